This is an optimization exercise on Yosys and OpenROAD, whose aim is small area, not a production implementation. At most, simulation tests tie the RTL to the original design; equivalence was not proved. The runs stand in the order in which they began. Some may have run side by side, so a run need not build on the results above it, and the first need not be the original design. Not every run is shown, and edits may drop behaviour that the tests do not exercise. For run 1, only the layout was checked, not whether the RTL still works. No driver is modelled on the clock port, so clocking that relies on it looks cheaper here than on a real chip. Power and IR drop assume default switching activity.

[flow/design.v]
module xbfs (
    input  wire        clk,
    input  wire        rst,           
    input  wire        cmd_valid,
    input  wire [15:0] cmd,
    input  wire [31:0] wdata,
    output reg  [31:0] rdata,
    output reg         rdata_valid,
    output wire        irq,
    output reg         frame_out,     
    output reg         rec_out        
);
    localparam [3:0] S_M0  = 4'd0, S_M1  = 4'd1, S_MID = 4'd2, S_LEN = 4'd3,
                     S_PAY = 4'd4, S_CKS = 4'd5, S_XLH = 4'd6, S_XLL = 4'd7,
                     S_XSK = 4'd8;
    localparam [2:0] T_H0 = 3'd0, T_H1 = 3'd1, T_H2 = 3'd2, T_VAL = 3'd3,
                     T_STOP = 3'd4;
    localparam E_CKERR = 0, E_EXTLEN = 1, E_SYNC_LOST = 2, E_DISCARD = 3,
               E_TRUNC = 4, E_REC_OVERRUN = 5, E_LEN_SHORT = 6,
               E_UNKNOWN_ID = 7, E_LEN_LONG = 8, E_BAD_CMD = 9, E_BAD_REG = 10,
               E_SYNC_ACQ = 16, E_FRAME_OK = 17, E_REC = 18;
    localparam [31:0] EV_MASK = 32'h000707FF;
    localparam NF = 46;               
    reg  [3:0]  fst;
    reg         sync_f;
    reg  [8:0]  fidx;
    reg  [7:0]  cur_len;
    reg  [7:0]  acc;
    reg  [16:0] skip_rem;
    reg  [7:0]  mid_r;                
    reg         cksel;
    reg  [18:0] irq_en;
    reg  [18:0] events;
    reg         lc_valid;
    reg  [4:0]  lc_code;
    reg  [31:0] cnt_discard, cnt_resync, cnt_syncloss, cnt_frame, cnt_ckerr,
                cnt_extlen;
    reg  [31:0] last_frame;
    reg         rec_pending;
    reg         rec_tr, rec_un, rec_sh, rec_lg;
    reg  [7:0]  rec_nrec;
    reg  [15:0] rec_lastunk;
    reg  [31:0] rec_seq;
    reg  [16:0] avail;
    reg  [32*NF-1:0] bank;            
    reg  [2:0]  tst;
    reg  [15:0] t_id;
    reg  [7:0]  t_vcnt;               
    reg  [4:0]  t_vidx;               
    reg         t_ext;                
    reg  [4:0]  t_field;
    reg  [4:0]  t_size;
    reg         p_tr, p_un, p_sh, p_lg;
    reg  [7:0]  p_nrec;
    reg  [15:0] p_lastunk;
    reg  [16:0] wk_av;
    reg  [32*NF-1:0] wk;              
    wire        is_byte  = cmd_valid && (cmd[15:8] == 8'h00);
    wire        is_read  = cmd_valid && ((cmd & 16'hFF80) == 16'h4000);
    wire        is_write = cmd_valid && ((cmd & 16'hFF80) == 16'h8000);
    wire        is_bad   = cmd_valid && !(is_byte || is_read || is_write);
    wire [6:0]  idx      = cmd[6:0];
    wire [7:0]  b        = cmd[7:0];
    function [10:0] tlv_lookup;       
        input [15:0] id;
        begin
            case (id)
                16'h1020: tlv_lookup = {1'b1, 5'd0,  5'd2};
                16'h1060: tlv_lookup = {1'b1, 5'd1,  5'd4};
                16'h1010: tlv_lookup = {1'b1, 5'd2,  5'd11};
                16'h2030: tlv_lookup = {1'b1, 5'd3,  5'd12};
                16'h2010: tlv_lookup = {1'b1, 5'd4,  5'd16};
                16'h4020: tlv_lookup = {1'b1, 5'd5,  5'd12};
                16'h4030: tlv_lookup = {1'b1, 5'd6,  5'd12};
                16'h8020: tlv_lookup = {1'b1, 5'd7,  5'd12};
                16'hC020: tlv_lookup = {1'b1, 5'd8,  5'd12};
                16'h5042: tlv_lookup = {1'b1, 5'd9,  5'd12};
                16'h5022: tlv_lookup = {1'b1, 5'd10, 5'd6};
                16'hD012: tlv_lookup = {1'b1, 5'd11, 5'd18};
                16'hE020: tlv_lookup = {1'b1, 5'd12, 5'd4};
                16'h0810: tlv_lookup = {1'b1, 5'd13, 5'd4};
                16'h3010: tlv_lookup = {1'b1, 5'd14, 5'd4};
                16'h4010: tlv_lookup = {1'b1, 5'd15, 5'd12};
                16'h8030: tlv_lookup = {1'b1, 5'd16, 5'd16};
                default:  tlv_lookup = {1'b0, 5'd0,  5'd0};
            endcase
        end
    endfunction
    function [8:0] field_map;
        input [4:0] f;
        input [4:0] k;
        reg   [5:0] base;
        reg   [4:0] g;
        reg   [4:0] j;
        begin
            field_map = 9'd0;
            base = 6'd0;
            case (f)
                5'd3:  base = 6'd5;    
                5'd4:  base = 6'd8;    
                5'd5:  base = 6'd12;   
                5'd6:  base = 6'd15;   
                5'd7:  base = 6'd18;   
                5'd8:  base = 6'd21;   
                5'd9:  base = 6'd24;   
                5'd10: base = 6'd28;   
                5'd11: base = 6'd30;   
                5'd12: base = 6'd36;   
                5'd13: base = 6'd37;   
                5'd14: base = 6'd38;   
                5'd15: base = 6'd39;   
                5'd16: base = 6'd42;   
                default: base = 6'd0;
            endcase
            case (f)
                5'd0:  
                    field_map = {1'b0, 6'd0, (k == 5'd0) ? 2'd1 : 2'd0};
                5'd1:  
                    field_map = {1'b0, 6'd1, 2'd3 - k[1:0]};
                5'd2:  
                    case (k)
                        5'd0, 5'd1, 5'd2, 5'd3:
                               field_map = {1'b0, 6'd2, 2'd3 - k[1:0]};
                        5'd4:  field_map = {1'b0, 6'd3, 2'd1};
                        5'd5:  field_map = {1'b0, 6'd3, 2'd0};
                        5'd6:  field_map = {1'b0, 6'd3, 2'd2};
                        5'd7:  field_map = {1'b0, 6'd3, 2'd3};
                        5'd8:  field_map = {1'b0, 6'd4, 2'd0};
                        5'd9:  field_map = {1'b0, 6'd4, 2'd1};
                        default: field_map = {1'b0, 6'd4, 2'd2};
                    endcase
                5'd9, 5'd10, 5'd11: begin  
                    g = k / 5'd6;
                    j = k - g * 5'd6;
                    if (j < 5'd4)
                        field_map = {1'b0, base + {g[4:0], 1'b0} + 6'd1, 2'd3 - j[1:0]};
                    else if (j == 5'd4)
                        field_map = {1'b1, base + {g[4:0], 1'b0}, 2'd1};
                    else
                        field_map = {1'b0, base + {g[4:0], 1'b0}, 2'd0};
                end
                default:  
                    field_map = {1'b0, base + {3'd0, k[4:2]}, 2'd3 - k[1:0]};
            endcase
        end
    endfunction
    wire        pay_step  = is_byte && (fst == S_PAY);
    wire        len_step  = is_byte && (fst == S_LEN) && (b != 8'hFF);
    wire [7:0]  poff      = fidx[7:0] - 8'd4;            
    wire [7:0]  rem_here  = cur_len - poff;              
    wire [7:0]  rem_after = rem_here - 8'd1;             
    wire [10:0] lk_cur    = tlv_lookup(t_id);
    wire [8:0]  fm        = field_map(t_field, t_vidx);
    wire        wk_we     = pay_step && (tst == T_VAL) && t_ext && (t_vidx < t_size);
    always @(posedge clk) begin
        if (rst || len_step) begin
            tst       <= T_H0;
            t_id      <= 16'd0;
            t_vcnt    <= 8'd0;
            t_vidx    <= 5'd0;
            t_ext     <= 1'b0;
            t_field   <= 5'd0;
            t_size    <= 5'd0;
            p_tr      <= 1'b0;
            p_un      <= 1'b0;
            p_sh      <= 1'b0;
            p_lg      <= 1'b0;
            p_nrec    <= 8'd0;
            p_lastunk <= 16'd0;
            wk_av     <= 17'd0;
        end else if (pay_step) begin
            case (tst)
                T_H0: begin
                    if (rem_here < 8'd3) begin
                        p_tr <= 1'b1;            
                        tst  <= T_STOP;
                    end else begin
                        t_id[15:8] <= b;
                        tst        <= T_H1;
                    end
                end
                T_H1: begin
                    t_id[7:0] <= b;
                    tst       <= T_H2;
                end
                T_H2: begin
                    p_nrec <= p_nrec + 8'd1;
                    if (b > rem_after) begin
                        p_tr <= 1'b1;            
                        tst  <= T_STOP;
                    end else begin
                        t_vcnt <= b;
                        t_vidx <= 5'd0;
                        t_ext  <= 1'b0;
                        if (lk_cur[10]) begin
                            t_field <= lk_cur[9:5];
                            t_size  <= lk_cur[4:0];
                            if (b < {3'd0, lk_cur[4:0]}) begin
                                p_sh <= 1'b1;
                            end else begin
                                if (b > {3'd0, lk_cur[4:0]})
                                    p_lg <= 1'b1;
                                t_ext <= 1'b1;
                                wk_av[lk_cur[9:5]] <= 1'b1;
                            end
                        end else begin
                            p_un      <= 1'b1;
                            p_lastunk <= t_id;
                        end
                        tst <= (b == 8'd0) ? T_H0 : T_VAL;
                    end
                end
                T_VAL: begin
                    t_vcnt <= t_vcnt - 8'd1;
                    if (t_vidx != 5'd31)
                        t_vidx <= t_vidx + 5'd1;
                    if (t_vcnt == 8'd1)
                        tst <= T_H0;
                end
                default: ;
            endcase
        end
    end
    genvar gi;
    generate
        for (gi = 0; gi < NF; gi = gi + 1) begin : g_wk
            always @(posedge clk) begin
                if (rst || len_step) begin
                    wk[32*gi +: 32] <= 32'd0;
                end else if (wk_we && fm[7:2] == gi) begin
                    case (fm[1:0])
                        2'd0: wk[32*gi +: 8]      <= b;
                        2'd1: wk[32*gi + 8 +: 8]  <= b;
                        2'd2: wk[32*gi + 16 +: 8] <= b;
                        2'd3: wk[32*gi + 24 +: 8] <= b;
                    endcase
                    if (fm[8])
                        wk[32*gi + 16 +: 16] <= {16{b[7]}};
                end
            end
        end
    endgenerate
    reg  [3:0]  fst_n;
    reg         sync_n;
    reg  [8:0]  fidx_n;
    reg  [7:0]  cur_len_n;
    reg  [7:0]  acc_n;
    reg  [16:0] skip_n;
    reg  [7:0]  mid_n;
    reg  [18:0] ev;                  
    reg  [1:0]  discard_inc;
    reg         inc_resync, inc_syncloss, inc_extlen, inc_frame, inc_ckerr;
    reg         commit_any;          
    reg         commit_ok;           
    reg         commit_rec;          
    reg  [7:0]  ck_exp;
    reg         soft_rst;
    reg  [31:0] rd_val;
    always @* begin
        fst_n        = fst;
        sync_n       = sync_f;
        fidx_n       = fidx;
        cur_len_n    = cur_len;
        acc_n        = acc;
        skip_n       = skip_rem;
        mid_n        = mid_r;
        ev           = 19'd0;
        discard_inc  = 2'd0;
        inc_resync   = 1'b0;
        inc_syncloss = 1'b0;
        inc_extlen   = 1'b0;
        inc_frame    = 1'b0;
        inc_ckerr    = 1'b0;
        commit_any   = 1'b0;
        commit_ok    = 1'b0;
        commit_rec   = 1'b0;
        ck_exp       = 8'd0 - (acc + (cksel ? 8'h00 : 8'hFF));
        soft_rst     = 1'b0;
        if (is_byte) begin
            case (fst)
                S_M0: begin
                    if (b == 8'hFA) begin
                        fidx_n = 9'd1;
                        fst_n  = S_M1;
                    end else begin
                        if (sync_f) begin
                            sync_n       = 1'b0;
                            inc_syncloss = 1'b1;
                            ev[E_SYNC_LOST] = 1'b1;
                        end
                        discard_inc  = 2'd1;
                        ev[E_DISCARD] = 1'b1;
                    end
                end
                S_M1: begin
                    if (b == 8'hFF) begin
                        fidx_n = 9'd2;
                        acc_n  = 8'd0;
                        fst_n  = S_MID;
                        if (!sync_f) begin
                            sync_n     = 1'b1;
                            inc_resync = 1'b1;
                            ev[E_SYNC_ACQ] = 1'b1;
                        end
                    end else begin
                        if (sync_f) begin
                            sync_n       = 1'b0;
                            inc_syncloss = 1'b1;
                            ev[E_SYNC_LOST] = 1'b1;
                        end
                        ev[E_DISCARD] = 1'b1;
                        if (b == 8'hFA) begin
                            discard_inc = 2'd1;
                            fidx_n      = 9'd1;
                            fst_n       = S_M1;
                        end else begin
                            discard_inc = 2'd2;
                            fidx_n      = 9'd0;
                            fst_n       = S_M0;
                        end
                    end
                end
                S_MID: begin
                    mid_n  = b;
                    fidx_n = 9'd3;
                    acc_n  = acc + b;
                    fst_n  = S_LEN;
                end
                S_LEN: begin
                    if (b != 8'hFF) begin
                        fidx_n    = 9'd4;
                        acc_n     = acc + b;
                        cur_len_n = b;
                        fst_n     = (b == 8'd0) ? S_CKS : S_PAY;
                    end else begin
                        inc_extlen = 1'b1;
                        ev[E_EXTLEN] = 1'b1;
                        fidx_n = 9'd0;
                        acc_n  = 8'd0;
                        fst_n  = S_XLH;
                    end
                end
                S_PAY: begin
                    fidx_n = fidx + 9'd1;
                    acc_n  = acc + b;
                    if (fidx + 9'd1 == 9'd4 + {1'b0, cur_len})
                        fst_n = S_CKS;
                end
                S_CKS: begin
                    commit_any = 1'b1;
                    if (b == ck_exp) begin
                        commit_ok = 1'b1;
                        inc_frame = 1'b1;
                        ev[E_FRAME_OK] = 1'b1;
                        if (mid_r == 8'h36) begin
                            commit_rec = 1'b1;
                            ev[E_REC]         = 1'b1;
                            ev[E_REC_OVERRUN] = rec_pending;
                            ev[E_TRUNC]       = p_tr;
                            ev[E_UNKNOWN_ID]  = p_un;
                            ev[E_LEN_SHORT]   = p_sh;
                            ev[E_LEN_LONG]    = p_lg;
                        end
                    end else begin
                        inc_ckerr = 1'b1;
                        ev[E_CKERR] = 1'b1;
                    end
                    fidx_n    = 9'd0;
                    cur_len_n = 8'd0;
                    acc_n     = 8'd0;
                    fst_n     = S_M0;
                end
                S_XLH: begin
                    skip_n = {1'b0, b, 8'd0};
                    fst_n  = S_XLL;
                end
                S_XLL: begin
                    skip_n = (skip_rem | {9'd0, b}) + 17'd1;
                    fst_n  = S_XSK;
                end
                S_XSK: begin
                    skip_n = skip_rem - 17'd1;
                    if (skip_rem == 17'd1)
                        fst_n = S_M0;
                end
                default: ;
            endcase
        end
        if (is_read && idx >= 7'd63)
            ev[E_BAD_REG] = 1'b1;
        if (is_write) begin
            case (idx)
                7'd0:  soft_rst = wdata[0];
                7'd2, 7'd3, 7'd4, 7'd5, 7'd6, 7'd7, 7'd8, 7'd9, 7'd10, 7'd12: ;
                default: ev[E_BAD_REG] = 1'b1;
            endcase
        end
        if (is_bad)
            ev[E_BAD_CMD] = 1'b1;
    end
    wire [31:0] sw = bank[32*36 +: 32];      
    wire [31:0] status_dec = {20'd0, sw[28:27], sw[26], sw[25:23], sw[22],
                              sw[21], sw[4:3], sw[2], sw[1]};
    always @* begin
        case (idx)
            7'd0:  rd_val = {30'd0, cksel, 1'b0};
            7'd1:  rd_val = {7'd0, fidx, cur_len, 3'd0, fst, sync_f};
            7'd2:  rd_val = {13'd0, events};
            7'd3:  rd_val = {13'd0, irq_en};
            7'd4:  rd_val = {lc_valid, 26'd0, lc_code};
            7'd5:  rd_val = cnt_discard;
            7'd6:  rd_val = cnt_resync;
            7'd7:  rd_val = cnt_syncloss;
            7'd8:  rd_val = cnt_frame;
            7'd9:  rd_val = cnt_ckerr;
            7'd10: rd_val = cnt_extlen;
            7'd11: rd_val = last_frame;
            7'd12: rd_val = {rec_lastunk, rec_nrec, 3'd0, rec_lg, rec_sh,
                             rec_un, rec_tr, rec_pending};
            7'd13: rd_val = rec_seq;
            7'd14: rd_val = {15'd0, avail};
            7'd15: rd_val = status_dec;
            7'd16: rd_val = {acc, 7'd0, skip_rem};
            default: begin
                if (idx >= 7'd17 && idx <= 7'd62)
                    rd_val = bank[32*(idx - 7'd17) +: 32];
                else
                    rd_val = 32'd0;
            end
        endcase
    end
    reg  [4:0] ev_code;
    integer    ei;
    always @* begin
        ev_code = 5'd0;
        for (ei = 10; ei >= 0; ei = ei - 1)
            if (ev[ei])
                ev_code = ei[4:0];
    end
    assign irq = |(events & irq_en);
    always @(posedge clk) begin
        if (rst) begin
            fst          <= S_M0;
            sync_f       <= 1'b0;
            fidx         <= 9'd0;
            cur_len      <= 8'd0;
            acc          <= 8'd0;
            skip_rem     <= 17'd0;
            mid_r        <= 8'd0;
            cksel        <= 1'b0;
            irq_en       <= 19'd0;
            events       <= 19'd0;
            lc_valid     <= 1'b0;
            lc_code      <= 5'd0;
            cnt_discard  <= 32'd0;
            cnt_resync   <= 32'd0;
            cnt_syncloss <= 32'd0;
            cnt_frame    <= 32'd0;
            cnt_ckerr    <= 32'd0;
            cnt_extlen   <= 32'd0;
            last_frame   <= 32'd0;
            rec_pending  <= 1'b0;
            rec_tr       <= 1'b0;
            rec_un       <= 1'b0;
            rec_sh       <= 1'b0;
            rec_lg       <= 1'b0;
            rec_nrec     <= 8'd0;
            rec_lastunk  <= 16'd0;
            rec_seq      <= 32'd0;
            avail        <= 17'd0;
            bank         <= {32*NF{1'b0}};
            rdata        <= 32'd0;
            rdata_valid  <= 1'b0;
            frame_out    <= 1'b0;
            rec_out      <= 1'b0;
        end else begin
            rdata_valid <= is_read;
            if (is_read)
                rdata <= rd_val;
            frame_out <= commit_ok;
            rec_out   <= commit_rec;
            fst      <= fst_n;
            sync_f   <= sync_n;
            fidx     <= fidx_n;
            cur_len  <= cur_len_n;
            acc      <= acc_n;
            skip_rem <= skip_n;
            mid_r    <= mid_n;
            cnt_discard <= cnt_discard + {30'd0, discard_inc};
            if (inc_resync)   cnt_resync   <= cnt_resync + 32'd1;
            if (inc_syncloss) cnt_syncloss <= cnt_syncloss + 32'd1;
            if (inc_extlen)   cnt_extlen   <= cnt_extlen + 32'd1;
            if (inc_frame)    cnt_frame    <= cnt_frame + 32'd1;
            if (inc_ckerr)    cnt_ckerr    <= cnt_ckerr + 32'd1;
            if (commit_any)
                last_frame <= {ck_exp, b, cur_len, mid_r};
            if (commit_rec) begin
                bank        <= wk;
                avail       <= wk_av;
                rec_pending <= 1'b1;
                rec_tr      <= p_tr;
                rec_un      <= p_un;
                rec_sh      <= p_sh;
                rec_lg      <= p_lg;
                rec_nrec    <= p_nrec;
                rec_lastunk <= p_lastunk;
                rec_seq     <= rec_seq + 32'd1;
            end
            events <= events | ev;
            if (|ev[10:0]) begin
                lc_valid <= 1'b1;
                lc_code  <= ev_code;
            end
            if (is_write) begin
                case (idx)
                    7'd0:  cksel <= wdata[1];
                    7'd2:  events <= events & ~wdata[18:0];
                    7'd3:  irq_en <= wdata[18:0] & EV_MASK[18:0];
                    7'd4:  begin lc_valid <= 1'b0; lc_code <= 5'd0; end
                    7'd5:  cnt_discard  <= 32'd0;
                    7'd6:  cnt_resync   <= 32'd0;
                    7'd7:  cnt_syncloss <= 32'd0;
                    7'd8:  cnt_frame    <= 32'd0;
                    7'd9:  cnt_ckerr    <= 32'd0;
                    7'd10: cnt_extlen   <= 32'd0;
                    7'd12: if (wdata[0]) rec_pending <= 1'b0;
                    default: ;  
                endcase
            end
            if (soft_rst) begin
                fst          <= S_M0;
                sync_f       <= 1'b0;
                fidx         <= 9'd0;
                cur_len      <= 8'd0;
                acc          <= 8'd0;
                skip_rem     <= 17'd0;
                mid_r        <= 8'd0;
                events       <= 19'd0;
                lc_valid     <= 1'b0;
                lc_code      <= 5'd0;
                cnt_discard  <= 32'd0;
                cnt_resync   <= 32'd0;
                cnt_syncloss <= 32'd0;
                cnt_frame    <= 32'd0;
                cnt_ckerr    <= 32'd0;
                cnt_extlen   <= 32'd0;
                last_frame   <= 32'd0;
                rec_pending  <= 1'b0;
                rec_tr       <= 1'b0;
                rec_un       <= 1'b0;
                rec_sh       <= 1'b0;
                rec_lg       <= 1'b0;
                rec_nrec     <= 8'd0;
                rec_lastunk  <= 16'd0;
                rec_seq      <= 32'd0;
                avail        <= 17'd0;
                bank         <= {32*NF{1'b0}};
            end
        end
    end
endmodule
[flow/run.sh]
#!/bin/bash
# synth_recipe.tcl (not shown) runs the flow's synth.tcl, then flattens the netlist and writes it again
# the make line also repeats each setting of config.mk as NAME=value (left out here)
make -C /OpenROAD-flow-scripts/flow DESIGN_CONFIG=/design/flow/config.mk WORK_HOME=/design/flow/orfs CLKGATE_MAP_FILE= SYNTH_SCRIPT=/design/flow/synth_recipe.tcl finish
[flow/config.mk]
export PLATFORM = sky130hd
export DESIGN_NAME = xbfs
export DESIGN_NICKNAME = xbfs
export VERILOG_FILES = /design/flow/design.v
export SDC_FILE = /design/flow/constraint.sdc
export NUM_CORES = 4
export LEC_CHECK = 0
export CAP_MARGIN = 20
export CORE_MARGIN = 2
export CORE_UTILIZATION = 40
export SLEW_MARGIN = 20
[flow/constraint.sdc]
create_clock -name core_clock -period 10.0 [get_ports {clk}]
set_input_delay 2.0000 -clock core_clock [delete_from_list [all_inputs] [get_ports {clk}]]
set_output_delay 2.0000 -clock core_clock [all_outputs]
set_load 0.01 [all_outputs]
==> summary.txt, run 1 <==
# IOs 87; largest net degree at the start of global routing 204; min Tclk post-route 7.98 ns; drt drc 0; clk sink count 3470; DIE AREA 362000 um^2; fin nets 15900; GRT Resource Usage Total about a quarter; Worst setup SP type register; #FFs+latches synth 3470; gr ovfl total 0; CTS Buffer Depth 4; synth top area cells dfxtp_1 49%, nand2_1 10%, a21oi_1 6.7%; core area 355000 um^2; Worst Setup End Kind register; Post-synth top cells 3926 x nand2_1, 3470 x dfxtp_1, 1900 x a21oi_1; uppermost layer routed met5; most used cell, CP o21ai_0; Synth top area share approximately half; RSZ-0062 raised after global routing false; post-synthesis compound-gate area fraction 14.2%; asr flop ratio synth 0%; Worst Hold Class reg -> reg; master of the slowest instance on the critical path nor4_4; I/O Buffers 73; Netlist cell types 90; Root Buffer clkbuf_16; Initial Util 40.2%; CTS buffer count 358; Chip Width around 600 um; area share of xor/xnor cells in the synthesized design under 10%; placed insts ~20000; post-synthesis sequential area ratio 48.7%; pre-CTS setup slack approximately 2.2 ns; Final Power 28.9 mW; crit path kind reg -> reg; post-CTS sizing 0; Post-synth EDFFs 0; outcome complete, no violations; Mapped Area ~140000 um^2; drt initial violations 11900; Crit Path Max Fanout 18; post-route ant nets 0; Die Y between 600 and 700 um; Gate Count Post-Synth approximately 16000; most used flip-flop cell after synthesis dfxtp_1; wire length on met3 33900 um; final setup fails 0; TritonRoute pass-1 iters 8; design area 160000 um^2; worst setup margin 2.02 ns; fraction of layout cells with a size suffix above 1 8.80%; Leak Pwr roughly 56 nW; Finished Layout Cells 20800; worst slew pin tran 1.21 ns; hold buffers post-CTS 0; met2 WL 209000 um; Adder-Cell Fraction of Synth Area 0.972%; mux contribution to synthesized area 11.2%; Reg clk slew, reported paths 0.06 ns; synth warn 1; Hold Violations, Final 0; part of the cycle the worst path needs 79.8%; DRT met1 WL around 200000 um; hold slack 0.410 ns; vias in the first global route around 110k; CP required between 10 and 15 ns; dominant cell type by area after synthesis dfxtp_1; syn_area_per_cell 8.67 um^2; Worst EP arrival 8.79 ns; initial antenna violation count 20; vias per cell 5.66; final clock skew roughly 0.096 ns; dominant combinational cell family by area after synthesis simple AND/OR/NAND/NOR gates; most common cell in the netlist nand2_1; H-tree levels 5; Simple-Gate Fraction of Synth Area 19.5%; worst rel slew slack a little under a fifth; WL/cell 22.5 um; power per cell area approximately 180 nW/um^2; Max-cap violations 0; fmax 125 MHz; routability cong. 0.944; HPWL after detailed placement 280000 um; Slew Limit Fails 0; Rows 219; first-pass GRT wire length about 700000 um; final core utilization 44.9%; crit-path max cell delay 1.17 ns; CTS tree done; setup TNS 0 ns; Worst-Skew Late Latency 0.96 ns; crit-path cells nor2b_1 -> nand2_1 -> o21ai_0 -> inv_1 -> o21ai_0 -> nand2_1 -> o21ai_0 -> ha_1 -> fa_1 -> inv_1 -> ha_1 -> xnor2_1 -> nor2_1 -> o2111a_1 -> or3_1 -> nor4_4 -> buf_4 -> nand4_1 -> mux2i_1 -> nor2_1; Post-CTS Setup Repair Bufs 0; Synth Net Count 16600; DP Area about 150000 um^2; Max VDD drop between 100 and 150 uV; P&R area growth vs syn 11.9%; DR vias 118000; routed wire length 468000 um
[kinds of logic (layout without fill, tap and decap cells)]
group,after synthesis,count (layout)
fa+ha+maj,106,106
simple gates,6463,6463
buf+inv,1459,1077
xor+xnor,249,249
mux,1127,1127
flops,3470,3470
other cells,0,7
compound gates,3582,3582
[sequential cells by signal, summed over array words and instances (netlist names), 9 cells and up, named ones only]
name	count
irq_en	14
events	19
cnt_syncloss	32
rdata	32
skip_rem	17
wk	1472
rec_lastunk	16
cnt_extlen	32
bank	1472
cnt_frame	32
cnt_resync	32
cnt_discard	32
last_frame	32
t_id	16
fidx	9
p_lastunk	16
cnt_ckerr	32
rec_seq	32
avail	17
wk_av	17
[cells in the final DEF, fill, tap and decap left out, drive strengths merged, types with 56 or more instances in the layout]
cell type / n
a22oi: 127
nand2: 3927
nor4: 86
nor2: 1217
clkdlybuf4s50: 64
and3: 78
nor3: 144
clkinv: 67
a211oi: 56
o211ai: 339
dfxtp: 3470
mux4: 371
o21ai: 837
nand4: 221
nand3: 558
or3: 72
ha: 98
clkbuf: 530
buf: 261
xnor2: 115
a21oi: 1901
mux2i: 755
xor2: 132
inv: 115
[report_power, final]
part | switching, mW | leakage [nW] | total (mW) | internal, mW
Clock | 5.80 | 6.05 | 14.0 | 8.20
Sequential | 0.00115 | 27.9 | 13.8 | 13.8
Combinational | 0.871 | 21.9 | 1.09 | 0.219
[worst paths after layout]
| path | from | to | cells after the start | slack [ns] |
|---|---|---|---|---|
| max | t_vidx[3] | wk[1439] | 20 | 2.02 |
| min | wk[907] | bank[907] | 2 | 0.41 |
| max reg2reg | t_vidx[3] | wk[1439] | 20 | 2.02 |
| min reg2reg | wk[907] | bank[907] | 2 | 0.41 |
[critical path, delay by kind of cell, from the launching register on]
family | cells | cell delay [ns]
simple gates | 8 | 3.31
compound gates | 4 | 1.23
fa+ha+maj | 3 | 0.94
flops | 1 | 0.76
buf+inv | 3 | 0.74
xor+xnor | 1 | 0.47
mux | 1 | 0.35
[cell type report]
class	count	area (um^2)
tap	4751	5940
clock inverter	121	1650
clock buffer	530	10600
sequential	3470	69500
inverter	101	387
timing repair buffer	325	3390
fill	34500	196000
antenna	7	17.5
multi-input combinational	11500	68200
[per-layer routing]
metal / track usage (%) / vias to the layer above
li1: - / 55500
met1: 34.4 / 57500
met2: 38.8 / 4025
met3: 3.59 / 825
met4: 9.83 / 12
met5: 0 / -
==> run 2, diff against run 1 <==
==> flow/design.v (replaced) <==
module xbfs (
    input  wire        clk,
    input  wire        rst,           
    input  wire        cmd_valid,
    input  wire [15:0] cmd,
    input  wire [31:0] wdata,
    output reg  [31:0] rdata,
    output reg         rdata_valid,
    output wire        irq,
    output reg         frame_out,
    output reg         rec_out
);
    localparam [3:0] S_M0  = 4'd0, S_M1  = 4'd1, S_MID = 4'd2, S_LEN = 4'd3,
                     S_PAY = 4'd4, S_CKS = 4'd5, S_XLH = 4'd6, S_XLL = 4'd7,
                     S_XSK = 4'd8;
    localparam [1:0] T_H0 = 2'd0, T_H1 = 2'd1, T_H2 = 2'd2, T_VAL = 2'd3;
    localparam NB = 169;
    reg  [3:0]  fst;
    reg         sync_f;
    reg  [8:0]  fidx;
    reg  [7:0]  cur_len;
    reg  [7:0]  acc;
    reg  [16:0] skip_rem;
    reg  [7:0]  mid_r;
    reg         cksel;
    reg  [10:0] irq_en_lo;
    reg  [2:0]  irq_en_hi;
    reg  [10:0] ev_lo;                
    reg  [2:0]  ev_hi;                
    reg         lc_valid;
    reg  [3:0]  lc_code;
    reg  [31:0] cnt_discard, cnt_resync, cnt_syncloss, cnt_frame, cnt_ckerr,
                cnt_extlen;
    reg  [31:0] last_frame;
    reg         rec_pending;
    reg         rec_tr, rec_un, rec_sh, rec_lg;
    reg  [7:0]  rec_nrec;
    reg  [15:0] rec_lastunk;
    reg  [31:0] rec_seq;
    reg  [16:0] avail;
    reg  [8*NB-1:0] bank;
    reg  [6:0]  rd_idx;
    reg  [1:0]  tst;
    reg         t_stop;
    reg  [15:0] t_id;
    reg  [7:0]  t_vcnt;               
    reg  [4:0]  t_xcnt;               
    reg         p_tr, p_un, p_sh, p_lg;
    reg  [7:0]  p_nrec;
    reg  [15:0] p_lastunk;
    reg  [16:0] wk_av;
    reg  [8*NB-1:0] wk;
    wire        is_byte  = cmd_valid && (cmd[15:8] == 8'h00);
    wire        is_read  = cmd_valid && (cmd[15:7] == 9'h080);
    wire        is_write = cmd_valid && (cmd[15:7] == 9'h100);
    wire        is_bad   = cmd_valid && !(is_byte || is_read || is_write);
    wire [6:0]  idx      = cmd[6:0];
    wire [7:0]  b        = cmd[7:0];
    wire [16:0] m_id;
    assign m_id[0] = (t_id == 16'h1020);
    assign m_id[1] = (t_id == 16'h1060);
    assign m_id[2] = (t_id == 16'h1010);
    assign m_id[3] = (t_id == 16'h2030);
    assign m_id[4] = (t_id == 16'h2010);
    assign m_id[5] = (t_id == 16'h4020);
    assign m_id[6] = (t_id == 16'h4030);
    assign m_id[7] = (t_id == 16'h8020);
    assign m_id[8] = (t_id == 16'hC020);
    assign m_id[9] = (t_id == 16'h5042);
    assign m_id[10] = (t_id == 16'h5022);
    assign m_id[11] = (t_id == 16'hD012);
    assign m_id[12] = (t_id == 16'hE020);
    assign m_id[13] = (t_id == 16'h0810);
    assign m_id[14] = (t_id == 16'h3010);
    assign m_id[15] = (t_id == 16'h4010);
    assign m_id[16] = (t_id == 16'h8030);
    wire        known = |m_id;
    reg  [4:0]  lk_size;
    always @* begin
        lk_size = 5'd0;
        case (1'b1)
            m_id[0]: lk_size = 5'd2;
            m_id[1]: lk_size = 5'd4;
            m_id[2]: lk_size = 5'd11;
            m_id[3]: lk_size = 5'd12;
            m_id[4]: lk_size = 5'd16;
            m_id[5]: lk_size = 5'd12;
            m_id[6]: lk_size = 5'd12;
            m_id[7]: lk_size = 5'd12;
            m_id[8]: lk_size = 5'd12;
            m_id[9]: lk_size = 5'd12;
            m_id[10]: lk_size = 5'd6;
            m_id[11]: lk_size = 5'd18;
            m_id[12]: lk_size = 5'd4;
            m_id[13]: lk_size = 5'd4;
            m_id[14]: lk_size = 5'd4;
            m_id[15]: lk_size = 5'd12;
            m_id[16]: lk_size = 5'd16;
            default: lk_size = 5'd0;
        endcase
    end
    wire        pay_step  = is_byte && (fst == S_PAY);
    wire        len_step  = is_byte && (fst == S_LEN) && (b != 8'hFF);
    wire [7:0]  rem_here  = cur_len - fidx[7:0] + 8'd4;   
    wire [7:0]  rem_after = rem_here - 8'd1;
    wire        p_step    = pay_step && !t_stop;
    wire        val_step  = p_step && (tst == T_VAL);
    wire        x_on      = val_step && (t_xcnt != 5'd0);
    wire [16:0] wk_en     = x_on ? m_id : 17'd0;
    always @(posedge clk) begin
        if (len_step) begin
            tst       <= T_H0;
            t_stop    <= 1'b0;
            p_tr      <= 1'b0;
            p_un      <= 1'b0;
            p_sh      <= 1'b0;
            p_lg      <= 1'b0;
            p_nrec    <= 8'd0;
            p_lastunk <= 16'd0;
            wk_av     <= 17'd0;
        end else if (p_step) begin
            case (tst)
                T_H0: begin
                    if (rem_here < 8'd3) begin
                        p_tr   <= 1'b1;
                        t_stop <= 1'b1;
                    end else begin
                        t_id[15:8] <= b;
                        tst        <= T_H1;
                    end
                end
                T_H1: begin
                    t_id[7:0] <= b;
                    tst       <= T_H2;
                end
                T_H2: begin
                    p_nrec <= p_nrec + 8'd1;
                    if (b > rem_after) begin
                        p_tr   <= 1'b1;
                        t_stop <= 1'b1;
                    end else begin
                        t_vcnt <= b;
                        t_xcnt <= 5'd0;
                        if (known) begin
                            if (b < {3'd0, lk_size}) begin
                                p_sh <= 1'b1;
                            end else begin
                                if (b > {3'd0, lk_size})
                                    p_lg <= 1'b1;
                                t_xcnt <= lk_size;
                                wk_av  <= wk_av | m_id;
                            end
                        end else begin
                            p_un      <= 1'b1;
                            p_lastunk <= t_id;
                        end
                        tst <= (b == 8'd0) ? T_H0 : T_VAL;
                    end
                end
                default: begin  
                    t_vcnt <= t_vcnt - 8'd1;
                    if (t_xcnt != 5'd0)
                        t_xcnt <= t_xcnt - 5'd1;
                    if (t_vcnt == 8'd1)
                        tst <= T_H0;
                end
            endcase
        end
    end
    always @(posedge clk) begin
            if (wk_en[0]) wk[15:0] <= {b, wk[15:8]};
            if (wk_en[1]) wk[47:16] <= {b, wk[47:24]};
            if (wk_en[2]) wk[135:48] <= {b, wk[135:56]};
            if (wk_en[3]) wk[231:136] <= {b, wk[231:144]};
            if (wk_en[4]) wk[359:232] <= {b, wk[359:240]};
            if (wk_en[5]) wk[455:360] <= {b, wk[455:368]};
            if (wk_en[6]) wk[551:456] <= {b, wk[551:464]};
            if (wk_en[7]) wk[647:552] <= {b, wk[647:560]};
            if (wk_en[8]) wk[743:648] <= {b, wk[743:656]};
            if (wk_en[9]) wk[839:744] <= {b, wk[839:752]};
            if (wk_en[10]) wk[887:840] <= {b, wk[887:848]};
            if (wk_en[11]) wk[1031:888] <= {b, wk[1031:896]};
            if (wk_en[12]) wk[1063:1032] <= {b, wk[1063:1040]};
            if (wk_en[13]) wk[1095:1064] <= {b, wk[1095:1072]};
            if (wk_en[14]) wk[1127:1096] <= {b, wk[1127:1104]};
            if (wk_en[15]) wk[1223:1128] <= {b, wk[1223:1136]};
            if (wk_en[16]) wk[1351:1224] <= {b, wk[1351:1232]};
    end
    reg  [3:0]  fst_n;
    reg         sync_n;
    reg  [8:0]  fidx_n;
    reg  [7:0]  cur_len_n;
    reg  [7:0]  acc_n;
    reg  [16:0] skip_n;
    reg  [10:0] ev;                  
    reg  [2:0]  evh;                 
    reg  [1:0]  discard_inc;
    reg         inc_resync, inc_syncloss, inc_extlen, inc_frame, inc_ckerr;
    reg         commit_any, commit_ok, commit_rec;
    reg  [7:0]  ck_exp;
    reg         soft_rst;
    reg         bad_reg;
    always @* begin
        fst_n        = fst;
        sync_n       = sync_f;
        fidx_n       = fidx;
        cur_len_n    = cur_len;
        acc_n        = acc;
        skip_n       = skip_rem;
        ev           = 11'd0;
        evh          = 3'd0;
        discard_inc  = 2'd0;
        inc_resync   = 1'b0;
        inc_syncloss = 1'b0;
        inc_extlen   = 1'b0;
        inc_frame    = 1'b0;
        inc_ckerr    = 1'b0;
        commit_any   = 1'b0;
        commit_ok    = 1'b0;
        commit_rec   = 1'b0;
        ck_exp       = 8'd0 - (acc + (cksel ? 8'h00 : 8'hFF));
        soft_rst     = 1'b0;
        bad_reg      = 1'b0;
        if (is_byte) begin
            case (fst)
                S_M0: begin
                    if (b == 8'hFA) begin
                        fidx_n = 9'd1;
                        fst_n  = S_M1;
                    end else begin
                        if (sync_f) begin
                            sync_n       = 1'b0;
                            inc_syncloss = 1'b1;
                            ev[2]        = 1'b1;
                        end
                        discard_inc = 2'd1;
                        ev[3]       = 1'b1;
                    end
                end
                S_M1: begin
                    if (b == 8'hFF) begin
                        fidx_n = 9'd2;
                        acc_n  = 8'd0;
                        fst_n  = S_MID;
                        if (!sync_f) begin
                            sync_n     = 1'b1;
                            inc_resync = 1'b1;
                            evh[0]     = 1'b1;
                        end
                    end else begin
                        if (sync_f) begin
                            sync_n       = 1'b0;
                            inc_syncloss = 1'b1;
                            ev[2]        = 1'b1;
                        end
                        ev[3] = 1'b1;
                        if (b == 8'hFA) begin
                            discard_inc = 2'd1;
                            fidx_n      = 9'd1;
                            fst_n       = S_M1;
                        end else begin
                            discard_inc = 2'd2;
                            fidx_n      = 9'd0;
                            fst_n       = S_M0;
                        end
                    end
                end
                S_MID: begin
                    fidx_n = 9'd3;
                    acc_n  = acc + b;
                    fst_n  = S_LEN;
                end
                S_LEN: begin
                    if (b != 8'hFF) begin
                        fidx_n    = 9'd4;
                        acc_n     = acc + b;
                        cur_len_n = b;
                        fst_n     = (b == 8'd0) ? S_CKS : S_PAY;
                    end else begin
                        inc_extlen = 1'b1;
                        ev[1]      = 1'b1;
                        fidx_n     = 9'd0;
                        acc_n      = 8'd0;
                        fst_n      = S_XLH;
                    end
                end
                S_PAY: begin
                    fidx_n = fidx + 9'd1;
                    acc_n  = acc + b;
                    if (rem_here == 8'd1)
                        fst_n = S_CKS;
                end
                S_CKS: begin
                    commit_any = 1'b1;
                    if (b == ck_exp) begin
                        commit_ok = 1'b1;
                        inc_frame = 1'b1;
                        evh[1]    = 1'b1;
                        if (mid_r == 8'h36) begin
                            commit_rec = 1'b1;
                            evh[2]     = 1'b1;
                            ev[5]      = rec_pending;
                            ev[4]      = p_tr;
                            ev[7]      = p_un;
                            ev[6]      = p_sh;
                            ev[8]      = p_lg;
                        end
                    end else begin
                        inc_ckerr = 1'b1;
                        ev[0]     = 1'b1;
                    end
                    fidx_n    = 9'd0;
                    cur_len_n = 8'd0;
                    acc_n     = 8'd0;
                    fst_n     = S_M0;
                end
                S_XLH: begin
                    skip_n = {1'b0, b, 8'd0};
                    fst_n  = S_XLL;
                end
                S_XLL: begin
                    skip_n = {skip_rem[16:8], b} + 17'd1;
                    fst_n  = S_XSK;
                end
                S_XSK: begin
                    skip_n = skip_rem - 17'd1;
                    if (skip_rem == 17'd1)
                        fst_n = S_M0;
                end
                default: ;
            endcase
        end
        if (is_read && (idx[6] || idx[5:0] == 6'h3F))
            bad_reg = 1'b1;
        if (is_write) begin
            case (idx)
                7'd0:  soft_rst = wdata[0];
                7'd2, 7'd3, 7'd4, 7'd5, 7'd6, 7'd7, 7'd8, 7'd9, 7'd10, 7'd12: ;
                default: bad_reg = 1'b1;
            endcase
        end
        ev[10] = bad_reg;
        ev[9]  = is_bad;
    end
    wire [31:0] sw_raw = {bank[1039:1032], bank[1047:1040], bank[1055:1048], bank[1063:1056]};
    wire [31:0] sw = avail[12] ? sw_raw : 32'd0;
    wire [31:0] status_dec = {20'd0, sw[28:27], sw[26], sw[25:23], sw[22],
                              sw[21], sw[4:3], sw[2], sw[1]};
    reg  [31:0] rd_val;
    always @* begin
        case (rd_idx)
            7'd0:  rd_val = {30'd0, cksel, 1'b0};
            7'd1:  rd_val = {7'd0, fidx, cur_len, 3'd0, fst, sync_f};
            7'd2:  rd_val = {13'd0, ev_hi, 5'd0, ev_lo};
            7'd3:  rd_val = {13'd0, irq_en_hi, 5'd0, irq_en_lo};
            7'd4:  rd_val = {lc_valid, 27'd0, lc_code};
            7'd5:  rd_val = cnt_discard;
            7'd6:  rd_val = cnt_resync;
            7'd7:  rd_val = cnt_syncloss;
            7'd8:  rd_val = cnt_frame;
            7'd9:  rd_val = cnt_ckerr;
            7'd10: rd_val = cnt_extlen;
            7'd11: rd_val = last_frame;
            7'd12: rd_val = {rec_lastunk, rec_nrec, 3'd0, rec_lg, rec_sh,
                             rec_un, rec_tr, rec_pending};
            7'd13: rd_val = rec_seq;
            7'd14: rd_val = {15'd0, avail};
            7'd15: rd_val = status_dec;
            7'd16: rd_val = {acc, 7'd0, skip_rem};
            7'd17: rd_val = avail[0] ? {16'd0, bank[7:0], bank[15:8]} : 32'd0;
            7'd18: rd_val = avail[1] ? {bank[23:16], bank[31:24], bank[39:32], bank[47:40]} : 32'd0;
            7'd19: rd_val = avail[2] ? {bank[55:48], bank[63:56], bank[71:64], bank[79:72]} : 32'd0;
            7'd20: rd_val = avail[2] ? {bank[111:104], bank[103:96], bank[87:80], bank[95:88]} : 32'd0;
            7'd21: rd_val = avail[2] ? {8'd0, bank[135:128], bank[127:120], bank[119:112]} : 32'd0;
            7'd22: rd_val = avail[3] ? {bank[143:136], bank[151:144], bank[159:152], bank[167:160]} : 32'd0;
            7'd23: rd_val = avail[3] ? {bank[175:168], bank[183:176], bank[191:184], bank[199:192]} : 32'd0;
            7'd24: rd_val = avail[3] ? {bank[207:200], bank[215:208], bank[223:216], bank[231:224]} : 32'd0;
            7'd25: rd_val = avail[4] ? {bank[239:232], bank[247:240], bank[255:248], bank[263:256]} : 32'd0;
            7'd26: rd_val = avail[4] ? {bank[271:264], bank[279:272], bank[287:280], bank[295:288]} : 32'd0;
            7'd27: rd_val = avail[4] ? {bank[303:296], bank[311:304], bank[319:312], bank[327:320]} : 32'd0;
            7'd28: rd_val = avail[4] ? {bank[335:328], bank[343:336], bank[351:344], bank[359:352]} : 32'd0;
            7'd29: rd_val = avail[5] ? {bank[367:360], bank[375:368], bank[383:376], bank[391:384]} : 32'd0;
            7'd30: rd_val = avail[5] ? {bank[399:392], bank[407:400], bank[415:408], bank[423:416]} : 32'd0;
            7'd31: rd_val = avail[5] ? {bank[431:424], bank[439:432], bank[447:440], bank[455:448]} : 32'd0;
            7'd32: rd_val = avail[6] ? {bank[463:456], bank[471:464], bank[479:472], bank[487:480]} : 32'd0;
            7'd33: rd_val = avail[6] ? {bank[495:488], bank[503:496], bank[511:504], bank[519:512]} : 32'd0;
            7'd34: rd_val = avail[6] ? {bank[527:520], bank[535:528], bank[543:536], bank[551:544]} : 32'd0;
            7'd35: rd_val = avail[7] ? {bank[559:552], bank[567:560], bank[575:568], bank[583:576]} : 32'd0;
            7'd36: rd_val = avail[7] ? {bank[591:584], bank[599:592], bank[607:600], bank[615:608]} : 32'd0;
            7'd37: rd_val = avail[7] ? {bank[623:616], bank[631:624], bank[639:632], bank[647:640]} : 32'd0;
            7'd38: rd_val = avail[8] ? {bank[655:648], bank[663:656], bank[671:664], bank[679:672]} : 32'd0;
            7'd39: rd_val = avail[8] ? {bank[687:680], bank[695:688], bank[703:696], bank[711:704]} : 32'd0;
            7'd40: rd_val = avail[8] ? {bank[719:712], bank[727:720], bank[735:728], bank[743:736]} : 32'd0;
            7'd41: rd_val = avail[9] ? {{16{bank[783]}}, bank[783:776], bank[791:784]} : 32'd0;
            7'd42: rd_val = avail[9] ? {bank[751:744], bank[759:752], bank[767:760], bank[775:768]} : 32'd0;
            7'd43: rd_val = avail[9] ? {{16{bank[831]}}, bank[831:824], bank[839:832]} : 32'd0;
            7'd44: rd_val = avail[9] ? {bank[799:792], bank[807:800], bank[815:808], bank[823:816]} : 32'd0;
            7'd45: rd_val = avail[10] ? {{16{bank[879]}}, bank[879:872], bank[887:880]} : 32'd0;
            7'd46: rd_val = avail[10] ? {bank[847:840], bank[855:848], bank[863:856], bank[871:864]} : 32'd0;
            7'd47: rd_val = avail[11] ? {{16{bank[927]}}, bank[927:920], bank[935:928]} : 32'd0;
            7'd48: rd_val = avail[11] ? {bank[895:888], bank[903:896], bank[911:904], bank[919:912]} : 32'd0;
            7'd49: rd_val = avail[11] ? {{16{bank[975]}}, bank[975:968], bank[983:976]} : 32'd0;
            7'd50: rd_val = avail[11] ? {bank[943:936], bank[951:944], bank[959:952], bank[967:960]} : 32'd0;
            7'd51: rd_val = avail[11] ? {{16{bank[1023]}}, bank[1023:1016], bank[1031:1024]} : 32'd0;
            7'd52: rd_val = avail[11] ? {bank[991:984], bank[999:992], bank[1007:1000], bank[1015:1008]} : 32'd0;
            7'd53: rd_val = avail[12] ? {bank[1039:1032], bank[1047:1040], bank[1055:1048], bank[1063:1056]} : 32'd0;
            7'd54: rd_val = avail[13] ? {bank[1071:1064], bank[1079:1072], bank[1087:1080], bank[1095:1088]} : 32'd0;
            7'd55: rd_val = avail[14] ? {bank[1103:1096], bank[1111:1104], bank[1119:1112], bank[1127:1120]} : 32'd0;
            7'd56: rd_val = avail[15] ? {bank[1135:1128], bank[1143:1136], bank[1151:1144], bank[1159:1152]} : 32'd0;
            7'd57: rd_val = avail[15] ? {bank[1167:1160], bank[1175:1168], bank[1183:1176], bank[1191:1184]} : 32'd0;
            7'd58: rd_val = avail[15] ? {bank[1199:1192], bank[1207:1200], bank[1215:1208], bank[1223:1216]} : 32'd0;
            7'd59: rd_val = avail[16] ? {bank[1231:1224], bank[1239:1232], bank[1247:1240], bank[1255:1248]} : 32'd0;
            7'd60: rd_val = avail[16] ? {bank[1263:1256], bank[1271:1264], bank[1279:1272], bank[1287:1280]} : 32'd0;
            7'd61: rd_val = avail[16] ? {bank[1295:1288], bank[1303:1296], bank[1311:1304], bank[1319:1312]} : 32'd0;
            7'd62: rd_val = avail[16] ? {bank[1327:1320], bank[1335:1328], bank[1343:1336], bank[1351:1344]} : 32'd0;
            default: rd_val = 32'd0;
        endcase
    end
    always @* rdata = rd_val;
    reg  [3:0] ev_code;
    integer    ei;
    always @* begin
        ev_code = 4'd0;
        for (ei = 10; ei >= 0; ei = ei - 1)
            if (ev[ei])
                ev_code = ei[3:0];
    end
    assign irq = |{ev_lo & irq_en_lo, ev_hi & irq_en_hi};
    always @(posedge clk)
        if (!rst && commit_rec)
            bank <= wk;
    always @(posedge clk) begin
        rd_idx <= idx;
        if (rst) begin
            fst          <= S_M0;
            sync_f       <= 1'b0;
            fidx         <= 9'd0;
            cur_len      <= 8'd0;
            acc          <= 8'd0;
            skip_rem     <= 17'd0;
            cksel        <= 1'b0;
            irq_en_lo    <= 11'd0;
            irq_en_hi    <= 3'd0;
            ev_lo        <= 11'd0;
            ev_hi        <= 3'd0;
            lc_valid     <= 1'b0;
            lc_code      <= 4'd0;
            cnt_discard  <= 32'd0;
            cnt_resync   <= 32'd0;
            cnt_syncloss <= 32'd0;
            cnt_frame    <= 32'd0;
            cnt_ckerr    <= 32'd0;
            cnt_extlen   <= 32'd0;
            last_frame   <= 32'd0;
            rec_pending  <= 1'b0;
            rec_tr       <= 1'b0;
            rec_un       <= 1'b0;
            rec_sh       <= 1'b0;
            rec_lg       <= 1'b0;
            rec_nrec     <= 8'd0;
            rec_lastunk  <= 16'd0;
            rec_seq      <= 32'd0;
            avail        <= 17'd0;
            rdata_valid  <= 1'b0;
            frame_out    <= 1'b0;
            rec_out      <= 1'b0;
        end else begin
            rdata_valid <= is_read;
            frame_out   <= commit_ok;
            rec_out     <= commit_rec;
            fst      <= fst_n;
            sync_f   <= sync_n;
            fidx     <= fidx_n;
            cur_len  <= cur_len_n;
            acc      <= acc_n;
            skip_rem <= skip_n;
            if (is_byte && fst == S_MID)
                mid_r <= b;
            cnt_discard <= cnt_discard + {30'd0, discard_inc};
            if (inc_resync)   cnt_resync   <= cnt_resync + 32'd1;
            if (inc_syncloss) cnt_syncloss <= cnt_syncloss + 32'd1;
            if (inc_extlen)   cnt_extlen   <= cnt_extlen + 32'd1;
            if (inc_frame)    cnt_frame    <= cnt_frame + 32'd1;
            if (inc_ckerr)    cnt_ckerr    <= cnt_ckerr + 32'd1;
            if (commit_any)
                last_frame <= {ck_exp, b, cur_len, mid_r};
            if (commit_rec) begin
                avail       <= wk_av;
                rec_pending <= 1'b1;
                rec_tr      <= p_tr;
                rec_un      <= p_un;
                rec_sh      <= p_sh;
                rec_lg      <= p_lg;
                rec_nrec    <= p_nrec;
                rec_lastunk <= p_lastunk;
                rec_seq     <= rec_seq + 32'd1;
            end
            ev_lo <= ev_lo | ev;
            ev_hi <= ev_hi | evh;
            if (|ev) begin
                lc_valid <= 1'b1;
                lc_code  <= ev_code;
            end
            if (is_write) begin
                case (idx)
                    7'd0:  cksel <= wdata[1];
                    7'd2:  begin
                               ev_lo <= ev_lo & ~wdata[10:0];
                               ev_hi <= ev_hi & ~wdata[18:16];
                           end
                    7'd3:  begin
                               irq_en_lo <= wdata[10:0];
                               irq_en_hi <= wdata[18:16];
                           end
                    7'd4:  begin lc_valid <= 1'b0; lc_code <= 4'd0; end
                    7'd5:  cnt_discard  <= 32'd0;
                    7'd6:  cnt_resync   <= 32'd0;
                    7'd7:  cnt_syncloss <= 32'd0;
                    7'd8:  cnt_frame    <= 32'd0;
                    7'd9:  cnt_ckerr    <= 32'd0;
                    7'd10: cnt_extlen   <= 32'd0;
                    7'd12: if (wdata[0]) rec_pending <= 1'b0;
                    default: ;
                endcase
            end
            if (soft_rst) begin
                fst          <= S_M0;
                sync_f       <= 1'b0;
                fidx         <= 9'd0;
                cur_len      <= 8'd0;
                acc          <= 8'd0;
                skip_rem     <= 17'd0;
                ev_lo        <= 11'd0;
                ev_hi        <= 3'd0;
                lc_valid     <= 1'b0;
                lc_code      <= 4'd0;
                cnt_discard  <= 32'd0;
                cnt_resync   <= 32'd0;
                cnt_syncloss <= 32'd0;
                cnt_frame    <= 32'd0;
                cnt_ckerr    <= 32'd0;
                cnt_extlen   <= 32'd0;
                last_frame   <= 32'd0;
                rec_pending  <= 1'b0;
                rec_tr       <= 1'b0;
                rec_un       <= 1'b0;
                rec_sh       <= 1'b0;
                rec_lg       <= 1'b0;
                rec_nrec     <= 8'd0;
                rec_lastunk  <= 16'd0;
                rec_seq      <= 32'd0;
                avail        <= 17'd0;
            end
        end
    end
endmodule
==> summary.txt, run 2 <==
# IOs 87 (unchanged); post-synthesis sequential area ratio 79.4% (+31 points); commonest non-fill, non-tap cell in the layout edfxtp_1; Gate Count Post-Synth 7003 (-57%); final setup fails 0 (unchanged); Slew Limit Fails 0 (unchanged); GRT Resource Usage Total 23.9% (-0.94 points); fin nets 7408 (-54%); Max-cap violations 0 (unchanged); Worst Hold Class reg -> reg; clk sink count 3181 (-8.3%); min Tclk post-route 8.46 ns (+0.477 ns); final core utilization 46.2% (+1.3 points); Mapped Area 115000 um^2 (-20%); gr ovfl total 0 (unchanged); asr flop ratio synth 0% (unchanged); setup TNS 0 ns (unchanged); Synth Net Count 7132 (-57%); RSZ-0062 raised after global routing false; DR vias 67700 (-43%); initial antenna violation count 38 (+90%); crit-path cells nand2b_1 -> nor2_1 -> buf_4 -> and3_1 -> buf_4 -> a22oi_1 -> nand3_1 -> nor2_1 -> nand3_1 -> or4_1 -> clkdlybuf4s50_1; synth top area cells edfxtp_1 72%, dfxtp_1 7.7%, a22oi_1 2.9%; Worst Setup End Kind output pin; DIE AREA 291000 um^2 (-19%); biggest regs bank x1352, wk x1352; first-pass GRT wire length 492000 um (-30%); largest net degree at the start of global routing 159 (-22%); post-CTS sizing 0 (unchanged); vias in the first global route 64200 (-41%); Hold Violations, Final 0 (unchanged); syn_area_per_cell 16.4 um^2 (+89%); drt initial violations 11900 (-0.77%); routed wire length 356000 um (-24%); #FFs+latches synth 3181 (-8.3%); Die Y 540 um (-10%); Chip Width 540 um (-10%); HPWL after detailed placement 243000 um (-13%); most used flip-flop cell after synthesis edfxtp_1; Worst EP arrival 6.46 ns (-2.33 ns); CP required 8.00 ns (-2.80 ns); hold buffers post-CTS 0 (unchanged); Worst setup SP type register; Reg clk slew, reported paths 0.07 ns (about the same); core area 285000 um^2 (-20%); part of the cycle the worst path needs 84.6% (+4.8 points); vias per cell 5.99 (+5.8%); post-route ant nets 0 (unchanged); Post-synth EDFFs 2741 (+2741); Post-CTS Setup Repair Bufs 0 (unchanged); worst slew pin tran 1.28 ns (+0.0709 ns); synth warn 1 (unchanged); power per cell area 203 nW/um^2 (+12%); outcome complete, no violations; routability cong. 1.01 (+6.8%); most common cell in the netlist edfxtp_1; Crit Path Max Fanout 24 (+6); master of the slowest instance on the critical path a22oi_1; Post-synth top cells 2741 x edfxtp_1, 477 x nand2_1, 440 x a22oi_1, 440 x dfxtp_1, 413 x nor2_1; CTS buffer count 335 (-6.4%); Worst-Skew Late Latency 0.96 ns (about the same); I/O Buffers 68 (-6.8%); WL/cell 31.5 um (+40%); Netlist cell types 90 (unchanged); TritonRoute pass-1 iters 10 (+2); Leak Pwr 41.2 nW (-26%); Rows 196 (-11%); H-tree levels 5 (unchanged); worst rel slew slack 14.9% (-4.1 points); Initial Util 40.2% (+0.081 points); crit-path max cell delay 0.97 ns (-0.20 ns); fmax 118 MHz (-5.6%); final clock skew 0.0624 ns (-0.0334 ns); drt drc 0 (unchanged); P&R area growth vs syn 14.9%; Synth top area share 71.7% (+23 points); crit path kind reg -> out; dominant cell type by area after synthesis edfxtp_1; CTS Buffer Depth 4 (unchanged); Root Buffer clkbuf_16; fraction of layout cells with a size suffix above 1 10.8% (+2.0 points); commonest non-fill, non-tap cells in the layout 2741 x edfxtp_1, 476 x nand2_1, 440 x a22oi_1, 436 x dfxtp_1, 359 x nor2_1; CTS tree done; Max VDD drop 210 uV (+41%)
## run 2: cell count changes in the layout (fill, tap and decap cells not counted), moves of 330 or more
cell | before | now
dfxtp_1 | 3470 | 436
o211ai_1 | 339 | 9
mux2i_1 | 755 | 27
nor2_1 | 1202 | 359
nand3_1 | 555 | 145
edfxtp_1 | 0 | 2741
nand2_1 | 3912 | 476
mux4_2 | 371 | 0
a21oi_1 | 1900 | 225
o21ai_0 | 807 | 159
## run 2: metal layers
layer	vias up	track usage (%)	routed length, um
met5	-	0	116
met4	20	11.8	19800
met3	770	6.92	42900
met2	4103	34.9	154000
met1	34500	32.5	139000
li1	28300	-	-
## run 2: power by group
| part | internal, mW | leakage, nW | switching, mW |
|---|---|---|---|
| Clock | 7.22 | 5.22 | 5.04 |
| Combinational | 0.0475 | 7.80 | 0.170 |
| Sequential | 14.2 | 28.2 | 0.00847 |
## run 2: stage by stage
| stage | area, um^2 | cells | setup WS (ns) | hold WS, ns | total power, mW |
|---|---|---|---|---|---|
| 6_report | 132000 | 11300 | 1.54 | 0.408 | 26.7 |
| 5_1_grt | 132000 | 11300 | 1.66 | 0.398 | 27.4 |
| 4_1_cts | 132000 | 11300 | 1.81 | 0.393 | 26.8 |
| 3_5_place_dp | 121000 | 10700 | 2.82 | 0.405 | 14.7 |
| 3_3_place_gp | 121000 | 10700 | 2.63 | 0.401 | 14.7 |
| 2_1_floorplan | 115000 | 7003 | -14.08 | 0.400 | 14.6 |
## run 2: cell families after synthesis
kind of cell               count (synthesis)  share of synthesized area, %
muxes                                     28                         0.245
AOI/OAI and AO/OA                       1452                          9.37
DFF                                     3181                          79.4
buffers and inverters                    444                          1.50
adders and majority gates                 78                         0.877
xor gates and xnor gates                 231                          1.80
and+or+nand+nor                         1589                          6.81
## run 2: critical path, delay by kind of cell, from the launching register on
kind / cells / cell delay (ns)
compound gates: 1 / 0.97
flops: 1 / 0.90
simple gates: 7 / 2.53
buf+inv: 3 / 1.08
## run 2: area by class of cell
class / instances / area (um^2)
Multi-Input combinational cell: 3378 / 22400
Clock inverter: 180 / 1840
Inverter: 104 / 390
Antenna cell: 23 / 57.6
Sequential cell: 3181 / 91100
Fill cell: 24200 / 153000
Tap cell: 3762 / 4710
Clock buffer: 409 / 8870
Timing Repair Buffer: 279 / 2460
## run 2: final timing paths
path                            startpoint  slack (ns)    endpoint  cells after the start
worst max-delay path             rd_idx[3]        1.54   rdata[23]                     11
worst min-delay path              wk[1231]        0.41  bank[1231]                      0
worst max register to register       cksel        3.89  bank[1023]                     16
worst min register to register    wk[1231]        0.41  bank[1231]                      0
==> run 3, diff against run 2 <==
--- a/flow/config.mk
+++ b/flow/config.mk
@@ -7,5 +7,8 @@
 export LEC_CHECK = 0
 export CAP_MARGIN = 20
 export CORE_MARGIN = 2
-export CORE_UTILIZATION = 40
+export CORE_UTILIZATION = 65
+export CTS_BUF_LIST = sky130_fd_sc_hd__clkbuf_16
+export CTS_CLUSTER_DIAMETER = 60
+export CTS_CLUSTER_SIZE = 30
 export SLEW_MARGIN = 20
==> summary.txt, run 3 <==
outcome complete, no violations; syn_area_per_cell 16.4 um^2 (unchanged); biggest regs bank x1352, wk x1352; Slew Limit Fails 0 (unchanged); asr flop ratio synth 0% (unchanged); most common cell in the netlist edfxtp_1; worst slew pin tran 1.32 ns (+0.0443 ns); post-route ant nets 0 (unchanged); dominant cell type by area after synthesis edfxtp_1; I/O Buffers 68 (unchanged); Worst Setup End Kind output pin; Reg clk slew, reported paths 0.11 ns (+0.04 ns); most used flip-flop cell after synthesis edfxtp_1; Post-synth EDFFs 2741 (unchanged); gr ovfl total 0 (unchanged); vias per cell 6.97 (+16%); Fill cells 11200 (-54%); commonest non-fill, non-tap cell in the layout edfxtp_1; Synth top area share 71.7% (unchanged); power per cell area 181 nW/um^2 (-11%); Post-synth top cells 2741 x edfxtp_1, 477 x nand2_1, 440 x a22oi_1, 440 x dfxtp_1, 413 x nor2_1; fmax 120 MHz (+1.2%); setup TNS 0 ns (unchanged); Synth Net Count 7132 (unchanged); routability cong. 1.01 (about the same); Root Buffer clkbuf_16; largest net degree at the start of global routing 165 (+3.8%); Post-CTS Setup Repair Bufs 0 (unchanged); Initial Util 65.3% (+25 points); routed wire length 337000 um (-5.3%); Netlist cell types 90 (unchanged); hold buffers post-CTS 0 (unchanged); DIE AREA 180000 um^2 (-38%); commonest non-fill, non-tap cells in the layout 2741 x edfxtp_1, 476 x nand2_1, 440 x a22oi_1, 438 x dfxtp_1, 359 x nor2_1; final core utilization 71.1% (+25 points); Die Y 424 um (-21%); area of the multi-input gates 22300 um^2 (about the same); drt initial violations 12100 (+2.0%); Mapped Area 115000 um^2 (unchanged); first-pass GRT wire length 464000 um (-5.7%); vias in the first global route 61500 (-4.3%); Rows 154 (-21%); drt drc 0 (unchanged); initial antenna violation count 39 (+2.6%); fin nets 7235 (-2.3%); Max-cap violations 0 (unchanged); DR vias 66800 (-1.4%); worst rel slew slack 12.0% (-3.0 points); final clock skew 0.0639 ns (+0.00147 ns); wire length on met3 42900 um (about the same); Worst-Skew Late Latency 0.89 ns (-0.07 ns); Crit Path Max Fanout 22 (-8.3%); Worst Hold Class reg -> reg; part of the cycle the worst path needs 83.6% (-0.99 points); crit path kind reg -> out; Finished Layout Cells 9591 (-15%); #FFs+latches synth 3181 (unchanged); TritonRoute pass-1 iters 10 (unchanged); Hold Violations, Final 0 (unchanged); GRT Resource Usage Total 37.3% (+13 points); CP required 8.00 ns (about the same); hold slack 0.417 ns (+0.00863 ns); met2 WL 148000 um (-4.2%); Max VDD drop 261 uV (+24%); HPWL after detailed placement 231000 um (-5.0%); # IOs 87 (unchanged); Worst EP arrival 6.36 ns (-0.10 ns); H-tree levels 4 (-1); P&R area growth vs syn 8.94%; Gate Count Post-Synth 7003 (unchanged); placed insts 9271 (-13%); Chip Width 424 um (-21%); CTS Buffer Depth 3 (-1); synth warn 1 (unchanged); core area 176000 um^2 (-38%); clk sink count 3181 (unchanged); fraction of layout cells with a size suffix above 1 8.67% (-2.2 points); min Tclk post-route 8.36 ns (-0.0991 ns); post-synthesis sequential area ratio 79.4% (unchanged); Worst setup SP type register; RSZ-0062 raised after global routing false; register area 91100 um^2 (about the same); DRT met1 WL 126000 um (-9.7%); synth top area cells edfxtp_1 72%, dfxtp_1 7.7%, a22oi_1 2.9%; uppermost layer routed met5; Leak Pwr 38.8 nW (-5.7%); WL/cell 35.2 um (+12%); CTS buffer count 171 (-49%); CTS tree done; post-CTS sizing 0 (unchanged); final setup fails 0 (unchanged)
run 3: cell counts after synthesis:
Identical to the previous run, type by type.
run 3: final timing paths:
check	end	startpoint	depth (start not counted)	slack, ns
min reg2reg	bank[7]	wk[7]	0	0.42
max	rdata[14]	rd_idx[1]	8	1.64
max reg2reg	bank[973]	cksel	14	3.75
min	bank[7]	wk[7]	0	0.42
run 3: area by class of cell:
cell class	count	area share, %
tap	2340	2.34
multi-input combinational	3378	17.9
inverter	104	0.312
clock inverter	137	1.23
clock buffer	173	3.46
antenna	8	0.0160
sequential	3181	72.9
timing repair buffer	270	1.88
run 3: report_power, final:
part | total, mW | leakage (nW) | internal, mW | switching, mW
registers | 14.2 | 28.2 | 14.2 | 0.00782
logic | 0.214 | 7.74 | 0.0472 | 0.167
clock network | 8.17 | 2.92 | 3.60 | 4.57
run 3: kinds of logic after synthesis:
logic type,share of synthesized area [%]
muxes,0.245
and+or+nand+nor,6.81
xor gates and xnor gates,1.80
DFF,79.4
AOI/OAI and AO/OA,9.37
buffers and inverters,1.50
adders and majority gates,0.877
run 3: worst max-delay path, stage by stage (launching register included):
cell and delay [ns]:
dfxtp_1 0.81, nand4bb_1 0.85, nor2_2 0.41, a22o_1 0.35, a221oi_1 0.87, nand4_1 0.17, or4_1 0.84, or4_1 0.58
clkdlybuf4s50_1 0.56
run 3: per-stage QoR:
stage / power, mW / worst slack [ns] / instance area, um^2
after floorplan: 14.6 / -14.08 / 115000
after global placement: 14.7 / 2.77 / 119000
after detailed placement: 14.7 / 2.76 / 119000
after CTS: 22.6 / 1.82 / 125000
after global routing: 23.1 / 1.67 / 125000
final: 22.6 / 1.64 / 125000
run 3: per-layer routing:
layer / track usage [%] / up-vias
li1: - / 27900
met1: 53.3 / 33700
met2: 54.1 / 4509
met3: 9.40 / 693
met4: 18.8 / 22
met5: 0 / -
==> run 4, diff against run 3 <==
==> flow/flow/run.sh (new file) <==
#!/bin/bash
# The standard layout, with CTS using large clkbuf_16 sink clusters and no
# dummy loads. Each tool's output is kept in a log file in this folder.
set -euo pipefail
CTS="-sink_clustering_enable -repair_clock_nets -dont_use_dummy_load"
CTS="$CTS -buf_list sky130_fd_sc_hd__clkbuf_16"
CTS="$CTS -sink_clustering_size 30 -sink_clustering_max_diameter 60"
bash standard.sh "CTS_ARGS=$CTS" finish > standard.log 2>&1
==> flow/standard.sh (new file) <==
#!/bin/bash
# synth_recipe.tcl (not shown) runs the flow's synth.tcl, then flattens the netlist and writes it again
# the make line also repeats each setting of config.mk as NAME=value (left out here)
make -C /OpenROAD-flow-scripts/flow DESIGN_CONFIG=/design/flow/config.mk WORK_HOME=/design/flow/orfs CLKGATE_MAP_FILE= SYNTH_SCRIPT=/design/flow/synth_recipe.tcl "${@:-finish}"
--- a/flow/config.mk
+++ b/flow/config.mk
@@ -8,7 +8,4 @@
 export CAP_MARGIN = 20
 export CORE_MARGIN = 2
 export CORE_UTILIZATION = 65
-export CTS_BUF_LIST = sky130_fd_sc_hd__clkbuf_16
-export CTS_CLUSTER_DIAMETER = 60
-export CTS_CLUSTER_SIZE = 30
 export SLEW_MARGIN = 20
removed: flow/run.sh
==> summary.txt, run 4 <==
fraction of layout cells with a size suffix above 1 7.09% (-1.6 points); fin nets 7235 (unchanged); final setup fails 0 (unchanged); outcome complete, no violations; syn_area_per_cell 16.4 um^2 (unchanged); H-tree levels 4 (unchanged); setup TNS 0 ns (unchanged); design area 123000 um^2 (-1.3%); Worst Hold Class reg -> reg; Max VDD drop 203 uV (-22%); min Tclk post-route 8.28 ns (-0.0767 ns); drt drc 0 (unchanged); Max-cap violations 0 (unchanged); area share of xor/xnor cells in the synthesized design 1.80% (unchanged); routability cong. 1.01 (unchanged); # IOs 87 (unchanged); CTS tree done; biggest regs bank x1352, wk x1352; fmax 121 MHz (+0.93%); CTS Buffer Depth 3 (unchanged); Mapped Area 115000 um^2 (unchanged); Worst EP arrival 6.28 ns (-0.08 ns); Netlist cell types 90 (unchanged); Slew Limit Fails 0 (unchanged); commonest non-fill, non-tap cells in the layout 2741 x edfxtp_1, 476 x nand2_1, 440 x a22oi_1, 438 x dfxtp_1, 359 x nor2_1; Rows 154 (unchanged); post-synthesis compound-gate area fraction 9.37% (unchanged); DIE AREA 180000 um^2 (unchanged); TritonRoute pass-1 iters 8 (-2); dominant combinational cell family by area after synthesis compound AO/OA/AOI/OAI gates; worst rel slew slack 14.9% (+2.9 points); RSZ-0062 raised after global routing false; Simple-Gate Fraction of Synth Area 6.81% (unchanged); worst slew pin tran 1.27 ns (-0.0532 ns); part of the cycle the worst path needs 82.8% (-0.77 points); Worst Setup End Kind output pin; largest net degree at the start of global routing 165 (unchanged); final clock skew 0.0928 ns (+0.0289 ns); Chip Width 424 um (unchanged); GRT Resource Usage Total 37.2% (-0.16 points); Initial Util 65.3% (unchanged); gr ovfl total 0 (unchanged); drt initial violations 12300 (+1.8%); P&R area growth vs syn 7.58%; commonest non-fill, non-tap cell in the layout edfxtp_1; post-synthesis sequential area ratio 79.4% (unchanged); mux contribution to synthesized area 0.245% (unchanged); Finished Layout Cells 9456 (-1.4%); Die Y 424 um (unchanged); Synth top area share 71.7% (unchanged); placed insts 9271 (unchanged); CTS buffer count 171 (unchanged); Reg clk slew, reported paths 0.10 ns (about the same); #FFs+latches synth 3181 (unchanged); initial antenna violation count 32 (-18%); synth warn 1 (unchanged); Crit Path Max Fanout 24 (+9.1%); WL/cell 35.6 um (+1.1%); DR vias 66400 (-0.68%); core area 176000 um^2 (unchanged); HPWL after detailed placement 231000 um (unchanged); Post-CTS Setup Repair Bufs 0 (unchanged); most common cell in the netlist edfxtp_1; dominant cell type by area after synthesis edfxtp_1; Gate Count Post-Synth 7003 (unchanged); Fill cells 11400 (+1.6%); Adder-Cell Fraction of Synth Area 0.877% (unchanged); crit path kind reg -> out; CP required 8.00 ns (about the same); Root Buffer clkbuf_16; first-pass GRT wire length 462000 um (-0.54%); power per cell area 173 nW/um^2 (-4.3%); asr flop ratio synth 0% (unchanged); routed wire length 336000 um (-0.30%); synth top area cells edfxtp_1 72%, dfxtp_1 7.7%, a22oi_1 2.9%; Worst-Skew Late Latency 0.88 ns (about the same); DP Area 119000 um^2 (unchanged); flop-to-flop setup slack 3.75 ns (about the same); Post-synth top cells 2741 x edfxtp_1, 477 x nand2_1, 440 x a22oi_1, 440 x dfxtp_1, 413 x nor2_1; I/O Buffers 68 (unchanged); Hold Violations, Final 0 (unchanged); hold buffers post-CTS 0 (unchanged); Hold Path Depth 0 (unchanged); clk sink count 3181 (unchanged); post-CTS sizing 0 (unchanged); most used flip-flop cell after synthesis edfxtp_1; Post-synth EDFFs 2741 (unchanged); vias per cell 7.02 (+0.74%); vias in the first global route 61100 (-0.57%); Synth Net Count 7132 (unchanged); Leak Pwr 38.0 nW (-2.1%); post-route ant nets 0 (unchanged); reg2reg path depth 14 (unchanged); Worst setup SP type register
==> run 4: final cells by class <==
cell class	instances	area, um^2	share of cell area (%)
flip-flops and latches	3181	91100	73.8
multi-input cells	3378	22300	18.1
clock buffers	171	4280	3.47
well taps	2340	2930	2.37
repair buffers	270	2350	1.90
inverters	104	390	0.316
diodes	12	30.0	0.0243
==> run 4: power breakdown <==
group	internal, mW	total, mW	switching, mW
Combinational	0.0471	0.213	0.166
Clock	3.04	6.93	3.89
Sequential	14.2	14.2	0.00781
==> run 4: logic make-up after synthesis <==
kind of cell    after synthesis
buf+inv                     444
fa+ha+maj                    78
flops                      3181
mux                          28
simple gates               1589
xor+xnor                    231
compound gates             1452
==> run 4: worst paths after layout <==
kind	startpoint	endpoint
worst max-delay path	rd_idx[2]	rdata[26]
worst min-delay path	wk[7]	bank[7]
worst max register to register	cksel	bank[991]
worst min register to register	wk[7]	bank[7]
==> run 4: through the flow <==
| step | util [%] | setup slack [ns] | power, mW | hold WS, ns |
|---|---|---|---|---|
| floorplan | - | -14.08 | 14.6 | 0.400 |
| global placement | 67.7 | 2.77 | 14.7 | 0.400 |
| detailed placement | 67.8 | 2.76 | 14.7 | 0.405 |
| CTS | 70.2 | 1.86 | 21.4 | 0.396 |
| global route | 70.2 | 1.67 | 21.8 | 0.414 |
| finish | 70.2 | 1.72 | 21.3 | 0.392 |
==> run 4: per-layer routing <==
| metal | vias up | global-route usage (%) | routed length, um |
|---|---|---|---|
| li1 | 27700 | - | - |
| met2 | 4358 | 54.3 | 149000 |
| met1 | 33600 | 53.1 | 126000 |
| met5 | - | 0 | 104 |
| met3 | 653 | 9.34 | 42200 |
| met4 | 16 | 17.9 | 19300 |
==> run 4: worst max-delay path: stages, from the launching register on <==
cell and delay (ns):
dfxtp_1 0.80, nand4b_1 0.70, nor2_2 0.36, a222oi_1 0.49
o21ai_0 0.44, a221oi_1 0.99, nand4_1 0.49, or4_1 0.63
clkdlybuf4s50_1 0.53
==> run 5, diff against run 4 <==
--- a/flow/design.v
+++ b/flow/design.v
@@ -56,6 +56,58 @@
     wire        is_bad   = cmd_valid && !(is_byte || is_read || is_write);
     wire [6:0]  idx      = cmd[6:0];
     wire [7:0]  b        = cmd[7:0];
+    function [31:0] f_inc;           
+        input [31:0] a;
+        input        ci;
+        integer      i;
+        reg          c;
+        begin
+            c = ci;
+            for (i = 0; i < 32; i = i + 1) begin
+                f_inc[i] = a[i] ^ c;
+                c        = c & a[i];
+            end
+        end
+    endfunction
+    function [31:0] f_dec;           
+        input [31:0] a;
+        input        bi;
+        integer      i;
+        reg          c;
+        begin
+            c = bi;
+            for (i = 0; i < 32; i = i + 1) begin
+                f_dec[i] = a[i] ^ c;
+                c        = c & ~a[i];
+            end
+        end
+    endfunction
+    function [7:0] f_add8;           
+        input [7:0] a;
+        input [7:0] b;
+        input       ci;
+        integer     i;
+        reg         c;
+        begin
+            c = ci;
+            for (i = 0; i < 8; i = i + 1) begin
+                f_add8[i] = a[i] ^ b[i] ^ c;
+                c         = (a[i] & b[i]) | (c & (a[i] ^ b[i]));
+            end
+        end
+    endfunction
+    function f_ge8;                  
+        input [7:0] a;
+        input [7:0] b;
+        integer     i;
+        reg         c;
+        begin
+            c = 1'b1;                
+            for (i = 0; i < 8; i = i + 1)
+                c = (a[i] & ~b[i]) | (c & (a[i] | ~b[i]));
+            f_ge8 = c;
+        end
+    endfunction
     wire [16:0] m_id;
     assign m_id[0] = (t_id == 16'h1020);
     assign m_id[1] = (t_id == 16'h1060);
@@ -101,8 +153,7 @@
     end
     wire        pay_step  = is_byte && (fst == S_PAY);
     wire        len_step  = is_byte && (fst == S_LEN) && (b != 8'hFF);
-    wire [7:0]  rem_here  = cur_len - fidx[7:0] + 8'd4;   
-    wire [7:0]  rem_after = rem_here - 8'd1;
+    wire [7:0]  rem_here  = f_add8(cur_len, ~fidx[7:0], 1'b1) + 8'd4;   
     wire        p_step    = pay_step && !t_stop;
     wire        val_step  = p_step && (tst == T_VAL);
     wire        x_on      = val_step && (t_xcnt != 5'd0);
@@ -121,7 +172,7 @@
         end else if (p_step) begin
             case (tst)
                 T_H0: begin
-                    if (rem_here < 8'd3) begin
+                    if (rem_here[7:2] == 6'd0 && rem_here[1:0] != 2'd3) begin
                         p_tr   <= 1'b1;
                         t_stop <= 1'b1;
                     end else begin
@@ -134,18 +185,18 @@
                     tst       <= T_H2;
                 end
                 T_H2: begin
-                    p_nrec <= p_nrec + 8'd1;
-                    if (b > rem_after) begin
+                    p_nrec <= f_inc({24'd0, p_nrec}, 1'b1);
+                    if (f_ge8(b, rem_here)) begin
                         p_tr   <= 1'b1;
                         t_stop <= 1'b1;
                     end else begin
                         t_vcnt <= b;
                         t_xcnt <= 5'd0;
                         if (known) begin
-                            if (b < {3'd0, lk_size}) begin
+                            if (!f_ge8(b, {3'd0, lk_size})) begin
                                 p_sh <= 1'b1;
                             end else begin
-                                if (b > {3'd0, lk_size})
+                                if (b != {3'd0, lk_size})
                                     p_lg <= 1'b1;
                                 t_xcnt <= lk_size;
                                 wk_av  <= wk_av | m_id;
@@ -158,9 +209,9 @@
                     end
                 end
                 default: begin  
-                    t_vcnt <= t_vcnt - 8'd1;
+                    t_vcnt <= f_dec({24'd0, t_vcnt}, 1'b1);
                     if (t_xcnt != 5'd0)
-                        t_xcnt <= t_xcnt - 5'd1;
+                        t_xcnt <= f_dec({27'd0, t_xcnt}, 1'b1);
                     if (t_vcnt == 8'd1)
                         tst <= T_H0;
                 end
@@ -218,7 +269,7 @@
         commit_any   = 1'b0;
         commit_ok    = 1'b0;
         commit_rec   = 1'b0;
-        ck_exp       = 8'd0 - (acc + (cksel ? 8'h00 : 8'hFF));
+        ck_exp       = f_add8(~acc, {6'd0, ~cksel, cksel}, 1'b0);
         soft_rst     = 1'b0;
         bad_reg      = 1'b0;
         if (is_byte) begin
@@ -267,13 +318,13 @@
                 end
                 S_MID: begin
                     fidx_n = 9'd3;
-                    acc_n  = acc + b;
+                    acc_n  = f_add8(acc, b, 1'b0);
                     fst_n  = S_LEN;
                 end
                 S_LEN: begin
                     if (b != 8'hFF) begin
                         fidx_n    = 9'd4;
-                        acc_n     = acc + b;
+                        acc_n     = f_add8(acc, b, 1'b0);
                         cur_len_n = b;
                         fst_n     = (b == 8'd0) ? S_CKS : S_PAY;
                     end else begin
@@ -285,8 +336,8 @@
                     end
                 end
                 S_PAY: begin
-                    fidx_n = fidx + 9'd1;
-                    acc_n  = acc + b;
+                    fidx_n = f_inc({23'd0, fidx}, 1'b1);
+                    acc_n  = f_add8(acc, b, 1'b0);
                     if (rem_here == 8'd1)
                         fst_n = S_CKS;
                 end
@@ -319,11 +370,11 @@
                     fst_n  = S_XLL;
                 end
                 S_XLL: begin
-                    skip_n = {skip_rem[16:8], b} + 17'd1;
+                    skip_n = f_inc({15'd0, skip_rem[16:8], b}, 1'b1);
                     fst_n  = S_XSK;
                 end
                 S_XSK: begin
-                    skip_n = skip_rem - 17'd1;
+                    skip_n = f_dec({15'd0, skip_rem}, 1'b1);
                     if (skip_rem == 17'd1)
                         fst_n = S_M0;
                 end
@@ -476,12 +527,15 @@
             skip_rem <= skip_n;
             if (is_byte && fst == S_MID)
                 mid_r <= b;
-            cnt_discard <= cnt_discard + {30'd0, discard_inc};
-            if (inc_resync)   cnt_resync   <= cnt_resync + 32'd1;
-            if (inc_syncloss) cnt_syncloss <= cnt_syncloss + 32'd1;
-            if (inc_extlen)   cnt_extlen   <= cnt_extlen + 32'd1;
-            if (inc_frame)    cnt_frame    <= cnt_frame + 32'd1;
-            if (inc_ckerr)    cnt_ckerr    <= cnt_ckerr + 32'd1;
+            cnt_discard  <= {f_inc({1'b0, cnt_discard[31:1]},
+                                   discard_inc[1] | (discard_inc[0] & cnt_discard[0])),
+                             cnt_discard[0] ^ discard_inc[0]};
+            cnt_resync   <= f_inc(cnt_resync, inc_resync);
+            cnt_syncloss <= f_inc(cnt_syncloss, inc_syncloss);
+            cnt_extlen   <= f_inc(cnt_extlen, inc_extlen);
+            cnt_frame    <= f_inc(cnt_frame, inc_frame);
+            cnt_ckerr    <= f_inc(cnt_ckerr, inc_ckerr);
+            rec_seq      <= f_inc(rec_seq, commit_rec);
             if (commit_any)
                 last_frame <= {ck_exp, b, cur_len, mid_r};
             if (commit_rec) begin
@@ -493,7 +547,6 @@
                 rec_lg      <= p_lg;
                 rec_nrec    <= p_nrec;
                 rec_lastunk <= p_lastunk;
-                rec_seq     <= rec_seq + 32'd1;
             end
             ev_lo <= ev_lo | ev;
             ev_hi <= ev_hi | evh;
==> summary.txt, run 5 <==
CTS Buffer Depth 3 (unchanged); final core utilization 70.6% (+0.33 points); Leak Pwr 40.0 nW (+5.2%); routed wire length 345000 um (+2.4%); post-synthesis sequential area ratio 80.1% (+0.72 points); drt initial violations 11900 (-3.1%); Max-cap violations 0 (unchanged); Worst R2R Start acc[0]; Chip Width 422 um (-0.45%); part of the cycle the worst path needs 92.0% (+9.2 points); most used cell, CP ha_1; power per cell area 174 nW/um^2 (+0.53%); Worst EP arrival 9.91 ns (+3.63 ns); hold buffers post-CTS 0 (unchanged); fraction of layout cells with a size suffix above 1 8.29% (+1.2 points); most used flip-flop cell after synthesis edfxtp_1; Max VDD drop 169 uV (-17%); post-route ant nets 0 (unchanged); Worst Hold Class reg -> reg; Synth Net Count 6920 (-3.0%); Post-synth EDFFs 2741 (unchanged); post-CTS sizing 0 (unchanged); Root Buffer clkbuf_16; Slew Limit Fails 0 (unchanged); clk sink count 3181 (unchanged); P&R area growth vs syn 7.88%; DIE AREA 178000 um^2 (-0.89%); worst rel slew slack 13.0% (-1.8 points); min Tclk post-route 9.20 ns (+0.917 ns); CP required 10.71 ns (+2.71 ns); initial antenna violation count 41 (+28%); Rows 153 (-0.65%); Hold Violations, Final 0 (unchanged); Gate Count Post-Synth 6580 (-6.0%); GRT Resource Usage Total 38.5% (+1.3 points); #FFs+latches synth 3181 (unchanged); core area 174000 um^2 (-1.1%); Top delay family on crit path adder cells; DR vias 63800 (-3.9%); Reg clk slew, reported paths 0.11 ns (about the same); I/O Buffers 68 (unchanged); synth top area cells edfxtp_1 72%, dfxtp_1 7.7%, a22oi_1 3.3%; Initial Util 65.4% (+0.12 points); Crit Path Max Fanout 5 (-79%); outcome complete, no violations; routability cong. 1.01 (+0.20%); crit-path max cell delay 0.46 ns (-0.53 ns); master of the slowest instance on the critical path buf_2; Buffers & Inverters on Critical Path 1 (unchanged); vias per cell 7.03 (+0.20%); Worst-Skew Late Latency 0.88 ns (about the same); crit path kind in -> reg; Worst setup SP type primary input; Post-synth top cells 2741 x edfxtp_1, 495 x a22oi_1, 440 x dfxtp_1; # IOs 87 (unchanged); Hold Path Depth 0 (unchanged); Synth top area share 72.4% (+0.65 points); worst slew pin tran 1.30 ns (+0.0372 ns); TritonRoute pass-1 iters 9 (+1); setup TNS 0 ns (unchanged); start point of the worst hold path wk[23]; fmax 109 MHz (-10%); synth warn 1 (unchanged); drt drc 0 (unchanged); H-tree levels 4 (unchanged); fin nets 7071 (-2.3%); HPWL after detailed placement 241000 um (+4.4%); final clock skew 0.0932 ns (+0.000343 ns); Die Y 422 um (-0.45%); Levels on crit path 40 (+32); Worst Setup End Kind register; Mapped Area 114000 um^2 (-0.90%); syn_area_per_cell 17.3 um^2 (+5.5%); most common cell in the netlist edfxtp_1; commonest non-fill, non-tap cell in the layout edfxtp_1; CTS buffer count 168 (-1.8%); commonest non-fill, non-tap cells in the layout 2741 x edfxtp_1, 495 x a22oi_1, 437 x nand2_1, 435 x dfxtp_1, 276 x ha_1; vias in the first global route 58800 (-3.7%); reg2reg path depth 47 (+33); Post-CTS Setup Repair Bufs 0 (unchanged); first-pass GRT wire length 467000 um (+1.1%); gr ovfl total 0 (unchanged); RSZ-0062 raised after global routing false; biggest regs bank x1352, wk x1352; final setup fails 0 (unchanged); dominant cell type by area after synthesis edfxtp_1; Netlist cell types 94 (+4.4%); largest net degree at the start of global routing 193 (+17%); asr flop ratio synth 0% (unchanged); Worst Setup SP cmd[1]; WL/cell 38.0 um (+6.8%); CTS tree done
run 5: cell types whose count changed after synthesis, moves of 61 or more:
cell,delta
ha_1,+202
clkbuf_1,-65
nor2_1,-190
xnor2_1,-113
and2_1,+215
xor2_1,-87
o21ai_0,-67
nand3_1,-68
buf_2,+61
run 5: cell type report:
cell class | instances | area [um^2]
sequential | 3181 | 91100
fill | 11100 | 51100
multi-input combinational | 2989 | 21400
clock buffer | 168 | 4200
tap | 2325 | 2910
timing repair buffer | 314 | 2690
inverter | 77 | 289
antenna | 16 | 40.0
run 5: path summary, 6_finish.rpt:
check                           slack, ns               end
worst max-delay path                 0.80  cnt_syncloss[31]
worst min-delay path                 0.40          bank[23]
worst max register to register       0.90     cnt_ckerr[31]
worst min register to register       0.40          bank[23]
run 5: report_power, final:
group | total [mW] | internal [mW] | switching (mW)
Clock | 6.84 | 2.99 | 3.86
Sequential | 14.2 | 14.2 | 0.0116
Combinational | 0.273 | 0.0586 | 0.214
Total | 21.3 | 17.2 | 4.08
run 5: per-stage QoR:
step / std cells / power [mW] / area, um^2 / worst slack [ns] / hold slack, ns
2_1_floorplan: 6580 / 14.6 / 114000 / -13.91 / 0.400
3_3_place_gp: 8880 / 14.8 / 118000 / 0.0479 / 0.401
3_5_place_dp: 8881 / 14.8 / 118000 / 0.0584 / 0.405
4_1_cts: 9049 / 21.3 / 123000 / 0.912 / 0.395
5_1_grt: 9055 / 21.8 / 123000 / 0.503 / 0.391
6_report: 9070 / 21.3 / 123000 / 0.799 / 0.399
run 5: metal layers:
layer	up-vias	global-route usage [%]	wire length (um)
met5	-	0	163
met4	26	24.3	26900
met3	901	10.2	44000
met2	4628	55.4	149000
met1	32100	52.9	125000
li1	26200	-	-
run 5: cell families (layout without fill, tap and decap cells):
logic type	after synthesis	count (layout)	share of synthesized area (%)
fa+ha+maj	290	290	3.27
flops	3181	3181	80.1
simple gates	1275	1275	5.71
other cells	0	16	0
buf+inv	410	559	1.47
xor+xnor	29	29	0.235
mux	51	51	0.449
compound gates	1344	1344	8.73
run 5: worst register-to-register path, delay by kind of cell (launching register included):
kind,cells,cell delay [ns]
fa+ha+maj,38,7.21
simple gates,4,0.94
flops,1,0.38
xor+xnor,2,0.30
buf+inv,3,0.16
==> run 6, diff against run 5 <==
--- a/flow/design.v
+++ b/flow/design.v
@@ -442,17 +442,17 @@
             7'd38: rd_val = avail[8] ? {bank[655:648], bank[663:656], bank[671:664], bank[679:672]} : 32'd0;
             7'd39: rd_val = avail[8] ? {bank[687:680], bank[695:688], bank[703:696], bank[711:704]} : 32'd0;
             7'd40: rd_val = avail[8] ? {bank[719:712], bank[727:720], bank[735:728], bank[743:736]} : 32'd0;
-            7'd41: rd_val = avail[9] ? {{16{bank[783]}}, bank[783:776], bank[791:784]} : 32'd0;
+            7'd41: rd_val = avail[9] ? {16'd0, bank[783:776], bank[791:784]} : 32'd0;
             7'd42: rd_val = avail[9] ? {bank[751:744], bank[759:752], bank[767:760], bank[775:768]} : 32'd0;
-            7'd43: rd_val = avail[9] ? {{16{bank[831]}}, bank[831:824], bank[839:832]} : 32'd0;
+            7'd43: rd_val = avail[9] ? {16'd0, bank[831:824], bank[839:832]} : 32'd0;
             7'd44: rd_val = avail[9] ? {bank[799:792], bank[807:800], bank[815:808], bank[823:816]} : 32'd0;
-            7'd45: rd_val = avail[10] ? {{16{bank[879]}}, bank[879:872], bank[887:880]} : 32'd0;
+            7'd45: rd_val = avail[10] ? {16'd0, bank[879:872], bank[887:880]} : 32'd0;
             7'd46: rd_val = avail[10] ? {bank[847:840], bank[855:848], bank[863:856], bank[871:864]} : 32'd0;
-            7'd47: rd_val = avail[11] ? {{16{bank[927]}}, bank[927:920], bank[935:928]} : 32'd0;
+            7'd47: rd_val = avail[11] ? {16'd0, bank[927:920], bank[935:928]} : 32'd0;
             7'd48: rd_val = avail[11] ? {bank[895:888], bank[903:896], bank[911:904], bank[919:912]} : 32'd0;
-            7'd49: rd_val = avail[11] ? {{16{bank[975]}}, bank[975:968], bank[983:976]} : 32'd0;
+            7'd49: rd_val = avail[11] ? {16'd0, bank[975:968], bank[983:976]} : 32'd0;
             7'd50: rd_val = avail[11] ? {bank[943:936], bank[951:944], bank[959:952], bank[967:960]} : 32'd0;
-            7'd51: rd_val = avail[11] ? {{16{bank[1023]}}, bank[1023:1016], bank[1031:1024]} : 32'd0;
+            7'd51: rd_val = avail[11] ? {16'd0, bank[1023:1016], bank[1031:1024]} : 32'd0;
             7'd52: rd_val = avail[11] ? {bank[991:984], bank[999:992], bank[1007:1000], bank[1015:1008]} : 32'd0;
             7'd53: rd_val = avail[12] ? {bank[1039:1032], bank[1047:1040], bank[1055:1048], bank[1063:1056]} : 32'd0;
             7'd54: rd_val = avail[13] ? {bank[1071:1064], bank[1079:1072], bank[1087:1080], bank[1095:1088]} : 32'd0;
@@ -467,7 +467,8 @@
             default: rd_val = 32'd0;
         endcase
     end
-    always @* rdata = rd_val;
+    wire        rd_hi = rd_idx == 7'd41 || rd_idx == 7'd43 || rd_idx == 7'd45 || rd_idx == 7'd47 || rd_idx == 7'd49 || rd_idx == 7'd51;
+    always @* rdata = {rd_hi ? {16{rd_val[15]}} : rd_val[31:16], rd_val[15:0]};
     reg  [3:0] ev_code;
     integer    ei;
     always @* begin
==> flow/flow/run.sh (replaced) <==
#!/bin/bash
# The standard layout, with CTS using large clkbuf_16 sink clusters and no
# dummy loads, and the smallest buffer on the ports. Each tool's output is
# kept in a log file in this folder.
set -euo pipefail
CTS="-sink_clustering_enable -repair_clock_nets -dont_use_dummy_load"
CTS="$CTS -buf_list sky130_fd_sc_hd__clkbuf_16"
CTS="$CTS -sink_clustering_size 30 -sink_clustering_max_diameter 60"
bash standard.sh "CTS_ARGS=$CTS" "BUFFER_PORTS_ARGS=-buffer_cell sky130_fd_sc_hd__buf_1" finish > standard.log 2>&1
--- a/flow/config.mk
+++ b/flow/config.mk
@@ -5,7 +5,7 @@
 export SDC_FILE = /design/flow/constraint.sdc
 export NUM_CORES = 4
 export LEC_CHECK = 0
-export CAP_MARGIN = 20
+export CAP_MARGIN = 10
 export CORE_MARGIN = 2
 export CORE_UTILIZATION = 65
-export SLEW_MARGIN = 20
+export SLEW_MARGIN = 10
==> summary.txt, run 6 <==
Crit Path Max Fanout 4 (-1); Slew Limit Fails 0 (unchanged); Worst Setup End Kind register; power per cell area 174 nW/um^2 (+0.37%); DIE AREA 178000 um^2 (about the same); worst slew pin tran 1.38 ns (+0.0732 ns); post-CTS sizing 0 (unchanged); commonest non-fill, non-tap cell in the layout edfxtp_1; most used flip-flop cell after synthesis edfxtp_1; Worst Hold Class reg -> reg; Rows 153 (unchanged); Max VDD drop 158 uV (-6.4%); hold buffers post-CTS 0 (unchanged); post-synthesis sequential area ratio 80.2% (about the same); setup TNS 0 ns (unchanged); Synth Net Count 6882 (-0.55%); final clock skew 0.0819 ns (-0.0112 ns); min Tclk post-route 8.94 ns (-0.257 ns); Root Buffer clkbuf_16; Switching Share 19.0% (-0.15 points); Reg clk slew, reported paths 0.09 ns (-0.02 ns); part of the cycle the worst path needs 89.4% (-2.6 points); CP required 10.71 ns (about the same); synth top area cells edfxtp_1 72%, dfxtp_1 7.8%, a22oi_1 3.1%; Gate Count Post-Synth 6542 (-0.58%); # IOs 87 (unchanged); outcome complete, no violations; CTS tree done; largest net degree at the start of global routing 169 (-12%); vias in the first global route 58900 (+0.088%); Net Switching 4.04 mW (-1.0%); GRT Resource Usage Total 38.1% (-0.39 points); WL/cell 37.9 um (-0.31%); CTS Buffer Depth 3 (unchanged); Chip Width 422 um (about the same); Die Y 422 um (about the same); worst rel slew slack 8.17% (-4.9 points); #FFs+latches synth 3181 (unchanged); Max-cap violations 0 (unchanged); dominant cell type by area after synthesis edfxtp_1; CTS buffer count 168 (unchanged); P&R area growth vs syn 7.29%; Clock Power Share 32.1% (about the same); post-route ant nets 0 (unchanged); final setup fails 0 (unchanged); gr ovfl total 0 (unchanged); Worst setup SP type register; met2 WL 149000 um (-0.30%); core area 174000 um^2 (unchanged); Mapped Area 114000 um^2 (about the same); master of the slowest instance on the critical path dfxtp_1; asr flop ratio synth 0% (unchanged); RSZ-0062 raised after global routing false; crit-path max cell delay 0.37 ns (-0.09 ns); clk sink count 3181 (unchanged); Initial Util 65.4% (about the same); initial antenna violation count 42 (+2.4%); HPWL after detailed placement 236000 um (-2.3%); Post-synth EDFFs 2741 (unchanged); Worst R2R Start acc[0]; routability cong. 0.993 (-1.8%); wire length on met3 43100 um (-1.9%); biggest regs bank x1352, wk x1352; first-pass GRT wire length 464000 um (-0.71%); drt drc 0 (unchanged); TritonRoute pass-1 iters 9 (unchanged); fin nets 7000 (-1.0%); routed wire length 341000 um (-1.1%); uppermost layer routed met5; I/O Buffers 68 (unchanged); most common cell in the netlist edfxtp_1; critical path endpoint cnt_ckerr[31]; Post-CTS Setup Repair Bufs 0 (unchanged); synth warn 1 (unchanged); commonest non-fill, non-tap cells in the layout 2741 x edfxtp_1, 464 x a22oi_1, 434 x dfxtp_1, 398 x nand2_1, 276 x ha_1; vias per cell 7.04 (about the same); flop-to-flop setup slack 1.06 ns (+0.16 ns); syn_area_per_cell 17.4 um^2 (+0.52%); Synth top area share 72.4% (about the same); Netlist cell types 99 (+5.3%); Worst Setup SP acc[0]; drt initial violations 11800 (-1.3%); Worst-Skew Late Latency 0.87 ns (about the same); DR vias 63300 (-0.73%); reg2reg path depth 46 (-2.1%); sequential power share 66.8% (+0.2 points); Leak Pwr 39.5 nW (-1.2%); most used cell, CP ha_1; crit path kind reg -> reg; Logic pwr share 1.1% (-0.2 points); DRT met1 WL 125000 um (+0.23%); H-tree levels 4 (unchanged); Post-synth top cells 2741 x edfxtp_1, 464 x a22oi_1, 440 x dfxtp_1; Hold Violations, Final 0 (unchanged); fraction of layout cells with a size suffix above 1 8.13% (-0.17 points); DP Area 118000 um^2 (-0.56%); design area 122000 um^2 (-0.61%); Int Power 17.2 mW (about the same); worst r2r dst cnt_ckerr[31]; fmax 112 MHz (+2.9%); Worst EP arrival 9.65 ns (-0.26 ns)
run 6: cell types whose count changed after synthesis, sizes merged, moves of 12 or more:
cell / change
a222oi: +48
mux2i: -45
nand2: -38
a22oi: -31
buf: +29
nand3: +28
nor2: -27
nand4: -26
clkbuf: -20
inv: +18
o21ai: -17
o22ai: +15
a21oi: +14
a221oi: -12
run 6: cell families (layout without fill, tap and decap cells):
family                   Yosys count  count (layout)  synth area share [%]
flip-flops                      3181            3181                  80.2
AO/OA/AOI/OAI                   1361            1361                  8.96
AND/OR/NAND/NOR                 1230            1230                  5.61
buffers and inverters            436             552                  1.61
adder cells (fa/ha/maj)          291             291                  3.29
XOR/XNOR                          33              33                 0.266
multiplexers                      10              10                0.0925
other                              0              14                     0
run 6: how the worst min path moves through the flow:
stage          startpoint  depth (start not counted)  slack [ns]         end
2_1_floorplan       wk[0]                          0        0.40     bank[0]
3_3_place_gp      wk[362]                          0        0.40   bank[362]
3_5_place_dp     wk[1069]                          0        0.40  bank[1069]
4_1_cts          wk[1057]                          0        0.40  bank[1057]
5_1_grt            wk[23]                          0        0.41    bank[23]
6_report           wk[52]                          0        0.40    bank[52]
run 6: final cells by class:
class                      count  area, um^2
antenna                       14        35.0
clock buffer                 168        4200
fill                       11200       51900
inverter                      94         353
multi-input combinational   2925       21200
sequential                  3181       91100
tap                         2325        2910
timing repair buffer         290        2080
run 6: routing by layer:
layer,vias to the layer above,track usage (%)
met5,-,1.42
met4,26,21.8
met3,774,10.0
met2,4380,54.8
met1,32100,53.3
li1,26000,-
run 6: stage by stage:
stage / worst slack (ns) / utilization [%] / hold WS [ns] / power, mW / instances
4_1_cts: 1.10 / 70.1 / 0.402 / 21.3 / 8983
3_5_place_dp: 0.267 / 67.7 / 0.405 / 14.7 / 8815
6_report: 1.06 / 70.1 / 0.398 / 21.3 / 8997
3_3_place_gp: 0.320 / 67.7 / 0.400 / 14.7 / 8815
5_1_grt: 0.630 / 70.1 / 0.408 / 21.7 / 8985
2_1_floorplan: -13.56 / - / 0.400 / 14.6 / 6542
run 6: power by group through the flow:
| stage | clock (mW) | sequential [mW] | combinational (mW) |
|---|---|---|---|
| 6_report | 6.83 | 14.2 | 0.240 |
| 5_1_grt | 7.31 | 14.2 | 0.239 |
| 4_1_cts | 6.89 | 14.2 | 0.233 |
| 3_5_place_dp | 0 | 14.5 | 0.233 |
| 3_3_place_gp | 0 | 14.5 | 0.231 |
| 2_1_floorplan | 0 | 14.5 | 0.0922 |
run 6: worst max-delay path: cells and delay by family (launching register included):
family | cells | cell delay (ns)
buffers and inverters | 3 | 0.18
flip-flops | 1 | 0.37
AND/OR/NAND/NOR | 2 | 0.46
XOR/XNOR | 2 | 0.33
adder cells (fa/ha/maj) | 38 | 7.27
AO/OA/AOI/OAI | 1 | 0.23
==> run 7, diff against run 6 <==
==> flow/flow/run.sh (replaced) <==
#!/bin/bash
# The standard layout, with CTS using large clkbuf_16 sink clusters and no
# dummy loads. Each tool's output is kept in a log file in this folder.
set -euo pipefail
CTS="-sink_clustering_enable -repair_clock_nets -dont_use_dummy_load"
CTS="$CTS -buf_list sky130_fd_sc_hd__clkbuf_16"
CTS="$CTS -sink_clustering_size 24 -sink_clustering_max_diameter 60"
bash standard.sh "CTS_ARGS=$CTS" finish > standard.log 2>&1
==> flow/config.mk (replaced) <==
export PLATFORM = sky130hd
export DESIGN_NAME = xbfs
export DESIGN_NICKNAME = xbfs
export VERILOG_FILES = /design/flow/design.v
export SDC_FILE = /design/flow/constraint.sdc
export NUM_CORES = 4
export LEC_CHECK = 0
export CAP_MARGIN = 20
export CORE_MARGIN = 2
export CORE_UTILIZATION = 72
export SLEW_MARGIN = 20
==> summary.txt, run 7 <==
Worst Setup End Kind register; outcome complete, no violations; Max-cap violations 0 (unchanged); worst slew pin tran 1.28 ns (-0.0998 ns); Worst-Skew Late Latency 0.85 ns (-0.02 ns); min Tclk post-route 9.12 ns (+0.175 ns); P&R area growth vs syn 7.48%; biggest regs bank x1352, wk x1352; Mapped Area 114000 um^2 (unchanged); #FFs+latches synth 3181 (unchanged); Die Y 401 um (-4.9%); Crit Path Max Fanout 4 (unchanged); routability cong. 1.05 (+5.4%); first-pass GRT wire length 460000 um (-0.69%); DP Area 118000 um^2 (about the same); vias in the first global route 60300 (+2.3%); setup TNS 0 ns (unchanged); most used cell, CP ha_1; synth top area cells edfxtp_1 72%, dfxtp_1 7.8%, a22oi_1 3.1%; core area 157000 um^2 (-9.9%); final clock skew 0.0772 ns (-0.00470 ns); asr flop ratio synth 0% (unchanged); Netlist cell types 99 (unchanged); most common cell in the netlist edfxtp_1; post-CTS sizing 0 (unchanged); part of the cycle the worst path needs 91.2% (+1.7 points); most used flip-flop cell after synthesis edfxtp_1; # IOs 87 (unchanged); syn_area_per_cell 17.4 um^2 (unchanged); M1 GR Usage 55.8% (+2.5 points); clk sink count 3181 (unchanged); Rows 145 (-5.2%); Post-CTS Setup Repair Bufs 0 (unchanged); gr ovfl total 0 (unchanged); Hold Violations, Final 0 (unchanged); Leak Pwr 39.7 nW (+0.56%); RSZ-0062 raised after global routing false; Initial Util 72.6% (+7.2 points); Synth top area share 72.4% (unchanged); WL/cell 38.4 um (+1.3%); dominant cell type by area after synthesis edfxtp_1; master of the slowest instance on the critical path buf_2; Post-synth top cells 2741 x edfxtp_1, 464 x a22oi_1, 440 x dfxtp_1; Synth Net Count 6882 (unchanged); Fill cells 8523 (-24%); commonest non-fill, non-tap cells in the layout 2741 x edfxtp_1, 464 x a22oi_1, 434 x dfxtp_1, 398 x nand2_1, 276 x ha_1; commonest non-fill, non-tap cell in the layout edfxtp_1; Slew Limit Fails 0 (unchanged); GRT Resource Usage Total 41.7% (+3.6 points); CTS tree done; fin nets 7008 (+0.11%); crit path kind in -> reg; Gate Count Post-Synth 6542 (unchanged); HPWL after detailed placement 230000 um (-2.4%); largest net degree at the start of global routing 162 (-4.1%); post-route ant nets 0 (unchanged); drt drc 0 (unchanged); fmax 110 MHz (-1.9%); CTS Buffer Depth 3 (unchanged); routed wire length 336000 um (-1.4%); initial antenna violation count 48 (+14%); design area 122000 um^2 (+0.18%); CTS buffer count 172 (+2.4%); synth warn 1 (unchanged); vias per cell 7.37 (+4.8%); TritonRoute pass-1 iters 12 (+3); DR vias 64600 (+2.0%); worst rel slew slack 14.2% (+6.0 points); Worst EP arrival 9.85 ns (+0.20 ns); crit-path max cell delay 0.54 ns (+0.17 ns); DIE AREA 161000 um^2 (-9.6%); Worst setup SP type primary input; Hold Path Depth 0 (unchanged); Post-synth EDFFs 2741 (unchanged); H-tree levels 4 (unchanged); final setup fails 0 (unchanged); post-synthesis sequential area ratio 80.2% (unchanged); CP required 10.73 ns (+0.02 ns); Root Buffer clkbuf_16; met2 Use GR 59.2% (+4.4 points); drt initial violations 12300 (+4.1%); Max VDD drop 207 uV (+31%); Reg clk slew, reported paths 0.09 ns (about the same); hold buffers post-CTS 0 (unchanged); busiest grt layer met2; Chip Width 401 um (-4.9%); I/O Buffers 68 (unchanged); reg2reg path depth 46 (unchanged); fraction of layout cells with a size suffix above 1 8.27% (+0.14 points); Worst Hold Class reg -> reg; met3 usage 14.8% (+4.8 points); power per cell area 175 nW/um^2 (+0.27%)
[run 7: final timing paths]
kind / from / to / slack (ns)
setup / recovery: cmd[1] / cnt_discard[31] / 0.88
hold / removal: wk[361] / bank[361] / 0.37
setup reg to reg: acc[0] / cnt_ckerr[31] / 1.04
hold reg to reg: wk[361] / bank[361] / 0.37
[run 7: through the flow]
stage               instances  worst slack, ns  total power, mW  hold WS [ns]  util (%)
floorplan                6542           -13.56             14.6         0.400         -
global placement         8545            0.152             14.7         0.400      75.2
detailed placement       8550            0.104             14.7         0.405      75.2
CTS                      8722            0.977             21.3         0.372      77.9
global route             8724            0.517             21.7         0.381      78.0
finish                   8756            0.881             21.4         0.375      78.0
[run 7: metal layers]
metal	up-vias	wire length (um)	part of all wire (%)
met5	-	229	0.068
met4	32	26700	7.9
met3	1111	52200	16
met2	5365	143000	43
met1	32000	114000	34
li1	26100	-	-
[run 7: area by class of cell]
cell class / instances / area (um^2) / share of cell area, %
inverter: 94 / 353 / 0.289
clock buffer: 172 / 4300 / 3.52
antenna: 32 / 80.1 / 0.0656
tap: 2058 / 2570 / 2.11
sequential: 3181 / 91100 / 74.6
timing repair buffer: 294 / 2510 / 2.06
multi-input combinational: 2925 / 21200 / 17.4
[run 7: cells by family (layout without fill, tap and decap cells)]
| kind of cell | Yosys count | in the layout | synth area share, % |
|---|---|---|---|
| AND/OR/NAND/NOR | 1230 | 1230 | 5.61 |
| flip-flops | 3181 | 3181 | 80.2 |
| AO/OA/AOI/OAI | 1361 | 1361 | 8.96 |
| other | 0 | 32 | 0 |
| XOR/XNOR | 33 | 33 | 0.266 |
| buffers and inverters | 436 | 560 | 1.61 |
| adder cells (fa/ha/maj) | 291 | 291 | 3.29 |
| multiplexers | 10 | 10 | 0.0925 |
[run 7: where the power goes]
group | switching, mW | internal, mW | total [mW]
combinational | 0.195 | 0.0542 | 0.249
clock | 3.86 | 3.05 | 6.91
sequential | 0.00981 | 14.2 | 14.2
[run 7: critical path: cells and delay by family]
kind | cells | cell delay [ns]
adder cells (fa/ha/maj) | 32 | 6.07
AND/OR/NAND/NOR | 4 | 0.73
buffers and inverters | 1 | 0.54
AO/OA/AOI/OAI | 2 | 0.35
XOR/XNOR | 1 | 0.15
==> run 8, diff against run 7 <==
==> flow/flow/run.sh (replaced) <==
#!/bin/bash
# The standard layout, with CTS using large clkbuf_16 sink clusters and no
# dummy loads, and the smallest buffer on the ports. Each tool's output is
# kept in a log file in this folder.
set -euo pipefail
CTS="-sink_clustering_enable -repair_clock_nets -dont_use_dummy_load"
CTS="$CTS -buf_list sky130_fd_sc_hd__clkbuf_16"
CTS="$CTS -sink_clustering_size 30 -sink_clustering_max_diameter 60"
bash standard.sh "CTS_ARGS=$CTS" "BUFFER_PORTS_ARGS=-buffer_cell sky130_fd_sc_hd__buf_1" finish > standard.log 2>&1
==> flow/config.mk (replaced) <==
export PLATFORM = sky130hd
export DESIGN_NAME = xbfs
export DESIGN_NICKNAME = xbfs
export VERILOG_FILES = /design/flow/design.v
export SDC_FILE = /design/flow/constraint.sdc
export NUM_CORES = 4
export LEC_CHECK = 0
export CAP_MARGIN = 5
export CORE_MARGIN = 2
export CORE_UTILIZATION = 68
export SLEW_MARGIN = 5
==> summary.txt, run 8 <==
outcome complete, no violations; CP required 10.70 ns (-0.03 ns); routability cong. 1.02 (-2.4%); gr ovfl total 0 (unchanged); crit path kind in -> reg; sequential power share 67.1% (+0.6 points); Initial Util 68.2% (-4.4 points); RSZ-0062 raised after global routing false; first-pass GRT wire length 459000 um (-0.24%); hold slack 0.365 ns (-0.00957 ns); worst rel slew slack 3.27% (-11 points); Mapped Area 114000 um^2 (unchanged); power per cell area 174 nW/um^2 (-0.52%); Slew Limit Fails 0 (unchanged); DR vias 63700 (-1.4%); Worst Setup SP cmd[0]; Finished Layout Cells 8869 (+1.3%); drt drc 0 (unchanged); Hold Violations, Final 0 (unchanged); CTS buffer count 162 (-5.8%); H-tree levels 4 (unchanged); flop-to-flop setup slack 1.01 ns (-0.03 ns); fraction of layout cells with a size suffix above 1 7.94% (-0.32 points); Post-synth top cells 2741 x edfxtp_1, 464 x a22oi_1, 440 x dfxtp_1; Crit Path Max Fanout 6 (+2); Reg clk slew, reported paths 0.09 ns (about the same); placed insts 8690 (+1.6%); Worst R2R Start acc[0]; syn_area_per_cell 17.4 um^2 (unchanged); Root Buffer clkbuf_16; Rows 150 (+3.4%); commonest non-fill, non-tap cell in the layout edfxtp_1; post-CTS sizing 0 (unchanged); Worst setup SP type primary input; Max-cap violations 0 (unchanged); commonest non-fill, non-tap cells in the layout 2741 x edfxtp_1, 464 x a22oi_1, 434 x dfxtp_1, 398 x nand2_1, 276 x ha_1; biggest regs bank x1352, wk x1352; most common cell in the netlist edfxtp_1; initial antenna violation count 31 (-35%); Buffers & Inverters on Critical Path 1 (unchanged); routed wire length 338000 um (+0.74%); most used cell, CP ha_1; Logic pwr share 1.2% (about the same); fmax 109 MHz (-0.20%); crit-path max cell delay 0.49 ns (-0.05 ns); critical path endpoint cnt_discard[31]; Synth Net Count 6882 (unchanged); TritonRoute pass-1 iters 9 (-3); Gate Count Post-Synth 6542 (unchanged); Post-CTS Setup Repair Bufs 0 (unchanged); drt initial violations 11900 (-3.0%); final clock skew 0.107 ns (+0.0299 ns); Max VDD drop 217 uV (+5.1%); Clock Power Share 31.7% (-0.7 points); WL/cell 38.2 um (-0.55%); dominant cell type by area after synthesis edfxtp_1; post-route ant nets 0 (unchanged); Net Switching 4.03 mW (-0.87%); core area 167000 um^2 (+6.4%); Post-synth EDFFs 2741 (unchanged); met2 Use GR 56.7% (-2.4 points); #FFs+latches synth 3181 (unchanged); synth top area cells edfxtp_1 72%, dfxtp_1 7.8%, a22oi_1 3.1%; final setup fails 0 (unchanged); Worst EP arrival 9.83 ns (-0.02 ns); part of the cycle the worst path needs 91.4% (+0.18 points); hold buffers post-CTS 0 (unchanged); CTS Buffer Depth 3 (unchanged); # IOs 87 (unchanged); vias per cell 7.18 (-2.6%); Chip Width 413 um (+2.9%); Switching Share 19.0% (about the same); Levels on crit path 40 (unchanged); largest net degree at the start of global routing 167 (+3.1%); vias in the first global route 58600 (-2.7%); met3 usage 12.7% (-2.2 points); start point of the worst hold path wk[1099]; setup TNS 0 ns (unchanged); Leak Pwr 39.4 nW (-0.75%); reg2reg path depth 46 (unchanged); asr flop ratio synth 0% (unchanged); Worst Setup End Kind register; Worst Hold Class reg -> reg; DIE AREA 170000 um^2 (+5.8%); clk sink count 3181 (unchanged); I/O Buffers 68 (unchanged); P&R area growth vs syn 7.00%; worst r2r dst cnt_ckerr[31]; GRT Resource Usage Total 39.9% (-1.9 points); master of the slowest instance on the critical path clkbuf_2; M1 GR Usage 54.9% (-0.96 points); CTS tree done; busiest grt layer met2; most used flip-flop cell after synthesis edfxtp_1; Int Power 17.1 mW (-1.0%); worst slew pin tran 1.45 ns (+0.173 ns); post-synthesis sequential area ratio 80.2% (unchanged); synth warn 1 (unchanged); Top delay family on crit path adder cells; Worst-Skew Late Latency 0.88 ns (+0.03 ns); HPWL after detailed placement 234000 um (+1.9%); Synth top area share 72.4% (unchanged); Netlist cell types 99 (unchanged); min Tclk post-route 9.14 ns (+0.0180 ns); fin nets 6990 (-0.26%); Die Y 413 um (+2.9%)
## run 8: power groups by stage
stage,registers [mW],logic (mW),clock network (mW)
3_5_place_dp,14.5,0.232,0
5_1_grt,14.2,0.242,7.14
6_report,14.2,0.244,6.71
4_1_cts,14.2,0.233,6.72
2_1_floorplan,14.5,0.0922,0
3_3_place_gp,14.5,0.232,0
## run 8: area by class of cell
class	count	area (um^2)
diodes	17	42.5
clock buffers	162	4050
fillers	10100	45100
inverters	94	353
multi-input cells	2925	21200
flip-flops and latches	3181	91100
well taps	2204	2760
repair buffers	286	2060
## run 8: logic make-up (layout without fill, tap and decap cells)
family	after synthesis	after routing	share of synthesized area (%)
compound gates	1361	1361	8.96
xor+xnor	33	33	0.266
fa+ha+maj	291	291	3.29
buf+inv	436	542	1.61
flops	3181	3181	80.2
mux	10	10	0.0925
other cells	0	17	0
simple gates	1230	1230	5.61
## run 8: worst min-delay path by stage
stage,end,slack [ns],depth (start not counted)
global placement,bank[18],0.40,0
CTS,bank[139],0.37,0
floorplan,bank[0],0.40,0
finish,bank[1099],0.37,0
detailed placement,bank[1038],0.40,0
global route,bank[1067],0.37,0
## run 8: through the flow
| stage | instance area (um^2) | power [mW] | setup WS [ns] | utilization [%] |
|---|---|---|---|---|
| 2_1_floorplan | 114000 | 14.6 | -13.56 | - |
| 3_3_place_gp | 117000 | 14.7 | 0.201 | 70.5 |
| 3_5_place_dp | 117000 | 14.7 | 0.200 | 70.5 |
| 4_1_cts | 122000 | 21.1 | 1.04 | 72.9 |
| 5_1_grt | 122000 | 21.6 | 0.519 | 72.9 |
| 6_report | 122000 | 21.2 | 0.863 | 73.0 |
## run 8: worst register-to-register path, delay by kind of cell, from the launching register on
kind | cells | cell delay, ns
fa+ha+maj | 38 | 7.27
flops | 1 | 0.36
compound gates | 1 | 0.31
buf+inv | 3 | 0.17
xor+xnor | 2 | 0.30
simple gates | 2 | 0.49
## run 8: metal layers
layer,vias up,wire length [um]
li1,26000,-
met3,814,47200
met2,4691,146000
met4,20,24400
met5,-,124
met1,32100,121000
==> run 9, diff against run 8 <==
--- a/flow/flow/run.sh
+++ b/flow/flow/run.sh
@@ -5,5 +5,5 @@
 set -euo pipefail
 CTS="-sink_clustering_enable -repair_clock_nets -dont_use_dummy_load"
 CTS="$CTS -buf_list sky130_fd_sc_hd__clkbuf_16"
-CTS="$CTS -sink_clustering_size 30 -sink_clustering_max_diameter 60"
+CTS="$CTS -sink_clustering_size 27 -sink_clustering_max_diameter 60"
 bash standard.sh "CTS_ARGS=$CTS" "BUFFER_PORTS_ARGS=-buffer_cell sky130_fd_sc_hd__buf_1" finish > standard.log 2>&1
==> flow/config.mk (replaced) <==
export PLATFORM = sky130hd
export DESIGN_NAME = xbfs
export DESIGN_NICKNAME = xbfs
export VERILOG_FILES = /design/flow/design.v
export SDC_FILE = /design/flow/constraint.sdc
export NUM_CORES = 4
export LEC_CHECK = 0
export CAP_MARGIN = 10
export CORE_MARGIN = 2
export CORE_UTILIZATION = 72
export SLEW_MARGIN = 10
==> summary.txt, run 9 <==
TritonRoute pass-1 iters 9 (unchanged); P&R area growth vs syn 6.86%; Hold Violations, Final 0 (unchanged); # IOs 87 (unchanged); min Tclk post-route 9.09 ns (-0.0430 ns); post-route ant nets 0 (unchanged); worst rel slew slack 2.36% (-0.91 points); Netlist cell types 99 (unchanged); commonest non-fill, non-tap cells in the layout 2741 x edfxtp_1, 464 x a22oi_1, 434 x dfxtp_1, 398 x nand2_1, 276 x ha_1; Clock Power Share 32.0% (+0.3 points); Post-synth EDFFs 2741 (unchanged); commonest non-fill, non-tap cell in the layout edfxtp_1; biggest regs bank x1352, wk x1352; Synth Net Count 6882 (unchanged); WL/cell 39.1 um (+2.4%); drt initial violations 13100 (+10%); GRT Resource Usage Total 42.4% (+2.6 points); Post-CTS Setup Repair Bufs 0 (unchanged); hold buffers post-CTS 0 (unchanged); setup TNS 0 ns (unchanged); Gate Count Post-Synth 6542 (unchanged); first-pass GRT wire length 468000 um (+1.8%); Worst R2R Start acc[0]; Worst setup SP type register; Initial Util 72.6% (+4.4 points); DR vias 64900 (+1.9%); hold endpoint bank[891]; flop-to-flop setup slack 0.91 ns (-0.10 ns); most used cell, CP ha_1; Max-cap violations 0 (unchanged); sequential power share 66.9% (-0.2 points); most used flip-flop cell after synthesis edfxtp_1; final clock skew 0.0880 ns (-0.0191 ns); most common cell in the netlist edfxtp_1; final setup fails 0 (unchanged); dominant cell type by area after synthesis edfxtp_1; CTS Buffer Depth 3 (unchanged); Chip Width 401 um (-2.8%); vias per cell 7.43 (+3.5%); RSZ-0062 raised after global routing false; post-CTS sizing 0 (unchanged); outcome complete, no violations; initial antenna violation count 32 (+3.2%); asr flop ratio synth 0% (unchanged); syn_area_per_cell 17.4 um^2 (unchanged); fmax 110 MHz (+0.47%); Buffers & Inverters on Critical Path 3 (+2); HPWL after detailed placement 234000 um (-0.34%); routed wire length 341000 um (+0.89%); H-tree levels 4 (unchanged); #FFs+latches synth 3181 (unchanged); Net Switching 4.05 mW (+0.51%); Worst Setup End Kind register; Logic pwr share 1.1% (about the same); register area 91100 um^2 (unchanged); Int Power 17.2 mW (+0.29%); Worst Hold Class reg -> reg; Fill cells 8348 (-17%); CTS buffer count 165 (+1.9%); DIE AREA 161000 um^2 (-5.5%); core area 157000 um^2 (-6.1%); fraction of layout cells with a size suffix above 1 8.01% (+0.068 points); Die Y 401 um (-2.8%); Hold Path Depth 0 (unchanged); fin nets 6996 (+0.086%); Slew Limit Fails 0 (unchanged); synth warn 1 (unchanged); Rows 145 (-3.3%); crit path kind reg -> reg; area of the multi-input gates 21200 um^2 (-0.14%); Switching Share 19.1% (+0.034 points); I/O Buffers 68 (unchanged); gr ovfl total 0 (unchanged); part of the cycle the worst path needs 90.9% (-0.43 points); largest net degree at the start of global routing 176 (+5.4%); Worst-Skew Late Latency 0.85 ns (-0.03 ns); drt drc 0 (unchanged); CTS tree done; final core utilization 77.6% (+4.6 points); power per cell area 175 nW/um^2 (+0.46%); vias in the first global route 60100 (+2.5%); reg2reg path depth 46 (unchanged); Top delay family on crit path adder cells; Leak Pwr 39.5 nW (about the same); Mapped Area 114000 um^2 (unchanged); Max VDD drop 242 uV (+11%); master of the slowest instance on the critical path dfxtp_1; CP required 10.71 ns (about the same); Post-synth top cells 2741 x edfxtp_1, 464 x a22oi_1, 440 x dfxtp_1; start point of the worst hold path wk[891]; clk sink count 3181 (unchanged); Crit Path Max Fanout 4 (-2); worst r2r dst cnt_ckerr[31]; worst slew pin tran 1.46 ns (+0.0106 ns); synth top area cells edfxtp_1 72%, dfxtp_1 7.8%, a22oi_1 3.1%; post-synthesis sequential area ratio 80.2% (unchanged); Root Buffer clkbuf_16; crit-path max cell delay 0.38 ns (-0.11 ns); Reg clk slew, reported paths 0.09 ns (about the same); Synth top area share 72.4% (unchanged); routability cong. 1.04 (+2.1%); Worst EP arrival 9.80 ns (-0.03 ns)
run 9: cell types whose count changed in the layout (fill, tap and decap cells not counted), sizes merged:
cell / previous run / this run
inv: 91 / 92
clkbuf: 167 / 171
buf: 281 / 283
clkinv: 3 / 2
diode: 17 / 26
run 9: cell type report:
class,count,area share [%]
sequential,3181,75.0
multi-input combinational,2925,17.4
clock buffer,165,3.40
tap,2058,2.12
timing repair buffer,289,1.67
inverter,94,0.291
antenna,26,0.0536
run 9: how the worst max path moves through the flow:
stage / end / slack (ns) / from / depth (start not counted)
3_5_place_dp: cnt_syncloss[31] / 0.21 / cmd[0] / 41
2_1_floorplan: bank[0] / -13.56 / cmd[13] / 6
4_1_cts: cnt_syncloss[31] / 0.98 / cmd[0] / 41
6_report: cnt_ckerr[31] / 0.91 / acc[0] / 46
5_1_grt: cnt_ckerr[31] / 0.54 / acc[0] / 46
3_3_place_gp: cnt_syncloss[31] / 0.23 / cmd[0] / 41
run 9: metrics by stage:
stage / setup WS [ns] / std cells / hold slack (ns) / area [um^2] / power (mW)
2_1_floorplan: -13.56 / 6542 / 0.400 / 114000 / 14.6
3_3_place_gp: 0.235 / 8547 / 0.400 / 117000 / 14.7
6_report: 0.906 / 8738 / 0.392 / 121000 / 21.2
3_5_place_dp: 0.212 / 8547 / 0.405 / 117000 / 14.7
4_1_cts: 0.983 / 8712 / 0.398 / 121000 / 21.2
5_1_grt: 0.540 / 8712 / 0.399 / 121000 / 21.6
run 9: logic make-up after synthesis:
group,after synthesis,share of synthesized area (%)
AND/OR/NAND/NOR,1230,5.61
adder cells (fa/ha/maj),291,3.29
XOR/XNOR,33,0.266
flip-flops,3181,80.2
AO/OA/AOI/OAI,1361,8.96
buffers and inverters,436,1.61
multiplexers,10,0.0925
run 9: power groups by stage:
| stage | clock [mW] | combinational (mW) | sequential (mW) |
|---|---|---|---|
| 3_5_place_dp | 0 | 0.226 | 14.5 |
| 3_3_place_gp | 0 | 0.224 | 14.5 |
| 5_1_grt | 7.16 | 0.235 | 14.2 |
| 4_1_cts | 6.77 | 0.226 | 14.2 |
| 6_report | 6.79 | 0.239 | 14.2 |
| 2_1_floorplan | 0 | 0.0922 | 14.5 |
run 9: layer usage:
metal / GRT usage [%] / share of wire [%] / vias up
met5: 0 / 0.049 / -
met4: 26.5 / 8.1 / 26
met3: 14.2 / 16 / 1007
met2: 59.3 / 42 / 5786
met1: 58.3 / 34 / 32100
li1: - / - / 26000
==> run 10, diff against run 9 <==
==> flow/flow/run.sh (replaced) <==
#!/bin/bash
# The standard layout, with CTS using large clkbuf_16 sink clusters and no
# dummy loads, small leaf buffers where their clusters allow it
# (flow/downsize.tcl, run at the end of CTS), and the smallest buffer on the
# ports. Each tool's output is kept in a log file in this folder.
set -euo pipefail
CTS="-sink_clustering_enable -repair_clock_nets -dont_use_dummy_load"
CTS="$CTS -buf_list sky130_fd_sc_hd__clkbuf_16"
CTS="$CTS -sink_clustering_size 27 -sink_clustering_max_diameter 60"
bash standard.sh "CTS_ARGS=$CTS" "POST_CTS_TCL=$(pwd)/flow/downsize.tcl" \
    "BUFFER_PORTS_ARGS=-buffer_cell sky130_fd_sc_hd__buf_1" finish > standard.log 2>&1
==> flow/flow/downsize.tcl (new file) <==
# Downsize the clock tree's leaf buffers where their flip-flops keep a
# small clock slew: large clusters keep clkbuf_16, small ones need less.
estimate_parasitics -placement
set target 0.100
set sizes {sky130_fd_sc_hd__clkbuf_4 sky130_fd_sc_hd__clkbuf_8}
set n 0
set saved 0.0
foreach inst [get_cells clkbuf_leaf_*] {
  set name [get_full_name $inst]
  set orig [get_lib_cells */[get_property $inst ref_name]]
  set net [get_nets -of_objects [get_pins $name/X]]
  set sinks [get_pins -of_objects $net -filter "direction==input"]
  foreach s $sizes {
    replace_cell $inst [get_lib_cells */$s]
    set worst 0
    foreach p $sinks {
      set v [get_property $p slew_max]
      if {$v > $worst} { set worst $v }
    }
    if {$worst <= $target} {
      incr n
      break
    }
    replace_cell $inst $orig
  }
}
puts "downsized $n clock leaf buffers"
==> summary.txt, run 10 <==
outcome complete, no violations; reg2reg path depth 46 (unchanged); hold endpoint bank[891]; flop-to-flop setup slack 0.93 ns (+0.02 ns); clk sink count 3181 (unchanged); Chip Width 401 um (unchanged); HPWL after detailed placement 234000 um (unchanged); part of the cycle the worst path needs 91.0% (about the same); Synth top area share 72.4% (unchanged); # IOs 87 (unchanged); WL/cell 39.1 um (+0.11%); RSZ-0062 raised after global routing false; fin nets 6996 (unchanged); DR vias 64800 (-0.12%); worst rel slew slack 3.22% (+0.86 points); final clock skew 0.0732 ns (-0.0148 ns); Switching Share 19.3% (+0.19 points); most common cell in the netlist edfxtp_1; vias per cell 7.42 (about the same); GRT Resource Usage Total 42.4% (about the same); post-synthesis sequential area ratio 80.2% (unchanged); TritonRoute pass-1 iters 14 (+5); met3 usage 14.1% (-0.088 points); Worst R2R Start acc[0]; Worst Setup End Kind register; busiest grt layer met2; fraction of layout cells with a size suffix above 1 8.01% (unchanged); routability cong. 1.04 (unchanged); Worst Hold Class reg -> reg; start point of the worst hold path wk[891]; Hold Violations, Final 0 (unchanged); Logic pwr share 1.1% (about the same); largest net degree at the start of global routing 176 (unchanged); Leak Pwr 39.3 nW (-0.49%); dominant cell type by area after synthesis edfxtp_1; worst r2r dst cnt_ckerr[31]; most used flip-flop cell after synthesis edfxtp_1; master of the slowest instance on the critical path clkbuf_2; Hold Path Depth 0 (unchanged); Int Power 16.9 mW (-1.9%); initial antenna violation count 42 (+31%); I/O Buffers 68 (unchanged); Slew Limit Fails 0 (unchanged); DIE AREA 161000 um^2 (unchanged); Synth Net Count 6882 (unchanged); syn_area_per_cell 17.4 um^2 (unchanged); hold slack 0.396 ns (+0.00489 ns); synth top area cells edfxtp_1 72%, dfxtp_1 7.8%, a22oi_1 3.1%; drt drc 0 (unchanged); Worst-Skew Late Latency 0.84 ns (about the same); Rows 145 (unchanged); first-pass GRT wire length 468000 um (about the same); commonest non-fill, non-tap cells in the layout 2741 x edfxtp_1, 464 x a22oi_1, 434 x dfxtp_1, 398 x nand2_1, 276 x ha_1; Mapped Area 114000 um^2 (unchanged); biggest regs bank x1352, wk x1352; area of the multi-input gates 21200 um^2 (unchanged); drt initial violations 13600 (+3.6%); met2 Use GR 59.5% (+0.18 points); Clock Power Share 30.9% (-1.1 points); Crit Path Max Fanout 5 (+1); routed wire length 342000 um (about the same); sequential power share 68.0% (+1.1 points); M1 GR Usage 58.5% (+0.15 points); Initial Util 72.6% (unchanged); worst slew pin tran 1.45 ns (-0.00987 ns); final setup fails 0 (unchanged); commonest non-fill, non-tap cell in the layout edfxtp_1; crit-path max cell delay 0.36 ns (-0.02 ns); Reg clk slew, reported paths 0.09 ns (about the same); fmax 110 MHz (about the same); asr flop ratio synth 0% (unchanged); vias in the first global route 60100 (+0.045%); Net Switching 4.02 mW (-0.66%); Post-synth top cells 2741 x edfxtp_1, 464 x a22oi_1, 440 x dfxtp_1; Gate Count Post-Synth 6542 (unchanged); Die Y 401 um (unchanged); min Tclk post-route 9.10 ns (+0.00774 ns); post-route ant nets 0 (unchanged); Worst EP arrival 9.78 ns (-0.02 ns); power per cell area 173 nW/um^2 (-1.3%); most used cell, CP ha_1; #FFs+latches synth 3181 (unchanged); register area 91100 um^2 (unchanged); gr ovfl total 0 (unchanged); CTS tree done; synth warn 1 (unchanged); crit path kind in -> reg; P&R area growth vs syn 6.48%; setup TNS 0 ns (unchanged); CP required 10.68 ns (-0.03 ns); core area 157000 um^2 (unchanged); Fill cells 8394 (+0.55%); Post-synth EDFFs 2741 (unchanged); Max-cap violations 0 (unchanged); Worst setup SP type primary input; Netlist cell types 99 (unchanged); Max VDD drop 240 uV (-0.61%)
[run 10: cell type report]
class | instances | share of cell area, %
Tap cell | 2058 | 2.13
Inverter | 94 | 0.292
Antenna cell | 20 | 0.0414
Multi-Input combinational cell | 2925 | 17.5
Timing Repair Buffer | 289 | 1.67
Clock buffer | 165 | 3.06
Sequential cell | 3181 | 75.3
[run 10: cells by family after synthesis]
group | count (synthesis) | synth area share, %
flip-flops | 3181 | 80.2
AO/OA/AOI/OAI | 1361 | 8.96
AND/OR/NAND/NOR | 1230 | 5.61
buffers and inverters | 436 | 1.61
adder cells (fa/ha/maj) | 291 | 3.29
XOR/XNOR | 33 | 0.266
multiplexers | 10 | 0.0925
[run 10: layer usage]
metal	vias up	routed length [um]	share of wire, %
met5	-	170	0.050
met4	28	27000	7.9
met3	1002	54200	16
met2	5763	144000	42
met1	32000	116000	34
li1	26000	-	-
[run 10: how the worst max path moves through the flow]
| stage | start | end | slack [ns] |
|---|---|---|---|
| floorplan | cmd[13] | bank[0] | -13.56 |
| global placement | cmd[0] | cnt_syncloss[31] | 0.23 |
| detailed placement | cmd[0] | cnt_syncloss[31] | 0.21 |
| global route | acc[0] | cnt_ckerr[31] | 0.54 |
| finish | cmd[0] | cnt_discard[31] | 0.90 |
[run 10: power by group through the flow]
stage | combinational (mW) | sequential (mW) | clock (mW)
floorplan | 0.0922 | 14.5 | 0
global placement | 0.224 | 14.5 | 0
detailed placement | 0.226 | 14.5 | 0
global route | 0.235 | 14.2 | 6.79
finish | 0.239 | 14.2 | 6.44
[run 10: critical path, delay by kind of cell]
family / cells / cell delay, ns
and+or+nand+nor: 5 / 0.75
AOI/OAI and AO/OA: 2 / 0.35
xor gates and xnor gates: 1 / 0.15
buffers and inverters: 2 / 0.49
adders and majority gates: 32 / 6.04
[run 10: per-stage QoR]
step           util [%]  instance area [um^2]  power, mW  worst slack, ns  std cells
2_1_floorplan         -                114000       14.6           -13.56       6542
3_3_place_gp       74.9                117000       14.7            0.235       8547
3_5_place_dp       74.9                117000       14.7            0.212       8547
5_1_grt            77.3                121000       21.2            0.541       8713
6_report           77.3                121000       20.9            0.898       8732
==> run 11, diff against run 10 <==
--- a/flow/flow/run.sh
+++ b/flow/flow/run.sh
@@ -6,6 +6,6 @@
 set -euo pipefail
 CTS="-sink_clustering_enable -repair_clock_nets -dont_use_dummy_load"
 CTS="$CTS -buf_list sky130_fd_sc_hd__clkbuf_16"
-CTS="$CTS -sink_clustering_size 27 -sink_clustering_max_diameter 60"
+CTS="$CTS -sink_clustering_size 30 -sink_clustering_max_diameter 60"
 bash standard.sh "CTS_ARGS=$CTS" "POST_CTS_TCL=$(pwd)/flow/downsize.tcl" \
     "BUFFER_PORTS_ARGS=-buffer_cell sky130_fd_sc_hd__buf_1" finish > standard.log 2>&1
--- a/flow/flow/downsize.tcl
+++ b/flow/flow/downsize.tcl
@@ -1,7 +1,7 @@
 # Downsize the clock tree's leaf buffers where their flip-flops keep a
 # small clock slew: large clusters keep clkbuf_16, small ones need less.
 estimate_parasitics -placement
-set target 0.100
+set target 0.105
 set sizes {sky130_fd_sc_hd__clkbuf_4 sky130_fd_sc_hd__clkbuf_8}
 set n 0
 set saved 0.0
==> flow/config.mk (replaced) <==
export PLATFORM = sky130hd
export DESIGN_NAME = xbfs
export DESIGN_NICKNAME = xbfs
export VERILOG_FILES = /design/flow/design.v
export SDC_FILE = /design/flow/constraint.sdc
export NUM_CORES = 4
export LEC_CHECK = 0
export CAP_MARGIN = 5
export CORE_MARGIN = 2
export CORE_UTILIZATION = 68
export SLEW_MARGIN = 5
==> summary.txt, run 11 <==
Leak Pwr 39.2 nW (-0.17%); min Tclk post-route 9.08 ns (-0.0211 ns); post-route ant nets 0 (unchanged); worst slew pin tran 1.46 ns (+0.00553 ns); synth top area cells edfxtp_1 72%, dfxtp_1 7.8%, a22oi_1 3.1%; gr ovfl total 0 (unchanged); part of the cycle the worst path needs 90.8% (-0.21 points); syn_area_per_cell 17.4 um^2 (unchanged); CP required 10.69 ns (about the same); Worst Setup End Kind register; asr flop ratio synth 0% (unchanged); vias in the first global route 58700 (-2.3%); Worst setup SP type primary input; Die Y 413 um (+2.9%); Worst-Skew Late Latency 0.88 ns (+0.04 ns); start point of the worst hold path wk[1099]; Gate Count Post-Synth 6542 (unchanged); DR vias 63600 (-1.9%); area of the multi-input gates 21200 um^2 (+0.14%); fmax 110 MHz (+0.23%); first-pass GRT wire length 459000 um (-1.9%); dominant cell type by area after synthesis edfxtp_1; Fill cells 10100 (+21%); Mapped Area 114000 um^2 (unchanged); synth warn 1 (unchanged); Worst R2R Start acc[0]; RSZ-0062 raised after global routing false; final clock skew 0.0926 ns (+0.0194 ns); Crit Path Max Fanout 6 (+1); Hold Violations, Final 0 (unchanged); Slew Limit Fails 0 (unchanged); master of the slowest instance on the critical path clkbuf_2; register area 91100 um^2 (unchanged); Synth top area share 72.4% (unchanged); Post-synth EDFFs 2741 (unchanged); Netlist cell types 99 (unchanged); crit path kind in -> reg; fraction of layout cells with a size suffix above 1 7.94% (-0.068 points); setup TNS 0 ns (unchanged); worst rel slew slack 2.85% (-0.37 points); Reg clk slew, reported paths 0.10 ns (about the same); routability cong. 1.02 (-2.1%); Worst Hold Class reg -> reg; # IOs 87 (unchanged); commonest non-fill, non-tap cells in the layout 2741 x edfxtp_1, 464 x a22oi_1, 434 x dfxtp_1, 398 x nand2_1, 276 x ha_1; hold slack 0.362 ns (-0.0340 ns); Chip Width 413 um (+2.9%); P&R area growth vs syn 6.56% (about the same); routed wire length 338000 um (-1.0%); crit-path max cell delay 0.41 ns (+0.05 ns); post-synthesis sequential area ratio 80.2% (unchanged); outcome complete, no violations; WL/cell 38.1 um (-2.6%); Rows 150 (+3.4%); I/O Buffers 68 (unchanged); Initial Util 68.2% (-4.4 points); commonest non-fill, non-tap cell in the layout edfxtp_1; #FFs+latches synth 3181 (unchanged); Worst EP arrival 9.77 ns (about the same); clk sink count 3181 (unchanged); fin nets 6990 (-0.086%); final setup fails 0 (unchanged); most used cell, CP ha_1; vias per cell 7.17 (-3.5%); Max-cap violations 0 (unchanged); core area 167000 um^2 (+6.4%); Post-synth top cells 2741 x edfxtp_1, 464 x a22oi_1, 440 x dfxtp_1; Max VDD drop 218 uV (-9.4%); Worst Setup SP cmd[1]; TritonRoute pass-1 iters 10 (-4); final core utilization 72.7% (-4.6 points); biggest regs bank x1352, wk x1352; CTS tree done; GRT Resource Usage Total 39.8% (-2.6 points); Synth Net Count 6882 (unchanged); most used flip-flop cell after synthesis edfxtp_1; initial antenna violation count 36 (-14%); power per cell area 171 nW/um^2 (-0.86%); largest net degree at the start of global routing 167 (-5.1%); most common cell in the netlist edfxtp_1; HPWL after detailed placement 234000 um (+0.34%); drt initial violations 11900 (-12%); DIE AREA 170000 um^2 (+5.8%); drt drc 0 (unchanged)
run 11: cell counts after synthesis:
Identical to the previous run, type by type.
run 11: logic make-up after synthesis:
family	after synthesis	share of synthesized area, %
muxes	10	0.0925
xor gates and xnor gates	33	0.266
AOI/OAI and AO/OA	1361	8.96
adders and majority gates	291	3.29
DFF	3181	80.2
and+or+nand+nor	1230	5.61
buffers and inverters	436	1.61
run 11: cell type report:
class                      count  area share [%]
multi-input combinational   2925            17.5
timing repair buffer         286            1.70
inverter                      94           0.291
clock buffer                 162            2.93
tap                         2204            2.28
antenna                       21          0.0434
sequential                  3181            75.2
run 11: path summary, 6_finish.rpt:
| path | to | slack, ns | cells after the start |
|---|---|---|---|
| max | cnt_discard[31] | 0.92 | 40 |
| min | bank[1099] | 0.36 | 0 |
| max reg2reg | cnt_ckerr[31] | 1.00 | 46 |
| min reg2reg | bank[1099] | 0.36 | 0 |
run 11: critical path, delay by kind of cell:
kind / cells / cell delay, ns
fa+ha+maj: 32 / 5.99
xor+xnor: 1 / 0.15
buf+inv: 1 / 0.41
compound gates: 2 / 0.35
simple gates: 4 / 0.84
run 11: metal layers:
| metal | track usage (%) | part of all wire, % | routed length, um | vias to the layer above |
|---|---|---|---|---|
| met5 | 0.707 | 0.10 | 349 | - |
| met4 | 22.8 | 7.2 | 24500 | 32 |
| met1 | 54.7 | 36 | 120000 | 32000 |
| li1 | - | - | - | 26000 |
| met2 | 56.9 | 43 | 145000 | 4750 |
| met3 | 12.6 | 14 | 47400 | 854 |
run 11: report_power, final:
group          switching [mW]  internal (mW)
Clock                    3.77           2.51
Sequential            0.00906           14.2
Combinational           0.194         0.0477
run 11: stage by stage:
step	area (um^2)	worst slack, ns	power, mW	cells
after global placement	117000	0.201	14.7	8690
final	121000	0.920	20.7	8873
after floorplan	114000	-13.56	14.6	6542
after global routing	121000	0.498	21.1	8852
after detailed placement	117000	0.200	14.7	8690
==> run 12, diff against run 11 <==
--- a/flow/config.mk
+++ b/flow/config.mk
@@ -8,4 +8,5 @@
 export CAP_MARGIN = 5
 export CORE_MARGIN = 2
 export CORE_UTILIZATION = 68
+export GPL_TIMING_DRIVEN = 0
 export SLEW_MARGIN = 5
==> summary.txt, run 12 <==
syn_area_per_cell 17.4 um^2 (unchanged); crit path kind in -> reg; Worst EP arrival 10.58 ns (+0.81 ns); setup TNS 0 ns (unchanged); commonest non-fill, non-tap cells in the layout 2741 x edfxtp_1, 464 x a22oi_1, 439 x dfxtp_1, 398 x nand2_1, 275 x ha_1; Mapped Area 114000 um^2 (unchanged); placed insts 8938 (+2.9%); Synth Net Count 6882 (unchanged); Rows 150 (unchanged); final setup fails 0 (unchanged); GRT Resource Usage Total 43.0% (+3.2 points); Synth top area share 72.4% (unchanged); Post-synth EDFFs 2741 (unchanged); vias in the first global route 61100 (+4.2%); fin nets 7242 (+3.6%); Worst Setup End Kind register; fmax 102 MHz (-7.6%); WL/cell 40.2 um (+5.4%); start point of the worst hold path wk[1071]; clk sink count 3181 (unchanged); # IOs 87 (unchanged); DIE AREA 170000 um^2 (unchanged); pre-CTS setup slack -1.46 ns (-1.66 ns); commonest non-fill, non-tap cell in the layout edfxtp_1; CP required 10.75 ns (+0.06 ns); worst rel slew slack -6.58% (-9.4 points); flop-to-flop setup slack 0.62 ns (-0.38 ns); Top delay family on crit path adder cells; outcome finished with violations; Clock Power Share 30.7% (+0.4 points); Reg clk slew, reported paths 0.11 ns (about the same); master of the slowest instance on the critical path or3_1; Leak Pwr 40.0 nW (+1.9%); Worst setup SP type primary input; drt drc 0 (unchanged); synth warn 1 (unchanged); min Tclk post-route 9.83 ns (+0.751 ns); core area 167000 um^2 (unchanged); initial antenna violation count 47 (+31%); routed wire length 367000 um (+8.5%); fraction of layout cells with a size suffix above 1 7.57% (-0.38 points); worst slew pin tran 1.60 ns (+0.141 ns); vias per cell 7.31 (+2.0%); met2 WL 155000 um (+6.6%); final core utilization 73.8% (+1.2 points); post-synthesis sequential area ratio 80.2% (unchanged); worst r2r dst rec_seq[31]; Net Switching 4.05 mW (+2.1%); wire length on met3 56000 um (+18%); gr ovfl total 0 (unchanged); Fill cells 9832 (-3.1%); most used cell, CP ha_1; Worst Hold Class reg -> reg; biggest regs bank x1352, wk x1352; worst setup margin 0.168 ns (-0.751 ns); Initial Util 68.2% (unchanged); Gate Count Post-Synth 6542 (unchanged); Levels on crit path 43 (+7.5%); synth top area cells edfxtp_1 72%, dfxtp_1 7.8%, a22oi_1 3.1%; Violated Checks max-capacitance violations, max-slew violations; power per cell area 169 nW/um^2 (-0.94%); #FFs+latches synth 3181 (unchanged); CTS tree done; sequential power share 68.1% (-0.4 points); routability cong. 1.09 (+6.7%); Hold Violations, Final 0 (unchanged); Slew Limit Fails 27 (+27); Chip Width 413 um (unchanged); Netlist cell types 99 (unchanged); P&R area growth vs syn 8.29%; Worst Setup SP cmd[0]; critical path endpoint cnt_syncloss[31]; I/O Buffers 68 (unchanged); Max VDD drop 211 uV (-3.1%); largest net degree at the start of global routing 35 (-79%); DP Area 119000 um^2 (+1.6%); most common cell in the netlist edfxtp_1; crit-path max cell delay 0.36 ns (-0.05 ns); design area 123000 um^2 (+1.6%); DRT met1 WL 124000 um (+3.3%); DR vias 66800 (+5.0%); HPWL after detailed placement 271000 um (+16%); Int Power 16.8 mW (+0.33%); Buffers & Inverters on Critical Path 5 (+4); drt initial violations 13600 (+14%); final clock skew 0.110 ns (+0.0170 ns); Logic pwr share 1.3% (about the same); Worst-Skew Late Latency 0.88 ns (about the same); first-pass GRT wire length 488000 um (+6.5%); part of the cycle the worst path needs 98.3% (+7.5 points); reg2reg path depth 48 (+4.3%); post-route ant nets 0 (unchanged); uppermost layer routed met5; Finished Layout Cells 9129 (+2.9%); Crit Path Max Fanout 17 (+11); Worst R2R Start acc[0]; asr flop ratio synth 0% (unchanged); RSZ-0062 raised after global routing true; TritonRoute pass-1 iters 9 (-1); Switching Share 19.4% (+0.27 points); most used flip-flop cell after synthesis edfxtp_1; Die Y 413 um (unchanged); dominant cell type by area after synthesis edfxtp_1; Max-cap violations 5 (+5); Post-synth top cells 2741 x edfxtp_1, 464 x a22oi_1, 440 x dfxtp_1
-- run 12: cell counts after synthesis --
Identical to the previous run, type by type.
-- run 12: cell families (layout without fill, tap and decap cells) --
group | after synthesis | after routing | share of synthesized area, %
DFF | 3181 | 3181 | 80.2
AOI/OAI and AO/OA | 1361 | 1361 | 8.96
and+or+nand+nor | 1230 | 1230 | 5.61
buffers and inverters | 436 | 794 | 1.61
adders and majority gates | 291 | 291 | 3.29
xor gates and xnor gates | 33 | 33 | 0.266
muxes | 10 | 10 | 0.0925
other | 0 | 25 | 0
-- run 12: routing by layer --
| layer | up-vias | GRT usage (%) |
|---|---|---|
| li1 | 26600 | - |
| met1 | 33300 | 56.7 |
| met2 | 5744 | 60.7 |
| met3 | 1132 | 14.9 |
| met4 | 24 | 29.2 |
| met5 | - | 0 |
-- run 12: area by class of cell --
| class | count | area (um^2) | area share [%] |
|---|---|---|---|
| Timing Repair Buffer | 198 | 2660 | 2.16 |
| Multi-Input combinational cell | 2925 | 21000 | 17.1 |
| Sequential cell | 3181 | 91100 | 74.0 |
| Inverter | 94 | 353 | 0.287 |
| Clock buffer | 163 | 3610 | 2.94 |
| Antenna cell | 25 | 62.6 | 0.0508 |
| Buffer | 339 | 1490 | 1.21 |
| Tap cell | 2204 | 2760 | 2.24 |
-- run 12: power by group through the flow --
| stage | registers, mW | clock network [mW] | logic [mW] |
|---|---|---|---|
| detailed placement | 14.5 | 0 | 0.250 |
| global route | 14.2 | 6.74 | 0.262 |
| global placement | 14.5 | 0 | 0.236 |
| finish | 14.2 | 6.40 | 0.266 |
| floorplan | 14.5 | 0 | 0.0922 |
-- run 12: how the worst min path moves through the flow --
stage | to | slack, ns | cells past startpoint
3_3_place_gp | bank[749] | 0.40 | 0
5_1_grt | bank[5] | 0.40 | 0
6_report | bank[1071] | 0.41 | 0
3_5_place_dp | bank[1071] | 0.40 | 0
2_1_floorplan | bank[0] | 0.40 | 0
-- run 12: worst register-to-register path, delay by kind of cell, from the launching register on --
kind / cells / cell delay (ns)
adder cells (fa/ha/maj): 38 / 7.39
flip-flops: 1 / 0.49
AND/OR/NAND/NOR: 4 / 0.71
XOR/XNOR: 2 / 0.29
buffers and inverters: 4 / 0.42
-- run 12: stage by stage --
stage                     hold WS (ns)  total power [mW]
after floorplan                  0.400              14.6
after global placement           0.400              14.7
after detailed placement         0.405              14.7
after global routing             0.403              21.2
final                            0.408              20.9
==> run 13, diff against run 12 <==
--- a/flow/flow/downsize.tcl
+++ b/flow/flow/downsize.tcl
@@ -1,7 +1,7 @@
 # Downsize the clock tree's leaf buffers where their flip-flops keep a
 # small clock slew: large clusters keep clkbuf_16, small ones need less.
 estimate_parasitics -placement
-set target 0.105
+set target 0.110
 set sizes {sky130_fd_sc_hd__clkbuf_4 sky130_fd_sc_hd__clkbuf_8}
 set n 0
 set saved 0.0
--- a/flow/config.mk
+++ b/flow/config.mk
@@ -8,5 +8,4 @@
 export CAP_MARGIN = 5
 export CORE_MARGIN = 2
 export CORE_UTILIZATION = 68
-export GPL_TIMING_DRIVEN = 0
 export SLEW_MARGIN = 5
==> summary.txt, run 13 <==
outcome complete, no violations; initial antenna violation count 38 (-19%); Synth Net Count 6882 (unchanged); RSZ-0062 raised after global routing false; vias in the first global route 58700 (-4.1%); final setup fails 0 (unchanged); post-route ant nets 0 (unchanged); Slew Limit Fails 0 (-100%); part of the cycle the worst path needs 90.8% (-7.5 points); asr flop ratio synth 0% (unchanged); Fill cells 10200 (+3.3%); Netlist cell types 99 (unchanged); Reg clk slew, reported paths 0.10 ns (about the same); worst slew pin tran 1.41 ns (-0.187 ns); fin nets 6991 (-3.5%); post-synthesis sequential area ratio 80.2% (unchanged); Finished Layout Cells 8873 (-2.8%); dominant cell type by area after synthesis edfxtp_1; setup TNS 0 ns (unchanged); TritonRoute pass-1 iters 10 (+1); worst rel slew slack 5.87% (+12 points); largest net degree at the start of global routing 167 (+380%); # IOs 87 (unchanged); Chip Width 413 um (unchanged); Worst setup SP type primary input; Synth top area share 72.4% (unchanged); DIE AREA 170000 um^2 (unchanged); most used cell, CP ha_1; Worst-Skew Late Latency 0.87 ns (about the same); first-pass GRT wire length 459000 um (-6.0%); commonest non-fill, non-tap cell in the layout edfxtp_1; Max-cap violations 0 (-5); I/O Buffers 68 (unchanged); synth top area cells edfxtp_1 72%, dfxtp_1 7.8%, a22oi_1 3.1%; Initial Util 68.2% (unchanged); commonest non-fill, non-tap cells in the layout 2741 x edfxtp_1, 464 x a22oi_1, 434 x dfxtp_1, 398 x nand2_1, 276 x ha_1; Worst EP arrival 9.77 ns (-0.81 ns); Worst Hold Class reg -> reg; drt initial violations 11900 (-13%); vias per cell 7.17 (-1.9%); most used flip-flop cell after synthesis edfxtp_1; Mapped Area 114000 um^2 (unchanged); biggest regs bank x1352, wk x1352; WL/cell 38.1 um (-5.1%); syn_area_per_cell 17.4 um^2 (unchanged); power per cell area 171 nW/um^2 (+0.69%); HPWL after detailed placement 234000 um (-13%); clk sink count 3181 (unchanged); Max VDD drop 219 uV (+3.6%); worst setup margin 0.917 ns (+0.749 ns); #FFs+latches synth 3181 (unchanged); Die Y 413 um (unchanged); most common cell in the netlist edfxtp_1; synth warn 1 (unchanged); pre-CTS setup slack 0.200 ns (+1.66 ns); P&R area growth vs syn 6.49%; gr ovfl total 0 (unchanged); Gate Count Post-Synth 6542 (unchanged); Crit Path Max Fanout 6 (-11); final clock skew 0.0932 ns (-0.0164 ns); Rows 150 (unchanged); master of the slowest instance on the critical path clkbuf_2; drt drc 0 (unchanged); placed insts 8690 (-2.8%); Worst Setup End Kind register; fmax 110 MHz (+8.2%); core area 167000 um^2 (unchanged); GRT Resource Usage Total 39.8% (-3.1 points); crit-path max cell delay 0.43 ns (+0.07 ns); routability cong. 1.02 (-6.3%); routed wire length 338000 um (-7.7%); CP required 10.69 ns (-0.06 ns); Leak Pwr 39.2 nW (-2.0%); DR vias 63700 (-4.7%); fraction of layout cells with a size suffix above 1 7.96% (+0.39 points); Hold Violations, Final 0 (unchanged); min Tclk post-route 9.08 ns (-0.749 ns); Post-synth EDFFs 2741 (unchanged); CTS tree done; Final Power 20.6 mW (-0.98%); crit path kind in -> reg; Post-synth top cells 2741 x edfxtp_1, 464 x a22oi_1, 440 x dfxtp_1; flop-to-flop setup slack 0.98 ns (+0.36 ns)
run 13: cell counts after synthesis:
No cell type changed its count.
run 13: power by group:
group	internal [mW]	total (mW)	switching (mW)
Clock	2.45	6.21	3.76
Sequential	14.2	14.2	0.00901
Combinational	0.0477	0.243	0.196
Total	16.7	20.6	3.96
run 13: cell families (layout without fill, tap and decap cells):
kind of cell / after synthesis / in the layout / synth area share (%)
AND/OR/NAND/NOR: 1230 / 1230 / 5.61
AO/OA/AOI/OAI: 1361 / 1361 / 8.96
other: 0 / 20 / 0
adder cells (fa/ha/maj): 291 / 291 / 3.29
multiplexers: 10 / 10 / 0.0925
XOR/XNOR: 33 / 33 / 0.266
buffers and inverters: 436 / 543 / 1.61
flip-flops: 3181 / 3181 / 80.2
run 13: final cells by class:
class / count / area, um^2 / share of cell area (%)
Multi-Input combinational cell: 2925 / 21200 / 17.5
Inverter: 94 / 353 / 0.292
Antenna cell: 20 / 50.0 / 0.0414
Timing Repair Buffer: 287 / 2070 / 1.71
Clock buffer: 162 / 3470 / 2.87
Tap cell: 2204 / 2760 / 2.28
Sequential cell: 3181 / 91100 / 75.3
run 13: path summary, 6_finish.rpt:
path / endpoint / depth (start not counted) / from
worst max-delay path: cnt_discard[31] / 40 / cmd[0]
worst min-delay path: bank[139] / 0 / wk[139]
worst max register to register: cnt_ckerr[31] / 46 / acc[0]
worst min register to register: bank[139] / 0 / wk[139]
run 13: routing by layer:
metal | global-route usage [%] | vias up | share of wire [%]
li1 | - | 26000 | -
met1 | 54.7 | 32000 | 35
met2 | 56.7 | 4719 | 43
met3 | 12.7 | 861 | 14
met4 | 23.4 | 28 | 7.5
met5 | 0 | - | 0.053
run 13: stage by stage:
| step | cell area, um^2 | hold WS (ns) | utilization (%) |
|---|---|---|---|
| 3_5_place_dp | 117000 | 0.405 | 70.5 |
| 3_3_place_gp | 117000 | 0.401 | 70.5 |
| 6_report | 121000 | 0.368 | 72.6 |
| 5_1_grt | 121000 | 0.369 | 72.6 |
| 2_1_floorplan | 114000 | 0.400 | - |
run 13: worst max-delay path: cells and delay by family:
family | cells | cell delay, ns
buf+inv | 1 | 0.43
compound gates | 2 | 0.35
fa+ha+maj | 32 | 5.99
xor+xnor | 1 | 0.15
simple gates | 4 | 0.83

[re-timing with driven ports]
In the flow no input, the clock included, has a driving cell. The finished layouts below were timed again as built, in two steps.
Step 1 sets driving cells, clkbuf_16 on the clock port and buf_2 on the other inputs (assumed; they add their load-dependent delay and slew).
Step 2 times the ports against the registers' clock, not the clock port: input delays grow and output delays shrink by t, the midpoint of the rising clock arrivals with the driver on.
Three values: ideal, step 1, step 2; two values: the first two.
run | shift t [ns] | setup slack, ns | worst setup path at the end | clock arrival spread, ns
run 1 | 1.024 | 2.017 / 2.017 / 2.017 | register to register | 0.096 / 0.096
run 2 | 1.035 | 1.540 / 1.437 / 2.473 | register to output | 0.068 / 0.067
run 3 | 0.956 | 1.639 / 1.545 / 2.501 | register to output | 0.066 / 0.065
run 4 | 0.925 | 1.716 / 1.620 / 2.546 | register to output | 0.093 / 0.093
run 5 | 0.934 | 0.799 / 0.828 / -0.106 | input to register | 0.095 / 0.094
run 6 | 0.925 | 1.056 / 0.914 / -0.011 | input to register | 0.084 / 0.083
run 7 | 0.911 | 0.881 / 0.860 / -0.052 | input to register | 0.084 / 0.083
run 8 | 0.925 | 0.863 / 0.738 / -0.187 | input to register | 0.109 / 0.108
run 9 | 0.886 | 0.906 / 0.761 / -0.125 | input to register | 0.106 / 0.106
run 10 | 0.885 | 0.898 / 0.762 / -0.123 | input to register | 0.097 / 0.098
run 11 | 0.923 | 0.920 / 0.796 / -0.127 | input to register | 0.093 / 0.093
run 12 | 0.920 | 0.168 / 0.222 / -0.698 | input to register | 0.114 / 0.114
run 13 | 0.919 | 0.917 / 0.782 / -0.137 | input to register | 0.094 / 0.094
For run 6, which loses most, drivers alone change the setup slack by -0.142 ns; drivers and shift together by -1.067 ns.
